From an optimization exercise on the open Yosys and OpenROAD flow, aimed at small area, a short achievable clock period and few clock cycles; shortcuts taken in it are not production practice.
Only simulation tests tie the RTL to the original design; equivalence was not proved.
Runs are listed by start time; runs that overlapped did not see each other's results, and the first one shown may already differ from the original design.
Not every run is shown, and edits may drop behaviour that the tests do not exercise.

--- design/flow/design.v ---
module manchester_decoder #(
    parameter integer W           = 16,
    parameter integer NOISE_FLOOR = 64,
    parameter integer N_SAMPLES   = 260
) (
    input  wire          clk,
    input  wire          rst,
    input  wire          op_valid,
    output wire          op_ready,
    input  wire [W+3:0]  op_word,
    output reg           rsp_valid,
    output reg           rsp_ok,
    output reg  [39:0]   rsp_data,
    output wire [1:0]    state,
    output wire          cap_en,
    output wire          trig_both,
    output wire          ctr_clear
);
    localparam integer N_BITS         = 128;
    localparam integer FRAME_BITS     = 64;
    localparam integer N_PERIOD_EDGES = 128;
    localparam integer SC_W           = $clog2(N_SAMPLES + 1);
    localparam [2:0] OP_NOP      = 3'd0;
    localparam [2:0] OP_START    = 3'd1;
    localparam [2:0] OP_EDGE     = 3'd2;
    localparam [2:0] OP_OVF      = 3'd3;
    localparam [2:0] OP_DECODE   = 3'd4;
    localparam [2:0] OP_GETSTATE = 3'd5;
    localparam [2:0] OP_GETFAC   = 3'd6;
    localparam [2:0] OP_GETUID   = 3'd7;
    localparam [1:0] S_INIT        = 2'd0;
    localparam [1:0] S_FIND_PERIOD = 2'd1;
    localparam [1:0] S_CAPTURE     = 2'd2;
    localparam [1:0] S_DONE        = 2'd3;
    localparam [1:0] DS_NONE      = 2'd0;
    localparam [1:0] DS_OK        = 2'd1;
    localparam [1:0] DS_FAILED    = 2'd2;
    localparam [1:0] DS_NOT_READY = 2'd3;
    localparam [1:0] D_IDLE  = 2'd0;
    localparam [1:0] D_WALK  = 2'd1;
    localparam [1:0] D_SCAN  = 2'd2;
    localparam [1:0] D_CHECK = 2'd3;
    wire [2:0]   op       = op_word[W+3:W+1];
    wire         level    = op_word[W];
    wire [W-1:0] interval = op_word[W-1:0];
    reg  [1:0]      state_q;
    reg             cap_en_q;
    reg             trig_both_q;
    reg  [7:0]      edge_count;
    reg  [SC_W-1:0] sample_count;
    reg  [W-1:0]    min_interval;
    reg  [W:0]      short_min, short_max, long_min, long_max;
    reg  [N_SAMPLES-1:0] raw;
    reg  [7:0]      facility;
    reg  [31:0]     uid;
    reg  [1:0]      dec_status;
    reg  [1:0]      dphase;
    reg  [2:0]      trial;         
    reg  [SC_W-1:0] idx;           
    reg  [7:0]      nb;            
    reg  [N_BITS-1:0] bits;        
    reg  [6:0]      scan_q;        
    reg  [6:0]      hdr_p;         
    wire dec_busy = (dphase != D_IDLE);
    assign op_ready  = !dec_busy;
    assign state     = state_q;
    assign cap_en    = cap_en_q;
    assign trig_both = trig_both_q;
    assign ctr_clear = !rst && op_valid && op_ready && (op == OP_EDGE) && cap_en_q;
    wire accept = op_valid && op_ready;
    wire [W+2:0] min3 = 3 * {3'b000, min_interval_next};
    wire [W+2:0] min5 = 5 * {3'b000, min_interval_next};
    wire [W:0]   d_short_min = min3[W+2:3];
    wire [W:0]   d_short_max = min5[W+2:3];
    wire [W:0]   d_long_min  = min3[W+2:2];
    wire [W:0]   d_long_max  = min5[W+2:2];
    wire [W-1:0] min_interval_next = (interval < min_interval) ? interval : min_interval;
    wire [W:0] ival = {1'b0, interval};
    wire is_short = (short_min <= ival) && (ival <= short_max);
    wire is_long  = (long_min  <= ival) && (ival <= long_max);
    wire [2:0]      trial_next = trial + 3'd1;
    wire            t_off = trial[2];
    wire            t_inv = trial[1];
    wire            t_enc = trial[0];    
    wire [SC_W-1:0] jpos  = idx - {{(SC_W-1){1'b0}}, t_off};
    wire            tick  = jpos[0];
    wire            cur   = raw[idx];
    wire            prev  = raw[idx - 1'b1];
    wire            w_struct_fail = tick && (cur == prev);
    wire            w_emit = tick ? !t_enc : t_enc;
    wire            w_bit  = (tick ? cur : (cur == prev)) ^ t_inv;
    wire [8:0]  scan_win = bits[scan_q +: 9];
    wire [63:0] frame    = bits[hdr_p +: 64];
    reg        v_ok;
    reg [7:0]  v_fac;
    reg [31:0] v_uid;
    reg [3:0]  v_col;
    integer r;
    always @* begin
        v_ok  = (frame[63] == 1'b0);
        v_fac = 8'd0;
        v_uid = 32'd0;
        v_col = 4'd0;
        for (r = 0; r < 10; r = r + 1) begin
            if ((frame[9+5*r] ^ frame[10+5*r] ^ frame[11+5*r] ^ frame[12+5*r]) != frame[13+5*r])
                v_ok = 1'b0;
            if (r < 2)
                v_fac = {v_fac[3:0], frame[9+5*r], frame[10+5*r], frame[11+5*r], frame[12+5*r]};
            else
                v_uid = {v_uid[27:0], frame[9+5*r], frame[10+5*r], frame[11+5*r], frame[12+5*r]};
            v_col = v_col ^ {frame[9+5*r], frame[10+5*r], frame[11+5*r], frame[12+5*r]};
        end
        if (frame[59] != v_col[3] || frame[60] != v_col[2] ||
            frame[61] != v_col[1] || frame[62] != v_col[0])
            v_ok = 1'b0;
    end
    integer k;
    task automatic next_trial;
        begin
            if (trial == 3'd7) begin
                dphase     <= D_IDLE;
                dec_status <= DS_FAILED;
                rsp_valid  <= 1'b1;
                rsp_ok     <= 1'b0;
                rsp_data   <= {38'd0, DS_FAILED};
            end else begin
                trial  <= trial_next;
                idx    <= {{(SC_W-1){1'b0}}, trial_next[2]} + 1'b1;
                nb     <= 8'd0;
                dphase <= D_WALK;
            end
        end
    endtask
    always @(posedge clk) begin
        if (rst) begin
            state_q      <= S_INIT;
            cap_en_q     <= 1'b0;
            trig_both_q  <= 1'b0;
            edge_count   <= 8'd0;
            sample_count <= {SC_W{1'b0}};
            min_interval <= {W{1'b1}};
            short_min    <= {(W+1){1'b0}};
            short_max    <= {(W+1){1'b0}};
            long_min     <= {(W+1){1'b0}};
            long_max     <= {(W+1){1'b0}};
            raw          <= {N_SAMPLES{1'b0}};
            facility     <= 8'd0;
            uid          <= 32'd0;
            dec_status   <= DS_NONE;
            dphase       <= D_IDLE;
            trial        <= 3'd0;
            idx          <= {SC_W{1'b0}};
            nb           <= 8'd0;
            bits         <= {N_BITS{1'b0}};
            scan_q       <= 7'd0;
            hdr_p        <= 7'd0;
            rsp_valid    <= 1'b0;
            rsp_ok       <= 1'b0;
            rsp_data     <= 40'd0;
        end else begin
            rsp_valid <= 1'b0;
            case (dphase)
            D_WALK: begin
                if (w_struct_fail) begin
                    next_trial;
                end else begin
                    if (w_emit) begin
                        bits <= {w_bit, bits[N_BITS-1:1]};
                        nb   <= nb + 8'd1;
                    end
                    if (w_emit && nb == N_BITS - 1) begin
                        scan_q <= 7'd0;
                        dphase <= D_SCAN;
                    end else if (idx == N_SAMPLES - 1) begin
                        next_trial;
                    end else begin
                        idx <= idx + 1'b1;
                    end
                end
            end
            D_SCAN: begin
                if (&scan_win) begin
                    hdr_p  <= scan_q;
                    dphase <= D_CHECK;
                end else if (scan_q == N_BITS - FRAME_BITS) begin
                    next_trial;
                end else begin
                    scan_q <= scan_q + 7'd1;
                end
            end
            D_CHECK: begin
                if (v_ok) begin
                    facility   <= v_fac;
                    uid        <= v_uid;
                    dec_status <= DS_OK;
                    dphase     <= D_IDLE;
                    rsp_valid  <= 1'b1;
                    rsp_ok     <= 1'b1;
                    rsp_data   <= {v_fac, v_uid};
                end else begin
                    next_trial;
                end
            end
            default: begin
                if (accept) begin
                    rsp_valid <= 1'b1;
                    rsp_ok    <= 1'b1;
                    rsp_data  <= 40'd0;
                    case (op)
                    OP_START: begin
                        state_q      <= S_INIT;
                        edge_count   <= 8'd0;
                        sample_count <= {SC_W{1'b0}};
                        min_interval <= {W{1'b1}};
                        short_min    <= {(W+1){1'b0}};
                        short_max    <= {(W+1){1'b0}};
                        long_min     <= {(W+1){1'b0}};
                        long_max     <= {(W+1){1'b0}};
                        raw          <= {N_SAMPLES{1'b0}};
                        trig_both_q  <= 1'b0;
                        cap_en_q     <= 1'b1;
                    end
                    OP_OVF: begin
                        if (cap_en_q)
                            state_q <= S_INIT;
                    end
                    OP_EDGE: begin
                        if (cap_en_q) begin
                            if (interval < NOISE_FLOOR && state_q != S_DONE) begin
                                state_q <= S_INIT;
                            end else begin
                                case (state_q)
                                S_INIT: begin
                                    edge_count   <= 8'd0;
                                    sample_count <= {SC_W{1'b0}};
                                    min_interval <= {W{1'b1}};
                                    raw          <= {N_SAMPLES{1'b0}};
                                    trig_both_q  <= 1'b0;
                                    if (level)
                                        state_q <= S_FIND_PERIOD;
                                end
                                S_FIND_PERIOD: begin
                                    min_interval <= min_interval_next;
                                    edge_count   <= edge_count + 8'd1;
                                    if (edge_count == N_PERIOD_EDGES - 1) begin
                                        short_min   <= d_short_min;
                                        short_max   <= d_short_max;
                                        long_min    <= d_long_min;
                                        long_max    <= d_long_max;
                                        trig_both_q <= 1'b1;
                                        state_q     <= S_CAPTURE;
                                    end
                                end
                                S_CAPTURE: begin
                                    if (!is_short && !is_long) begin
                                        state_q <= S_INIT;
                                    end else begin
                                        for (k = 0; k < N_SAMPLES; k = k + 1) begin
                                            if (k == sample_count ||
                                                (!is_short && k == sample_count + 1))
                                                raw[k] <= level;
                                        end
                                        if (sample_count == N_SAMPLES - 1 ||
                                            (!is_short && sample_count == N_SAMPLES - 2)) begin
                                            sample_count <= N_SAMPLES;
                                            cap_en_q     <= 1'b0;
                                            state_q      <= S_DONE;
                                        end else begin
                                            sample_count <= sample_count + (is_short ? 1 : 2);
                                        end
                                    end
                                end
                                default: ;   
                                endcase
                            end
                        end
                    end
                    OP_DECODE: begin
                        if (state_q != S_DONE) begin
                            dec_status <= DS_NOT_READY;
                            rsp_ok     <= 1'b0;
                            rsp_data   <= {38'd0, DS_NOT_READY};
                        end else begin
                            rsp_valid <= 1'b0;
                            trial     <= 3'd0;
                            idx       <= {{(SC_W-1){1'b0}}, 1'b1};
                            nb        <= 8'd0;
                            dphase    <= D_WALK;
                        end
                    end
                    OP_GETSTATE: rsp_data <= {38'd0, state_q};
                    OP_GETFAC:   rsp_data <= {32'd0, facility};
                    OP_GETUID:   rsp_data <= {8'd0, uid};
                    default: ;    
                    endcase
                end
            end
            endcase
        end
    end
endmodule
--- design/flow/run.sh ---
#!/bin/bash
# synth_recipe.tcl (not shown) runs the flow's synth.tcl, then flattens the netlist and writes it again
# the make line also repeats each setting of config.mk as NAME=value (left out here)
make -C /OpenROAD-flow-scripts/flow DESIGN_CONFIG=/design/flow/config.mk WORK_HOME=/design/flow/orfs CLKGATE_MAP_FILE= SYNTH_SCRIPT=/design/flow/synth_recipe.tcl finish
--- design/flow/config.mk ---
export PLATFORM = sky130hd
export DESIGN_NAME = manchester_decoder
export DESIGN_NICKNAME = manchester_decoder
export VERILOG_FILES = /design/flow/design.v
export SDC_FILE = /design/flow/constraint.sdc
export NUM_CORES = 4
export LEC_CHECK = 0
export CAP_MARGIN = 20
export CORE_MARGIN = 2
export CORE_UTILIZATION = 40
export PLACE_DENSITY = 0.6
export SLEW_MARGIN = 20
--- design/flow/constraint.sdc ---
create_clock -name core_clock -period 10.0 [get_ports {clk}]
set_input_delay 2.0000 -clock core_clock [delete_from_list [all_inputs] [get_ports {clk}]]
set_output_delay 2.0000 -clock core_clock [all_outputs]
set_load 0.01 [all_outputs]
==> flow_metrics.py, run 1 <==
metrics = {
    "setup_path": {
        "slowest_delay_ns": 0.57,
        "crit_type": "input port to flip-flop",
        "reg2reg_from": "idx[0]",
        "reg2reg_slack_ns": 2.86,
        "rr_endpoint": "rsp_data[12]",
        "startpoint_type": "input port",
        "cp.required_ns": 10.57,
        "crit_path_top_delay_cell": "clkdlybuf4s50_1",
        "worstPathMaxFanout": 33,
        "cp_data_arrival_time_ns": 8.58,
        "rr_worst_depth": 16,
        "end_kind": "flip-flop",
        "cp_common_cell": "o21ai_0",
    },
    "logic_synthesis": {
        "syn_area_um2": 50700,
        "syn_inst": 5721,
        "ys_top_cells_by_area": "dfxtp_1, mux4_2, mux2i_1",
        "syn_area_per_cell_um2": 8.862,
        "ys_ff_latch": 576,
        "synth_top_cell_by_area": "dfxtp_1",
        "synth-edff-count": 0,
        "syn-num-nets": 5887,
        "synth.top_cells.by_count": "dfxtp_1, mux2i_1, nor2_1",
        "ys_seq_area_share_pct": 22.74,
        "yosys_warnings": 1,
        "async_flop_share_pct": 0,
        "synth_top_area_share_pct": 22.74,
        "yosys.cell_types.count": 109,
        "synth_ff_type": "dfxtp_1",
        "yosysMostFrequentCell": "dfxtp_1",
    },
    "floorplanning": {
        "rows": 130,
        "core_um2": 125700,
        "dieArea_um2": 129600,
        "fp.dieW_um": 360.0,
        "io_pins": 71,
        "fp.dieH_um": 360.0,
        "initial_core_util_pct": 40.32,
    },
    "sta": {
        "period_share_pct": 80.11,
        "hold_violations": 0,
        "timing.fmax_mhz": 124.8,
        "setup_viol": 0,
        "worstMarginPinSlew_ns": 1.183,
        "fin_skew_ns": 0.04175,
        "min_period_ns": 8.011,
        "rsz0062_at_grt": "no",
        "slew_headroom_pct": 20.38,
        "drv_slew": 0,
        "fin_setup_tns_ns": 0,
        "finalWorstSetupSlack_ns": 1.989,
    },
    "worst_hold_path": {
        "hold_path.startpoint": "long_min[0]",
        "hp-class": "flip-flop to flip-flop",
        "hold_depth": 2,
        "min_to": "long_min[0]",
    },
    "clocking": {
        "root_buffer": "clkbuf_16",
        "clk_pin_slew_ns": 0.06,
        "clock_latency_ns": 0.69,
        "postCtsSetupRepairBufs": 0,
        "ctsHoldBuffers": 0,
        "cts_inserted_buffers": 72,
        "cts_tree": "built",
        "post_cts_resized": 0,
        "htreeDepth": 3,
        "numClockSinks": 576,
        "cts_buffer_depth": 3,
    },
    "layout": {
        "fillers": 12340,
        "multiInputGateArea_um2": 36170,
        "seq_area_um2": 11560,
        "nets": 5524,
        "area_delta_synth_final_pct": 7.510,
        "fin_cells": 7061,
        "drive_gt1_share_pct": 15.84,
    },
    "placed_design": {
        "routabilityCongestion": 1.059,
        "hpwl_um": 134400,
        "place_ws_ns": 1.489,
        "dp.cells": 6931,
        "io_buffers": 70,
    },
    "status": {
        "status": "complete, no violations",
    },
    "global_routing": {
        "antenna_found_initial": 4,
        "grt_pass1_wl_um": 297900,
        "grt.total_usage_pct": 29.61,
        "gr-total-overflow": 0,
        "grt_max_degree": 250,
        "grt_pass1_vias": 44640,
    },
    "drt": {
        "drtIter0Drc": 6551,
        "viasPerCell": 6.755,
        "drcViolationCount": 0,
        "dr.pass1.iters": 8,
        "detail_route.wl_per_cell_um": 28.14,
        "vias": 47700,
        "drt.antenna.violating_nets": 0,
        "drt_wl_total_um": 198700,
    },
    "job": {
        "drv_cap": 0,
    },
}
[cell families (layout without fill, tap and decap cells)]
family                   count (synthesis)  after routing  synth area share [%]
multiplexers                           957            957                 27.45
AND/OR/NAND/NOR                       1548           1548                 15.17
XOR/XNOR                               113            113                 2.295
AO/OA/AOI/OAI                         1611           1611                 21.98
adder cells (fa/ha/maj)                143            143                 3.573
other                                    0              2                     0
buffers and inverters                  773            461                 6.792
flip-flops                             576            576                 22.74
[sequential cells by signal, summed over array words and instances (netlist names), 2 cells and up]
name,count
bits,128
dphase,2
edge_count,8
facility,8
hdr_p,7
idx,9
long_max,17
long_min,15
min_interval,16
nb,8
raw,260
rsp_data,40
sample_count,9
scan_q,7
state_q,2
trial,3
uid,32
[layout make-up]
cell class | instances | area share [%]
Clock buffer | 102 | 3.847
Sequential cell | 576 | 21.21
Timing Repair Buffer | 208 | 3.351
Clock inverter | 23 | 0.5555
Tap cell | 1650 | 3.788
Multi-Input combinational cell | 4372 | 66.35
Antenna cell | 2 | 0.009182
Inverter | 128 | 0.8838
[critical path, delay by kind of cell]
kind,cells,cell delay [ns]
simple gates,4,0.40
compound gates,19,3.89
fa+ha+maj,4,1.20
buf+inv,4,1.09
[stage by stage]
stage          utilization [%]  hold slack (ns)  area, µm²
6_report                 43.35           0.4726      54510
5_1_grt                  43.35           0.4956      54500
4_1_cts                  43.29           0.4739      54430
3_5_place_dp             41.38           0.4595      52030
3_3_place_gp             41.34           0.4411      51980
2_1_floorplan                -           0.4250      50700
[per-layer routing]
metal | wire [µm] | vias up | GRT usage (%) | part of all wire (%)
li1 | - | 21150 | - | -
met1 | 78860 | 23400 | 38.23 | 40
met2 | 88720 | 2552 | 45.89 | 45
met3 | 17930 | 593 | 6.007 | 9.0
met4 | 13160 | 4 | 17.10 | 6.6
met5 | 27 | - | 0 | 0.014
[placed cells by master, fill, tap and decap left out, drive strengths merged, types with 148 or more instances in the layout]
| cell | instances |
|---|---|
| dfxtp | 576 |
| o21ai | 363 |
| a221oi | 230 |
| mux2i | 479 |
| nor2b | 243 |
| nand2 | 324 |
| mux4 | 330 |
| a21oi | 283 |
| nor2 | 464 |
| mux2 | 148 |
| o31ai | 221 |
[worst max path at each step]
stage                    start      endpoint  slack (ns)  depth (start not counted)
CTS                 op_word[1]  long_max[15]        2.18                         31
global placement    op_word[1]  long_max[13]        1.42                         31
floorplan           op_word[1]  long_max[15]        2.66                         30
global route        op_word[1]  long_max[15]        1.39                         31
detailed placement  op_word[1]  long_max[13]        1.49                         31
finish              op_word[1]  long_max[15]        1.99                         31
Testbench counts, summed over its fixed seeds: cycles 52,822.
Power of run 1 is not shown: the default activity estimate is doubtful for this run.
==> inputs of run 2 (changes only) <==
==> design/flow/design.v (replaced) <==
module manchester_decoder #(
    parameter integer W           = 16,
    parameter integer NOISE_FLOOR = 64,
    parameter integer N_SAMPLES   = 260
) (
    input  wire          clk,
    input  wire          rst,
    input  wire          op_valid,
    output wire          op_ready,
    input  wire [W+3:0]  op_word,
    output reg           rsp_valid,
    output wire          rsp_ok,
    output wire [39:0]   rsp_data,
    output wire [1:0]    state,
    output wire          cap_en,
    output wire          trig_both,
    output wire          ctr_clear
);
    localparam [2:0] OP_START    = 3'd1;
    localparam [2:0] OP_EDGE     = 3'd2;
    localparam [2:0] OP_OVF      = 3'd3;
    localparam [2:0] OP_DECODE   = 3'd4;
    localparam [2:0] OP_GETSTATE = 3'd5;
    localparam [2:0] OP_GETFAC   = 3'd6;
    localparam [2:0] OP_GETUID   = 3'd7;
    localparam [1:0] S_INIT        = 2'd0;
    localparam [1:0] S_FIND_PERIOD = 2'd1;
    localparam [1:0] S_CAPTURE     = 2'd2;
    localparam [1:0] S_DONE        = 2'd3;
    localparam [2:0] RK_ZERO  = 3'd0;
    localparam [2:0] RK_STATE = 3'd1;
    localparam [2:0] RK_FAC   = 3'd2;
    localparam [2:0] RK_UID   = 3'd3;
    localparam [2:0] RK_DECOK = 3'd4;
    localparam [2:0] RK_FAIL  = 3'd6;    
    localparam [2:0] RK_NRDY  = 3'd7;    
    localparam [1:0] T_SEARCH = 2'd0;
    localparam [1:0] T_FRAME  = 2'd1;
    localparam [1:0] T_OFF    = 2'd2;
    localparam integer QN = 55;          
    wire [2:0]   op       = op_word[W+3:W+1];
    wire         level    = op_word[W];
    wire [W-1:0] interval = op_word[W-1:0];
    reg  [1:0]    state_q;
    reg           cap_en_q;
    reg           trig_both_q;
    reg           ready_q;       
    reg           clr_en;        
    reg           bwait;         
    reg  [8:0]    cnt;           
    reg  [W-1:0]  min_interval;  
    reg  [17:0]   b3;            
    reg  [2:0]    b5h;           
    reg           last;          
    reg           p_en_m0, p_en_p1, p_en_even, p_hq, p_sh;
    reg           p_level, p_tro, p_tre;
    reg  [QN-1:0] hq;            
    reg  [1:0]    alive;         
    reg  [1:0]    tst  [0:7];
    reg  [3:0]    trn  [0:7];    
    reg  [2:0]    tcl  [0:7];    
    reg           racc [0:7];
    reg  [3:0]    cacc [0:7];
    reg           wvalid;
    reg  [2:0]    widx;
    reg  [39:0]   wdata;
    reg  [7:0]    facility;
    reg  [31:0]   uid;
    reg  [2:0]    rk;
    assign op_ready  = ready_q;
    assign state     = state_q;
    assign cap_en    = cap_en_q;
    assign trig_both = trig_both_q;
    wire accept   = op_valid && ready_q;
    assign ctr_clear = op_valid && clr_en && (op == OP_EDGE);
    wire r_dec = (rk == RK_DECOK);
    wire r_uid = r_dec || (rk == RK_UID);
    assign rsp_ok = !(rk[2] && rk[1]);
    assign rsp_data[39:32] = r_dec ? facility : 8'd0;
    assign rsp_data[31:8]  = r_uid ? uid[31:8] : 24'd0;
    assign rsp_data[7:2]   = r_uid ? uid[7:2] : (rk == RK_FAC) ? facility[7:2] : 6'd0;
    assign rsp_data[1:0]   = r_uid ? uid[1:0] : (rk == RK_FAC) ? facility[1:0] :
                             (rk == RK_STATE) ? state_q : (rk[2] && rk[1]) ? {1'b1, rk[0]} : 2'd0;
    wire [18:0] t3 = {1'b0, b3};
    wire [18:0] t5 = {b5h, min_interval};
    wire is_short = ({interval, 3'b111} >= t3) && ({interval, 3'b000} <= t5);
    wire is_long  = ({1'b0, interval, 2'b11} >= t3) && ({1'b0, interval, 2'b00} <= t5);
    wire noise    = (interval < NOISE_FLOOR);
    wire edge_ok   = accept && (op == OP_EDGE) && cap_en_q && !noise;
    wire valid_cap = edge_ok && (state_q == S_CAPTURE) && (is_short || is_long);
    wire two       = !is_short;
    wire s0_odd    = cnt[0];
    wire second    = two && (cnt != 9'd387);
    wire odd_pres  = s0_odd || second;
    wire even_pres = !s0_odd || second;
    wire trans1    = level ^ last;
    wire [8:0] cnt_o = cnt | 9'd1;
    wire en_m0   = odd_pres && (cnt_o <= 9'd383);
    wire en_p1   = odd_pres && (cnt_o >= 9'd131) && (cnt_o <= 9'd385);
    wire en_even = even_pres && (cnt != 9'd128) && (cnt <= 9'd384);
    wire [1:0] alive_n;
    assign alive_n[0] = alive[0] && !(p_en_m0 && !p_tro);
    assign alive_n[1] = alive[1] && !(p_en_even && !p_tre);
    reg [7:0] t_en, t_b;
    always @* begin
        t_en[0] = p_en_m0;   t_b[0] = p_level;
        t_en[1] = p_en_even; t_b[1] = !p_tre;
        t_en[2] = p_en_m0;   t_b[2] = !p_level;
        t_en[3] = p_en_even; t_b[3] = p_tre;
        t_en[4] = p_en_even; t_b[4] = p_level;
        t_en[5] = p_en_p1;   t_b[5] = !p_tro;
        t_en[6] = p_en_even; t_b[6] = !p_level;
        t_en[7] = p_en_p1;   t_b[7] = p_tro;
    end
    reg [7:0] cand;
    integer t;
    always @* begin
        for (t = 0; t < 8; t = t + 1)
            cand[t] = t_en[t] && (tst[t] == T_FRAME) && (trn[t] == 4'd10) &&
                      (tcl[t] == 3'd4) && !t_b[t] && (cacc[t] == 4'd0) && alive_n[t / 4];
    end
    reg [2:0] t_new;
    always @* begin
        t_new = 3'd7;
        for (t = 7; t >= 0; t = t - 1)
            if (cand[t]) t_new = t;
    end
    wire take = (|cand) && (!wvalid || (t_new < widx));
    wire n_off = t_new[2];
    wire n_inv = t_new[1];
    wire n_enc = t_new[0];
    wire selm  = !n_off || p_sh;      
    wire selp  = !n_off && p_sh;      
    wire pol   = n_inv ^ (n_off && !n_enc);
    reg [39:0] ndata;
    integer r, c, d;
    always @* begin
        for (r = 0; r < 10; r = r + 1)
            for (c = 0; c < 4; c = c + 1) begin
                d = 54 - 5 * r - c;
                ndata[39 - 4 * r - c] = pol ^ (n_enc ?
                    (selp ? (hq[d-2] ^ hq[d-1]) : (hq[d-1] ^ hq[d])) :
                    (selm ? hq[d-1] : hq[d]));
            end
    end
    wire [W-1:0] min_next = (interval < min_interval) ? interval : min_interval;
    wire end_fp = edge_ok && (state_q == S_FIND_PERIOD) && (cnt[6:0] == 7'd127);
    wire [18:0] m3 = {2'b00, min_interval, 1'b0} + {3'b000, min_interval};
    wire [18:0] m5 = {1'b0, min_interval, 2'b00} + {3'b000, min_interval};
    wire dec_now = accept && (op == OP_DECODE) && (state_q == S_DONE);
    always @(posedge clk) begin
        for (t = 0; t < 8; t = t + 1) begin
            if (bwait) begin
                tst[t] <= T_SEARCH;
                trn[t] <= 4'd0;
            end else if (t_en[t]) begin
                case (tst[t])
                T_SEARCH: begin
                    if (!t_b[t]) begin
                        trn[t] <= 4'd0;
                    end else if (trn[t] == 4'd8) begin
                        tst[t]  <= T_FRAME;
                        trn[t]  <= 4'd0;
                        tcl[t]  <= 3'd0;
                        racc[t] <= 1'b0;
                        cacc[t] <= 4'd0;
                    end else begin
                        trn[t] <= trn[t] + 4'd1;
                    end
                end
                T_FRAME: begin
                    if (tcl[t] != 3'd4) begin
                        racc[t] <= racc[t] ^ t_b[t];
                        cacc[t] <= {cacc[t][2:0], cacc[t][3] ^ t_b[t]};
                        tcl[t]  <= tcl[t] + 3'd1;
                    end else if (trn[t] != 4'd10) begin
                        if (racc[t] ^ t_b[t])
                            tst[t] <= T_OFF;
                        racc[t] <= 1'b0;
                        tcl[t]  <= 3'd0;
                        trn[t]  <= trn[t] + 4'd1;
                    end else begin
                        tst[t] <= T_OFF;
                    end
                end
                default: ;
                endcase
            end
        end
        if (bwait) begin
            alive  <= 2'b11;
            wvalid <= 1'b0;
        end else begin
            alive <= alive_n;
            if (take) begin
                wvalid <= 1'b1;
                widx   <= t_new;
                wdata  <= ndata;
            end
        end
        if (p_hq)
            hq <= {hq[QN-2:0], p_level};
        p_en_m0   <= valid_cap && en_m0;
        p_en_p1   <= valid_cap && en_p1;
        p_en_even <= valid_cap && en_even;
        p_hq      <= valid_cap && odd_pres;
        p_sh      <= s0_odd;
        p_level   <= level;
        p_tro     <= s0_odd && trans1;
        p_tre     <= !s0_odd && trans1;
        if (valid_cap)
            last <= level;
        if (rst) begin
            state_q     <= S_INIT;
            cap_en_q    <= 1'b0;
            trig_both_q <= 1'b0;
            ready_q     <= 1'b1;
            clr_en      <= 1'b0;
            bwait       <= 1'b0;
            facility    <= 8'd0;
            uid         <= 32'd0;
            rsp_valid   <= 1'b0;
            p_en_m0     <= 1'b0;
            p_en_p1     <= 1'b0;
            p_en_even   <= 1'b0;
            p_hq        <= 1'b0;
        end else begin
            rsp_valid <= accept;
            bwait     <= 1'b0;
            ready_q   <= 1'b1;
            clr_en    <= cap_en_q;
            if (bwait) begin
                b3                 <= m3[17:0];
                {b5h, min_interval} <= m5;
                trig_both_q        <= 1'b1;
                state_q            <= S_CAPTURE;
                rsp_valid          <= 1'b1;
            end
            if (accept) begin
                rk <= RK_ZERO;
                case (op)
                OP_START: begin
                    state_q     <= S_INIT;
                    trig_both_q <= 1'b0;
                    cap_en_q    <= 1'b1;
                    clr_en      <= 1'b1;
                end
                OP_OVF: begin
                    if (cap_en_q)
                        state_q <= S_INIT;
                end
                OP_EDGE: begin
                    if (cap_en_q) begin
                        if (noise) begin
                            state_q <= S_INIT;
                        end else begin
                            case (state_q)
                            S_INIT: begin
                                cnt          <= 9'd0;
                                min_interval <= {W{1'b1}};
                                trig_both_q  <= 1'b0;
                                if (level)
                                    state_q <= S_FIND_PERIOD;
                            end
                            S_FIND_PERIOD: begin
                                min_interval <= min_next;
                                cnt          <= cnt + 9'd1;
                                if (cnt[6:0] == 7'd127) begin
                                    rsp_valid <= 1'b0;
                                    bwait     <= 1'b1;
                                    ready_q   <= 1'b0;
                                    clr_en    <= 1'b0;
                                end
                            end
                            S_CAPTURE: begin
                                if (!is_short && !is_long) begin
                                    state_q <= S_INIT;
                                end else begin
                                    cnt <= cnt + (two ? 9'd2 : 9'd1);
                                    if (cnt == 9'd387 || (two && cnt == 9'd386)) begin
                                        cap_en_q <= 1'b0;
                                        clr_en   <= 1'b0;
                                        state_q  <= S_DONE;
                                    end
                                end
                            end
                            default: ;
                            endcase
                        end
                    end
                end
                OP_DECODE: begin
                    if (state_q != S_DONE)
                        rk <= RK_NRDY;
                end
                OP_GETSTATE: rk <= RK_STATE;
                OP_GETFAC:   rk <= RK_FAC;
                OP_GETUID:   rk <= RK_UID;
                default: ;
                endcase
            end
            if (dec_now) begin
                if (wvalid && alive[widx[2]]) begin
                    facility <= wdata[39:32];
                    uid      <= wdata[31:0];
                    rk       <= RK_DECOK;
                end else begin
                    rk <= RK_FAIL;
                end
            end
        end
    end
endmodule
==> run 2 against run 1 <==
Still clean on timing, DRC and antenna; non-clock buffer count shrank 119; flip-flop and latch count shrank 257; cell count shrank 59%; die area shrank 60%; utilization grew 2.3 points; global-route usage shrank 11 points; fmax grew 44%; design area shrank 59%; via count shrank 67%; critical path depth shrank 27; register-to-register slack gained 2.3 ns; clock skew shrank 0.019 ns.
==> flow_metrics.py, run 2 <==
metrics = {
    "logic_synthesis": {
        "ys_ff_latch": 319,
        "synth_top_cell_by_area": "edfxtp_1",
        "syn-num-nets": 2351,
        "async_flop_share_pct": 0,
        "yosys_warnings": 6,
        "synth.top_cells.by_count": "nor2_1, edfxtp_1, nand2_1",
        "synth_top_area_share_pct": 31.98,
        "yosys.cell_types.count": 80,
        "syn_area_um2": 19900,
        "synth_ff_type": "edfxtp_1",
        "ys_top_cells_by_area": "edfxtp_1, dfxtp_1, ha_1",
        "ys_seq_area_share_pct": 42.75,
        "syn_area_per_cell_um2": 9.189,
        "syn_inst": 2166,
        "synth-edff-count": 212,
        "yosysMostFrequentCell": "nor2_1",
    },
    "drt": {
        "viasPerCell": 5.508,
        "drtIter0Drc": 1127,
        "drcViolationCount": 0,
        "detail_route.wl_per_cell_um": 16.78,
        "drt_wl_total_um": 48370,
        "drt.antenna.violating_nets": 0,
        "dr.pass1.iters": 5,
        "vias": 15870,
    },
    "floorplanning": {
        "rows": 81,
        "io_pins": 71,
        "fp.dieH_um": 227.1,
        "dieArea_um2": 51560,
        "initial_core_util_pct": 40.58,
        "fp.dieW_um": 227.1,
        "core_um2": 49050,
    },
    "sta": {
        "worstMarginPinSlew_ns": 0.9831,
        "timing.fmax_mhz": 179.9,
        "min_period_ns": 5.560,
        "fin_skew_ns": 0.02312,
        "slew_headroom_pct": 34.46,
        "rsz0062_at_grt": "no",
        "finalWorstSetupSlack_ns": 4.440,
        "setup_viol": 0,
        "hold_violations": 0,
        "fin_setup_tns_ns": 0,
        "drv_slew": 0,
        "period_share_pct": 55.60,
    },
    "setup_path": {
        "reg2reg_slack_ns": 5.18,
        "cp_data_arrival_time_ns": 3.56,
        "worstPathMaxFanout": 7,
        "cp.required_ns": 8.00,
        "reg2reg_from": "tcl[5][0]",
        "crit_end": "ctr_clear",
        "rr_worst_depth": 14,
        "end_kind": "output pin",
        "crit_type": "input port to output pin",
        "startpoint_type": "input port",
        "rr_endpoint": "wdata[23]",
        "setup.worst_path.start": "op_word[18]",
    },
    "placed_design": {
        "io_buffers": 70,
        "place_ws_ns": 4.021,
        "hpwl_um": 33050,
        "routabilityCongestion": 0.8369,
    },
    "clocking": {
        "ctsHoldBuffers": 0,
        "cts_tree": "built",
        "htreeDepth": 2,
        "cts_inserted_buffers": 38,
        "root_buffer": "clkbuf_16",
        "numClockSinks": 319,
        "post_cts_resized": 0,
        "postCtsSetupRepairBufs": 0,
        "cts_buffer_depth": 3,
        "clock_latency_ns": 0.55,
        "clk_pin_slew_ns": 0.06,
    },
    "layout": {
        "num_antenna_cells": 0,
        "final_cell_mix": "nor2_1, edfxtp_1, nand2_1",
        "nets": 2375,
        "final_common_cell": "nor2_1",
        "regMostFlops": "hq",
        "drive_gt1_share_pct": 5.681,
        "area_delta_synth_final_pct": 12.42,
        "multiInputGateArea_um2": 10580,
        "seq_area_um2": 8512,
        "reg_top3": "hq: 55 flops, wdata: 40 flops",
        "fillers": 4697,
        "largest_register_ffs": 55,
    },
    "global_routing": {
        "grt_pass1_wl_um": 78350,
        "grt_max_degree": 56,
        "grt_pass1_vias": 15080,
        "grt.total_usage_pct": 18.70,
        "antenna_found_initial": 0,
        "gr-total-overflow": 0,
    },
    "job": {
        "drv_cap": 0,
    },
    "worst_hold_path": {
        "hp-class": "flip-flop to flip-flop",
    },
    "status": {
        "status": "complete, no violations",
    },
}
-- run 2: how the worst min path moves through the flow --
stage          startpoint  endpoint  slack, ns  cells after the start
5_1_grt             hq[1]     hq[2]       0.44                      0
6_report            hq[1]     hq[2]       0.42                      0
2_1_floorplan       hq[0]     hq[1]       0.40                      0
3_3_place_gp        hq[0]     hq[1]       0.41                      0
3_5_place_dp        hq[1]     hq[2]       0.40                      0
4_1_cts             hq[1]     hq[2]       0.42                      0
-- run 2: worst max-delay path, stage by stage --
cell and delay, ns:
clkdlybuf4s50_1 0.59, inv_1 0.12, nor4_1 0.27, clkdlybuf4s50_1 0.58
-- run 2: cell families after synthesis --
family | share of synthesized area, %
adders and majority gates | 10.30
DFF | 42.75
xor gates and xnor gates | 4.796
AOI/OAI and AO/OA | 16.64
buffers and inverters | 4.281
muxes | 0.7606
and+or+nand+nor | 20.48
-- run 2: routing by layer --
layer / global-route usage [%] / part of all wire [%] / vias to the layer above
met5: 0 / 0 / -
met4: 5.123 / 2.0 / 0
met3: 2.633 / 5.8 / 69
met2: 29.47 / 44 / 441
met1: 26.86 / 48 / 7528
li1: - / - / 7836
-- run 2: per-stage QoR --
stage,cell area [µm²],std cells,hold slack [ns],utilization [%]
3_5_place_dp,21140,2814,0.4045,43.10
4_1_cts,22370,2882,0.4184,45.60
3_3_place_gp,21140,2814,0.4066,43.10
2_1_floorplan,19900,2166,0.4003,-
5_1_grt,22380,2882,0.4446,45.62
6_report,22380,2882,0.4184,45.62
-- run 2: area by class of cell --
type                            instances  area share, %
Tap cell                              664          3.713
Sequential cell                       319          38.04
Clock inverter                         15         0.6207
Timing Repair Buffer                   89          3.747
Multi-Input combinational cell       1638          47.27
Inverter                              104          1.745
Clock buffer                           53          4.859
Testbench counts for the RTL of run 2, summed over its fixed seeds: cycles 16,552.
Power of run 2 is not shown: the default activity estimate is doubtful for this run.
==> inputs of run 3 (changes only) <==
--- a/design/flow/config.mk
+++ b/design/flow/config.mk
@@ -5,8 +5,10 @@
 export SDC_FILE = /design/flow/constraint.sdc
 export NUM_CORES = 4
 export LEC_CHECK = 0
+export ABC_CLOCK_PERIOD_IN_PS = 5000
 export CAP_MARGIN = 20
 export CORE_MARGIN = 2
 export CORE_UTILIZATION = 40
 export PLACE_DENSITY = 0.6
+export SETUP_SLACK_MARGIN = 5
 export SLEW_MARGIN = 20
==> run 3 against run 2 <==
Largest cell class unchanged; still clean; non-clock buffer count is 1 higher; die area stayed put; global-route usage hardly changed; via count is 0.22% lower; register-to-register slack better by 0.18 ns; critical path type is now input port to flip-flop; routed wire length is 0.24% higher; synthesized area stayed put; design area is 0.12% higher; synthesized cell count stayed put; fmax is 13% higher.
==> flow_metrics.py, run 3 <==
metrics = {
    "status": {
        "status": "complete, no violations",
    },
    "setup_path": {
        "crit_end": "cnt[8]",
        "setup.worst_path.start": "op_word[14]",
        "crit_type": "input port to flip-flop",
        "end_kind": "flip-flop",
        "reg2reg_from": "tcl[5][0]",
        "cp.required_ns": 10.39,
        "startpoint_type": "input port",
        "reg2reg_slack_ns": 5.36,
        "cp_data_arrival_time_ns": 5.29,
        "worstPathMaxFanout": 7,
        "rr_worst_depth": 14,
        "rr_endpoint": "wdata[23]",
    },
    "layout": {
        "reg_top3": "hq: 55 flops, wdata: 40 flops",
        "area_delta_synth_final_pct": 12.55,
        "regMostFlops": "hq",
        "nets": 2376,
        "final_common_cell": "nor2_1",
        "num_antenna_cells": 0,
        "largest_register_ffs": 55,
        "drive_gt1_share_pct": 6.129,
        "final_cell_mix": "nor2_1, edfxtp_1, nand2_1",
    },
    "drt": {
        "vias": 15840,
        "dr.pass1.iters": 7,
        "drt_wl_total_um": 48480,
        "detail_route.wl_per_cell_um": 16.82,
        "drt.antenna.violating_nets": 0,
        "drtIter0Drc": 1155,
        "viasPerCell": 5.494,
        "drcViolationCount": 0,
    },
    "global_routing": {
        "gr-total-overflow": 0,
        "grt.total_usage_pct": 18.73,
        "grt_pass1_wl_um": 78470,
        "antenna_found_initial": 0,
        "grt_pass1_vias": 15110,
        "grt_max_degree": 56,
    },
    "sta": {
        "setup_viol": 0,
        "rsz0062_at_grt": "yes",
        "period_share_pct": 49.03,
        "slew_headroom_pct": 35.73,
        "timing.fmax_mhz": 203.9,
        "min_period_ns": 4.903,
        "fin_setup_tns_ns": 0,
        "worstMarginPinSlew_ns": 0.9641,
        "fin_skew_ns": 0.02326,
        "hold_violations": 0,
        "drv_slew": 0,
    },
    "clocking": {
        "cts_buffer_depth": 3,
        "clock_latency_ns": 0.55,
        "root_buffer": "clkbuf_16",
        "cts_inserted_buffers": 38,
        "ctsHoldBuffers": 0,
        "cts_tree": "built",
        "clk_pin_slew_ns": 0.06,
        "numClockSinks": 319,
        "htreeDepth": 2,
    },
    "logic_synthesis": {
        "synth_top_area_share_pct": 31.98,
        "async_flop_share_pct": 0,
        "syn_area_per_cell_um2": 9.189,
        "synth-edff-count": 212,
        "ys_top_cells_by_area": "edfxtp_1, dfxtp_1, ha_1",
        "synth.top_cells.by_count": "nor2_1, edfxtp_1, nand2_1",
        "synth_ff_type": "edfxtp_1",
        "syn_area_um2": 19900,
        "synth_top_cell_by_area": "edfxtp_1",
        "syn_inst": 2166,
        "syn-num-nets": 2351,
        "ys_seq_area_share_pct": 42.75,
        "yosys.cell_types.count": 80,
        "ys_ff_latch": 319,
        "yosys_warnings": 6,
        "yosysMostFrequentCell": "nor2_1",
    },
    "placed_design": {
        "io_buffers": 70,
        "hpwl_um": 33050,
        "routabilityCongestion": 0.8369,
    },
    "floorplanning": {
        "io_pins": 71,
        "initial_core_util_pct": 40.58,
        "core_um2": 49050,
        "rows": 81,
        "dieArea_um2": 51560,
        "fp.dieW_um": 227.1,
        "fp.dieH_um": 227.1,
    },
    "worst_hold_path": {
        "hp-class": "flip-flop to flip-flop",
        "hold_path.startpoint": "hq[1]",
    },
    "job": {
        "drv_cap": 0,
    },
}
run 3: cell counts after synthesis:
Identical to the previous run, type by type.
run 3: cells by family after synthesis:
logic type / synth area share, %
and+or+nand+nor: 20.48
muxes: 0.7606
adders and majority gates: 10.30
DFF: 42.75
buffers and inverters: 4.281
xor gates and xnor gates: 4.796
AOI/OAI and AO/OA: 16.64
run 3: routing by layer:
| metal | wire (µm) | up-vias | global-route usage (%) |
|---|---|---|---|
| met4 | 943 | 0 | 5.250 |
| met5 | 0 | - | 0 |
| li1 | - | 7833 | - |
| met3 | 2828 | 66 | 2.659 |
| met1 | 23280 | 7522 | 26.86 |
| met2 | 21430 | 418 | 29.49 |
run 3: final cells by class:
| type | count | area, µm² |
|---|---|---|
| fillers | 4692 | 26650 |
| multi-input cells | 1638 | 10620 |
| repair buffers | 90 | 824.5 |
| well taps | 664 | 830.8 |
| inverters | 104 | 390.4 |
| flip-flops and latches | 319 | 8512 |
| clock inverters | 15 | 138.9 |
| clock buffers | 53 | 1087 |
run 3: what timing repair did:
action / 4_1_cts / 5_1_grt
setup buffers: 1 / 0
pin swaps: 1 / 0
endpoints found under the setup margin: 37 / 43
resized for setup: 29 / 8
run 3: how the worst min path moves through the flow:
| stage | cells past startpoint | slack, ns | end |
|---|---|---|---|
| floorplan | 0 | 0.40 | hq[1] |
| global placement | 0 | 0.41 | hq[1] |
| detailed placement | 0 | 0.40 | hq[2] |
| CTS | 0 | 0.42 | hq[2] |
| global route | 0 | 0.44 | hq[2] |
| finish | 0 | 0.42 | hq[2] |
run 3: metrics by stage:
step,instance area [µm²],instances,utilization [%],hold WS (ns),setup WS [ns]
after global routing,22400,2883,45.67,0.4446,4.920
after floorplan,19900,2166,-,0.4003,5.189
after global placement,21140,2814,43.10,0.4066,4.128
after CTS,22380,2883,45.63,0.4184,4.997
final,22400,2883,45.67,0.4184,5.097
after detailed placement,21140,2814,43.10,0.4045,4.021
run 3: critical path, stage by stage:
cell and delay (ns):
dlygate4sd2_1 0.34, ha_1 0.35, nand3_1 0.10, nor2_1 0.11, nand2_1 0.07, or4_1 0.51, o21ai_2 0.12, o41ai_4 0.13
nand2_2 0.14, ha_1 0.19, inv_1 0.06, fa_1 0.42, nor2_2 0.20, nand2_1 0.08, or3_1 0.30, a21boi_0 0.17
Power of run 3 is not shown: the default activity estimate is doubtful for this run.
==> inputs of run 4 (changes only) <==
--- a/design/flow/design.v
+++ b/design/flow/design.v
@@ -38,6 +38,11 @@
     localparam [1:0] T_FRAME  = 2'd1;
     localparam [1:0] T_OFF    = 2'd2;
     localparam integer QN = 55;          
+    localparam [3:0] R_0  = 4'b0001;     
+    localparam [3:0] R_8  = 4'b0101;     
+    localparam [3:0] R_10 = 4'b0111;     
+    localparam [2:0] C_0  = 3'b001;      
+    localparam [2:0] C_4  = 3'b111;      
     wire [2:0]   op       = op_word[W+3:W+1];
     wire         level    = op_word[W];
     wire [W-1:0] interval = op_word[W-1:0];
@@ -59,7 +64,6 @@
     reg  [1:0]    tst  [0:7];
     reg  [3:0]    trn  [0:7];    
     reg  [2:0]    tcl  [0:7];    
-    reg           racc [0:7];
     reg  [3:0]    cacc [0:7];
     reg           wvalid;
     reg  [2:0]    widx;
@@ -112,12 +116,18 @@
         t_en[6] = p_en_even; t_b[6] = !p_level;
         t_en[7] = p_en_p1;   t_b[7] = p_tro;
     end
+    wire x4    = hq[0] ^ hq[1] ^ hq[2] ^ hq[3];
+    wire rp_m0 = p_level ^ x4;
+    wire rp_p1 = p_level ^ hq[4];
+    wire rp_p0 = !(p_level ^ (p_sh ? hq[3] : hq[4]));
+    wire rp_m1 = !(p_sh ? (p_level ^ x4) : (x4 ^ hq[4]));
+    wire [7:0] t_rp = {!rp_p1, !rp_m1, rp_p1, rp_m1, !rp_p0, !rp_m0, rp_p0, rp_m0};
     reg [7:0] cand;
     integer t;
     always @* begin
         for (t = 0; t < 8; t = t + 1)
-            cand[t] = t_en[t] && (tst[t] == T_FRAME) && (trn[t] == 4'd10) &&
-                      (tcl[t] == 3'd4) && !t_b[t] && (cacc[t] == 4'd0) && alive_n[t / 4];
+            cand[t] = t_en[t] && (tst[t] == T_FRAME) && (trn[t] == R_10) &&
+                      (tcl[t] == C_4) && !t_b[t] && (cacc[t] == 4'd0) && alive_n[t / 4];
     end
     reg [2:0] t_new;
     always @* begin
@@ -152,33 +162,30 @@
         for (t = 0; t < 8; t = t + 1) begin
             if (bwait) begin
                 tst[t] <= T_SEARCH;
-                trn[t] <= 4'd0;
+                trn[t] <= R_0;
             end else if (t_en[t]) begin
                 case (tst[t])
                 T_SEARCH: begin
                     if (!t_b[t]) begin
-                        trn[t] <= 4'd0;
-                    end else if (trn[t] == 4'd8) begin
+                        trn[t] <= R_0;
+                    end else if (trn[t] == R_8) begin
                         tst[t]  <= T_FRAME;
-                        trn[t]  <= 4'd0;
-                        tcl[t]  <= 3'd0;
-                        racc[t] <= 1'b0;
+                        trn[t]  <= R_0;
+                        tcl[t]  <= C_0;
                         cacc[t] <= 4'd0;
                     end else begin
-                        trn[t] <= trn[t] + 4'd1;
+                        trn[t] <= {trn[t][2:0], trn[t][3] ^ trn[t][2]};
                     end
                 end
                 T_FRAME: begin
-                    if (tcl[t] != 3'd4) begin
-                        racc[t] <= racc[t] ^ t_b[t];
+                    if (tcl[t] != C_4) begin
                         cacc[t] <= {cacc[t][2:0], cacc[t][3] ^ t_b[t]};
-                        tcl[t]  <= tcl[t] + 3'd1;
-                    end else if (trn[t] != 4'd10) begin
-                        if (racc[t] ^ t_b[t])
+                        tcl[t]  <= {tcl[t][1:0], tcl[t][2] ^ tcl[t][1]};
+                    end else if (trn[t] != R_10) begin
+                        if (t_rp[t])
                             tst[t] <= T_OFF;
-                        racc[t] <= 1'b0;
-                        tcl[t]  <= 3'd0;
-                        trn[t]  <= trn[t] + 4'd1;
+                        tcl[t]  <= C_0;
+                        trn[t]  <= {trn[t][2:0], trn[t][3] ^ trn[t][2]};
                     end else begin
                         tst[t] <= T_OFF;
                     end
==> run 4 against run 3 <==
Still clean on timing, DRC and antenna; critical path depth decreased by 13; first-iteration DRC count rose by 1.1%; worst setup slack got worse by 0.059 ns; cell count down 2.4%; synthesized area shrank 1.2%; design area down 1.2%; via count is 1.5% higher; global-route usage up 1.3 points; register-to-register slack gained 0.48 ns; routed wire length up 5.5%; clock skew rose by 0.0023 ns; non-clock buffer count is 3 higher.
==> flow_metrics.py, run 4 <==
metrics = {
    "status": {
        "status": "complete, no violations",
    },
    "clocking": {
        "cts_buffer_depth": 3,
        "htreeDepth": 2,
        "numClockSinks": 311,
        "root_buffer": "clkbuf_16",
        "cts_tree": "built",
        "clk_pin_slew_ns": 0.06,
        "ctsHoldBuffers": 0,
        "clock_latency_ns": 0.55,
        "cts_inserted_buffers": 36,
    },
    "drt": {
        "detail_route.wl_per_cell_um": 18.17,
        "vias": 16070,
        "drt.antenna.violating_nets": 0,
        "drcViolationCount": 0,
        "drt_wl_total_um": 51150,
        "drtIter0Drc": 1168,
        "viasPerCell": 5.710,
        "dr.pass1.iters": 6,
    },
    "global_routing": {
        "busiest_layer": "met2",
        "grt_use_met3_pct": 2.797,
        "grt_pass1_wl_um": 82940,
        "grt.total_usage_pct": 20.07,
        "use_met1_pct": 28.21,
        "grt_pass1_vias": 15550,
        "grtUsageMet2_pct": 32.40,
        "gr-total-overflow": 0,
        "antenna_found_initial": 0,
        "grt_max_degree": 77,
    },
    "logic_synthesis": {
        "ys_top_cells_by_area": "edfxtp_1, dfxtp_1, ha_1",
        "syn-num-nets": 2267,
        "synth-edff-count": 204,
        "synth_ff_type": "edfxtp_1",
        "synth_compound_area_share_pct": 19.69,
        "syn_inst": 2115,
        "ys_seq_area_share_pct": 42.05,
        "synth_top_area_share_pct": 31.16,
        "synth.top_cells.by_count": "nand2_1, edfxtp_1, a21oi_1",
        "synth_comb_area_leader": "compound AO/OA/AOI/OAI gates",
        "yosys_warnings": 5,
        "synth_top_cell_by_area": "edfxtp_1",
        "yosys.cell_types.count": 78,
        "synthMuxAreaShare_pct": 0.5728,
        "ys_ff_latch": 311,
        "synthSimpleGateAreaFrac_pct": 19.50,
        "async_flop_share_pct": 0,
        "yosysMostFrequentCell": "nand2_1",
        "synthXorXnorAreaFrac_pct": 5.212,
        "synth_fa_ha_area_share_pct": 8.324,
        "syn_area_um2": 19660,
        "syn_area_per_cell_um2": 9.296,
    },
    "sta": {
        "drv_slew": 0,
        "timing.fmax_mhz": 201.5,
        "min_period_ns": 4.962,
        "fin_skew_ns": 0.02558,
        "hold_violations": 0,
        "period_share_pct": 49.62,
        "slew_headroom_pct": 24.20,
        "fin_setup_tns_ns": 0,
        "finalWorstSetupSlack_ns": 5.038,
        "rsz0062_at_grt": "yes",
        "setup_viol": 0,
        "worstMarginPinSlew_ns": 1.137,
    },
    "floorplanning": {
        "rows": 81,
        "fp.dieW_um": 225.7,
        "io_pins": 71,
        "fp.dieH_um": 225.7,
        "initial_core_util_pct": 40.33,
        "dieArea_um2": 50940,
        "core_um2": 48750,
    },
    "placed_design": {
        "io_buffers": 70,
        "place_ws_ns": 3.708,
        "hpwl_um": 34280,
        "routabilityCongestion": 0.8571,
        "dpl_cell_area_um2": 20800,
    },
    "setup_path": {
        "reg2reg_slack_ns": 5.84,
        "startpoint_type": "input port",
        "setup.worst_path.start": "op_valid",
        "cp.required_ns": 8.00,
        "worstPathMaxFanout": 2,
        "cp_data_arrival_time_ns": 2.96,
        "reg2reg_from": "p_level",
        "end_kind": "output pin",
        "crit_type": "input port to output pin",
        "path_delay_family": "buffers and inverters",
        "path_cells": "clkdlybuf4s50_1, and3_4, clkdlybuf4s15_2",
        "crit_end": "ctr_clear",
        "rr_endpoint": "wdata[1]",
        "crit_path_top_delay_cell": "clkdlybuf4s50_1",
        "slowest_delay_ns": 0.50,
        "rr_worst_depth": 10,
        "path_depth": 3,
        "critPathBufInv": 2,
    },
    "worst_hold_path": {
        "hp-class": "flip-flop to flip-flop",
    },
    "layout": {
        "multiInputGateArea_um2": 10580,
        "fin_area_um2": 22130,
        "fillers": 4656,
        "seq_area_um2": 8272,
        "final_cell_mix": "nand2_1, edfxtp_1, a21oi_1",
        "nets": 2275,
        "final_common_cell": "nand2_1",
        "final_util_pct": 45.39,
        "area_delta_synth_final_pct": 12.54,
        "drive_gt1_share_pct": 6.602,
        "regMostFlops": "hq",
        "reg_top3": "hq: 55 flops, wdata: 40 flops",
        "num_antenna_cells": 0,
        "largest_register_ffs": 55,
    },
    "job": {
        "drv_cap": 0,
    },
}
-- run 4: cell types whose count changed in the layout (fill, tap and decap cells not counted), moves of 32 or more --
cell	before	now
a211oi_1	15	53
a21oi_1	186	154
ha_1	159	126
nand3_1	53	94
nor2_1	220	150
-- run 4: kinds of logic (layout without fill, tap and decap cells) --
logic type	Yosys count	in the layout
and+or+nand+nor	770	770
AOI/OAI and AO/OA	565	565
DFF	311	311
buffers and inverters	212	248
adders and majority gates	129	129
xor gates and xnor gates	117	117
muxes	11	11
-- run 4: layout make-up --
cell class | instances | area share, %
repair buffers | 93 | 3.800
inverters | 89 | 1.510
clock inverters | 15 | 0.8765
flip-flops and latches | 311 | 37.38
multi-input cells | 1592 | 47.82
clock buffers | 51 | 4.857
well taps | 664 | 3.755
-- run 4: repair_timing --
action                     in CTS  in global routing
resized for setup              33                 13
pin swaps                       2                  2
setup buffers                   1                  2
setup endpoints to repair      48                 36
-- run 4: worst min path at each step --
| stage | end | depth (start not counted) | startpoint |
|---|---|---|---|
| floorplan | hq[12] | 0 | hq[11] |
| finish | uid[23] | 2 | uid[23] |
| CTS | uid[7] | 2 | uid[7] |
| detailed placement | uid[7] | 2 | uid[7] |
| global route | uid[3] | 2 | uid[3] |
| global placement | uid[8] | 2 | uid[8] |
-- run 4: metal layers --
| metal | routed length [µm] | up-vias |
|---|---|---|
| met5 | 0 | - |
| li1 | - | 7816 |
| met2 | 23420 | 411 |
| met4 | 922 | 0 |
| met3 | 2599 | 71 |
| met1 | 24210 | 7775 |
-- run 4: through the flow --
stage                     cells  hold WS [ns]
after floorplan            2115        0.4244
after global placement     2746        0.4410
after detailed placement   2746        0.4466
after CTS                  2813        0.4552
after global routing       2815        0.4762
final                      2815        0.4519
-- run 4: worst min-delay path, delay by kind of cell (launching register included) --
family	cells	cell delay, ns
DFF	1	0.30
and+or+nand+nor	1	0.05
AOI/OAI and AO/OA	1	0.05
Testbench counts for the RTL of run 4, summed over its fixed seeds: cycles 16,552.
Power of run 4 is not shown: the default activity estimate is doubtful for this run.
==> inputs of run 5 (changes only) <==
==> design/flow/flow/run.sh (new file) <==
#!/bin/bash
# The standard layout (standard.sh, unchanged synthesis and steps),
# with one change: the port buffers that placement inserts on every input
# and output are sky130_fd_sc_hd__buf_2 instead of the slow delay buffer
# buffer_ports would pick by itself.
set -euo pipefail
export BUFFER_PORTS_ARGS="-buffer_cell sky130_fd_sc_hd__buf_2"
bash standard.sh > standard_flow.log 2>&1
==> design/flow/standard.sh (new file) <==
#!/bin/bash
# synth_recipe.tcl (not shown) runs the flow's synth.tcl, then flattens the netlist and writes it again
# the make line also repeats each setting of config.mk as NAME=value (left out here)
make -C /OpenROAD-flow-scripts/flow DESIGN_CONFIG=/design/flow/config.mk WORK_HOME=/design/flow/orfs CLKGATE_MAP_FILE= SYNTH_SCRIPT=/design/flow/synth_recipe.tcl "${@:-finish}"
removed: design/flow/run.sh
==> run 5 against run 4 <==
Cell count hardly changed; first-iteration DRC count up 25%; worst hold slack got worse by 0.0030 ns; count of clock-buffer cells in the layout is 4 higher; critical path depth rose by 11; via count rose by 0.47%; die area unchanged; utilization fell by 0.80 points; design area fell by 1.8%; flip-flop and latch count stayed put; register-to-register slack worse by 0.14 ns; clock skew about the same; highest routed layer unchanged.
==> flow_metrics.py, run 5 <==
metrics = {
    "sta": {
        "setup_viol": 0,
        "fin_skew_ns": 0.02573,
        "hold_violations": 0,
        "slew_headroom_pct": 24.29,
        "fin_setup_tns_ns": 0,
        "timing.fmax_mhz": 204.7,
        "worstMarginPinSlew_ns": 1.136,
        "period_share_pct": 48.86,
        "rsz0062_at_grt": "no",
        "min_period_ns": 4.886,
        "drv_slew": 0,
    },
    "logic_synthesis": {
        "yosys.cell_types.count": 78,
        "syn_area_um2": 19660,
        "ys_top_cells_by_area": "edfxtp_1, dfxtp_1, ha_1",
        "synth-edff-count": 204,
        "synth_top_cell_by_area": "edfxtp_1",
        "synth_top_area_share_pct": 31.16,
        "yosysMostFrequentCell": "nand2_1",
        "synth_ff_type": "edfxtp_1",
        "syn_inst": 2115,
        "yosys_warnings": 5,
        "synth.top_cells.by_count": "nand2_1, edfxtp_1, a21oi_1",
        "ys_ff_latch": 311,
        "syn_area_per_cell_um2": 9.296,
        "syn-num-nets": 2267,
        "async_flop_share_pct": 0,
        "ys_seq_area_share_pct": 42.05,
    },
    "setup_path": {
        "cp_data_arrival_time_ns": 5.19,
        "startpoint_type": "input port",
        "slowest_delay_ns": 0.59,
        "crit_type": "input port to flip-flop",
        "worstPathMaxFanout": 8,
        "crit_path_top_delay_cell": "or4_1",
        "cp_common_cell": "ha_1",
        "path_cells": "buf_2, ha_1, nand3_1, nor2_1, nand2_1, or4_1, a22oi_2, nand2b_2, ha_1, inv_1, fa_1, nor4_2, xor2_1, and2_1",
        "end_kind": "flip-flop",
        "critPathBufInv": 2,
        "path_delay_family": "simple AND/OR/NAND/NOR gates",
        "cp.required_ns": 10.31,
    },
    "layout": {
        "regMostFlops": "hq",
        "final_common_cell": "nand2_1",
        "fillers": 4634,
        "area_delta_synth_final_pct": 10.57,
        "largest_register_ffs": 55,
        "drive_gt1_share_pct": 9.159,
        "final_cell_mix": "nand2_1, edfxtp_1, a21oi_1",
        "reg_top3": "hq: 55 flops, wdata: 40 flops",
        "nets": 2275,
        "multiInputGateArea_um2": 10530,
        "seq_area_um2": 8272,
    },
    "floorplanning": {
        "fp.dieW_um": 225.7,
        "initial_core_util_pct": 40.33,
        "dieArea_um2": 50940,
        "core_um2": 48750,
        "io_pins": 71,
        "rows": 81,
        "fp.dieH_um": 225.7,
    },
    "drt": {
        "dr.pass1.iters": 5,
        "viasPerCell": 5.734,
        "drt.antenna.violating_nets": 0,
        "drcViolationCount": 0,
        "drtIter0Drc": 1455,
        "vias": 16150,
        "drt_wl_total_um": 50590,
        "detail_route.wl_per_cell_um": 17.97,
    },
    "global_routing": {
        "grt_pass1_wl_um": 80970,
        "antenna_found_initial": 2,
        "gr-total-overflow": 0,
        "grt_max_degree": 77,
        "grt_pass1_vias": 15180,
        "grt.total_usage_pct": 19.68,
    },
    "clocking": {
        "numClockSinks": 311,
        "cts_inserted_buffers": 37,
        "ctsHoldBuffers": 0,
        "root_buffer": "clkbuf_16",
        "htreeDepth": 2,
        "clk_pin_slew_ns": 0.06,
        "cts_tree": "built",
        "clock_latency_ns": 0.55,
        "cts_buffer_depth": 3,
    },
    "placed_design": {
        "routabilityCongestion": 0.8526,
        "hpwl_um": 34000,
        "io_buffers": 70,
    },
    "status": {
        "status": "complete, no violations",
    },
    "job": {
        "drv_cap": 0,
    },
    "worst_hold_path": {
        "hp-class": "flip-flop to flip-flop",
    },
}
## run 5: changes by cell type in the layout (fill, tap and decap cells not counted), moves of 2 or more
cell             before  now
clkbuf_2              4    0
inv_4                 0    3
dlygate4sd2_1        12    0
clkdlybuf4s15_2       2    0
dlymetal6s2s_1        2    0
bufinv_16             4    2
clkbuf_1              6    9
clkdlybuf4s50_1      49    0
clkbuf_16            39   41
buf_2                 1   70
clkinvlp_4            3    0
## run 5: layout make-up
type / instances / area share [%]
timing repair buffer: 92 / 2.371
sequential: 311 / 38.05
clock inverter: 12 / 0.5583
clock buffer: 55 / 5.192
multi-input combinational: 1592 / 48.46
tap: 664 / 3.822
inverter: 89 / 1.537
antenna: 1 / 0.01151
## run 5: layer usage
metal / wire [µm] / GRT usage, % / up-vias / part of all wire, %
met4: 1075 / 6.259 / 0 / 2.1
met3: 2765 / 3.240 / 76 / 5.5
li1: - / - / 7832 / -
met2: 22610 / 30.80 / 471 / 45
met1: 24140 / 27.70 / 7769 / 48
met5: 0 / 0 / - / 0
## run 5: kinds of logic (layout without fill, tap and decap cells)
| family | count (synthesis) | after routing | synth area share [%] |
|---|---|---|---|
| and+or+nand+nor | 770 | 770 | 19.50 |
| other | 0 | 1 | 0 |
| adders and majority gates | 129 | 129 | 8.324 |
| AOI/OAI and AO/OA | 565 | 565 | 19.69 |
| DFF | 311 | 311 | 42.05 |
| muxes | 11 | 11 | 0.5728 |
| buffers and inverters | 212 | 248 | 4.646 |
| xor gates and xnor gates | 117 | 117 | 5.212 |
## run 5: worst reg2reg max path: cells and delay by family, from the launching register on
kind / cells / cell delay [ns]
AOI/OAI and AO/OA: 3 / 1.40
DFF: 1 / 0.79
and+or+nand+nor: 4 / 1.66
xor gates and xnor gates: 1 / 0.20
## run 5: through the flow
stage	utilization, %	hold slack, ns	worst slack, ns	std cells	area (µm²)
final	44.59	0.4489	5.114	2816	21740
after global routing	44.59	0.4697	5.002	2816	21740
after CTS	44.57	0.4523	5.020	2815	21720
after detailed placement	41.97	0.4438	4.218	2747	20460
after global placement	41.97	0.4398	4.366	2747	20460
after floorplan	-	0.4244	5.013	2115	19670
## run 5: repair_timing
item                       CTS  global route
pin swaps                    1             0
setup buffers                1             0
setup endpoints to repair   17             2
gates resized for setup      2             3
## run 5: worst paths after layout
| path | from | endpoint | slack, ns | depth (start not counted) |
|---|---|---|---|---|
| min reg2reg | uid[9] | uid[9] | 0.45 | 2 |
| min | uid[9] | uid[9] | 0.45 | 2 |
| max reg2reg | p_tro | wdata[39] | 5.70 | 8 |
| max | op_word[15] | cnt[8] | 5.11 | 14 |
Power of run 5 is not shown: the default activity estimate is doubtful for this run.
==> inputs of run 6 (changes only) <==
--- a/design/flow/design.v
+++ b/design/flow/design.v
@@ -59,14 +59,16 @@
     reg           last;          
     reg           p_en_m0, p_en_p1, p_en_even, p_hq, p_sh;
     reg           p_level, p_tro, p_tre;
+    reg  [4:0]    p_s0;          
     reg  [QN-1:0] hq;            
     reg  [1:0]    alive;         
-    reg  [1:0]    tst  [0:7];
-    reg  [3:0]    trn  [0:7];    
-    reg  [2:0]    tcl  [0:7];    
-    reg  [3:0]    cacc [0:7];
+    reg           o_sel;         
+    reg  [1:0]    tst  [0:3];    
+    reg  [3:0]    trn  [0:3];    
+    reg  [2:0]    tcl  [0:3];    
+    reg  [3:0]    cacc [0:3];
     reg           wvalid;
-    reg  [2:0]    widx;
+    reg  [1:0]    widx;
     reg  [39:0]   wdata;
     reg  [7:0]    facility;
     reg  [31:0]   uid;
@@ -105,38 +107,85 @@
     wire [1:0] alive_n;
     assign alive_n[0] = alive[0] && !(p_en_m0 && !p_tro);
     assign alive_n[1] = alive[1] && !(p_en_even && !p_tre);
-    reg [7:0] t_en, t_b;
-    always @* begin
-        t_en[0] = p_en_m0;   t_b[0] = p_level;
-        t_en[1] = p_en_even; t_b[1] = !p_tre;
-        t_en[2] = p_en_m0;   t_b[2] = !p_level;
-        t_en[3] = p_en_even; t_b[3] = p_tre;
-        t_en[4] = p_en_even; t_b[4] = p_level;
-        t_en[5] = p_en_p1;   t_b[5] = !p_tro;
-        t_en[6] = p_en_even; t_b[6] = !p_level;
-        t_en[7] = p_en_p1;   t_b[7] = p_tro;
-    end
     wire x4    = hq[0] ^ hq[1] ^ hq[2] ^ hq[3];
     wire rp_m0 = p_level ^ x4;
     wire rp_p1 = p_level ^ hq[4];
     wire rp_p0 = !(p_level ^ (p_sh ? hq[3] : hq[4]));
     wire rp_m1 = !(p_sh ? (p_level ^ x4) : (x4 ^ hq[4]));
-    wire [7:0] t_rp = {!rp_p1, !rp_m1, rp_p1, rp_m1, !rp_p0, !rp_m0, rp_p0, rp_m0};
-    reg [7:0] cand;
-    integer t;
+    wire sw    = alive[0] && !alive_n[0] && alive_n[1];
+    wire o_eff = o_sel || sw;
+    reg [3:0] c_en, c_b, u_en, u_b, u_rp;
+    integer u;
+    always @* begin
+        for (u = 0; u < 4; u = u + 1) begin
+            if (u % 2 == 0) begin    
+                c_en[u] = o_sel ? p_en_even : p_en_m0;
+                u_en[u] = o_eff ? p_en_even : p_en_m0;
+                c_b[u]  = p_level ^ (u / 2);
+                u_b[u]  = p_level ^ (u / 2);
+                u_rp[u] = (o_eff ? rp_m1 : rp_m0) ^ (u / 2);
+            end else begin           
+                c_en[u] = o_sel ? p_en_p1 : p_en_even;
+                u_en[u] = o_eff ? p_en_p1 : p_en_even;
+                c_b[u]  = (o_sel ? !p_tro : !p_tre) ^ (u / 2);
+                u_b[u]  = (o_eff ? !p_tro : !p_tre) ^ (u / 2);
+                u_rp[u] = (o_eff ? rp_p1 : rp_p0) ^ (u / 2);
+            end
+        end
+    end
+    wire [4:0] s0m1 = p_s0 - 5'd1;
+    wire [4:0] s0m2 = p_s0 - 5'd2;
+    wire [3:0] n_m = (p_s0 == 5'd0) ? 4'd0 : s0m1[4:1];
+    wire [3:0] n_p = (p_s0 < 5'd2) ? 4'd0 : s0m2[4:1];
+    reg  [1:0] pre_tst  [0:3];
+    reg  [3:0] pre_trn  [0:3];
+    reg  [2:0] pre_tcl  [0:3];
+    reg  [3:0] pre_cacc [0:3];
+    reg        pv;
+    reg  [3:0] pn;
+    always @* begin
+        for (u = 0; u < 4; u = u + 1) begin
+            pv = (u % 2 == 0) ? (p_level ^ (u / 2)) : (u / 2);
+            pn = (u % 2 == 0) ? n_m : n_p;
+            pre_tst[u]  = T_SEARCH;
+            pre_trn[u]  = R_0;
+            pre_tcl[u]  = C_0;
+            pre_cacc[u] = 4'd0;
+            if (pv) begin
+                case (pn)
+                4'd0:  pre_trn[u] = 4'b0001;
+                4'd1:  pre_trn[u] = 4'b0010;
+                4'd2:  pre_trn[u] = 4'b0100;
+                4'd3:  pre_trn[u] = 4'b1001;
+                4'd4:  pre_trn[u] = 4'b0011;
+                4'd5:  pre_trn[u] = 4'b0110;
+                4'd6:  pre_trn[u] = 4'b1101;
+                4'd7:  pre_trn[u] = 4'b1010;
+                4'd8:  pre_trn[u] = 4'b0101;
+                4'd9:  begin pre_tst[u] = T_FRAME; end
+                4'd10: begin pre_tst[u] = T_FRAME; pre_tcl[u] = 3'b010; pre_cacc[u] = 4'b0001; end
+                4'd11: begin pre_tst[u] = T_FRAME; pre_tcl[u] = 3'b101; pre_cacc[u] = 4'b0011; end
+                4'd12: begin pre_tst[u] = T_FRAME; pre_tcl[u] = 3'b011; pre_cacc[u] = 4'b0111; end
+                4'd13: begin pre_tst[u] = T_FRAME; pre_tcl[u] = 3'b111; pre_cacc[u] = 4'b1111; end
+                default: pre_tst[u] = T_OFF;
+                endcase
+            end
+        end
+    end
+    reg [3:0] cand;
     always @* begin
-        for (t = 0; t < 8; t = t + 1)
-            cand[t] = t_en[t] && (tst[t] == T_FRAME) && (trn[t] == R_10) &&
-                      (tcl[t] == C_4) && !t_b[t] && (cacc[t] == 4'd0) && alive_n[t / 4];
+        for (u = 0; u < 4; u = u + 1)
+            cand[u] = c_en[u] && (tst[u] == T_FRAME) && (trn[u] == R_10) &&
+                      (tcl[u] == C_4) && !c_b[u] && (cacc[u] == 4'd0) && alive_n[o_sel];
     end
-    reg [2:0] t_new;
+    reg [1:0] t_new;
     always @* begin
-        t_new = 3'd7;
-        for (t = 7; t >= 0; t = t - 1)
-            if (cand[t]) t_new = t;
+        t_new = 2'd3;
+        for (u = 3; u >= 0; u = u - 1)
+            if (cand[u]) t_new = u;
     end
     wire take = (|cand) && (!wvalid || (t_new < widx));
-    wire n_off = t_new[2];
+    wire n_off = o_sel;
     wire n_inv = t_new[1];
     wire n_enc = t_new[0];
     wire selm  = !n_off || p_sh;      
@@ -153,47 +202,67 @@
                     (selm ? hq[d-1] : hq[d]));
             end
     end
+    wire [8:0] cnt_p1 = cnt + 9'd1;
+    wire [8:0] cnt_p2 = cnt + 9'd2;
     wire [W-1:0] min_next = (interval < min_interval) ? interval : min_interval;
     wire end_fp = edge_ok && (state_q == S_FIND_PERIOD) && (cnt[6:0] == 7'd127);
     wire [18:0] m3 = {2'b00, min_interval, 1'b0} + {3'b000, min_interval};
     wire [18:0] m5 = {1'b0, min_interval, 2'b00} + {3'b000, min_interval};
     wire dec_now = accept && (op == OP_DECODE) && (state_q == S_DONE);
+    reg  [1:0] cs_tst;
+    reg  [3:0] cs_trn;
+    reg  [2:0] cs_tcl;
+    reg  [3:0] cs_cacc;
     always @(posedge clk) begin
-        for (t = 0; t < 8; t = t + 1) begin
+        for (u = 0; u < 4; u = u + 1) begin
             if (bwait) begin
-                tst[t] <= T_SEARCH;
-                trn[t] <= R_0;
-            end else if (t_en[t]) begin
-                case (tst[t])
-                T_SEARCH: begin
-                    if (!t_b[t]) begin
-                        trn[t] <= R_0;
-                    end else if (trn[t] == R_8) begin
-                        tst[t]  <= T_FRAME;
-                        trn[t]  <= R_0;
-                        tcl[t]  <= C_0;
-                        cacc[t] <= 4'd0;
-                    end else begin
-                        trn[t] <= {trn[t][2:0], trn[t][3] ^ trn[t][2]};
+                tst[u] <= T_SEARCH;
+                trn[u] <= R_0;
+            end else if (sw || u_en[u]) begin
+                cs_tst  = sw ? pre_tst[u]  : tst[u];
+                cs_trn  = sw ? pre_trn[u]  : trn[u];
+                cs_tcl  = sw ? pre_tcl[u]  : tcl[u];
+                cs_cacc = sw ? pre_cacc[u] : cacc[u];
+                tst[u]  <= cs_tst;
+                trn[u]  <= cs_trn;
+                tcl[u]  <= cs_tcl;
+                cacc[u] <= cs_cacc;
+                if (u_en[u]) begin
+                    case (cs_tst)
+                    T_SEARCH: begin
+                        if (!u_b[u]) begin
+                            trn[u] <= R_0;
+                        end else if (cs_trn == R_8) begin
+                            tst[u]  <= T_FRAME;
+                            trn[u]  <= R_0;
+                            tcl[u]  <= C_0;
+                            cacc[u] <= 4'd0;
+                        end else begin
+                            trn[u] <= {cs_trn[2:0], cs_trn[3] ^ cs_trn[2]};
+                        end
                     end
-                end
-                T_FRAME: begin
-                    if (tcl[t] != C_4) begin
-                        cacc[t] <= {cacc[t][2:0], cacc[t][3] ^ t_b[t]};
-                        tcl[t]  <= {tcl[t][1:0], tcl[t][2] ^ tcl[t][1]};
-                    end else if (trn[t] != R_10) begin
-                        if (t_rp[t])
-                            tst[t] <= T_OFF;
-                        tcl[t]  <= C_0;
-                        trn[t]  <= {trn[t][2:0], trn[t][3] ^ trn[t][2]};
-                    end else begin
-                        tst[t] <= T_OFF;
+                    T_FRAME: begin
+                        if (cs_tcl != C_4) begin
+                            cacc[u] <= {cs_cacc[2:0], cs_cacc[3] ^ u_b[u]};
+                            tcl[u]  <= {cs_tcl[1:0], cs_tcl[2] ^ cs_tcl[1]};
+                        end else if (cs_trn != R_10) begin
+                            if (u_rp[u])
+                                tst[u] <= T_OFF;
+                            tcl[u]  <= C_0;
+                            trn[u]  <= {cs_trn[2:0], cs_trn[3] ^ cs_trn[2]};
+                        end else begin
+                            tst[u] <= T_OFF;
+                        end
                     end
+                    default: ;
+                    endcase
                 end
-                default: ;
-                endcase
             end
         end
+        if (bwait)
+            o_sel <= 1'b0;
+        else if (sw)
+            o_sel <= 1'b1;
         if (bwait) begin
             alive  <= 2'b11;
             wvalid <= 1'b0;
@@ -215,6 +284,7 @@
         p_level   <= level;
         p_tro     <= s0_odd && trans1;
         p_tre     <= !s0_odd && trans1;
+        p_s0      <= (cnt[8:5] == 4'b0100) ? cnt[4:0] : 5'd31;
         if (valid_cap)
             last <= level;
         if (rst) begin
@@ -271,7 +341,7 @@
                             end
                             S_FIND_PERIOD: begin
                                 min_interval <= min_next;
-                                cnt          <= cnt + 9'd1;
+                                cnt          <= cnt_p1;
                                 if (cnt[6:0] == 7'd127) begin
                                     rsp_valid <= 1'b0;
                                     bwait     <= 1'b1;
@@ -283,7 +353,7 @@
                                 if (!is_short && !is_long) begin
                                     state_q <= S_INIT;
                                 end else begin
-                                    cnt <= cnt + (two ? 9'd2 : 9'd1);
+                                    cnt <= two ? cnt_p2 : cnt_p1;
                                     if (cnt == 9'd387 || (two && cnt == 9'd386)) begin
                                         cap_en_q <= 1'b0;
                                         clr_en   <= 1'b0;
@@ -307,7 +377,7 @@
                 endcase
             end
             if (dec_now) begin
-                if (wvalid && alive[widx[2]]) begin
+                if (wvalid && alive[o_sel]) begin
                     facility <= wdata[39:32];
                     uid      <= wdata[31:0];
                     rk       <= RK_DECOK;
==> design/flow/flow/run.sh (replaced) <==
#!/bin/bash
set -euo pipefail
export BUFFER_PORTS_ARGS="-buffer_cell sky130_fd_sc_hd__buf_2"
export SETUP_SLACK_MARGIN=5.5
bash standard.sh > standard_flow.log 2>&1
--- a/design/flow/config.mk
+++ b/design/flow/config.mk
@@ -5,10 +5,9 @@
 export SDC_FILE = /design/flow/constraint.sdc
 export NUM_CORES = 4
 export LEC_CHECK = 0
-export ABC_CLOCK_PERIOD_IN_PS = 5000
+export ABC_CLOCK_PERIOD_IN_PS = 4500
 export CAP_MARGIN = 20
 export CORE_MARGIN = 2
 export CORE_UTILIZATION = 40
 export PLACE_DENSITY = 0.6
-export SETUP_SLACK_MARGIN = 5
 export SLEW_MARGIN = 20
==> run 6 against run 5 <==
Still clean; worst setup slack improved by 0.40 ns; utilization up 0.20 points; sequential share of layout area is 3.3 points lower; via count rose by 1.1%; clock skew fell by 0.0029 ns; critical path type is now input port to output pin; critical endpoint is now ctr_clear.
==> flow_metrics.py, run 6 <==
metrics = {
    "floorplanning": {
        "io_pins": 71,
        "core_um2": 45280,
        "fp.dieH_um": 218,
        "fp.dieW_um": 218,
        "rows": 78,
        "initial_core_util_pct": 40.45,
        "dieArea_um2": 47520,
    },
    "drt": {
        "drt_wl_total_um": 54050,
        "viasPerCell": 5.981,
        "dr.pass1.iters": 7,
        "drtIter0Drc": 1422,
        "drt.antenna.violating_nets": 0,
        "vias": 16320,
        "drcViolationCount": 0,
        "detail_route.wl_per_cell_um": 19.81,
    },
    "logic_synthesis": {
        "synth_ff_type": "edfxtp_1",
        "yosys.cell_types.count": 91,
        "synth.top_cells.by_count": "nand2_1, edfxtp_1, a21oi_1",
        "ys_ff_latch": 264,
        "synthSimpleGateAreaFrac_pct": 18.48,
        "syn_area_um2": 18320,
        "synthMuxAreaShare_pct": 1.086,
        "synth_compound_area_share_pct": 24.08,
        "syn_area_per_cell_um2": 8.816,
        "synth-edff-count": 175,
        "synth_top_cell_by_area": "edfxtp_1",
        "syn-num-nets": 2247,
        "synth_top_area_share_pct": 28.69,
        "ys_seq_area_share_pct": 38.41,
        "synth_fa_ha_area_share_pct": 10.05,
        "synth_comb_area_leader": "compound AO/OA/AOI/OAI gates",
        "async_flop_share_pct": 0,
        "synthXorXnorAreaFrac_pct": 3.770,
        "yosys_warnings": 9,
        "syn_inst": 2078,
        "yosysMostFrequentCell": "nand2_1",
        "ys_top_cells_by_area": "edfxtp_1, ha_1, dfxtp_1",
    },
    "clocking": {
        "cts_tree": "built",
        "cts_buffer_depth": 3,
        "root_buffer": "clkbuf_16",
        "clock_latency_ns": 0.55,
        "htreeDepth": 2,
        "ctsHoldBuffers": 0,
        "cts_inserted_buffers": 34,
        "numClockSinks": 264,
        "clk_pin_slew_ns": 0.06,
    },
    "setup_path": {
        "worstPathMaxFanout": 6,
        "critPathBufInv": 2,
        "path_cells": "buf_6, nand2b_4, nor3_2, buf_2",
        "end_kind": "output pin",
        "cp_data_arrival_time_ns": 2.49,
        "slowest_delay_ns": 0.16,
        "cp.required_ns": 8.00,
        "crit_path_top_delay_cell": "buf_2",
        "crit_type": "input port to output pin",
        "startpoint_type": "input port",
        "path_delay_family": "buffers and inverters",
    },
    "job": {
        "drv_cap": 0,
    },
    "sta": {
        "worstMarginPinSlew_ns": 0.9141,
        "timing.fmax_mhz": 223.0,
        "fin_setup_tns_ns": 0,
        "fin_skew_ns": 0.02283,
        "timing.hold.ws_ns": 0.4465,
        "slew_headroom_pct": 38.50,
        "drv_slew": 0,
        "setup_viol": 0,
        "hold_violations": 0,
        "rsz0062_at_grt": "yes",
        "min_period_ns": 4.485,
        "period_share_pct": 44.85,
    },
    "global_routing": {
        "grt_max_degree": 56,
        "gr-total-overflow": 0,
        "antenna_found_initial": 0,
        "grt_pass1_wl_um": 85100,
        "grt_pass1_vias": 15170,
        "grt.total_usage_pct": 22.47,
    },
    "placed_design": {
        "dp.cells": 2665,
        "dpl_cell_area_um2": 19200,
        "routabilityCongestion": 0.9237,
        "io_buffers": 70,
        "hpwl_um": 37620,
    },
    "layout": {
        "fillers": 4473,
        "final_cell_mix": "nand2_1, edfxtp_1, a21oi_1",
        "fin_cells": 2729,
        "seq_area_um2": 7041,
        "num_antenna_cells": 0,
        "largest_register_ffs": 55,
        "fin_area_um2": 20280,
        "regMostFlops": "hq",
        "multiInputGateArea_um2": 10620,
        "drive_gt1_share_pct": 9.065,
        "nets": 2272,
        "area_delta_synth_final_pct": 10.73,
        "final_common_cell": "nand2_1",
        "reg_top3": "hq: 55 flops, wdata: 40 flops, uid: 32 flops",
    },
    "status": {
        "status": "complete, no violations",
    },
    "worst_hold_path": {
        "hp-class": "flip-flop to flip-flop",
    },
}
run 6: worst reg2reg max path, delay by kind of cell (launching register included):
family	cells	cell delay, ns
AO/OA/AOI/OAI	6	1.87
adder cells (fa/ha/maj)	2	0.48
flip-flops	1	0.37
AND/OR/NAND/NOR	4	1.16
buffers and inverters	2	0.26
run 6: through the flow:
stage	setup slack, ns	utilization, %
after floorplan	5.550	-
after global placement	5.066	42.41
after detailed placement	5.046	42.41
after CTS	5.511	44.73
after global routing	5.489	44.79
final	5.515	44.79
run 6: logic make-up (layout without fill, tap and decap cells):
group / Yosys count / in the layout
DFF: 264 / 264
AOI/OAI and AO/OA: 667 / 667
buffers and inverters: 191 / 242
muxes: 18 / 18
and+or+nand+nor: 714 / 714
adders and majority gates: 146 / 146
xor gates and xnor gates: 78 / 78
run 6: path summary, 6_finish.rpt:
path                    start        end  slack (ns)  cells after the start
setup / recovery  op_word[19]  ctr_clear        5.51                      4
setup reg to reg      p_s0[1]  trn[0][1]        5.79                     14
hold reg to reg       uid[16]    uid[16]        0.45                      2
hold / removal        uid[16]    uid[16]        0.45                      2
run 6: area by class of cell:
class	count	share of cell area, %
repair buffers	94	2.671
inverters	86	1.591
flip-flops and latches	264	34.71
clock inverters	16	0.5058
clock buffers	46	4.466
multi-input cells	1623	52.36
well taps	600	3.701
run 6: what timing repair did:
action | in CTS | in global routing
gates resized for setup | 9 | 4
pin swaps | 1 | 0
setup buffers | 1 | 1
endpoints found under the setup margin | 73 | 52
run 6: layer usage:
metal / GRT usage [%] / part of all wire (%) / vias to the layer above
li1: - / - / 7820
met1: 32.66 / 47 / 7795
met2: 34.35 / 44 / 614
met3: 2.859 / 6.2 / 93
met4: 7.528 / 2.5 / 0
met5: 0 / 0 / -
Testbench counts for the RTL of run 6, summed over its fixed seeds: cycles 16,552.
Power of run 6 is not shown: the default activity estimate is doubtful for this run.
==> inputs of run 7 (changes only) <==
==> design/flow/run.sh (new file) <==
#!/bin/bash
# synth_recipe.tcl (not shown) runs the flow's synth.tcl, then flattens the netlist and writes it again
# the make line also repeats each setting of config.mk as NAME=value (left out here)
make -C /OpenROAD-flow-scripts/flow DESIGN_CONFIG=/design/flow/config.mk WORK_HOME=/design/flow/orfs CLKGATE_MAP_FILE= SYNTH_SCRIPT=/design/flow/synth_recipe.tcl finish
--- a/design/flow/config.mk
+++ b/design/flow/config.mk
@@ -5,9 +5,10 @@
 export SDC_FILE = /design/flow/constraint.sdc
 export NUM_CORES = 4
 export LEC_CHECK = 0
-export ABC_CLOCK_PERIOD_IN_PS = 4500
+export ABC_CLOCK_PERIOD_IN_PS = 5000
 export CAP_MARGIN = 20
 export CORE_MARGIN = 2
 export CORE_UTILIZATION = 40
 export PLACE_DENSITY = 0.6
+export SETUP_SLACK_MARGIN = 5
 export SLEW_MARGIN = 20
removed: design/flow/flow/run.sh
removed: design/flow/standard.sh
==> run 7 against run 6 <==
Still clean on timing, DRC and antenna; count of clock-buffer cells in the layout stayed put; first-iteration DRC count grew 20%; synthesized area unchanged; synthesized cell count unchanged; clock skew increased by 0.0067 ns; utilization up 0.90 points; critical path depth decreased by 1; routed wire length down 1.6%; register-to-register slack got worse by 0.28 ns; worst setup slack lost 0.44 ns; largest cell class unchanged.
==> flow_metrics.py, run 7 <==
metrics = {
    "sta": {
        "setup_viol": 0,
        "period_share_pct": 49.30,
        "worstMarginPinSlew_ns": 0.9227,
        "timing.fmax_mhz": 202.8,
        "hold_violations": 0,
        "slew_headroom_pct": 38.10,
        "min_period_ns": 4.930,
        "rsz0062_at_grt": "yes",
        "drv_slew": 0,
        "fin_skew_ns": 0.02957,
        "fin_setup_tns_ns": 0,
        "finalWorstSetupSlack_ns": 5.070,
    },
    "drt": {
        "drt.antenna.violating_nets": 0,
        "vias": 16310,
        "drtIter0Drc": 1711,
        "dr.pass1.iters": 6,
        "detail_route.wl_per_cell_um": 19.50,
        "drt_wl_total_um": 53170,
        "drcViolationCount": 0,
        "viasPerCell": 5.980,
    },
    "floorplanning": {
        "fp.dieH_um": 218,
        "core_um2": 45280,
        "rows": 78,
        "dieArea_um2": 47520,
        "io_pins": 71,
        "fp.dieW_um": 218,
        "initial_core_util_pct": 40.45,
    },
    "setup_path": {
        "slowest_delay_ns": 0.49,
        "rr_endpoint": "trn[0][0]",
        "path_delay_family": "buffers and inverters",
        "crit_type": "input port to output pin",
        "cp_data_arrival_time_ns": 2.93,
        "cp.required_ns": 8.00,
        "rr_worst_depth": 12,
        "path_cells": "clkdlybuf4s50_1, nor3_2, clkdlybuf4s15_2",
        "end_kind": "output pin",
        "startpoint_type": "input port",
        "worstPathMaxFanout": 5,
        "reg2reg_slack_ns": 5.51,
        "reg2reg_from": "p_s0[3]",
        "crit_path_top_delay_cell": "clkdlybuf4s50_1",
        "critPathBufInv": 2,
    },
    "global_routing": {
        "grt_max_degree": 66,
        "grt.total_usage_pct": 22.04,
        "antenna_found_initial": 1,
        "grt_pass1_vias": 15360,
        "grt_pass1_wl_um": 84720,
        "gr-total-overflow": 0,
    },
    "layout": {
        "area_delta_synth_final_pct": 12.94,
        "reg_top3": "hq: 55 flops, wdata: 40 flops, uid: 32 flops",
        "final_util_pct": 45.69,
        "fillers": 4401,
        "drive_gt1_share_pct": 5.877,
        "final_cell_mix": "nand2_1, edfxtp_1, a21oi_1",
        "multiInputGateArea_um2": 10610,
        "seq_area_um2": 7041,
        "largest_register_ffs": 55,
        "num_antenna_cells": 0,
        "nets": 2271,
        "final_common_cell": "nand2_1",
        "fin_cells": 2727,
        "regMostFlops": "hq",
    },
    "logic_synthesis": {
        "ys_top_cells_by_area": "edfxtp_1, ha_1, dfxtp_1",
        "yosysMostFrequentCell": "nand2_1",
        "ys_seq_area_share_pct": 38.41,
        "synth-edff-count": 175,
        "yosys_warnings": 9,
        "syn-num-nets": 2247,
        "ys_ff_latch": 264,
        "syn_area_um2": 18320,
        "synth_top_area_share_pct": 28.69,
        "synth_ff_type": "edfxtp_1",
        "async_flop_share_pct": 0,
        "yosys.cell_types.count": 91,
        "synth.top_cells.by_count": "nand2_1, edfxtp_1, a21oi_1",
        "syn_inst": 2078,
        "syn_area_per_cell_um2": 8.816,
        "synth_top_cell_by_area": "edfxtp_1",
    },
    "clocking": {
        "cts_inserted_buffers": 35,
        "numClockSinks": 264,
        "clk_pin_slew_ns": 0.05,
        "cts_buffer_depth": 3,
        "cts_tree": "built",
        "htreeDepth": 2,
        "ctsHoldBuffers": 0,
        "postCtsSetupRepairBufs": 0,
        "root_buffer": "clkbuf_16",
        "clock_latency_ns": 0.54,
    },
    "worst_hold_path": {
        "hp-class": "flip-flop to flip-flop",
        "min_to": "uid[13]",
        "hold_path.startpoint": "uid[13]",
        "hold_depth": 2,
    },
    "placed_design": {
        "hpwl_um": 36950,
        "io_buffers": 70,
        "dp.cells": 2665,
        "place_ws_ns": 4.265,
        "routabilityCongestion": 0.9398,
    },
    "status": {
        "status": "complete, no violations",
    },
    "job": {
        "drv_cap": 0,
    },
}
[run 7: area by class of cell]
cell class / count / area share [%]
Inverter: 86 / 1.560
Clock buffer: 46 / 4.681
Sequential cell: 264 / 34.03
Clock inverter: 16 / 0.6652
Multi-Input combinational cell: 1623 / 51.27
Timing Repair Buffer: 92 / 4.167
Tap cell: 600 / 3.628
[run 7: per-layer routing]
metal,global-route usage (%),share of wire (%),vias up
li1,-,-,7828
met1,30.79,45,7822
met2,35.07,46,563
met3,3.180,6.2,94
met4,7.007,2.7,0
met5,0,0,-
[run 7: timing repair]
| item | CTS | global route |
|---|---|---|
| setup endpoints to repair | 40 | 40 |
| cloned | 0 | 0 |
| resized for setup | 9 | 5 |
[run 7: worst max path at each step]
stage | start | endpoint | slack (ns) | cells after the start
floorplan | op_word[0] | cnt[1] | 5.39 | 12
global placement | op_word[7] | cnt[5] | 4.33 | 10
detailed placement | op_word[7] | cnt[5] | 4.26 | 10
CTS | rk[2] | rsp_data[7] | 5.00 | 5
global route | op_word[9] | min_interval[0] | 4.98 | 9
finish | op_word[17] | ctr_clear | 5.07 | 3
[run 7: tightest hold or removal path: stages, from the launching register on]
cell,delay [ns]
dfxtp_1,0.30
nand2_1,0.05
a21oi_1,0.05
[run 7: cell families after synthesis]
group / after synthesis / share of synthesized area (%)
AOI/OAI and AO/OA: 667 / 24.08
xor gates and xnor gates: 78 / 3.770
adders and majority gates: 146 / 10.05
buffers and inverters: 191 / 4.125
DFF: 264 / 38.41
muxes: 18 / 1.086
and+or+nand+nor: 714 / 18.48
[run 7: metrics by stage]
step	instance area, µm²	hold slack [ns]
after floorplan	18320	0.3721
after global placement	19540	0.4380
after detailed placement	19540	0.4412
after CTS	20660	0.4474
after global routing	20690	0.4647
final	20690	0.4443
Power of run 7 is not shown: the default activity estimate is doubtful for this run.
==> inputs of run 8 (changes only) <==
==> design/flow/flow/run.sh (new file) <==
#!/bin/bash
set -euo pipefail
export BUFFER_PORTS_ARGS="-buffer_cell sky130_fd_sc_hd__buf_2"
export SETUP_SLACK_MARGIN=5.8
bash standard.sh > standard_flow.log 2>&1
==> design/flow/standard.sh (new file) <==
#!/bin/bash
# synth_recipe.tcl (not shown) runs the flow's synth.tcl, then flattens the netlist and writes it again
# the make line also repeats each setting of config.mk as NAME=value (left out here)
make -C /OpenROAD-flow-scripts/flow DESIGN_CONFIG=/design/flow/config.mk WORK_HOME=/design/flow/orfs CLKGATE_MAP_FILE= SYNTH_SCRIPT=/design/flow/synth_recipe.tcl "${@:-finish}"
--- a/design/flow/config.mk
+++ b/design/flow/config.mk
@@ -5,10 +5,9 @@
 export SDC_FILE = /design/flow/constraint.sdc
 export NUM_CORES = 4
 export LEC_CHECK = 0
-export ABC_CLOCK_PERIOD_IN_PS = 5000
+export ABC_CLOCK_PERIOD_IN_PS = 4500
 export CAP_MARGIN = 20
 export CORE_MARGIN = 2
 export CORE_UTILIZATION = 40
 export PLACE_DENSITY = 0.6
-export SETUP_SLACK_MARGIN = 5
 export SLEW_MARGIN = 20
removed: design/flow/run.sh
==> run 8 against run 7 <==
Flip-flop and latch count unchanged; synthesized cell count unchanged; register-to-register slack improved by 0.55 ns; critical path depth increased by 1; fmax increased by 10%; non-clock buffer count increased by 13; routed wire length decreased by 0.19%; worst hold slack improved by 0.0072 ns; via count increased by 0.34%; count of clock-buffer cells in the layout increased by 1; global-route usage decreased by 0.057 points; cell count increased by 0.44%; critical path type unchanged; largest cell class unchanged; highest routed layer is now met5.
==> flow_metrics.py, run 8 <==
metrics = {
    "clocking": {
        "cts_tree": "built",
        "htreeDepth": 1,
        "numClockSinks": 264,
        "cts_inserted_buffers": 31,
        "clk_pin_slew_ns": 0.06,
        "cts_buffer_depth": 3,
        "clock_latency_ns": 0.59,
        "root_buffer": "clkbuf_16",
    },
    "global_routing": {
        "gr-total-overflow": 0,
        "antenna_found_initial": 1,
        "grt_pass1_vias": 15520,
        "grt_pass1_wl_um": 84950,
        "grt.total_usage_pct": 21.98,
        "grt_max_degree": 57,
    },
    "setup_path": {
        "cp_data_arrival_time_ns": 2.48,
        "crit_type": "input port to output pin",
        "path_cells": "buf_8, nand2b_4, nor3_4, buf_2",
        "startpoint_type": "input port",
        "worstPathMaxFanout": 2,
        "slowest_delay_ns": 0.14,
        "critPathBufInv": 2,
        "crit_path_top_delay_cell": "nand2b_4",
        "end_kind": "output pin",
        "path_delay_family": "buffers and inverters",
        "cp.required_ns": 8.00,
    },
    "logic_synthesis": {
        "ys_ff_latch": 264,
        "synth_ff_type": "edfxtp_1",
        "synth_comb_area_leader": "compound AO/OA/AOI/OAI gates",
        "syn_area_per_cell_um2": 8.816,
        "synthXorXnorAreaFrac_pct": 3.770,
        "synth_top_cell_by_area": "edfxtp_1",
        "async_flop_share_pct": 0,
        "synth_compound_area_share_pct": 24.08,
        "syn_area_um2": 18320,
        "syn-num-nets": 2247,
        "syn_inst": 2078,
        "yosysMostFrequentCell": "nand2_1",
        "yosys.cell_types.count": 91,
        "synthSimpleGateAreaFrac_pct": 18.48,
        "ys_top_cells_by_area": "edfxtp_1, ha_1, dfxtp_1",
        "synth-edff-count": 175,
        "ys_seq_area_share_pct": 38.41,
        "yosys_warnings": 9,
        "synth.top_cells.by_count": "nand2_1, edfxtp_1, a21oi_1",
        "synthMuxAreaShare_pct": 1.086,
        "synth_top_area_share_pct": 28.69,
        "synth_fa_ha_area_share_pct": 10.05,
    },
    "sta": {
        "fin_setup_tns_ns": 0,
        "timing.fmax_mhz": 223.1,
        "rsz0062_at_grt": "yes",
        "hold_violations": 0,
        "fin_skew_ns": 0.01961,
        "period_share_pct": 44.83,
        "slew_headroom_pct": 38.95,
        "min_period_ns": 4.483,
        "setup_viol": 0,
        "drv_slew": 0,
        "worstMarginPinSlew_ns": 0.9101,
    },
    "floorplanning": {
        "fp.dieW_um": 218,
        "core_um2": 45280,
        "fp.dieH_um": 218,
        "io_pins": 71,
        "dieArea_um2": 47520,
        "initial_core_util_pct": 40.45,
        "rows": 78,
    },
    "drt": {
        "viasPerCell": 5.974,
        "drt_wl_total_um": 53070,
        "vias": 16360,
        "drcViolationCount": 0,
        "drtIter0Drc": 1527,
        "detail_route.wl_per_cell_um": 19.38,
        "dr.pass1.iters": 6,
        "drt.antenna.violating_nets": 0,
    },
    "layout": {
        "fin_cells": 2739,
        "largest_register_ffs": 55,
        "regMostFlops": "hq",
        "final_cell_mix": "nand2_1, edfxtp_1, a21oi_1",
        "final_common_cell": "nand2_1",
        "reg_top3": "hq: 55 flops, wdata: 40 flops, uid: 32 flops",
        "nets": 2282,
        "drive_gt1_share_pct": 11.65,
        "area_delta_synth_final_pct": 13.37,
    },
    "job": {
        "drv_cap": 0,
    },
    "placed_design": {
        "io_buffers": 70,
        "dp.cells": 2664,
        "routabilityCongestion": 0.9228,
        "hpwl_um": 36470,
    },
    "worst_hold_path": {
        "hp-class": "flip-flop to flip-flop",
    },
    "status": {
        "status": "complete, no violations",
    },
}
-- run 8: layer usage --
layer	part of all wire, %	wire length (µm)	global-route usage (%)
met3	6.0	3197	2.859
met1	46	24410	31.41
met4	3.4	1780	7.551
met5	0.024	13	0
met2	45	23670	34.13
-- run 8: per-stage QoR --
stage | util, % | setup WS [ns] | instance area [µm²] | hold WS [ns]
global route | 45.86 | 5.494 | 20760 | 0.4682
global placement | 42.48 | 5.350 | 19240 | 0.4374
CTS | 45.20 | 5.522 | 20470 | 0.4520
finish | 45.86 | 5.517 | 20770 | 0.4515
floorplan | - | 5.660 | 18380 | 0.3721
detailed placement | 42.50 | 5.275 | 19240 | 0.4440
-- run 8: worst paths after layout --
check | start | endpoint | slack (ns) | cells after the start
setup / recovery | op_word[19] | ctr_clear | 5.52 | 4
hold / removal | uid[11] | uid[11] | 0.45 | 2
setup reg to reg | p_s0[1] | trn[0][0] | 6.06 | 13
hold reg to reg | uid[11] | uid[11] | 0.45 | 2
-- run 8: kinds of logic (layout without fill, tap and decap cells) --
logic type | Yosys count | count (layout)
mux | 18 | 18
simple gates | 714 | 714
compound gates | 667 | 669
flops | 264 | 264
xor+xnor | 78 | 78
other cells | 0 | 1
buf+inv | 191 | 249
fa+ha+maj | 146 | 146
-- run 8: worst min-delay path: stages, from the launching register on --
cell     delay, ns
dfxtp_1       0.31
nand2_1       0.05
a21oi_1       0.05
-- run 8: area by class of cell --
type / instances / area (µm²)
fillers: 4438 / 24520
multi-input cells: 1625 / 10820
flip-flops and latches: 264 / 7041
clock buffers: 47 / 928.4
repair buffers: 105 / 797.0
well taps: 600 / 750.7
inverters: 86 / 326.6
clock inverters: 11 / 98.84
diodes: 1 / 2.502
-- run 8: timing repair --
action                     CTS  global route
pin swaps                    3            19
setup buffers                9             4
hold buffers                 0             0
gates resized for setup     30            62
setup endpoints to repair   41            63
cloned                       2             1
Power of run 8 is not shown: the default activity estimate is doubtful for this run.
==> inputs of run 9 (changes only) <==
--- a/design/flow/config.mk
+++ b/design/flow/config.mk
@@ -5,6 +5,7 @@
 export SDC_FILE = /design/flow/constraint.sdc
 export NUM_CORES = 4
 export LEC_CHECK = 0
+export ABC_AREA = 1
 export ABC_CLOCK_PERIOD_IN_PS = 4500
 export CAP_MARGIN = 20
 export CORE_MARGIN = 2
==> run 9 against run 8 <==
Clock skew fell by 0.0043 ns; via count fell by 1.2%; worst hold slack improved by 0.017 ns; non-clock buffer count fell by 18; design area fell by 0.29%; utilization fell by 0.43 points; critical path type unchanged; largest cell class unchanged.
==> flow_metrics.py, run 9 <==
metrics = {
    "status": {
        "status": "complete, no violations",
    },
    "floorplanning": {
        "rows": 78,
        "fp.dieW_um": 219.2,
        "core_um2": 45580,
        "fp.dieH_um": 219.2,
        "dieArea_um2": 48060,
        "io_pins": 71,
        "initial_core_util_pct": 40.65,
    },
    "logic_synthesis": {
        "synth_top_cell_by_area": "edfxtp_1",
        "ys_ff_latch": 264,
        "synth.top_cells.by_count": "nand2_1, inv_1, o21ai_0",
        "syn-num-nets": 2541,
        "syn_area_um2": 18530,
        "syn_area_per_cell_um2": 7.811,
        "synth-edff-count": 175,
        "syn_inst": 2372,
        "yosys_warnings": 9,
        "yosys.cell_types.count": 65,
        "synth_top_area_share_pct": 28.36,
        "yosysMostFrequentCell": "nand2_1",
        "ys_seq_area_share_pct": 37.98,
        "ys_top_cells_by_area": "edfxtp_1, nand2_1, ha_1",
        "synth_ff_type": "edfxtp_1",
        "async_flop_share_pct": 0,
    },
    "layout": {
        "num_antenna_cells": 0,
        "fin_area_um2": 20710,
        "final_util_pct": 45.43,
        "area_delta_synth_final_pct": 11.76,
        "nets": 2602,
        "reg_top3": "hq: 55 flops, wdata: 40 flops, uid: 32 flops",
        "drive_gt1_share_pct": 10.01,
        "regMostFlops": "hq",
        "largest_register_ffs": 55,
        "final_common_cell": "nand2_1",
        "final_cell_mix": "nand2_1, inv_1, o21ai_0",
    },
    "setup_path": {
        "rr_worst_depth": 11,
        "startpoint_type": "input port",
        "end_kind": "output pin",
        "cp.required_ns": 8.00,
        "crit_type": "input port to output pin",
        "rr_endpoint": "wdata[6]",
        "cp_data_arrival_time_ns": 2.59,
        "reg2reg_from": "p_level",
        "worstPathMaxFanout": 2,
        "reg2reg_slack_ns": 6.20,
    },
    "clocking": {
        "clk_pin_slew_ns": 0.06,
        "numClockSinks": 264,
        "htreeDepth": 2,
        "root_buffer": "clkbuf_16",
        "clock_latency_ns": 0.54,
        "cts_inserted_buffers": 34,
        "cts_buffer_depth": 3,
        "cts_tree": "built",
    },
    "placed_design": {
        "dpl_cell_area_um2": 19420,
        "hpwl_um": 34480,
        "io_buffers": 70,
        "routabilityCongestion": 0.8992,
        "place_ws_ns": 5.201,
    },
    "drt": {
        "dr.pass1.iters": 5,
        "drt.antenna.violating_nets": 0,
        "vias": 16160,
        "drtIter0Drc": 1281,
        "drcViolationCount": 0,
        "viasPerCell": 5.286,
        "drt_wl_total_um": 48380,
        "detail_route.wl_per_cell_um": 15.82,
    },
    "sta": {
        "min_period_ns": 4.590,
        "rsz0062_at_grt": "yes",
        "finalWorstSetupSlack_ns": 5.410,
        "fin_skew_ns": 0.01533,
        "worstMarginPinSlew_ns": 0.9267,
        "setup_viol": 0,
        "drv_slew": 0,
        "timing.fmax_mhz": 217.9,
        "slew_headroom_pct": 38.15,
        "hold_violations": 0,
        "period_share_pct": 45.90,
        "fin_setup_tns_ns": 0,
    },
    "global_routing": {
        "grt_pass1_vias": 15500,
        "grt_pass1_wl_um": 78290,
        "gr-total-overflow": 0,
        "antenna_found_initial": 0,
        "grt_max_degree": 82,
        "grt.total_usage_pct": 20.16,
        "grtUsageMet2_pct": 33.10,
        "grt_use_met3_pct": 3.216,
        "use_met1_pct": 27.41,
        "busiest_layer": "met2",
    },
    "worst_hold_path": {
        "hold_path.startpoint": "hq[2]",
        "min_to": "hq[3]",
        "hold_depth": 0,
        "hp-class": "flip-flop to flip-flop",
    },
    "job": {
        "drv_cap": 0,
    },
}
run 9: per-layer routing:
| layer | vias to the layer above | routed length, µm |
|---|---|---|
| li1 | 8015 | - |
| met1 | 7621 | 22560 |
| met2 | 453 | 22130 |
| met3 | 75 | 2631 |
| met4 | 0 | 1048 |
| met5 | - | 0 |
run 9: how the worst max path moves through the flow:
| stage | start | endpoint | depth (start not counted) |
|---|---|---|---|
| final | op_word[19] | ctr_clear | 7 |
| after global routing | op_word[19] | ctr_clear | 7 |
| after CTS | op_word[19] | ctr_clear | 7 |
| after detailed placement | op_word[18] | ctr_clear | 8 |
| after global placement | op_word[18] | ctr_clear | 8 |
| after floorplan | op_word[18] | ctr_clear | 6 |
run 9: repair_timing:
action,in CTS,in global routing
setup buffers,7,0
gates cloned,1,0
pin swaps,3,0
setup endpoints to repair,33,100
resized for setup,13,4
hold buffers,0,0
run 9: stage by stage:
stage / hold WS, ns / cells
2_1_floorplan: 0.4095 / 2372
4_1_cts: 0.4692 / 3058
3_3_place_gp: 0.4569 / 2989
6_report: 0.4684 / 3058
5_1_grt: 0.4922 / 3058
3_5_place_dp: 0.4567 / 2989
run 9: cell families after synthesis:
| group | synth area share [%] |
|---|---|
| AND/OR/NAND/NOR | 20.59 |
| AO/OA/AOI/OAI | 15.71 |
| buffers and inverters | 8.975 |
| flip-flops | 37.98 |
| adder cells (fa/ha/maj) | 9.941 |
| XOR/XNOR | 6.240 |
| multiplexers | 0.5605 |
run 9: cell type report:
class	instances	area, µm²
clock buffer	44	919.6
clock inverter	17	235.2
fill	4459	24870
inverter	349	1329
multi-input combinational	1696	9922
sequential	264	7039
tap	600	750.7
timing repair buffer	87	504.2
timing repair inverter	1	7.507
run 9: critical path, stage by stage:
cell    delay, ns
buf_8        0.10
nor2_4       0.10
inv_2        0.06
nor2_4       0.09
inv_2        0.06
nor2_4       0.07
buf_6        0.10
Power of run 9 is not shown: the default activity estimate is doubtful for this run.
==> inputs of run 10 (changes only) <==
--- a/design/flow/design.v
+++ b/design/flow/design.v
@@ -69,6 +69,8 @@
     reg  [3:0]    cacc [0:3];
     reg           wvalid;
     reg  [1:0]    widx;
+    reg           pend;          
+    reg  [1:0]    pend_u;
     reg  [39:0]   wdata;
     reg  [7:0]    facility;
     reg  [31:0]   uid;
@@ -178,28 +180,35 @@
             cand[u] = c_en[u] && (tst[u] == T_FRAME) && (trn[u] == R_10) &&
                       (tcl[u] == C_4) && !c_b[u] && (cacc[u] == 4'd0) && alive_n[o_sel];
     end
-    reg [1:0] t_new;
+    wire even_first = !p_sh && p_hq;      
+    reg  [3:0] cap_set, pend_set, now_ok;
+    always @* begin
+        for (u = 0; u < 4; u = u + 1) begin
+            now_ok[u]   = (u % 2 == 0) ? o_sel : (o_sel || even_first);
+            cap_set[u]  = (cand[u] && now_ok[u]) || (pend && p_hq && (pend_u == u));
+            pend_set[u] = (cand[u] && !now_ok[u]) || (pend && !p_hq && (pend_u == u));
+        end
+    end
+    reg [1:0] t_new, p_new;
     always @* begin
         t_new = 2'd3;
-        for (u = 3; u >= 0; u = u - 1)
-            if (cand[u]) t_new = u;
+        p_new = 2'd3;
+        for (u = 3; u >= 0; u = u - 1) begin
+            if (cap_set[u])  t_new = u;
+            if (pend_set[u]) p_new = u;
+        end
     end
-    wire take = (|cand) && (!wvalid || (t_new < widx));
-    wire n_off = o_sel;
+    wire take = (|cap_set) && (!wvalid || (t_new < widx));
     wire n_inv = t_new[1];
     wire n_enc = t_new[0];
-    wire selm  = !n_off || p_sh;      
-    wire selp  = !n_off && p_sh;      
-    wire pol   = n_inv ^ (n_off && !n_enc);
+    wire pol   = n_inv ^ (o_sel && !n_enc);
     reg [39:0] ndata;
     integer r, c, d;
     always @* begin
         for (r = 0; r < 10; r = r + 1)
             for (c = 0; c < 4; c = c + 1) begin
                 d = 54 - 5 * r - c;
-                ndata[39 - 4 * r - c] = pol ^ (n_enc ?
-                    (selp ? (hq[d-2] ^ hq[d-1]) : (hq[d-1] ^ hq[d])) :
-                    (selm ? hq[d-1] : hq[d]));
+                ndata[39 - 4 * r - c] = pol ^ (n_enc ? (hq[d-1] ^ hq[d]) : hq[d]);
             end
     end
     wire [8:0] cnt_p1 = cnt + 9'd1;
@@ -266,8 +275,11 @@
         if (bwait) begin
             alive  <= 2'b11;
             wvalid <= 1'b0;
+            pend   <= 1'b0;
         end else begin
-            alive <= alive_n;
+            alive  <= alive_n;
+            pend   <= |pend_set;
+            pend_u <= p_new;
             if (take) begin
                 wvalid <= 1'b1;
                 widx   <= t_new;
==> design/flow/flow/run.sh (replaced) <==
#!/bin/bash
set -euo pipefail
export BUFFER_PORTS_ARGS="-buffer_cell sky130_fd_sc_hd__buf_2"
export SETUP_SLACK_MARGIN=5.5
bash standard.sh > standard_flow.log 2>&1
--- a/design/flow/config.mk
+++ b/design/flow/config.mk
@@ -5,7 +5,6 @@
 export SDC_FILE = /design/flow/constraint.sdc
 export NUM_CORES = 4
 export LEC_CHECK = 0
-export ABC_AREA = 1
 export ABC_CLOCK_PERIOD_IN_PS = 4500
 export CAP_MARGIN = 20
 export CORE_MARGIN = 2
==> run 10 against run 9 <==
Synthesized area decreased by 7.7%; count of clock-buffer cells in the layout decreased by 8; non-clock buffer count increased by 2; fmax increased by 0.63%; routed wire length decreased by 8.3%; first-iteration DRC count decreased by 14%; register-to-register slack got worse by 0.44 ns; cell count decreased by 20%; worst setup slack improved by 0.029 ns; flip-flop and latch count increased by 3; global-route usage decreased by 0.45 points; critical path type unchanged.
==> flow_metrics.py, run 10 <==
metrics = {
    "status": {
        "status": "complete, no violations",
    },
    "logic_synthesis": {
        "ys_top_cells_by_area": "edfxtp_1, dfxtp_1, ha_1",
        "synth-edff-count": 177,
        "yosys_warnings": 9,
        "ys_ff_latch": 267,
        "yosysMostFrequentCell": "nand2_1",
        "syn-num-nets": 1996,
        "synth_top_area_share_pct": 31.07,
        "async_flop_share_pct": 0,
        "synth.top_cells.by_count": "nand2_1, edfxtp_1, ha_1",
        "synth_ff_type": "edfxtp_1",
        "synth_top_cell_by_area": "edfxtp_1",
        "syn_inst": 1827,
        "syn_area_per_cell_um2": 9.364,
        "ys_seq_area_share_pct": 41.60,
        "yosys.cell_types.count": 85,
        "syn_area_um2": 17110,
    },
    "layout": {
        "drive_gt1_share_pct": 9.549,
        "area_delta_synth_final_pct": 12.20,
        "nets": 2051,
        "final_cell_mix": "nand2_1, edfxtp_1, ha_1",
        "regMostFlops": "hq",
        "num_antenna_cells": 0,
        "reg_top3": "hq: 55 flops, wdata: 40 flops, uid: 32 flops",
        "largest_register_ffs": 55,
        "final_util_pct": 45.66,
        "final_common_cell": "nand2_1",
    },
    "setup_path": {
        "end_kind": "output pin",
        "reg2reg_from": "o_sel",
        "setup.worst_path.start": "op_word[18]",
        "critPathBufInv": 2,
        "cp_data_arrival_time_ns": 2.56,
        "startpoint_type": "input port",
        "crit_type": "input port to output pin",
        "slowest_delay_ns": 0.14,
        "cp.required_ns": 8.00,
        "worstPathMaxFanout": 3,
        "crit_path_top_delay_cell": "nor2b_4",
        "path_delay_family": "simple AND/OR/NAND/NOR gates",
        "path_cells": "buf_8, nor2b_4, nand3_2, nor2_4, buf_6",
    },
    "worst_hold_path": {
        "hold_path.startpoint": "uid[24]",
        "hp-class": "flip-flop to flip-flop",
    },
    "sta": {
        "period_share_pct": 45.61,
        "rsz0062_at_grt": "yes",
        "setup_viol": 0,
        "fin_skew_ns": 0.02524,
        "hold_violations": 0,
        "worstMarginPinSlew_ns": 1.009,
        "slew_headroom_pct": 32.65,
        "drv_slew": 0,
        "timing.fmax_mhz": 219.3,
        "fin_setup_tns_ns": 0,
        "min_period_ns": 4.561,
    },
    "clocking": {
        "htreeDepth": 1,
        "ctsHoldBuffers": 0,
        "clock_latency_ns": 0.59,
        "numClockSinks": 267,
        "root_buffer": "clkbuf_16",
        "clk_pin_slew_ns": 0.06,
        "cts_inserted_buffers": 30,
        "cts_tree": "built",
        "cts_buffer_depth": 3,
    },
    "floorplanning": {
        "initial_core_util_pct": 40.70,
        "io_pins": 71,
        "core_um2": 42040,
        "fp.dieH_um": 210.8,
        "rows": 75,
        "dieArea_um2": 44440,
        "fp.dieW_um": 210.8,
    },
    "placed_design": {
        "io_buffers": 70,
        "hpwl_um": 31610,
        "routabilityCongestion": 0.8872,
    },
    "drt": {
        "vias": 14090,
        "drcViolationCount": 0,
        "drt_wl_total_um": 44360,
        "viasPerCell": 5.762,
        "drt.antenna.violating_nets": 0,
        "dr.pass1.iters": 7,
        "detail_route.wl_per_cell_um": 18.14,
        "drtIter0Drc": 1098,
    },
    "global_routing": {
        "gr-total-overflow": 0,
        "grt.total_usage_pct": 19.70,
        "grt_pass1_wl_um": 71530,
        "grt_max_degree": 71,
        "antenna_found_initial": 1,
        "grt_pass1_vias": 14000,
    },
    "job": {
        "drv_cap": 0,
    },
}
[run 10: cell types whose count changed after synthesis, moves of 24 or more]
cell / previous run / this run
xor2_1: 68 / 8
nand2_1: 515 / 256
nor2_1: 181 / 110
and2_1: 0 / 51
o21ai_0: 206 / 77
o21ai_1: 24 / 0
inv_1: 322 / 85
a21oi_1: 173 / 143
inv_2: 25 / 0
xnor2_1: 64 / 106
nand3_1: 99 / 51
[run 10: timing repair]
item / in CTS / in global routing
gates resized for setup: 14 / 7
setup buffers: 1 / 4
endpoints found under the hold margin: 0 / 0
pin swaps: 2 / 1
setup endpoints to repair: 73 / 45
[run 10: final timing paths]
check / to / cells after the start / slack, ns
hold / removal: uid[24] / 2 / 0.45
setup / recovery: ctr_clear / 5 / 5.44
setup reg to reg: wdata[9] / 9 / 5.76
hold reg to reg: uid[24] / 2 / 0.45
[run 10: kinds of logic after synthesis]
family	synth area share, %
adder cells (fa/ha/maj)	10.76
flip-flops	41.60
buffers and inverters	3.459
multiplexers	0.8337
XOR/XNOR	5.836
AO/OA/AOI/OAI	19.56
AND/OR/NAND/NOR	17.95
[run 10: metrics by stage]
step | instance area (µm²) | setup slack (ns) | cells | hold WS (ns)
after detailed placement | 18020 | 4.951 | 2384 | 0.4382
after global routing | 19200 | 5.406 | 2445 | 0.4691
after CTS | 19120 | 5.393 | 2441 | 0.4536
final | 19200 | 5.439 | 2445 | 0.4523
after floorplan | 17120 | 5.628 | 1827 | 0.4064
after global placement | 18020 | 4.991 | 2384 | 0.4297
[run 10: final cells by class]
| cell class | count | area, µm² |
|---|---|---|
| flip-flops and latches | 267 | 7119 |
| fillers | 3957 | 22840 |
| clock buffers | 36 | 803.3 |
| repair buffers | 89 | 531.8 |
| well taps | 539 | 674.4 |
| clock inverters | 20 | 230.2 |
| inverters | 86 | 322.8 |
| multi-input cells | 1408 | 9514 |
[run 10: metal layers]
| layer | up-vias | global-route usage (%) | share of wire, % |
|---|---|---|---|
| met5 | - | 0 | 0.034 |
| met4 | 2 | 6.435 | 2.2 |
| met3 | 62 | 3.003 | 5.1 |
| met2 | 389 | 34.03 | 49 |
| met1 | 6788 | 25.27 | 44 |
| li1 | 6848 | - | - |
[run 10: tightest hold or removal path, delay by kind of cell, from the launching register on]
kind / cells / cell delay [ns]
simple gates: 1 / 0.05
flops: 1 / 0.31
compound gates: 1 / 0.05
Testbench counts for the RTL of run 10, summed over its fixed seeds: cycles 16,552.
Power of run 10 is not shown: the default activity estimate is doubtful for this run.
==> inputs of run 11 (changes only) <==
--- a/design/flow/config.mk
+++ b/design/flow/config.mk
@@ -8,6 +8,6 @@
 export ABC_CLOCK_PERIOD_IN_PS = 4500
 export CAP_MARGIN = 20
 export CORE_MARGIN = 2
-export CORE_UTILIZATION = 40
-export PLACE_DENSITY = 0.6
+export CORE_UTILIZATION = 60
+export PLACE_DENSITY = 0.75
 export SLEW_MARGIN = 20
==> run 11 against run 10 <==
Still clean; design area down 1.4%; register-to-register slack improved by 0.02 ns; synthesized cell count is the same; cell count fell by 6.6%; utilization is 22 points higher; clock skew is 0.0066 ns lower; die area decreased by 33%; worst setup slack better by 0.041 ns; count of clock-buffer cells in the layout unchanged; first-iteration DRC count grew 18%; flip-flop and latch count did not move.
==> flow_metrics.py, run 11 <==
metrics = {
    "logic_synthesis": {
        "synthSimpleGateAreaFrac_pct": 17.95,
        "ys_seq_area_share_pct": 41.60,
        "synth_compound_area_share_pct": 19.56,
        "synthMuxAreaShare_pct": 0.8337,
        "ys_top_cells_by_area": "edfxtp_1, dfxtp_1, ha_1",
        "yosysMostFrequentCell": "nand2_1",
        "yosys.cell_types.count": 85,
        "synth_comb_area_leader": "compound AO/OA/AOI/OAI gates",
        "syn_area_um2": 17110,
        "synthXorXnorAreaFrac_pct": 5.836,
        "synth-edff-count": 177,
        "synth_ff_type": "edfxtp_1",
        "syn_area_per_cell_um2": 9.364,
        "synth_top_cell_by_area": "edfxtp_1",
        "syn-num-nets": 1996,
        "ys_ff_latch": 267,
        "syn_inst": 1827,
        "synth.top_cells.by_count": "nand2_1, edfxtp_1, ha_1",
        "synth_fa_ha_area_share_pct": 10.76,
        "async_flop_share_pct": 0,
        "yosys_warnings": 9,
        "synth_top_area_share_pct": 31.07,
    },
    "placed_design": {
        "dp.cells": 2223,
        "io_buffers": 70,
        "hpwl_um": 29890,
        "routabilityCongestion": 0.9430,
    },
    "layout": {
        "area_delta_synth_final_pct": 10.64,
        "reg_top3": "hq: 55 flops, wdata: 40 flops, uid: 32 flops",
        "final_common_cell": "nand2_1",
        "final_cell_mix": "nand2_1, edfxtp_1, ha_1",
        "nets": 2050,
        "largest_register_ffs": 55,
        "regMostFlops": "hq",
        "fin_cells": 2284,
        "drive_gt1_share_pct": 9.396,
    },
    "global_routing": {
        "grt_max_degree": 71,
        "grt.total_usage_pct": 27.57,
        "grt_pass1_wl_um": 69010,
        "gr-total-overflow": 0,
        "grt_pass1_vias": 13900,
        "antenna_found_initial": 1,
    },
    "sta": {
        "period_share_pct": 45.20,
        "setup_viol": 0,
        "timing.fmax_mhz": 221.3,
        "min_period_ns": 4.520,
        "fin_setup_tns_ns": 0,
        "slew_headroom_pct": 34.17,
        "fin_skew_ns": 0.01867,
        "worstMarginPinSlew_ns": 0.9875,
        "hold_violations": 0,
        "drv_slew": 0,
        "rsz0062_at_grt": "yes",
    },
    "worst_hold_path": {
        "min_to": "uid[13]",
        "hold_path.startpoint": "uid[13]",
        "hp-class": "flip-flop to flip-flop",
        "hold_depth": 2,
    },
    "clocking": {
        "htreeDepth": 1,
        "cts_tree": "built",
        "root_buffer": "clkbuf_16",
        "cts_buffer_depth": 3,
        "cts_inserted_buffers": 30,
        "numClockSinks": 267,
        "clk_pin_slew_ns": 0.06,
        "clock_latency_ns": 0.55,
    },
    "status": {
        "status": "complete, no violations",
    },
    "drt": {
        "detail_route.wl_per_cell_um": 18.43,
        "drt.antenna.violating_nets": 0,
        "viasPerCell": 6.311,
        "vias": 14420,
        "drtIter0Drc": 1293,
        "dr.pass1.iters": 6,
        "drcViolationCount": 0,
        "drt_wl_total_um": 42090,
    },
    "setup_path": {
        "cp_data_arrival_time_ns": 2.52,
        "rr_endpoint": "cacc[2][1]",
        "reg2reg_from": "p_s0[1]",
        "slowest_delay_ns": 0.15,
        "critPathBufInv": 2,
        "path_delay_family": "simple AND/OR/NAND/NOR gates",
        "crit_path_top_delay_cell": "nor2b_4",
        "rr_worst_depth": 16,
        "cp.required_ns": 8.00,
        "startpoint_type": "input port",
        "path_cells": "buf_8, nor2b_4, nand3_2, nor2_1, buf_2",
        "end_kind": "output pin",
        "reg2reg_slack_ns": 5.78,
        "worstPathMaxFanout": 2,
        "crit_type": "input port to output pin",
    },
    "floorplanning": {
        "dieArea_um2": 29880,
        "io_pins": 71,
        "rows": 61,
        "fp.dieH_um": 172.9,
        "fp.dieW_um": 172.9,
        "core_um2": 27930,
        "initial_core_util_pct": 61.25,
    },
    "job": {
        "drv_cap": 0,
    },
}
[run 11: cell counts after synthesis]
No cell type changed its count.
[run 11: through the flow]
step                hold WS (ns)  utilization [%]  cell area, µm²  setup slack (ns)
floorplan                 0.4064                -           17120             5.628
global placement          0.4285            63.78           17820             5.019
detailed placement        0.4352            63.78           17820             4.945
CTS                       0.4501            67.64           18900             5.489
global route              0.4666            67.76           18930             5.480
finish                    0.4486            67.76           18930             5.480
[run 11: cell type report]
class / instances / area (µm²)
Multi-Input combinational cell: 1408 / 9480
Fill cell: 2237 / 9005
Timing Repair Buffer: 88 / 518.0
Antenna cell: 1 / 2.502
Sequential cell: 267 / 7121
Clock buffer: 36 / 794.5
Inverter: 86 / 322.8
Clock inverter: 20 / 217.7
Tap cell: 378 / 473.0
[run 11: per-layer routing]
layer	routed length [µm]	global-route usage (%)	part of all wire (%)	vias to the layer above
met5	0	0	0	-
met4	1274	9.746	3.0	0
met3	2427	3.342	5.8	109
met2	20080	46.57	48	531
met1	18310	36.71	44	6920
li1	-	-	-	6855
[run 11: cell families (layout without fill, tap and decap cells)]
group,Yosys count,count (layout)
buf+inv,152,230
mux,14,14
xor+xnor,114,114
other cells,0,1
simple gates,638,638
fa+ha+maj,146,146
flops,267,267
compound gates,496,496
[run 11: worst reg2reg max path, delay by kind of cell (launching register included)]
kind,cells,cell delay [ns]
AOI/OAI and AO/OA,7,1.72
adders and majority gates,3,0.61
buffers and inverters,3,0.32
DFF,1,0.36
and+or+nand+nor,3,0.94
[run 11: how the worst max path moves through the flow]
| stage | from | to | slack (ns) | depth (start not counted) |
|---|---|---|---|---|
| after global placement | op_word[2] | cnt[5] | 5.02 | 10 |
| after global routing | op_word[18] | ctr_clear | 5.48 | 5 |
| after detailed placement | op_word[2] | cnt[7] | 4.95 | 10 |
| after floorplan | op_word[18] | ctr_clear | 5.63 | 3 |
| after CTS | op_word[17] | ctr_clear | 5.49 | 5 |
| final | op_word[18] | ctr_clear | 5.48 | 5 |
[run 11: repair_timing]
action / CTS / global route
gates resized for setup: 12 / 3
hold buffers: 0 / 0
setup endpoints to repair: 59 / 38
setup buffers: 3 / 1
pin swaps: 2 / 1
Power of run 11 is not shown: the default activity estimate is doubtful for this run.
==> inputs of run 12 (changes only) <==
--- a/design/flow/config.mk
+++ b/design/flow/config.mk
@@ -9,5 +9,8 @@
 export CAP_MARGIN = 20
 export CORE_MARGIN = 2
 export CORE_UTILIZATION = 60
+export CTS_BUF_LIST = sky130_fd_sc_hd__clkbuf_16
+export CTS_CLUSTER_DIAMETER = 100
+export CTS_CLUSTER_SIZE = 20
 export PLACE_DENSITY = 0.75
 export SLEW_MARGIN = 20
==> run 12 against run 11 <==
Worst hold slack improved by 0.0020 ns; sequential share of layout area rose by 1.0 points; critical path depth unchanged; die area unchanged; first-iteration DRC count decreased by 3.1%; cell count decreased by 1.1%; global-route usage decreased by 0.34 points; flip-flop and latch count is the same; synthesized area did not move; critical path type unchanged; critical endpoint unchanged; utilization down 1.8 points; clock skew shrank 0.0034 ns.
==> flow_metrics.py, run 12 <==
metrics = {
    "status": {
        "status": "complete, no violations",
    },
    "setup_path": {
        "path_cells": "buf_8, nor2b_4, nand3_2, nor2_1, buf_2",
        "crit_path_top_delay_cell": "buf_2",
        "cp.required_ns": 8.00,
        "startpoint_type": "input port",
        "slowest_delay_ns": 0.15,
        "crit_type": "input port to output pin",
        "end_kind": "output pin",
        "worstPathMaxFanout": 5,
        "cp_data_arrival_time_ns": 2.56,
    },
    "clocking": {
        "numClockSinks": 267,
        "ctsHoldBuffers": 0,
        "cts_inserted_buffers": 17,
        "cts_buffer_depth": 3,
        "htreeDepth": 1,
        "cts_tree": "built",
        "root_buffer": "clkbuf_16",
        "clk_pin_slew_ns": 0.08,
        "clock_latency_ns": 0.51,
    },
    "drt": {
        "vias": 14210,
        "viasPerCell": 6.292,
        "drcViolationCount": 0,
        "drt.antenna.violating_nets": 0,
        "drtIter0Drc": 1253,
        "dr.pass1.iters": 6,
        "drt_wl_total_um": 41490,
        "detail_route.wl_per_cell_um": 18.38,
    },
    "logic_synthesis": {
        "yosysMostFrequentCell": "nand2_1",
        "ys_seq_area_share_pct": 41.60,
        "synth_ff_type": "edfxtp_1",
        "synth_top_area_share_pct": 31.07,
        "syn-num-nets": 1996,
        "synth_comb_area_leader": "compound AO/OA/AOI/OAI gates",
        "synthMuxAreaShare_pct": 0.8337,
        "syn_area_um2": 17110,
        "synth-edff-count": 177,
        "syn_inst": 1827,
        "synthSimpleGateAreaFrac_pct": 17.95,
        "ys_ff_latch": 267,
        "async_flop_share_pct": 0,
        "synth_top_cell_by_area": "edfxtp_1",
        "yosys_warnings": 9,
        "synthXorXnorAreaFrac_pct": 5.836,
        "syn_area_per_cell_um2": 9.364,
        "synth_compound_area_share_pct": 19.56,
        "synth_fa_ha_area_share_pct": 10.76,
        "synth.top_cells.by_count": "nand2_1, edfxtp_1, ha_1",
        "yosys.cell_types.count": 85,
        "ys_top_cells_by_area": "edfxtp_1, dfxtp_1, ha_1",
    },
    "worst_hold_path": {
        "hp-class": "flip-flop to flip-flop",
    },
    "sta": {
        "hold_violations": 0,
        "fin_skew_ns": 0.01532,
        "fin_setup_tns_ns": 0,
        "setup_viol": 0,
        "drv_slew": 0,
        "slew_headroom_pct": 32.93,
        "timing.fmax_mhz": 219.1,
        "min_period_ns": 4.564,
        "worstMarginPinSlew_ns": 1.006,
        "period_share_pct": 45.64,
        "rsz0062_at_grt": "yes",
        "timing.hold.ws_ns": 0.4507,
    },
    "floorplanning": {
        "io_pins": 71,
        "fp.dieW_um": 172.9,
        "initial_core_util_pct": 61.25,
        "rows": 61,
        "dieArea_um2": 29880,
        "core_um2": 27930,
        "fp.dieH_um": 172.9,
    },
    "job": {
        "drv_cap": 0,
    },
    "placed_design": {
        "routabilityCongestion": 0.9430,
        "hpwl_um": 29890,
        "dpl_cell_area_um2": 17820,
        "io_buffers": 70,
    },
    "layout": {
        "fin_area_um2": 18420,
        "area_delta_synth_final_pct": 7.671,
        "drive_gt1_share_pct": 8.089,
        "fillers": 2288,
        "largest_register_ffs": 55,
        "regMostFlops": "hq",
        "reg_top3": "hq: 55 flops, wdata: 40 flops, uid: 32 flops",
        "final_cell_mix": "nand2_1, edfxtp_1, ha_1",
        "final_common_cell": "nand2_1",
        "nets": 2038,
    },
    "global_routing": {
        "grt.total_usage_pct": 27.22,
        "grt_max_degree": 71,
        "grt_pass1_vias": 13730,
        "antenna_found_initial": 1,
        "grt_pass1_wl_um": 68170,
        "gr-total-overflow": 0,
    },
}
run 12: cell counts after synthesis:
No cell type changed its count.
run 12: final cells by class:
type	count	area (µm²)	share of cell area, %
multi-input combinational	1408	9480	51.46
sequential	267	7121	38.65
timing repair buffer	89	525.5	2.853
tap	378	473.0	2.567
clock buffer	18	450.4	2.445
inverter	86	322.8	1.752
clock inverter	11	46.29	0.2513
antenna	1	2.502	0.01358
run 12: what timing repair did:
action,4_1_cts,5_1_grt
pin swaps,0,2
setup buffers,1,4
setup endpoints to repair,67,38
resized for setup,7,9
run 12: stage by stage:
stage | utilization, % | cells | worst slack (ns)
4_1_cts | 65.69 | 2253 | 5.395
6_report | 65.95 | 2258 | 5.436
3_5_place_dp | 63.78 | 2223 | 4.945
3_3_place_gp | 63.78 | 2223 | 5.019
5_1_grt | 65.95 | 2258 | 5.423
2_1_floorplan | - | 1827 | 5.628
run 12: cells by family (layout without fill, tap and decap cells):
group,count (synthesis),after routing
DFF,267,267
AOI/OAI and AO/OA,496,496
buffers and inverters,152,204
adders and majority gates,146,146
other,0,1
and+or+nand+nor,638,638
xor gates and xnor gates,114,114
muxes,14,14
run 12: path summary, 6_finish.rpt:
check	startpoint	end	slack, ns	depth (start not counted)
worst max register to register	p_s0[1]	cacc[2][1]	5.74	16
worst min-delay path	uid[13]	uid[13]	0.45	2
worst max-delay path	op_word[18]	ctr_clear	5.44	5
worst min register to register	uid[13]	uid[13]	0.45	2
run 12: per-layer routing:
layer / GRT usage (%) / up-vias / share of wire (%)
li1: - / 6815 / -
met1: 36.28 / 6807 / 43
met2: 45.97 / 481 / 48
met3: 3.298 / 104 / 6.0
met4: 9.605 / 0 / 3.1
met5: 0 / - / 0
run 12: critical path: cells and delay by family:
| kind | cells | cell delay, ns |
|---|---|---|
| buffers and inverters | 2 | 0.24 |
| AND/OR/NAND/NOR | 3 | 0.32 |
Power of run 12 is not shown: the default activity estimate is doubtful for this run.
==> inputs of run 13 (changes only) <==
--- a/design/flow/config.mk
+++ b/design/flow/config.mk
@@ -9,8 +9,8 @@
 export CAP_MARGIN = 20
 export CORE_MARGIN = 2
 export CORE_UTILIZATION = 60
-export CTS_BUF_LIST = sky130_fd_sc_hd__clkbuf_16
-export CTS_CLUSTER_DIAMETER = 100
-export CTS_CLUSTER_SIZE = 20
+export CTS_BUF_LIST = sky130_fd_sc_hd__clkbuf_8
+export CTS_CLUSTER_DIAMETER = 75
+export CTS_CLUSTER_SIZE = 12
 export PLACE_DENSITY = 0.75
 export SLEW_MARGIN = 20
==> run 13 against run 12 <==
Still clean on timing, DRC and antenna; register-to-register slack improved by 0.02 ns; utilization fell by 0.20 points; count of clock-buffer cells in the layout rose by 10; die area did not move; clock skew rose by 0.0092 ns; critical path depth is the same; flip-flop and latch count did not move; synthesized cell count did not move; non-clock buffer count shrank 2.
==> flow_metrics.py, run 13 <==
metrics = {
    "layout": {
        "final_common_cell": "nand2_1",
        "regMostFlops": "hq",
        "drive_gt1_share_pct": 8.492,
        "largest_register_ffs": 55,
        "reg_top3": "hq: 55 flops, wdata: 40 flops, uid: 32 flops",
        "area_delta_synth_final_pct": 7.350,
        "fillers": 2317,
        "final_util_pct": 65.75,
        "final_cell_mix": "nand2_1, edfxtp_1, ha_1",
        "nets": 2045,
    },
    "drt": {
        "drt.antenna.violating_nets": 0,
        "viasPerCell": 6.272,
        "detail_route.wl_per_cell_um": 18.29,
        "drcViolationCount": 0,
        "vias": 14270,
        "drt_wl_total_um": 41620,
        "dr.pass1.iters": 6,
        "drtIter0Drc": 1384,
    },
    "clocking": {
        "cts_buffer_depth": 3,
        "ctsHoldBuffers": 0,
        "htreeDepth": 1,
        "numClockSinks": 267,
        "clock_latency_ns": 0.58,
        "cts_inserted_buffers": 26,
        "clk_pin_slew_ns": 0.08,
        "root_buffer": "clkbuf_8",
        "cts_tree": "built",
    },
    "sta": {
        "timing.fmax_mhz": 220.9,
        "slew_headroom_pct": 34.42,
        "period_share_pct": 45.27,
        "worstMarginPinSlew_ns": 0.9837,
        "min_period_ns": 4.527,
        "rsz0062_at_grt": "yes",
        "fin_setup_tns_ns": 0,
        "setup_viol": 0,
        "drv_slew": 0,
        "fin_skew_ns": 0.02448,
        "finalWorstSetupSlack_ns": 5.473,
        "hold_violations": 0,
    },
    "logic_synthesis": {
        "synth_top_cell_by_area": "edfxtp_1",
        "syn_inst": 1827,
        "yosysMostFrequentCell": "nand2_1",
        "synth.top_cells.by_count": "nand2_1, edfxtp_1, ha_1",
        "synth_top_area_share_pct": 31.07,
        "syn_area_per_cell_um2": 9.364,
        "ys_seq_area_share_pct": 41.60,
        "yosys_warnings": 9,
        "syn-num-nets": 1996,
        "async_flop_share_pct": 0,
        "synth_ff_type": "edfxtp_1",
        "synth-edff-count": 177,
        "ys_top_cells_by_area": "edfxtp_1, dfxtp_1, ha_1",
        "syn_area_um2": 17110,
        "ys_ff_latch": 267,
        "yosys.cell_types.count": 85,
    },
    "global_routing": {
        "grt.total_usage_pct": 27.28,
        "grt_pass1_vias": 13730,
        "gr-total-overflow": 0,
        "antenna_found_initial": 1,
        "grt_use_met3_pct": 3.276,
        "busiest_layer": "met2",
        "grtUsageMet2_pct": 46.07,
        "use_met1_pct": 36.67,
        "grt_pass1_wl_um": 68470,
        "grt_max_degree": 71,
    },
    "floorplanning": {
        "fp.dieH_um": 172.9,
        "rows": 61,
        "fp.dieW_um": 172.9,
        "core_um2": 27930,
        "io_pins": 71,
        "initial_core_util_pct": 61.25,
        "dieArea_um2": 29880,
    },
    "setup_path": {
        "reg2reg_slack_ns": 5.76,
        "end_kind": "output pin",
        "rr_endpoint": "cacc[2][2]",
        "rr_worst_depth": 16,
        "slowest_delay_ns": 0.14,
        "crit_path_top_delay_cell": "buf_2",
        "cp.required_ns": 8.00,
        "crit_type": "input port to output pin",
        "reg2reg_from": "p_s0[1]",
        "startpoint_type": "input port",
        "cp_data_arrival_time_ns": 2.53,
        "worstPathMaxFanout": 2,
        "path_cells": "buf_8, nor2b_4, nand3_2, nor2_1, buf_2",
    },
    "worst_hold_path": {
        "hold_path.startpoint": "uid[13]",
        "min_to": "uid[13]",
        "hp-class": "flip-flop to flip-flop",
        "hold_depth": 2,
    },
    "job": {
        "drv_cap": 0,
    },
    "status": {
        "status": "complete, no violations",
    },
    "placed_design": {
        "io_buffers": 70,
        "hpwl_um": 29890,
        "place_ws_ns": 4.945,
        "routabilityCongestion": 0.9430,
    },
}
## run 13: metal layers
layer  vias to the layer above  part of all wire (%)
met4                         0                   3.2
met3                       113                   5.8
met5                         -                     0
li1                       6827                     -
met1                      6838                    44
met2                       491                    47
## run 13: what timing repair did
item | 4_1_cts | 5_1_grt
setup endpoints to repair | 59 | 53
gates resized for setup | 12 | 4
setup buffers | 3 | 0
pin swaps | 2 | 1
## run 13: layout make-up
type                       instances  area [µm²]  area share (%)
multi-input combinational       1408        9487           51.65
sequential                       267        7121           38.77
timing repair buffer              87       498.0           2.711
tap                              378       473.0           2.575
clock buffer                      28       385.4           2.098
inverter                          86       322.8           1.758
clock inverter                    20       77.57          0.4224
antenna                            1       2.502         0.01362
## run 13: how the worst max path moves through the flow
stage	startpoint	end	slack [ns]	cells after the start
3_5_place_dp	op_word[2]	cnt[7]	4.95	10
2_1_floorplan	op_word[18]	ctr_clear	5.63	3
5_1_grt	op_word[17]	ctr_clear	5.48	5
3_3_place_gp	op_word[2]	cnt[5]	5.02	10
4_1_cts	op_word[17]	ctr_clear	5.48	5
6_report	op_word[17]	ctr_clear	5.47	5
## run 13: cells by family after synthesis
family	count (synthesis)	synth area share, %
simple gates	638	17.95
compound gates	496	19.56
flops	267	41.60
buf+inv	152	3.459
fa+ha+maj	146	10.76
xor+xnor	114	5.836
mux	14	0.8337
## run 13: worst max-delay path, delay by kind of cell
| family | cells | cell delay (ns) |
|---|---|---|
| AND/OR/NAND/NOR | 3 | 0.29 |
| buffers and inverters | 2 | 0.24 |
## run 13: metrics by stage
step                area (µm²)  hold WS [ns]  cells
floorplan                17120        0.4064   1827
global placement         17820        0.4285   2223
detailed placement       17820        0.4352   2223
CTS                      18350        0.4544   2274
global route             18370        0.4709   2275
finish                   18370        0.4511   2275
Power of run 13 is not shown: the default activity estimate is doubtful for this run.
==> inputs of run 14 (changes only) <==
--- a/design/flow/design.v
+++ b/design/flow/design.v
@@ -54,8 +54,8 @@
     reg           bwait;         
     reg  [8:0]    cnt;           
     reg  [W-1:0]  min_interval;  
-    reg  [17:0]   b3;            
-    reg  [2:0]    b5h;           
+    reg  [15:0]   b3;            
+    reg           b5h;           
     reg           last;          
     reg           p_en_m0, p_en_p1, p_en_even, p_hq, p_sh;
     reg           p_level, p_tro, p_tre;
@@ -89,10 +89,10 @@
     assign rsp_data[7:2]   = r_uid ? uid[7:2] : (rk == RK_FAC) ? facility[7:2] : 6'd0;
     assign rsp_data[1:0]   = r_uid ? uid[1:0] : (rk == RK_FAC) ? facility[1:0] :
                              (rk == RK_STATE) ? state_q : (rk[2] && rk[1]) ? {1'b1, rk[0]} : 2'd0;
-    wire [18:0] t3 = {1'b0, b3};
-    wire [18:0] t5 = {b5h, min_interval};
-    wire is_short = ({interval, 3'b111} >= t3) && ({interval, 3'b000} <= t5);
-    wire is_long  = ({1'b0, interval, 2'b11} >= t3) && ({1'b0, interval, 2'b00} <= t5);
+    wire lt_min   = (interval < min_interval);
+    wire [16:0] xb = {b5h, min_interval};
+    wire is_short = (interval >= {1'b0, b3[15:1]}) && ({interval, 1'b0} < xb);
+    wire is_long  = (interval >= b3) && (b5h || lt_min);
     wire noise    = (interval < NOISE_FLOOR);
     wire edge_ok   = accept && (op == OP_EDGE) && cap_en_q && !noise;
     wire valid_cap = edge_ok && (state_q == S_CAPTURE) && (is_short || is_long);
@@ -213,10 +213,10 @@
     end
     wire [8:0] cnt_p1 = cnt + 9'd1;
     wire [8:0] cnt_p2 = cnt + 9'd2;
-    wire [W-1:0] min_next = (interval < min_interval) ? interval : min_interval;
+    wire [W-1:0] min_next = lt_min ? interval : min_interval;
     wire end_fp = edge_ok && (state_q == S_FIND_PERIOD) && (cnt[6:0] == 7'd127);
     wire [18:0] m3 = {2'b00, min_interval, 1'b0} + {3'b000, min_interval};
-    wire [18:0] m5 = {1'b0, min_interval, 2'b00} + {3'b000, min_interval};
+    wire [18:0] m5 = {1'b0, min_interval, 2'b00} + {3'b000, min_interval} + 19'd4;
     wire dec_now = accept && (op == OP_DECODE) && (state_q == S_DONE);
     reg  [1:0] cs_tst;
     reg  [3:0] cs_trn;
@@ -319,8 +319,8 @@
             ready_q   <= 1'b1;
             clr_en    <= cap_en_q;
             if (bwait) begin
-                b3                 <= m3[17:0];
-                {b5h, min_interval} <= m5;
+                b3                 <= m3[17:2];
+                {b5h, min_interval} <= m5[18:2];
                 trig_both_q        <= 1'b1;
                 state_q            <= S_CAPTURE;
                 rsp_valid          <= 1'b1;
==> run 14 against run 13 <==
Cell count shrank 1.8%; design area shrank 2.1%; via count shrank 4.0%; still clean; critical endpoint unchanged; worst hold slack got worse by 0.0022 ns; highest routed layer unchanged; die area decreased by 1.7%; synthesized cell count decreased by 1.7%; worst setup slack got worse by 0.27 ns.
==> flow_metrics.py, run 14 <==
metrics = {
    "clocking": {
        "numClockSinks": 263,
        "clock_latency_ns": 0.58,
        "htreeDepth": 1,
        "cts_inserted_buffers": 26,
        "cts_tree": "built",
        "clk_pin_slew_ns": 0.08,
        "root_buffer": "clkbuf_8",
        "ctsHoldBuffers": 0,
        "cts_buffer_depth": 3,
    },
    "floorplanning": {
        "io_pins": 71,
        "rows": 61,
        "initial_core_util_pct": 60.65,
        "dieArea_um2": 29360,
        "fp.dieW_um": 171.4,
        "core_um2": 27710,
        "fp.dieH_um": 171.4,
    },
    "setup_path": {
        "rr_worst_depth": 12,
        "end_kind": "output pin",
        "worstPathMaxFanout": 4,
        "rr_endpoint": "tcl[2][1]",
        "slowest_delay_ns": 0.31,
        "crit_path_top_delay_cell": "nor3b_4",
        "reg2reg_slack_ns": 5.85,
        "cp.required_ns": 8.00,
        "crit_type": "input port to output pin",
        "cp_data_arrival_time_ns": 2.80,
        "reg2reg_from": "p_s0[4]",
        "startpoint_type": "input port",
        "path_cells": "buf_8, nor3b_4, and3_4, buf_6",
    },
    "sta": {
        "rsz0062_at_grt": "yes",
        "fin_setup_tns_ns": 0,
        "worstMarginPinSlew_ns": 1.042,
        "setup_viol": 0,
        "timing.fmax_mhz": 208.4,
        "hold_violations": 0,
        "fin_skew_ns": 0.02688,
        "drv_slew": 0,
        "slew_headroom_pct": 30.52,
        "timing.hold.ws_ns": 0.4489,
        "period_share_pct": 47.98,
        "min_period_ns": 4.798,
    },
    "layout": {
        "area_delta_synth_final_pct": 7.059,
        "reg_top3": "hq: 55 flops, wdata: 40 flops, uid: 32 flops",
        "largest_register_ffs": 55,
        "fin_area_um2": 17990,
        "final_cell_mix": "nand2_1, edfxtp_1, a21oi_1",
        "fin_cells": 2234,
        "drive_gt1_share_pct": 8.468,
        "regMostFlops": "hq",
        "nets": 1998,
        "final_common_cell": "nand2_1",
    },
    "worst_hold_path": {
        "hold_path.startpoint": "uid[13]",
        "min_to": "uid[13]",
        "hold_depth": 2,
        "hp-class": "flip-flop to flip-flop",
    },
    "status": {
        "status": "complete, no violations",
    },
    "logic_synthesis": {
        "synth-edff-count": 173,
        "async_flop_share_pct": 0,
        "synth_top_cell_by_area": "edfxtp_1",
        "syn_inst": 1796,
        "syn_area_per_cell_um2": 9.356,
        "yosys_warnings": 9,
        "ys_seq_area_share_pct": 41.64,
        "synth.top_cells.by_count": "nand2_1, edfxtp_1, a21oi_1",
        "synth_ff_type": "edfxtp_1",
        "synth_top_area_share_pct": 30.92,
        "syn_area_um2": 16800,
        "yosys.cell_types.count": 88,
        "ys_ff_latch": 263,
        "ys_top_cells_by_area": "edfxtp_1, dfxtp_1, ha_1",
        "syn-num-nets": 1960,
        "yosysMostFrequentCell": "nand2_1",
    },
    "drt": {
        "dr.pass1.iters": 5,
        "drt.antenna.violating_nets": 0,
        "viasPerCell": 6.130,
        "vias": 13700,
        "detail_route.wl_per_cell_um": 17.84,
        "drtIter0Drc": 1307,
        "drt_wl_total_um": 39860,
        "drcViolationCount": 0,
    },
    "global_routing": {
        "grt.total_usage_pct": 27.07,
        "grt_pass1_vias": 13080,
        "grt_pass1_wl_um": 64650,
        "grt_max_degree": 67,
        "gr-total-overflow": 0,
        "antenna_found_initial": 2,
    },
    "placed_design": {
        "dp.cells": 2180,
        "io_buffers": 70,
        "hpwl_um": 28300,
        "dpl_cell_area_um2": 17410,
        "routabilityCongestion": 0.9261,
    },
    "job": {
        "drv_cap": 0,
    },
}
==> run 14: metrics by stage <==
step | setup WS [ns] | utilization, %
global route | 5.183 | 64.93
global placement | 5.076 | 62.84
CTS | 5.250 | 64.76
floorplan | 5.550 | -
detailed placement | 5.018 | 62.85
finish | 5.202 | 64.93
==> run 14: critical path, delay by kind of cell <==
kind	cells	cell delay (ns)
AND/OR/NAND/NOR	2	0.59
buffers and inverters	2	0.20
==> run 14: routing by layer <==
metal  up-vias  wire (µm)  GRT usage, %
met2       382      18480         44.69
met1      6586      18000         37.02
li1       6640          -             -
met4         0       1193         9.064
met3        87       2193         3.405
met5         -          0             0
==> run 14: worst max-delay path by stage <==
stage / startpoint / endpoint / cells after the start
after global routing: op_word[19] / ctr_clear / 4
after CTS: op_word[19] / ctr_clear / 4
after floorplan: p_hq / wdata[0] / 7
final: op_word[19] / ctr_clear / 4
after detailed placement: op_word[14] / p_en_p1 / 9
after global placement: op_word[14] / p_en_p1 / 9
==> run 14: cells by family (layout without fill, tap and decap cells) <==
group,Yosys count,count (layout),share of synthesized area [%]
compound gates,467,467,18.29
xor+xnor,118,118,6.150
fa+ha+maj,141,141,10.59
buf+inv,158,216,3.879
flops,263,263,41.64
mux,22,22,1.430
other cells,0,2,0
simple gates,627,627,18.03
==> run 14: what timing repair did <==
action / in CTS / in global routing
pin swaps: 2 / 0
gates resized for setup: 13 / 5
setup endpoints to repair: 32 / 47
setup buffers: 1 / 3
endpoints found under the hold margin: 0 / 0
gates cloned: 0 / 0
==> run 14: final cells by class <==
cell class | count | area [µm²]
inverters | 79 | 296.5
diodes | 2 | 5.005
clock buffers | 28 | 385.4
clock inverters | 20 | 83.83
multi-input cells | 1375 | 9225
repair buffers | 89 | 521.8
well taps | 378 | 473.0
flip-flops and latches | 263 | 6999
fillers | 2294 | 9716
Testbench counts for the RTL of run 14, summed over its fixed seeds: cycles 16,552.
Power of run 14 is not shown: the default activity estimate is doubtful for this run.
==> inputs of run 15 (changes only) <==
==> design/flow/design.v: back to that of run 10 <==
--- a/design/flow/config.mk
+++ b/design/flow/config.mk
@@ -8,9 +8,9 @@
 export ABC_CLOCK_PERIOD_IN_PS = 4500
 export CAP_MARGIN = 20
 export CORE_MARGIN = 2
-export CORE_UTILIZATION = 60
+export CORE_UTILIZATION = 70
 export CTS_BUF_LIST = sky130_fd_sc_hd__clkbuf_8
 export CTS_CLUSTER_DIAMETER = 75
 export CTS_CLUSTER_SIZE = 12
-export PLACE_DENSITY = 0.75
+export PLACE_DENSITY = 0.85
 export SLEW_MARGIN = 20
==> run 15 against run 14 <==
Fmax increased by 6.2%; cell count decreased by 0.49%; first-iteration DRC count increased by 19%; synthesized cell count increased by 1.7%; global-route usage increased by 5.4 points; die area decreased by 12%; sequential share of layout area about the same; critical endpoint unchanged.
==> flow_metrics.py, run 15 <==
metrics = {
    "logic_synthesis": {
        "synth_top_area_share_pct": 31.07,
        "syn_area_um2": 17110,
        "ys_seq_area_share_pct": 41.60,
        "yosys.cell_types.count": 85,
        "syn_area_per_cell_um2": 9.364,
        "synth-edff-count": 177,
        "syn_inst": 1827,
        "synth_ff_type": "edfxtp_1",
        "ys_ff_latch": 267,
        "syn-num-nets": 1996,
        "yosysMostFrequentCell": "nand2_1",
        "synth_top_cell_by_area": "edfxtp_1",
        "synth.top_cells.by_count": "nand2_1, edfxtp_1, ha_1",
        "yosys_warnings": 9,
        "async_flop_share_pct": 0,
        "ys_top_cells_by_area": "edfxtp_1, dfxtp_1, ha_1",
    },
    "floorplanning": {
        "rows": 57,
        "core_um2": 24180,
        "fp.dieW_um": 160.3,
        "initial_core_util_pct": 70.77,
        "fp.dieH_um": 160.3,
        "io_pins": 71,
        "dieArea_um2": 25710,
    },
    "placed_design": {
        "dpl_cell_area_um2": 17750,
        "io_buffers": 70,
        "routabilityCongestion": 0.9254,
        "hpwl_um": 30370,
    },
    "drt": {
        "dr.pass1.iters": 8,
        "drt.antenna.violating_nets": 0,
        "drt_wl_total_um": 42650,
        "detail_route.wl_per_cell_um": 19.19,
        "drtIter0Drc": 1549,
        "drcViolationCount": 0,
        "vias": 14510,
        "viasPerCell": 6.526,
    },
    "sta": {
        "rsz0062_at_grt": "yes",
        "slew_headroom_pct": 29.78,
        "hold_violations": 0,
        "drv_slew": 0,
        "worstMarginPinSlew_ns": 1.053,
        "min_period_ns": 4.517,
        "fin_skew_ns": 0.02054,
        "fin_setup_tns_ns": 0,
        "period_share_pct": 45.17,
        "setup_viol": 0,
        "timing.fmax_mhz": 221.4,
        "timing.hold.ws_ns": 0.4530,
    },
    "clocking": {
        "root_buffer": "clkbuf_8",
        "numClockSinks": 267,
        "cts_inserted_buffers": 26,
        "clk_pin_slew_ns": 0.08,
        "clock_latency_ns": 0.59,
        "ctsHoldBuffers": 0,
        "htreeDepth": 1,
        "cts_buffer_depth": 3,
        "cts_tree": "built",
    },
    "global_routing": {
        "antenna_found_initial": 1,
        "gr-total-overflow": 0,
        "grt_pass1_wl_um": 69040,
        "grt_max_degree": 71,
        "grt.total_usage_pct": 32.48,
        "grt_pass1_vias": 14050,
    },
    "setup_path": {
        "cp_data_arrival_time_ns": 2.52,
        "worstPathMaxFanout": 2,
        "reg2reg_slack_ns": 5.78,
        "startpoint_type": "input port",
        "path_delay_family": "simple AND/OR/NAND/NOR gates",
        "path_cells": "buf_8, nor2b_4, nand3_2, nor2_1, buf_2",
        "crit_type": "input port to output pin",
        "rr_worst_depth": 16,
        "rr_endpoint": "tcl[2][2]",
        "slowest_delay_ns": 0.13,
        "reg2reg_from": "p_s0[1]",
        "setup.worst_path.start": "op_word[17]",
        "crit_path_top_delay_cell": "buf_2",
        "end_kind": "output pin",
        "critPathBufInv": 2,
        "cp.required_ns": 8.00,
    },
    "layout": {
        "fillers": 1712,
        "final_util_pct": 75.74,
        "regMostFlops": "hq",
        "largest_register_ffs": 55,
        "final_cell_mix": "nand2_1, edfxtp_1, ha_1",
        "multiInputGateArea_um2": 9485,
        "seq_area_um2": 7121,
        "fin_area_um2": 18310,
        "area_delta_synth_final_pct": 7.035,
        "nets": 2049,
        "reg_top3": "hq: 55 flops, wdata: 40 flops, uid: 32 flops",
        "final_common_cell": "nand2_1",
        "drive_gt1_share_pct": 8.588,
    },
    "worst_hold_path": {
        "hold_path.startpoint": "uid[14]",
        "hp-class": "flip-flop to flip-flop",
        "hold_depth": 2,
        "min_to": "uid[14]",
    },
    "status": {
        "status": "complete, no violations",
    },
    "job": {
        "drv_cap": 0,
    },
}
## run 15: changes by cell type after synthesis, moves of 6 or more
cell and change:
a211o_1 -7, a41oi_1 -6, inv_1 +7, nand2_1 +18, nand3_1 +6, nor2b_1 -11, o211ai_1 +14, o21a_1 +6
## run 15: through the flow
stage               std cells  setup WS [ns]
CTS                      2218          5.477
global placement         2169          5.125
finish                   2223          5.483
detailed placement       2169          4.967
global route             2223          5.457
floorplan                1827          5.628
## run 15: worst max-delay path by stage
stage,end,cells after the start
CTS,ctr_clear,5
floorplan,ctr_clear,3
global route,ctr_clear,5
global placement,cnt[4],10
detailed placement,cnt[7],10
finish,ctr_clear,5
## run 15: cells by family (layout without fill, tap and decap cells)
logic type	count (synthesis)	in the layout	synth area share [%]
other	0	1	0
flip-flops	267	267	41.60
multiplexers	14	14	0.8337
adder cells (fa/ha/maj)	146	146	10.76
AO/OA/AOI/OAI	496	496	19.56
XOR/XNOR	114	114	5.836
AND/OR/NAND/NOR	638	638	17.95
buffers and inverters	152	223	3.459
## run 15: metal layers
metal	up-vias	share of wire, %	track usage (%)
li1	6830	-	-
met1	6883	41	42.69
met2	673	48	56.26
met3	121	7.1	3.538
met4	0	3.6	11.47
met5	-	0	0
## run 15: layout make-up
type,count,area share [%]
Multi-Input combinational cell,1408,51.80
Sequential cell,267,38.88
Timing Repair Buffer,91,2.883
Tap cell,324,2.214
Clock buffer,27,2.029
Inverter,86,1.763
Clock inverter,19,0.4168
Antenna cell,1,0.01366
## run 15: timing repair
item,4_1_cts,5_1_grt
pin swaps,2,1
endpoints found under the setup margin,58,66
resized for setup,12,3
gates cloned,0,0
setup buffers,3,4
## run 15: worst reg2reg max path: stages, from the launching register on
cell and delay (ns):
dfxtp_1 0.36, inv_1 0.12, ha_1 0.18, or3b_1 0.40, or2_2 0.35, nand2_1 0.18
inv_1 0.13, ha_1 0.21, a21o_1 0.24, o211a_1 0.19, a22oi_1 0.22, ha_1 0.21
inv_1 0.06, a211oi_2 0.39, nand2_1 0.24, o31ai_1 0.35, o22ai_1 0.14
Testbench counts for the RTL of run 15, summed over its fixed seeds: cycles 16,552.
Power of run 15 is not shown: the default activity estimate is doubtful for this run.
==> inputs of run 16 (changes only) <==
==> design/flow/flow/run.sh (replaced) <==
#!/bin/bash
set -euo pipefail
export BUFFER_PORTS_ARGS="-buffer_cell sky130_fd_sc_hd__buf_2"
export SETUP_SLACK_MARGIN=5.5
export CTS_ARGS="-sink_clustering_enable -repair_clock_nets -dont_use_dummy_load -sink_clustering_size 12 -sink_clustering_max_diameter 75 -buf_list sky130_fd_sc_hd__clkbuf_8"
bash standard.sh > standard_flow.log 2>&1
--- a/design/flow/config.mk
+++ b/design/flow/config.mk
@@ -8,9 +8,9 @@
 export ABC_CLOCK_PERIOD_IN_PS = 4500
 export CAP_MARGIN = 20
 export CORE_MARGIN = 2
-export CORE_UTILIZATION = 70
+export CORE_UTILIZATION = 60
 export CTS_BUF_LIST = sky130_fd_sc_hd__clkbuf_8
 export CTS_CLUSTER_DIAMETER = 75
 export CTS_CLUSTER_SIZE = 12
-export PLACE_DENSITY = 0.85
+export PLACE_DENSITY = 0.75
 export SLEW_MARGIN = 20
==> run 16 against run 15 <==
Still clean; clock skew fell by 0.0060 ns; count of clock-buffer cells in the layout fell by 1; sequential share of layout area rose by 0.11 points; design area fell by 0.28%; worst hold slack got worse by 0.0018 ns; first-iteration DRC count fell by 12%; synthesized area did not move; flip-flop and latch count did not move; cell count rose by 1.3%.
==> flow_metrics.py, run 16 <==
metrics = {
    "status": {
        "status": "complete, no violations",
    },
    "global_routing": {
        "antenna_found_initial": 1,
        "grt.total_usage_pct": 27.23,
        "grt_pass1_wl_um": 68330,
        "grt_max_degree": 71,
        "gr-total-overflow": 0,
        "grt_pass1_vias": 13750,
    },
    "layout": {
        "final_cell_mix": "nand2_1, edfxtp_1, ha_1",
        "final_util_pct": 65.37,
        "area_delta_synth_final_pct": 6.736,
        "reg_top3": "hq: 55 flops, wdata: 40 flops, uid: 32 flops",
        "regMostFlops": "hq",
        "fin_area_um2": 18260,
        "drive_gt1_share_pct": 8.378,
        "fillers": 2321,
        "nets": 2045,
        "fin_cells": 2253,
        "final_common_cell": "nand2_1",
        "largest_register_ffs": 55,
    },
    "logic_synthesis": {
        "synth.top_cells.by_count": "nand2_1, edfxtp_1, ha_1",
        "yosys.cell_types.count": 85,
        "ys_ff_latch": 267,
        "syn-num-nets": 1996,
        "async_flop_share_pct": 0,
        "yosysMostFrequentCell": "nand2_1",
        "syn_inst": 1827,
        "yosys_warnings": 9,
        "synth_ff_type": "edfxtp_1",
        "synth_top_area_share_pct": 31.07,
        "synth_top_cell_by_area": "edfxtp_1",
        "syn_area_per_cell_um2": 9.364,
        "syn_area_um2": 17110,
        "ys_seq_area_share_pct": 41.60,
        "ys_top_cells_by_area": "edfxtp_1, dfxtp_1, ha_1",
        "synth-edff-count": 177,
    },
    "placed_design": {
        "dp.cells": 2223,
        "routabilityCongestion": 0.9430,
        "dpl_cell_area_um2": 17820,
        "io_buffers": 70,
        "hpwl_um": 29890,
    },
    "floorplanning": {
        "io_pins": 71,
        "rows": 61,
        "fp.dieH_um": 172.9,
        "fp.dieW_um": 172.9,
        "dieArea_um2": 29880,
        "initial_core_util_pct": 61.25,
        "core_um2": 27930,
    },
    "clocking": {
        "root_buffer": "clkbuf_8",
        "numClockSinks": 267,
        "htreeDepth": 1,
        "cts_buffer_depth": 3,
        "cts_inserted_buffers": 26,
        "clk_pin_slew_ns": 0.07,
        "cts_tree": "built",
        "ctsHoldBuffers": 0,
        "clock_latency_ns": 0.56,
    },
    "sta": {
        "setup_viol": 0,
        "hold_violations": 0,
        "worstMarginPinSlew_ns": 1.005,
        "rsz0062_at_grt": "yes",
        "fin_setup_tns_ns": 0,
        "fin_skew_ns": 0.01455,
        "period_share_pct": 45.27,
        "drv_slew": 0,
        "min_period_ns": 4.527,
        "slew_headroom_pct": 32.98,
        "timing.fmax_mhz": 220.9,
    },
    "setup_path": {
        "worstPathMaxFanout": 2,
        "cp_data_arrival_time_ns": 2.53,
        "reg2reg_from": "p_s0[1]",
        "crit_type": "input port to output pin",
        "setup.worst_path.start": "op_word[18]",
        "startpoint_type": "input port",
        "cp.required_ns": 8.00,
        "end_kind": "output pin",
    },
    "drt": {
        "drcViolationCount": 0,
        "drt_wl_total_um": 41420,
        "viasPerCell": 6.270,
        "vias": 14130,
        "drt.antenna.violating_nets": 0,
        "dr.pass1.iters": 5,
        "detail_route.wl_per_cell_um": 18.38,
        "drtIter0Drc": 1361,
    },
    "worst_hold_path": {
        "hp-class": "flip-flop to flip-flop",
        "hold_path.startpoint": "uid[13]",
    },
    "job": {
        "drv_cap": 0,
    },
}
==> run 16: critical path, cell delays in order <==
cell,delay (ns)
buf_8,0.07
nor2b_4,0.14
nand3_2,0.08
nor2_1,0.10
buf_2,0.14
==> run 16: cell type report <==
| cell class | count | area [µm²] | area share (%) |
|---|---|---|---|
| sequential | 267 | 7121 | 38.99 |
| timing repair buffer | 87 | 498.0 | 2.727 |
| clock buffer | 26 | 357.8 | 1.960 |
| multi-input combinational | 1408 | 9487 | 51.95 |
| tap | 378 | 473.0 | 2.590 |
| inverter | 86 | 322.8 | 1.768 |
| antenna | 1 | 2.502 | 0.01370 |
==> run 16: per-layer routing <==
| metal | vias to the layer above | part of all wire [%] | GRT usage (%) |
|---|---|---|---|
| met5 | - | 0 | 0 |
| met4 | 0 | 2.7 | 8.581 |
| met3 | 93 | 5.6 | 3.342 |
| met2 | 463 | 48 | 46.05 |
| met1 | 6761 | 44 | 36.61 |
| li1 | 6810 | - | - |
==> run 16: final timing paths <==
path / end / slack, ns / depth (start not counted)
worst max-delay path: ctr_clear / 5.47 / 5
worst min-delay path: uid[13] / 0.45 / 2
worst max register to register: cacc[2][1] / 5.77 / 16
worst min register to register: uid[13] / 0.45 / 2
==> run 16: metrics by stage <==
stage	hold WS [ns]	setup WS [ns]
6_report	0.4512	5.473
5_1_grt	0.4701	5.476
4_1_cts	0.4538	5.479
3_5_place_dp	0.4352	4.945
3_3_place_gp	0.4285	5.019
2_1_floorplan	0.4064	5.628
==> run 16: timing repair <==
item / CTS / global route
pin swaps: 2 / 1
resized for setup: 12 / 4
setup buffers: 3 / 0
endpoints found under the setup margin: 59 / 47
==> run 16: cells by family (layout without fill, tap and decap cells) <==
group / count (synthesis) / count (layout) / share of synthesized area [%]
AND/OR/NAND/NOR: 638 / 638 / 17.95
AO/OA/AOI/OAI: 496 / 496 / 19.56
flip-flops: 267 / 267 / 41.60
buffers and inverters: 152 / 199 / 3.459
adder cells (fa/ha/maj): 146 / 146 / 10.76
XOR/XNOR: 114 / 114 / 5.836
multiplexers: 14 / 14 / 0.8337
other: 0 / 1 / 0
Power of run 16 is not shown: the default activity estimate is doubtful for this run.
==> inputs of run 17 (changes only) <==
--- a/design/flow/config.mk
+++ b/design/flow/config.mk
@@ -8,9 +8,9 @@
 export ABC_CLOCK_PERIOD_IN_PS = 4500
 export CAP_MARGIN = 20
 export CORE_MARGIN = 2
-export CORE_UTILIZATION = 60
+export CORE_UTILIZATION = 70
 export CTS_BUF_LIST = sky130_fd_sc_hd__clkbuf_8
 export CTS_CLUSTER_DIAMETER = 75
 export CTS_CLUSTER_SIZE = 12
-export PLACE_DENSITY = 0.75
+export PLACE_DENSITY = 0.85
 export SLEW_MARGIN = 20
==> run 17 against run 16 <==
Clock skew up 0.029 ns; count of clock-buffer cells in the layout unchanged; critical path depth unchanged; first-iteration DRC count up 5.1%; utilization up 10 points; worst hold slack better by 0.00097 ns; worst setup slack better by 0.011 ns; cell count down 2.2%; non-clock buffer count up 4; still clean on timing, DRC and antenna; register-to-register slack better by 0.03 ns.
==> flow_metrics.py, run 17 <==
metrics = {
    "sta": {
        "fin_setup_tns_ns": 0,
        "min_period_ns": 4.515,
        "period_share_pct": 45.15,
        "timing.hold.ws_ns": 0.4522,
        "fin_skew_ns": 0.04388,
        "finalWorstSetupSlack_ns": 5.485,
        "worstMarginPinSlew_ns": 1.089,
        "slew_headroom_pct": 27.38,
        "timing.fmax_mhz": 221.5,
        "drv_slew": 0,
        "setup_viol": 0,
        "hold_violations": 0,
        "rsz0062_at_grt": "yes",
    },
    "clocking": {
        "cts_tree": "built",
        "root_buffer": "clkbuf_8",
        "clk_pin_slew_ns": 0.08,
        "cts_inserted_buffers": 26,
        "numClockSinks": 267,
        "cts_buffer_depth": 3,
        "clock_latency_ns": 0.58,
        "htreeDepth": 1,
    },
    "drt": {
        "dr.pass1.iters": 6,
        "drt.antenna.violating_nets": 0,
        "vias": 14460,
        "drtIter0Drc": 1431,
        "viasPerCell": 6.563,
        "drt_wl_total_um": 42640,
        "drcViolationCount": 0,
        "detail_route.wl_per_cell_um": 19.35,
    },
    "floorplanning": {
        "core_um2": 24180,
        "fp.dieW_um": 160.3,
        "initial_core_util_pct": 70.77,
        "io_pins": 71,
        "dieArea_um2": 25710,
        "rows": 57,
        "fp.dieH_um": 160.3,
    },
    "worst_hold_path": {
        "hp-class": "flip-flop to flip-flop",
    },
    "setup_path": {
        "rr_worst_depth": 16,
        "cp_data_arrival_time_ns": 2.52,
        "rr_endpoint": "tcl[2][2]",
        "crit_end": "ctr_clear",
        "cp.required_ns": 8.00,
        "reg2reg_from": "p_s0[1]",
        "worstPathMaxFanout": 2,
        "crit_type": "input port to output pin",
        "reg2reg_slack_ns": 5.80,
        "startpoint_type": "input port",
        "setup.worst_path.start": "op_word[17]",
        "end_kind": "output pin",
    },
    "logic_synthesis": {
        "ys_seq_area_share_pct": 41.60,
        "syn_area_um2": 17110,
        "synth_top_cell_by_area": "edfxtp_1",
        "syn-num-nets": 1996,
        "yosys_warnings": 9,
        "synth_ff_type": "edfxtp_1",
        "synth_top_area_share_pct": 31.07,
        "yosys.cell_types.count": 85,
        "async_flop_share_pct": 0,
        "syn_area_per_cell_um2": 9.364,
        "syn_inst": 1827,
        "synth-edff-count": 177,
        "ys_ff_latch": 267,
        "synth.top_cells.by_count": "nand2_1, edfxtp_1, ha_1",
        "yosysMostFrequentCell": "nand2_1",
        "ys_top_cells_by_area": "edfxtp_1, dfxtp_1, ha_1",
    },
    "layout": {
        "nets": 2049,
        "multiInputGateArea_um2": 9485,
        "drive_gt1_share_pct": 8.573,
        "fillers": 1732,
        "final_common_cell": "nand2_1",
        "seq_area_um2": 7121,
        "final_cell_mix": "nand2_1, edfxtp_1, ha_1",
        "largest_register_ffs": 55,
        "area_delta_synth_final_pct": 6.509,
        "regMostFlops": "hq",
        "reg_top3": "hq: 55 flops, wdata: 40 flops, uid: 32 flops",
        "fin_area_um2": 18220,
    },
    "status": {
        "status": "complete, no violations",
    },
    "global_routing": {
        "grt_pass1_wl_um": 69080,
        "grt_max_degree": 71,
        "antenna_found_initial": 1,
        "gr-total-overflow": 0,
        "grt_pass1_vias": 14130,
        "grt.total_usage_pct": 32.58,
    },
    "job": {
        "drv_cap": 0,
    },
    "placed_design": {
        "io_buffers": 70,
        "place_ws_ns": 4.967,
        "dpl_cell_area_um2": 17750,
        "routabilityCongestion": 0.9254,
        "hpwl_um": 30370,
    },
}
## run 17: cell counts after synthesis
No cell type changed its count.
## run 17: metal layers
layer  up-vias  share of wire [%]  GRT usage, %
met5         -                  0             0
met4         0                4.2         13.27
met3       133                7.3         4.055
met2       647                 48         55.98
met1      6857                 40         42.12
li1       6821                  -             -
## run 17: repair_timing
action | in CTS | in global routing
gates cloned | 0 | 0
hold buffers | 0 | 0
endpoints found under the setup margin | 58 | 66
setup buffers | 3 | 4
pin swaps | 2 | 1
gates resized for setup | 12 | 3
## run 17: metrics by stage
step,utilization [%],instances
after CTS,75.17,2198
after global routing,75.37,2203
after floorplan,-,1827
final,75.37,2203
after global placement,73.41,2169
after detailed placement,73.41,2169
## run 17: area by class of cell
| class | instances | area share, % |
|---|---|---|
| antenna | 1 | 0.01373 |
| multi-input combinational | 1408 | 52.05 |
| sequential | 267 | 39.08 |
| timing repair buffer | 91 | 2.898 |
| clock buffer | 26 | 1.964 |
| tap | 324 | 2.225 |
| inverter | 86 | 1.771 |
## run 17: cell families after synthesis
family                   count (synthesis)  synth area share [%]
buffers and inverters                  152                 3.459
XOR/XNOR                               114                 5.836
AND/OR/NAND/NOR                        638                 17.95
flip-flops                             267                 41.60
adder cells (fa/ha/maj)                146                 10.76
multiplexers                            14                0.8337
AO/OA/AOI/OAI                          496                 19.56
## run 17: critical path: stages
cell	delay, ns
buf_8	0.10
nor2b_4	0.12
nand3_2	0.08
nor2_1	0.08
buf_2	0.13
## run 17: worst min-delay path by stage
stage	from	to	slack [ns]	cells after the start
floorplan	p_level	hq[0]	0.41	0
global placement	hq[50]	hq[51]	0.43	0
detailed placement	hq[40]	hq[41]	0.44	0
CTS	uid[14]	uid[14]	0.46	2
global route	uid[14]	uid[14]	0.47	2
finish	uid[14]	uid[14]	0.45	2
Power of run 17 is not shown: the default activity estimate is doubtful for this run.
==> inputs of run 18 (changes only) <==
--- a/design/flow/config.mk
+++ b/design/flow/config.mk
@@ -6,11 +6,11 @@
 export NUM_CORES = 4
 export LEC_CHECK = 0
 export ABC_CLOCK_PERIOD_IN_PS = 4500
-export CAP_MARGIN = 20
+export CAP_MARGIN = 5
 export CORE_MARGIN = 2
 export CORE_UTILIZATION = 70
 export CTS_BUF_LIST = sky130_fd_sc_hd__clkbuf_8
 export CTS_CLUSTER_DIAMETER = 75
 export CTS_CLUSTER_SIZE = 12
 export PLACE_DENSITY = 0.85
-export SLEW_MARGIN = 20
+export SLEW_MARGIN = 5
==> run 18 against run 17 <==
Clock skew is 0.0028 ns lower; die area stayed put; synthesized area stayed put; still clean on timing, DRC and antenna; fmax hardly changed; sequential share of layout area hardly changed; flip-flop and latch count stayed put; via count hardly changed; first-iteration DRC count is 0.42% higher; routed wire length is 0.12% lower; design area hardly changed; largest cell class unchanged.
==> flow_metrics.py, run 18 <==
metrics = {
    "logic_synthesis": {
        "syn_area_per_cell_um2": 9.364,
        "synthXorXnorAreaFrac_pct": 5.836,
        "synth_comb_area_leader": "compound AO/OA/AOI/OAI gates",
        "synthMuxAreaShare_pct": 0.8337,
        "synth_fa_ha_area_share_pct": 10.76,
        "synth_top_cell_by_area": "edfxtp_1",
        "yosys.cell_types.count": 85,
        "syn_inst": 1827,
        "syn-num-nets": 1996,
        "synth_top_area_share_pct": 31.07,
        "ys_ff_latch": 267,
        "synth.top_cells.by_count": "nand2_1, edfxtp_1, ha_1",
        "synth_compound_area_share_pct": 19.56,
        "yosysMostFrequentCell": "nand2_1",
        "synth-edff-count": 177,
        "synthSimpleGateAreaFrac_pct": 17.95,
        "yosys_warnings": 9,
        "synth_ff_type": "edfxtp_1",
        "ys_seq_area_share_pct": 41.60,
        "syn_area_um2": 17110,
        "ys_top_cells_by_area": "edfxtp_1, dfxtp_1, ha_1",
        "async_flop_share_pct": 0,
    },
    "layout": {
        "largest_register_ffs": 55,
        "fillers": 1731,
        "fin_cells": 2203,
        "seq_area_um2": 7121,
        "reg_top3": "hq: 55 flops, wdata: 40 flops, uid: 32 flops",
        "final_common_cell": "nand2_1",
        "final_cell_mix": "nand2_1, edfxtp_1, ha_1",
        "drive_gt1_share_pct": 8.520,
        "area_delta_synth_final_pct": 6.494,
        "multiInputGateArea_um2": 9483,
        "nets": 2049,
        "regMostFlops": "hq",
    },
    "clocking": {
        "numClockSinks": 267,
        "clock_latency_ns": 0.57,
        "cts_tree": "built",
        "cts_buffer_depth": 3,
        "cts_inserted_buffers": 26,
        "root_buffer": "clkbuf_8",
        "clk_pin_slew_ns": 0.08,
        "htreeDepth": 1,
    },
    "status": {
        "status": "complete, no violations",
    },
    "floorplanning": {
        "fp.dieW_um": 160.3,
        "core_um2": 24180,
        "rows": 57,
        "dieArea_um2": 25710,
        "fp.dieH_um": 160.3,
        "initial_core_util_pct": 70.77,
        "io_pins": 71,
    },
    "drt": {
        "drtIter0Drc": 1437,
        "drt_wl_total_um": 42580,
        "drt.antenna.violating_nets": 0,
        "dr.pass1.iters": 8,
        "vias": 14470,
        "viasPerCell": 6.569,
        "drcViolationCount": 0,
        "detail_route.wl_per_cell_um": 19.33,
    },
    "setup_path": {
        "end_kind": "output pin",
        "path_delay_family": "simple AND/OR/NAND/NOR gates",
        "worstPathMaxFanout": 2,
        "critPathBufInv": 2,
        "startpoint_type": "input port",
        "crit_path_top_delay_cell": "buf_2",
        "cp_data_arrival_time_ns": 2.52,
        "path_cells": "buf_8, nor2b_4, nand3_2, nor2_1, buf_2",
        "crit_type": "input port to output pin",
        "slowest_delay_ns": 0.13,
        "cp.required_ns": 8.00,
    },
    "placed_design": {
        "dp.cells": 2169,
        "io_buffers": 70,
        "hpwl_um": 30370,
        "place_ws_ns": 4.967,
        "routabilityCongestion": 0.9254,
    },
    "global_routing": {
        "grt_max_degree": 71,
        "grt_use_met3_pct": 4.055,
        "antenna_found_initial": 1,
        "use_met1_pct": 42.12,
        "gr-total-overflow": 0,
        "busiest_layer": "met2",
        "grtUsageMet2_pct": 55.98,
        "grt_pass1_wl_um": 69080,
        "grt_pass1_vias": 14130,
        "grt.total_usage_pct": 32.58,
    },
    "sta": {
        "hold_violations": 0,
        "fin_setup_tns_ns": 0,
        "slew_headroom_pct": 26.52,
        "worstMarginPinSlew_ns": 1.098,
        "finalWorstSetupSlack_ns": 5.485,
        "timing.fmax_mhz": 221.5,
        "fin_skew_ns": 0.04110,
        "rsz0062_at_grt": "yes",
        "min_period_ns": 4.515,
        "setup_viol": 0,
        "drv_slew": 0,
        "period_share_pct": 45.15,
    },
    "job": {
        "drv_cap": 0,
    },
    "worst_hold_path": {
        "hp-class": "flip-flop to flip-flop",
    },
}
-- run 18: cell counts after synthesis --
Identical to the previous run, type by type.
-- run 18: worst paths after layout --
| path | start | endpoint | slack (ns) | cells after the start |
|---|---|---|---|---|
| worst max-delay path | op_word[17] | ctr_clear | 5.48 | 5 |
| worst min-delay path | uid[14] | uid[14] | 0.45 | 2 |
| worst max register to register | p_s0[1] | tcl[2][2] | 5.80 | 16 |
| worst min register to register | uid[14] | uid[14] | 0.45 | 2 |
-- run 18: kinds of logic after synthesis --
kind of cell	count (synthesis)
buffers and inverters	152
AO/OA/AOI/OAI	496
multiplexers	14
XOR/XNOR	114
adder cells (fa/ha/maj)	146
flip-flops	267
AND/OR/NAND/NOR	638
-- run 18: worst reg2reg max path, delay by kind of cell, from the launching register on --
family	cells	cell delay (ns)
AOI/OAI and AO/OA	6	1.51
and+or+nand+nor	4	1.17
adders and majority gates	3	0.60
DFF	1	0.36
buffers and inverters	3	0.31
-- run 18: stage by stage --
| stage | cell area [µm²] | utilization (%) | hold slack [ns] |
|---|---|---|---|
| finish | 18220 | 75.36 | 0.4521 |
| global route | 18220 | 75.36 | 0.4704 |
| CTS | 18170 | 75.17 | 0.4559 |
| detailed placement | 17750 | 73.41 | 0.4372 |
| global placement | 17750 | 73.41 | 0.4301 |
| floorplan | 17120 | - | 0.4064 |
-- run 18: layer usage --
metal  vias to the layer above  part of all wire, %
met5                         -                    0
met4                         0                  4.3
met3                       139                  7.4
met2                       658                   48
met1                      6853                   40
li1                       6821                    -
-- run 18: repair_timing --
action                     CTS  global route
setup endpoints to repair   58            66
setup buffers                3             4
gates resized for setup     12             3
pin swaps                    2             1
hold buffers                 0             0
-- run 18: layout make-up --
cell class | count | area share (%)
Multi-Input combinational cell | 1408 | 52.05
Timing Repair Buffer | 91 | 2.898
Inverter | 86 | 1.772
Clock buffer | 26 | 1.964
Tap cell | 324 | 2.225
Antenna cell | 1 | 0.01373
Sequential cell | 267 | 39.08
Power of run 18 is not shown: the default activity estimate is doubtful for this run.
==> inputs of run 19 (changes only) <==
--- a/design/flow/config.mk
+++ b/design/flow/config.mk
@@ -6,11 +6,11 @@
 export NUM_CORES = 4
 export LEC_CHECK = 0
 export ABC_CLOCK_PERIOD_IN_PS = 4500
-export CAP_MARGIN = 5
+export CAP_MARGIN = 20
 export CORE_MARGIN = 2
-export CORE_UTILIZATION = 70
+export CORE_UTILIZATION = 80
 export CTS_BUF_LIST = sky130_fd_sc_hd__clkbuf_8
 export CTS_CLUSTER_DIAMETER = 75
 export CTS_CLUSTER_SIZE = 12
-export PLACE_DENSITY = 0.85
-export SLEW_MARGIN = 5
+export PLACE_DENSITY = 0.92
+export SLEW_MARGIN = 20
==> run 19 against run 18 <==
Via count up 4.9%; synthesized area did not move; critical path depth is the same; count of clock-buffer cells in the layout did not move; die area decreased by 12%; non-clock buffer count decreased by 3; first-iteration DRC count is 24% higher; critical path type unchanged; largest cell class unchanged.
==> flow_metrics.py, run 19 <==
metrics = {
    "status": {
        "status": "complete, no violations",
    },
    "logic_synthesis": {
        "synth_top_area_share_pct": 31.07,
        "ys_ff_latch": 267,
        "async_flop_share_pct": 0,
        "synth.top_cells.by_count": "nand2_1, edfxtp_1, ha_1",
        "synth_top_cell_by_area": "edfxtp_1",
        "syn_area_um2": 17110,
        "yosys_warnings": 9,
        "syn_area_per_cell_um2": 9.364,
        "synth-edff-count": 177,
        "yosys.cell_types.count": 85,
        "yosysMostFrequentCell": "nand2_1",
        "ys_top_cells_by_area": "edfxtp_1, dfxtp_1, ha_1",
        "syn_inst": 1827,
        "syn-num-nets": 1996,
        "ys_seq_area_share_pct": 41.60,
        "synth_ff_type": "edfxtp_1",
    },
    "sta": {
        "setup_viol": 0,
        "finalWorstSetupSlack_ns": 5.432,
        "fin_skew_ns": 0.02031,
        "worstMarginPinSlew_ns": 1.072,
        "rsz0062_at_grt": "yes",
        "min_period_ns": 4.568,
        "drv_slew": 0,
        "slew_headroom_pct": 28.54,
        "fin_setup_tns_ns": 0,
        "timing.fmax_mhz": 218.9,
        "period_share_pct": 45.68,
        "hold_violations": 0,
    },
    "global_routing": {
        "gr-total-overflow": 0,
        "grt_pass1_wl_um": 73490,
        "grt.total_usage_pct": 40.47,
        "grt_max_degree": 56,
        "antenna_found_initial": 0,
        "grt_pass1_vias": 14720,
    },
    "setup_path": {
        "startpoint_type": "input port",
        "reg2reg_slack_ns": 5.72,
        "worstPathMaxFanout": 2,
        "rr_endpoint": "cacc[2][1]",
        "cp.required_ns": 8.00,
        "slowest_delay_ns": 0.15,
        "path_cells": "buf_8, nor2b_4, nand3_2, nor2_2, buf_2",
        "cp_data_arrival_time_ns": 2.57,
        "crit_path_top_delay_cell": "buf_2",
        "reg2reg_from": "p_s0[1]",
        "rr_worst_depth": 16,
        "end_kind": "output pin",
        "crit_type": "input port to output pin",
        "setup.worst_path.start": "op_word[17]",
    },
    "layout": {
        "final_common_cell": "nand2_1",
        "nets": 2046,
        "area_delta_synth_final_pct": 6.033,
        "final_cell_mix": "nand2_1, edfxtp_1, ha_1",
        "fin_area_um2": 18140,
        "reg_top3": "hq: 55 flops, wdata: 40 flops, uid: 32 flops",
        "regMostFlops": "hq",
        "fillers": 1107,
        "largest_register_ffs": 55,
        "drive_gt1_share_pct": 8.480,
    },
    "placed_design": {
        "io_buffers": 70,
        "routabilityCongestion": 0.9663,
        "place_ws_ns": 5.053,
        "hpwl_um": 32080,
        "dpl_cell_area_um2": 17690,
    },
    "floorplanning": {
        "core_um2": 21020,
        "dieArea_um2": 22570,
        "rows": 53,
        "initial_core_util_pct": 81.39,
        "fp.dieH_um": 150.2,
        "fp.dieW_um": 150.2,
        "io_pins": 71,
    },
    "clocking": {
        "clk_pin_slew_ns": 0.08,
        "cts_inserted_buffers": 26,
        "root_buffer": "clkbuf_8",
        "ctsHoldBuffers": 0,
        "numClockSinks": 267,
        "htreeDepth": 1,
        "cts_buffer_depth": 3,
        "cts_tree": "built",
        "clock_latency_ns": 0.58,
    },
    "drt": {
        "drcViolationCount": 0,
        "drtIter0Drc": 1787,
        "vias": 15190,
        "detail_route.wl_per_cell_um": 21.65,
        "drt_wl_total_um": 46570,
        "drt.antenna.violating_nets": 0,
        "viasPerCell": 7.060,
        "dr.pass1.iters": 10,
    },
    "worst_hold_path": {
        "hold_path.startpoint": "uid[17]",
        "min_to": "uid[17]",
        "hold_depth": 2,
        "hp-class": "flip-flop to flip-flop",
    },
    "job": {
        "drv_cap": 0,
    },
}
[run 19: cell count changes in the layout (fill, tap and decap cells not counted), sizes merged]
cell and change:
buf -3
[run 19: critical path, delay by kind of cell]
kind	cells	cell delay, ns
buf+inv	2	0.25
simple gates	3	0.31
[run 19: cell families (layout without fill, tap and decap cells)]
kind of cell,count (synthesis),after routing,synth area share (%)
multiplexers,14,14,0.8337
flip-flops,267,267,41.60
buffers and inverters,152,200,3.459
AO/OA/AOI/OAI,496,496,19.56
XOR/XNOR,114,114,5.836
AND/OR/NAND/NOR,638,638,17.95
other,0,1,0
adder cells (fa/ha/maj),146,146,10.76
[run 19: repair_timing]
action / in CTS / in global routing
gates resized for setup: 13 / 3
setup buffers: 3 / 1
endpoints found under the setup margin: 91 / 47
pin swaps: 2 / 1
[run 19: layer usage]
layer / wire (µm) / GRT usage (%) / vias up / share of wire [%]
met5: 0 / 0 / - / 0
met4: 2549 / 19.15 / 0 / 5.5
met3: 4960 / 6.727 / 293 / 11
met2: 22030 / 67.65 / 1046 / 47
met1: 17030 / 51.50 / 7044 / 37
li1: - / - / 6804 / -
[run 19: worst max path at each step]
stage                     cells past startpoint        end  slack (ns)
final                                         5  ctr_clear        5.43
after global routing                          5  ctr_clear        5.42
after CTS                                     5  ctr_clear        5.44
after detailed placement                     10     cnt[5]        5.05
after global placement                       10     cnt[8]        5.11
after floorplan                               3  ctr_clear        5.63
[run 19: cell type report]
class                           instances  area (µm²)  share of cell area, %
Antenna cell                            1       2.502                0.01379
Clock buffer                           26       357.8                  1.973
Inverter                               86       322.8                  1.779
Multi-Input combinational cell       1408        9488                  52.30
Sequential cell                       267        7121                  39.25
Tap cell                              275       344.1                  1.897
Timing Repair Buffer                   88       505.5                  2.786
[run 19: stage by stage]
step / instances / utilization (%) / hold WS, ns
after floorplan: 1827 / - / 0.4064
after global placement: 2119 / 84.10 / 0.4289
after detailed placement: 2120 / 84.14 / 0.4373
after CTS: 2149 / 86.17 / 0.4523
after global routing: 2150 / 86.29 / 0.4610
final: 2151 / 86.30 / 0.4561
Power of run 19 is not shown: the default activity estimate is doubtful for this run.
==> inputs of run 20 (changes only) <==
==> design/flow/flow/run.sh (replaced) <==
#!/bin/bash
set -euo pipefail
export BUFFER_PORTS_ARGS="-buffer_cell sky130_fd_sc_hd__buf_2"
export SETUP_SLACK_MARGIN=5.45
export CTS_ARGS="-sink_clustering_enable -repair_clock_nets -dont_use_dummy_load -sink_clustering_size 14 -sink_clustering_max_diameter 75 -buf_list sky130_fd_sc_hd__clkbuf_8"
bash standard.sh > standard_flow.log 2>&1
--- a/design/flow/config.mk
+++ b/design/flow/config.mk
@@ -8,9 +8,9 @@
 export ABC_CLOCK_PERIOD_IN_PS = 4500
 export CAP_MARGIN = 20
 export CORE_MARGIN = 2
-export CORE_UTILIZATION = 80
+export CORE_UTILIZATION = 70
 export CTS_BUF_LIST = sky130_fd_sc_hd__clkbuf_8
 export CTS_CLUSTER_DIAMETER = 75
-export CTS_CLUSTER_SIZE = 12
-export PLACE_DENSITY = 0.92
+export CTS_CLUSTER_SIZE = 14
+export PLACE_DENSITY = 0.85
 export SLEW_MARGIN = 20
==> run 20 against run 19 <==
Non-clock buffer count decreased by 1; via count down 5.2%; register-to-register slack gained 0.07 ns; synthesized cell count did not move; utilization shrank 11 points; flip-flop and latch count stayed put; routed wire length fell by 9.1%; fmax increased by 0.72%.
==> flow_metrics.py, run 20 <==
metrics = {
    "status": {
        "status": "complete, no violations",
    },
    "drt": {
        "drtIter0Drc": 1583,
        "vias": 14400,
        "drt_wl_total_um": 42350,
        "drt.antenna.violating_nets": 0,
        "dr.pass1.iters": 6,
        "drcViolationCount": 0,
        "viasPerCell": 6.558,
        "detail_route.wl_per_cell_um": 19.29,
    },
    "logic_synthesis": {
        "yosys_warnings": 9,
        "synth.top_cells.by_count": "nand2_1, edfxtp_1, ha_1",
        "synth_comb_area_leader": "compound AO/OA/AOI/OAI gates",
        "synth_compound_area_share_pct": 19.56,
        "ys_top_cells_by_area": "edfxtp_1, dfxtp_1, ha_1",
        "synthMuxAreaShare_pct": 0.8337,
        "syn_area_um2": 17110,
        "yosysMostFrequentCell": "nand2_1",
        "syn_inst": 1827,
        "syn-num-nets": 1996,
        "syn_area_per_cell_um2": 9.364,
        "async_flop_share_pct": 0,
        "yosys.cell_types.count": 85,
        "synth_top_area_share_pct": 31.07,
        "ys_ff_latch": 267,
        "synth_top_cell_by_area": "edfxtp_1",
        "synth_ff_type": "edfxtp_1",
        "synth_fa_ha_area_share_pct": 10.76,
        "synth-edff-count": 177,
        "synthSimpleGateAreaFrac_pct": 17.95,
        "ys_seq_area_share_pct": 41.60,
        "synthXorXnorAreaFrac_pct": 5.836,
    },
    "setup_path": {
        "worstPathMaxFanout": 6,
        "path_cells": "buf_8, nor2b_4, nand3_2, nor2_1, buf_2",
        "crit_path_top_delay_cell": "nor2b_4",
        "reg2reg_slack_ns": 5.79,
        "crit_type": "input port to output pin",
        "cp_data_arrival_time_ns": 2.54,
        "critPathBufInv": 2,
        "end_kind": "output pin",
        "path_delay_family": "simple AND/OR/NAND/NOR gates",
        "cp.required_ns": 8.00,
        "startpoint_type": "input port",
        "slowest_delay_ns": 0.15,
    },
    "layout": {
        "largest_register_ffs": 55,
        "nets": 2042,
        "final_cell_mix": "nand2_1, edfxtp_1, ha_1",
        "seq_area_um2": 7121,
        "regMostFlops": "hq",
        "area_delta_synth_final_pct": 6.070,
        "drive_gt1_share_pct": 8.231,
        "final_util_pct": 75.06,
        "reg_top3": "hq: 55 flops, wdata: 40 flops, uid: 32 flops",
        "fillers": 1746,
        "final_common_cell": "nand2_1",
        "multiInputGateArea_um2": 9485,
        "fin_cells": 2196,
    },
    "clocking": {
        "ctsHoldBuffers": 0,
        "numClockSinks": 267,
        "cts_inserted_buffers": 23,
        "clock_latency_ns": 0.57,
        "cts_tree": "built",
        "cts_buffer_depth": 3,
        "root_buffer": "clkbuf_8",
        "htreeDepth": 1,
        "clk_pin_slew_ns": 0.09,
    },
    "floorplanning": {
        "core_um2": 24180,
        "io_pins": 71,
        "rows": 57,
        "fp.dieH_um": 160.3,
        "dieArea_um2": 25710,
        "fp.dieW_um": 160.3,
        "initial_core_util_pct": 70.77,
    },
    "placed_design": {
        "routabilityCongestion": 0.9254,
        "dp.cells": 2169,
        "io_buffers": 70,
        "hpwl_um": 30370,
    },
    "global_routing": {
        "grt.total_usage_pct": 32.27,
        "grt_pass1_vias": 13990,
        "gr-total-overflow": 0,
        "grt_pass1_wl_um": 68480,
        "grt_max_degree": 71,
        "antenna_found_initial": 1,
    },
    "sta": {
        "timing.fmax_mhz": 220.5,
        "rsz0062_at_grt": "no",
        "worstMarginPinSlew_ns": 1.065,
        "drv_slew": 0,
        "fin_setup_tns_ns": 0,
        "setup_viol": 0,
        "fin_skew_ns": 0.04588,
        "timing.hold.ws_ns": 0.4453,
        "slew_headroom_pct": 28.97,
        "min_period_ns": 4.535,
        "hold_violations": 0,
        "period_share_pct": 45.35,
    },
    "job": {
        "drv_cap": 0,
    },
    "worst_hold_path": {
        "hp-class": "flip-flop to flip-flop",
    },
}
[run 20: metrics by stage]
step / setup slack, ns / area [µm²]
floorplan: 5.628 / 17120
global placement: 5.125 / 17750
detailed placement: 4.967 / 17750
CTS: 5.456 / 18110
global route: 5.450 / 18150
finish: 5.465 / 18150
[run 20: layer usage]
metal	up-vias	GRT usage, %	part of all wire, %
li1	6800	-	-
met1	6835	42.19	41
met2	644	54.96	48
met3	122	3.771	6.9
met4	0	13.43	3.9
met5	-	0	0
[run 20: what timing repair did]
item / in CTS / in global routing
setup buffers: 1 / 2
pin swaps: 2 / 1
gates resized for setup: 11 / 3
setup endpoints to repair: 58 / 40
[run 20: layout make-up]
cell class / count / share of cell area, %
sequential: 267 / 39.24
inverter: 86 / 1.779
timing repair buffer: 87 / 2.723
tap: 324 / 2.234
clock buffer: 23 / 1.744
multi-input combinational: 1408 / 52.27
antenna: 1 / 0.01379
[run 20: cells by family after synthesis]
logic type,Yosys count
AO/OA/AOI/OAI,496
adder cells (fa/ha/maj),146
XOR/XNOR,114
AND/OR/NAND/NOR,638
multiplexers,14
buffers and inverters,152
flip-flops,267
[run 20: worst register-to-register path, cell delays in order (launching register included)]
cell and delay, ns:
dfxtp_1 0.37, inv_1 0.12, ha_1 0.18, or3b_1 0.40, or2_2 0.35, nand2_1 0.18, inv_1 0.13, ha_1 0.21
a21o_1 0.24, o211a_1 0.20, a22oi_1 0.21, ha_1 0.21, inv_1 0.06, a211oi_2 0.37, nand2_1 0.23, o31ai_1 0.35
o22ai_1 0.14
[run 20: worst paths after layout]
check,start,cells after the start,endpoint
setup / recovery,op_word[18],5,ctr_clear
hold / removal,hq[5],0,hq[6]
hold reg to reg,hq[5],0,hq[6]
setup reg to reg,p_s0[1],16,tcl[2][2]
Power of run 20 is not shown: the default activity estimate is doubtful for this run.

[static timing again, ports no longer ideal]
The flow's constraints put no driver on any port. The routed layouts listed below were extracted and timed again, unchanged, in two steps.
Step 1 (the two cells are an assumption about what drives the block):
set clk [get_ports {clk}]
set_driving_cell -lib_cell sky130_fd_sc_hd__clkbuf_16 $clk
set_driving_cell -lib_cell sky130_fd_sc_hd__buf_2 [delete_from_list [all_inputs] $clk]
Step 2 moves the port delays by t, midway between the first and last clock arrival at a register: inputs arrive t later, outputs are due t later. That takes back most of the time a late clock gives input paths.
Slacks: no drivers / after step 1 / after step 2; pairs: no drivers / after step 1.
run	shift t [ns]	slack for setup (ns)	hold WS [ns]	worst setup path at the end	latest minus earliest clock arrival (ns)
run 1	0.734	1.989 / 2.035 / 1.301	0.473 / 0.473 / 0.473	input to register	0.043 / 0.043
run 2	0.587	4.440 / 4.413 / 3.966	0.418 / 0.418 / 0.418	input to register	0.023 / 0.023
run 3	0.588	5.097 / 5.069 / 4.541	0.418 / 0.418 / 0.418	input to register	0.024 / 0.024
run 4	0.595	5.038 / 5.000 / 4.505	0.452 / 0.452 / 0.452	input to register	0.025 / 0.026
run 5	0.591	5.114 / 5.049 / 4.556	0.449 / 0.449 / 0.449	input to register	0.027 / 0.027
run 6	0.594	5.515 / 5.481 / 5.051	0.447 / 0.447 / 0.447	input to register	0.024 / 0.024
run 7	0.578	5.070 / 5.045 / 4.649	0.444 / 0.444 / 0.444	input to register	0.030 / 0.030
run 8	0.630	5.517 / 5.476 / 5.254	0.451 / 0.451 / 0.451	input to register	0.020 / 0.020
run 9	0.595	5.410 / 5.367 / 5.367	0.468 / 0.468 / 0.468	input to output	0.016 / 0.016
run 10	0.637	5.439 / 5.339 / 5.044	0.452 / 0.452 / 0.452	input to register	0.026 / 0.026
run 11	0.592	5.480 / 5.403 / 5.064	0.449 / 0.449 / 0.449	input to register	0.019 / 0.018
run 12	0.551	5.436 / 5.376 / 5.060	0.451 / 0.451 / 0.451	input to register	0.016 / 0.016
run 13	0.609	5.473 / 5.397 / 4.998	0.451 / 0.451 / 0.451	input to register	0.025 / 0.025
run 14	0.619	5.202 / 5.161 / 5.161	0.449 / 0.449 / 0.449	input to output	0.028 / 0.027
run 15	0.624	5.483 / 5.399 / 5.058	0.453 / 0.453 / 0.453	input to register	0.024 / 0.024
run 16	0.601	5.473 / 5.395 / 5.004	0.451 / 0.451 / 0.451	input to register	0.015 / 0.014
run 17	0.605	5.485 / 5.400 / 5.066	0.452 / 0.452 / 0.452	input to register	0.053 / 0.053
run 18	0.604	5.485 / 5.400 / 5.067	0.452 / 0.452 / 0.452	input to register	0.048 / 0.048
run 19	0.617	5.432 / 5.348 / 4.993	0.456 / 0.456 / 0.456	input to register	0.020 / 0.020
run 20	0.593	5.465 / 5.377 / 5.006	0.445 / 0.445 / 0.445	input to register	0.047 / 0.047
After both steps setup and hold are still met in every run listed. For run 1, which loses most, drivers alone change the setup slack by +0.046 ns; drivers and shift together by -0.688 ns.
